This design comes from an exercise in tuning for small area on the open sky130 flow, not from production work.
Only simulation tests tie the RTL to the original design; equivalence was not proved.
Order is by start time. A run may have started before the one above it ended, and the first run may already hold edits.
Not every run is shown, and edits may drop behaviour that the tests do not exercise.

==> flow/design.v <==
module dali_classify (
    input  wire [23:0] d,
    input  wire [23:0] te,
    input  wire [5:0]  tol,
    output wire        is_one,
    output wire        is_two
);
    wire [24:0] te2  = {te, 1'b0};
    wire [24:0] diff1 = (d >= te)  ? ({1'b0, d} - {1'b0, te}) : ({1'b0, te} - {1'b0, d});
    wire [24:0] diff2 = ({1'b0, d} >= te2) ? ({1'b0, d} - te2) : (te2 - {1'b0, d});
    wire [31:0] lhs1 = diff1 * 7'd100;
    wire [31:0] lhs2 = diff2 * 7'd100;
    wire [31:0] tolte = te * tol;
    wire [31:0] rhs1 = tolte;
    wire [31:0] rhs2 = {tolte[30:0], 1'b0};
    assign is_one = (lhs1 <= rhs1);
    assign is_two = !is_one && (lhs2 <= rhs2);
endmodule
module dali_bcb (
    input  wire        clk,
    input  wire        rst,
    input  wire        sense_active,
    output wire        drv_active,
    input  wire [31:0] cmd,
    input  wire        cmd_valid,
    output reg  [3:0]  rsp_status,
    output reg  [31:0] rsp_data,
    output wire        irq
);
    localparam [1:0] CAP_OFF = 2'd0, CAP_WAIT = 2'd1, CAP_RUN = 2'd2;
    localparam [1:0] TX_IDLE = 2'd0, TX_SEND = 2'd1, TX_BREAK = 2'd2;
    localparam [1:0] DEC_BITS = 2'd0, DEC_STOP = 2'd1, DEC_DONE = 2'd2;
    localparam [1:0] LK_UNKNOWN = 2'd0, LK_FWD = 2'd1, LK_BWD = 2'd2;
    localparam [2:0] EV_FRAME_RECEIVED = 3'd1, EV_TX_COMPLETED = 3'd2,
                     EV_COLLISION = 3'd3, EV_FRAME_ERROR = 3'd4,
                     EV_BUS_FAILURE = 3'd5;
    localparam [4:0] R_BAD_DURATION = 5'd1, R_NO_START = 5'd2,
                     R_BAD_SYMBOL = 5'd3, R_NO_STOP = 5'd4, R_TRAILING = 5'd5,
                     R_NONSTANDARD = 5'd6, R_LEN_MISMATCH = 5'd8,
                     R_DATA_MISMATCH = 5'd9, R_ECHO_TIMEOUT = 5'd10;
    localparam [3:0] ST_OK = 4'd0, ST_ILLEGAL = 4'd1, ST_BAD_ARG = 4'd2,
                     ST_FULL = 4'd3, ST_BUSY = 4'd4, ST_DISABLED = 4'd5;
    localparam [23:0] SAT24 = 24'hFFFFFF;
    reg [23:0] cfg_te, cfg_tol, cfg_long_idle, cfg_busfail;
    reg [23:0] cfg_gap_fwd, cfg_gap_bwd, cfg_echo_to, cfg_break;
    reg        ctrl_en, ctrl_irq_en;
    reg [31:0] now;
    reg        line;
    reg [31:0] last_edge;
    reg [23:0] idle_cnt;
    reg [1:0]  last_kind;
    reg [1:0]  cap;
    reg        run_level;
    reg [23:0] run_len;
    reg        run_first;       
    reg [1:0]  dec_st;
    reg        dec_start;       
    reg        dec_half;        
    reg        dec_a;           
    reg [5:0]  dec_n;           
    reg [23:0] dec_v;           
    reg [4:0]  dec_err;         
    reg [1:0]  txs;
    reg [23:0] tx_d;
    reg [1:0]  tx_len;          
    reg [5:0]  tx_hb;           
    reg [23:0] tx_cnt;          
    reg [23:0] brk_rem;
    reg        pv;
    reg [23:0] pd;
    reg [1:0]  pn;
    reg [31:0] pt;
    reg [25:0] txq_mem [0:3];
    reg [1:0]  txq_head, txq_tail;
    reg [2:0]  txq_cnt;
    reg [31:0] evq_mem [0:15];
    reg [3:0]  evq_head, evq_tail;
    reg [4:0]  evq_cnt;
    reg        evq_ovf;
    wire [5:0] tx_nbits = {1'b0, tx_len + 2'd1, 3'b000};
    wire [5:0] tx_bitpos = tx_nbits - 6'd1 - ((tx_hb - 6'd2) >> 1);
    reg        send_level;
    always @* begin
        if (tx_hb == 6'd0)
            send_level = 1'b1;
        else if (tx_hb == 6'd1)
            send_level = 1'b0;
        else if (tx_hb < tx_nbits + tx_nbits + 6'd2)
            send_level = tx_d[tx_bitpos[4:0]] ^ tx_hb[0];
        else
            send_level = 1'b0;
    end
    assign drv_active = !rst && ((txs == TX_BREAK) || (txs == TX_SEND && send_level));
    assign irq = !rst && ctrl_irq_en && (evq_cnt != 5'd0);
    wire s = sense_active;
    wire cls_one, cls_two;
    dali_classify u_classify (
        .d(run_len), .te(cfg_te), .tol(cfg_tol[5:0]),
        .is_one(cls_one), .is_two(cls_two)
    );
    wire [47:0] jc_two_max = {cfg_te, 1'b0} * (24'd100 + cfg_tol);
    wire [47:0] jc_li      = cfg_long_idle * 7'd100;
    wire [47:0] jc_bf      = cfg_busfail * 7'd100;
    wire [47:0] jc_echo    = cfg_te * 6'd52 + cfg_long_idle;
    wire joint_ok = (jc_li > jc_two_max) && (jc_bf > jc_two_max) &&
                    (cfg_gap_fwd >= cfg_long_idle) &&
                    (cfg_gap_bwd > cfg_gap_fwd) &&
                    ({24'd0, cfg_echo_to} > jc_echo);
    reg [23:0] n_cfg_te, n_cfg_tol, n_cfg_long_idle, n_cfg_busfail;
    reg [23:0] n_cfg_gap_fwd, n_cfg_gap_bwd, n_cfg_echo_to, n_cfg_break;
    reg        n_ctrl_en, n_ctrl_irq_en;
    reg [31:0] n_now, n_last_edge;
    reg        n_line;
    reg [23:0] n_idle_cnt;
    reg [1:0]  n_last_kind;
    reg [1:0]  n_cap;
    reg        n_run_level, n_run_first;
    reg [23:0] n_run_len;
    reg [1:0]  n_dec_st;
    reg        n_dec_start, n_dec_half, n_dec_a;
    reg [5:0]  n_dec_n;
    reg [23:0] n_dec_v;
    reg [4:0]  n_dec_err;
    reg [1:0]  n_txs;
    reg [23:0] n_tx_d, n_tx_cnt, n_brk_rem;
    reg [1:0]  n_tx_len;
    reg [5:0]  n_tx_hb;
    reg        n_pv;
    reg [23:0] n_pd;
    reg [1:0]  n_pn;
    reg [31:0] n_pt;
    reg [1:0]  n_txq_head, n_txq_tail;
    reg [2:0]  n_txq_cnt;
    reg        txq_we;
    reg [25:0] txq_wdata;
    reg [3:0]  n_evq_head, n_evq_tail;
    reg [4:0]  n_evq_cnt;
    reg        n_evq_ovf;
    reg        evq_we;
    reg [31:0] evq_wdata;
    reg [3:0]  n_rsp_status;
    reg [31:0] n_rsp_data;
    reg        pulse_done;      
    reg        pulse_level;
    reg [1:0]  nsym;
    reg        sym_bad;
    reg        burst_end, end_idle, end_busfail_first;
    integer    k;
    reg        r_busfail, r_err, r_frame;
    reg [4:0]  r_reason;
    reg [5:0]  r_n;
    reg [23:0] r_v;
    reg        emit;
    reg [31:0] emit_word;
    reg [1:0]  r_len;
    reg        r_std;
    reg [23:0] gap;
    reg [3:0]  idx;
    reg [23:0] val;
    reg [23:0] cfg_rd;
    reg [25:0] txq_top;
    always @* begin
        n_cfg_te = cfg_te; n_cfg_tol = cfg_tol; n_cfg_long_idle = cfg_long_idle;
        n_cfg_busfail = cfg_busfail; n_cfg_gap_fwd = cfg_gap_fwd;
        n_cfg_gap_bwd = cfg_gap_bwd; n_cfg_echo_to = cfg_echo_to;
        n_cfg_break = cfg_break; n_ctrl_en = ctrl_en; n_ctrl_irq_en = ctrl_irq_en;
        n_now = now; n_last_edge = last_edge; n_line = line;
        n_idle_cnt = idle_cnt; n_last_kind = last_kind;
        n_cap = cap; n_run_level = run_level; n_run_first = run_first;
        n_run_len = run_len;
        n_dec_st = dec_st; n_dec_start = dec_start; n_dec_half = dec_half;
        n_dec_a = dec_a; n_dec_n = dec_n; n_dec_v = dec_v; n_dec_err = dec_err;
        n_txs = txs; n_tx_d = tx_d; n_tx_len = tx_len; n_tx_hb = tx_hb;
        n_tx_cnt = tx_cnt; n_brk_rem = brk_rem;
        n_pv = pv; n_pd = pd; n_pn = pn; n_pt = pt;
        n_txq_head = txq_head; n_txq_tail = txq_tail; n_txq_cnt = txq_cnt;
        txq_we = 1'b0; txq_wdata = 26'd0;
        n_evq_head = evq_head; n_evq_tail = evq_tail; n_evq_cnt = evq_cnt;
        n_evq_ovf = evq_ovf; evq_we = 1'b0; evq_wdata = 32'd0;
        n_rsp_status = rsp_status; n_rsp_data = rsp_data;
        pulse_done = 1'b0; pulse_level = 1'b0; nsym = 2'd0; sym_bad = 1'b0;
        burst_end = 1'b0; end_idle = 1'b0; end_busfail_first = 1'b0;
        r_busfail = 1'b0; r_err = 1'b0; r_frame = 1'b0;
        r_reason = 5'd0; r_n = 6'd0; r_v = 24'd0;
        emit = 1'b0; emit_word = 32'd0; r_len = 2'd0; r_std = 1'b0;
        gap = 24'd0; idx = 4'd0; val = 24'd0; cfg_rd = 24'd0;
        if (s != line)
            n_last_edge = now;
        if (s)
            n_idle_cnt = 24'd0;
        else if (idle_cnt != SAT24)
            n_idle_cnt = idle_cnt + 24'd1;
        n_line = s;
        if (cap == CAP_WAIT) begin
            if (s) begin
                n_cap = CAP_RUN;
                n_run_level = 1'b1;
                n_run_len = 24'd1;
                n_run_first = 1'b1;
                n_dec_st = DEC_BITS;
                n_dec_start = 1'b1;
                n_dec_half = 1'b0;
                n_dec_a = 1'b0;
                n_dec_n = 6'd0;
                n_dec_v = 24'd0;
                n_dec_err = 5'd0;
            end
        end else if (cap == CAP_RUN) begin
            if (s == run_level) begin
                if (run_len != SAT24)
                    n_run_len = run_len + 24'd1;
            end else begin
                pulse_done = 1'b1;
                pulse_level = run_level;
                n_run_level = s;
                n_run_len = 24'd1;
                n_run_first = 1'b0;
            end
            if (!n_run_level && n_run_len >= cfg_long_idle) begin
                burst_end = 1'b1;
                end_idle = 1'b1;
            end else if (n_run_level && n_run_len >= cfg_busfail) begin
                burst_end = 1'b1;
                if (n_run_first)
                    end_busfail_first = 1'b1;
                else begin
                    pulse_done = 1'b1;
                    pulse_level = 1'b1;
                end
            end
        end
        if (pulse_done) begin
            if (burst_end) begin
                nsym = 2'd1;
                sym_bad = 1'b1;      
            end else if (cls_one)
                nsym = 2'd1;
            else if (cls_two)
                nsym = 2'd2;
            else begin
                nsym = 2'd1;
                sym_bad = 1'b1;
            end
        end
        for (k = 0; k < 2; k = k + 1) begin
            if (k < nsym) begin
                case (n_dec_st)
                    DEC_BITS: begin
                        if (!n_dec_half) begin
                            if (sym_bad) begin
                                n_dec_st = DEC_DONE;
                                n_dec_err = R_BAD_DURATION;
                            end else begin
                                n_dec_half = 1'b1;
                                n_dec_a = pulse_level;
                            end
                        end else begin
                            n_dec_half = 1'b0;
                            if (sym_bad) begin
                                n_dec_st = DEC_DONE;
                                n_dec_err = R_BAD_DURATION;
                            end else if (n_dec_start) begin
                                if (n_dec_a && !pulse_level)
                                    n_dec_start = 1'b0;
                                else begin
                                    n_dec_st = DEC_DONE;
                                    n_dec_err = R_NO_START;
                                end
                            end else if (n_dec_a != pulse_level) begin
                                n_dec_v = {n_dec_v[22:0], n_dec_a};
                                n_dec_n = n_dec_n + 6'd1;
                                if (n_dec_n == 6'd32) begin
                                    n_dec_st = DEC_DONE;
                                    n_dec_err = 5'd0;
                                end
                            end else if (!n_dec_a) begin
                                n_dec_st = DEC_STOP;
                            end else begin
                                n_dec_st = DEC_DONE;
                                n_dec_err = R_BAD_SYMBOL;
                            end
                        end
                    end
                    DEC_STOP: begin
                        n_dec_st = DEC_DONE;
                        n_dec_err = R_TRAILING;
                    end
                    default: ;
                endcase
            end
        end
        if (burst_end) begin
            n_cap = CAP_WAIT;
            r_v = n_dec_v;
            r_n = n_dec_n;
            if (end_busfail_first) begin
                r_busfail = 1'b1;
            end else if (n_dec_st == DEC_DONE) begin
                if (n_dec_err == 5'd0) r_frame = 1'b1;
                else begin r_err = 1'b1; r_reason = n_dec_err; end
            end else if (n_dec_st == DEC_STOP) begin
                r_frame = 1'b1;
            end else if (!end_idle) begin
                r_err = 1'b1;
                r_reason = R_NO_STOP;
            end else if (n_dec_start) begin
                if (n_dec_half && n_dec_a) r_frame = 1'b1;    
                else begin r_err = 1'b1; r_reason = R_NO_START; end
            end else begin
                r_frame = 1'b1;
                if (n_dec_half && n_dec_a) begin
                    r_v = {n_dec_v[22:0], 1'b1};
                    r_n = n_dec_n + 6'd1;
                end
            end
            r_len = (r_n == 6'd8) ? 2'd0 : (r_n == 6'd16) ? 2'd1 : 2'd2;
            r_std = (r_n == 6'd8) || (r_n == 6'd16) || (r_n == 6'd24);
            if (pv) begin
                emit = 1'b1;
                n_pv = 1'b0;
                n_last_kind = LK_UNKNOWN;
                if (r_busfail) begin
                    emit_word = {EV_BUS_FAILURE, 5'd1, 24'd0};
                    if (txs == TX_SEND) n_txs = TX_IDLE;
                end else if (r_err) begin
                    emit_word = {EV_COLLISION, r_reason, 24'd0};
                end else if (!r_std || r_len != pn) begin
                    emit_word = {EV_COLLISION, R_LEN_MISMATCH, 18'd0, r_n};
                end else if (r_v != pd) begin
                    emit_word = {EV_COLLISION, R_DATA_MISMATCH, r_v};
                end else begin
                    emit_word = {EV_TX_COMPLETED, 2'b00, pn == 2'd0, pn, pd};
                    n_last_kind = (pn == 2'd0) ? LK_BWD : LK_FWD;
                end
            end else begin
                if (r_busfail) begin
                    emit = 1'b1;
                    emit_word = {EV_BUS_FAILURE, 5'd0, 24'd0};
                    n_last_kind = LK_UNKNOWN;
                end else if (r_err) begin
                    emit = 1'b1;
                    emit_word = {EV_FRAME_ERROR, r_reason, 24'd0};
                    n_last_kind = LK_UNKNOWN;
                end else if (r_frame) begin
                    emit = 1'b1;
                    if (r_std) begin
                        emit_word = {EV_FRAME_RECEIVED, 2'b00, r_n == 6'd8, r_len, r_v};
                        n_last_kind = (r_n == 6'd8) ? LK_BWD : LK_FWD;
                    end else begin
                        emit_word = {EV_FRAME_ERROR, R_NONSTANDARD, 18'd0, r_n};
                        n_last_kind = LK_UNKNOWN;
                    end
                end
            end
        end
        if (n_pv && ((now - pt) >= {8'd0, cfg_echo_to})) begin
            emit = 1'b1;
            emit_word = {EV_COLLISION, R_ECHO_TIMEOUT, 24'd0};
            n_pv = 1'b0;
            n_last_kind = LK_UNKNOWN;
        end
        if (emit) begin
            if (evq_cnt != 5'd16) begin
                evq_we = 1'b1;
                evq_wdata = emit_word;
                n_evq_tail = evq_tail + 4'd1;
                n_evq_cnt = evq_cnt + 5'd1;
            end else
                n_evq_ovf = 1'b1;
        end
        if (n_txs == TX_SEND) begin
            if (tx_cnt + 24'd1 == cfg_te) begin
                n_tx_cnt = 24'd0;
                if (tx_hb == tx_nbits + tx_nbits + 6'd3)
                    n_txs = TX_IDLE;
                else
                    n_tx_hb = tx_hb + 6'd1;
            end else
                n_tx_cnt = tx_cnt + 24'd1;
        end else if (n_txs == TX_BREAK) begin
            if (brk_rem == 24'd1) begin
                n_txs = TX_IDLE;
                n_cap = CAP_WAIT;
                n_last_kind = LK_UNKNOWN;
            end else
                n_brk_rem = brk_rem - 24'd1;
        end
        gap = (n_last_kind == LK_FWD) ? cfg_gap_fwd : cfg_gap_bwd;
        txq_top = txq_mem[txq_head];
        if (ctrl_en && n_txs == TX_IDLE && !n_pv && txq_cnt != 3'd0 &&
            n_cap == CAP_WAIT && !n_line && n_idle_cnt >= gap) begin
            n_txq_head = txq_head + 2'd1;
            n_txq_cnt = txq_cnt - 3'd1;
            n_txs = TX_SEND;
            n_tx_d = txq_top[23:0];
            n_tx_len = txq_top[25:24];
            n_tx_hb = 6'd0;
            n_tx_cnt = 24'd0;
            n_pv = 1'b1;
            n_pd = txq_top[23:0];
            n_pn = txq_top[25:24];
            n_pt = now + 32'd1;
        end
        n_now = now + 32'd1;
        if (cmd_valid) begin
            idx = cmd[27:24];
            val = cmd[23:0];
            n_rsp_status = ST_OK;
            n_rsp_data = 32'd0;
            case (cmd[31:28])
                4'h0: if (cmd[27:0] != 28'd0) n_rsp_status = ST_ILLEGAL;
                4'h1: begin
                    if (cmd[27:26] != 2'd0 || cmd[25:24] == 2'd3)
                        n_rsp_status = ST_ILLEGAL;
                    else if (!ctrl_en)
                        n_rsp_status = ST_DISABLED;
                    else if ((cmd[25:24] == 2'd0 && val[23:8] != 16'd0) ||
                             (cmd[25:24] == 2'd1 && val[23:16] != 8'd0))
                        n_rsp_status = ST_BAD_ARG;
                    else if (n_txq_cnt == 3'd4)
                        n_rsp_status = ST_FULL;
                    else begin
                        txq_we = 1'b1;
                        txq_wdata = {cmd[25:24], val};
                        n_txq_tail = txq_tail + 2'd1;
                        n_txq_cnt = n_txq_cnt + 3'd1;
                        n_rsp_data = {29'd0, n_txq_cnt};
                    end
                end
                4'h2: begin
                    if (cmd[27:0] != 28'd0)
                        n_rsp_status = ST_ILLEGAL;
                    else if (!ctrl_en)
                        n_rsp_status = ST_DISABLED;
                    else if (n_txs != TX_IDLE || n_pv)
                        n_rsp_status = ST_BUSY;
                    else begin
                        n_txs = TX_BREAK;
                        n_brk_rem = cfg_break;
                        n_cap = CAP_OFF;
                    end
                end
                4'h3: begin
                    if (cmd[27:0] != 28'd0)
                        n_rsp_status = ST_ILLEGAL;
                    else if (n_evq_cnt != 5'd0) begin
                        n_rsp_data = (evq_cnt == 5'd0) ? evq_wdata : evq_mem[evq_head];
                        n_evq_head = evq_head + 4'd1;
                        n_evq_cnt = n_evq_cnt - 5'd1;
                    end
                end
                4'h4: begin
                    if (cmd[27:0] != 28'd0)
                        n_rsp_status = ST_ILLEGAL;
                    else begin
                        n_rsp_data = {27'd0, n_evq_cnt};
                        n_evq_head = n_evq_tail;
                        n_evq_cnt = 5'd0;
                    end
                end
                4'h5: begin
                    if (cmd[27:0] != 28'd0)
                        n_rsp_status = ST_ILLEGAL;
                    else begin
                        n_rsp_data[0]     = ctrl_en;
                        n_rsp_data[1]     = (n_txs == TX_SEND);
                        n_rsp_data[2]     = (n_txs == TX_BREAK);
                        n_rsp_data[3]     = n_pv;
                        n_rsp_data[4]     = n_line;
                        n_rsp_data[5]     = !n_line && n_idle_cnt >= gap;
                        n_rsp_data[6]     = (n_cap == CAP_RUN);
                        n_rsp_data[7]     = n_evq_ovf;
                        n_rsp_data[9:8]   = n_last_kind;
                        n_rsp_data[15:12] = {1'b0, n_txq_cnt};
                        n_rsp_data[23:16] = {3'd0, n_evq_cnt};
                        n_rsp_data[24]    = ctrl_irq_en && (n_evq_cnt != 5'd0);
                    end
                end
                4'h6: begin
                    if (idx >= 4'd9)
                        n_rsp_status = ST_ILLEGAL;
                    else if (idx == 4'd8) begin
                        if (val[23:2] != 22'd0)
                            n_rsp_status = ST_BAD_ARG;
                        else if (!ctrl_en && val[0] && !joint_ok)
                            n_rsp_status = ST_BAD_ARG;
                        else begin
                            n_ctrl_en = val[0];
                            n_ctrl_irq_en = val[1];
                            if (!ctrl_en && val[0]) begin
                                n_cap = CAP_WAIT;
                                n_last_kind = LK_UNKNOWN;
                            end
                            if (ctrl_en && !val[0]) begin
                                n_txs = TX_IDLE;
                                n_cap = CAP_OFF;
                                n_pv = 1'b0;
                                n_txq_head = 2'd0;
                                n_txq_tail = 2'd0;
                                n_txq_cnt = 3'd0;
                            end
                        end
                    end else begin
                        if (ctrl_en)
                            n_rsp_status = ST_BUSY;
                        else if (idx == 4'd1 && val > 24'd33)
                            n_rsp_status = ST_BAD_ARG;
                        else if (idx != 4'd1 && val == 24'd0)
                            n_rsp_status = ST_BAD_ARG;
                        else begin
                            case (idx[2:0])
                                3'd0: n_cfg_te = val;
                                3'd1: n_cfg_tol = val;
                                3'd2: n_cfg_long_idle = val;
                                3'd3: n_cfg_busfail = val;
                                3'd4: n_cfg_gap_fwd = val;
                                3'd5: n_cfg_gap_bwd = val;
                                3'd6: n_cfg_echo_to = val;
                                default: n_cfg_break = val;
                            endcase
                        end
                    end
                end
                4'h7: begin
                    if (idx >= 4'd9 || val != 24'd0)
                        n_rsp_status = ST_ILLEGAL;
                    else begin
                        case (idx)
                            4'd0: cfg_rd = cfg_te;
                            4'd1: cfg_rd = cfg_tol;
                            4'd2: cfg_rd = cfg_long_idle;
                            4'd3: cfg_rd = cfg_busfail;
                            4'd4: cfg_rd = cfg_gap_fwd;
                            4'd5: cfg_rd = cfg_gap_bwd;
                            4'd6: cfg_rd = cfg_echo_to;
                            4'd7: cfg_rd = cfg_break;
                            default: cfg_rd = {22'd0, ctrl_irq_en, ctrl_en};
                        endcase
                        n_rsp_data = {8'd0, cfg_rd};
                    end
                end
                4'h8: begin
                    if (cmd[27:1] != 27'd0)
                        n_rsp_status = ST_ILLEGAL;
                    else if (cmd[0])
                        n_evq_ovf = 1'b0;
                end
                4'h9: begin
                    if (cmd[27:1] != 27'd0)
                        n_rsp_status = ST_ILLEGAL;
                    else
                        n_rsp_data = cmd[0] ? n_last_edge : n_now;
                end
                default: n_rsp_status = ST_ILLEGAL;
            endcase
        end
    end
    always @(posedge clk) begin
        if (rst) begin
            cfg_te <= 24'd417;
            cfg_tol <= 24'd20;
            cfg_long_idle <= 24'd1668;
            cfg_busfail <= 24'd500000;
            cfg_gap_fwd <= 24'd9174;
            cfg_gap_bwd <= 24'd13500;
            cfg_echo_to <= 24'd43368;
            cfg_break <= 24'd1300;
            ctrl_en <= 1'b0;
            ctrl_irq_en <= 1'b0;
            now <= 32'd0;
            line <= 1'b0;
            last_edge <= 32'd0;
            idle_cnt <= 24'd0;
            last_kind <= LK_UNKNOWN;
            cap <= CAP_OFF;
            txs <= TX_IDLE;
            pv <= 1'b0;
            txq_head <= 2'd0;
            txq_tail <= 2'd0;
            txq_cnt <= 3'd0;
            evq_head <= 4'd0;
            evq_tail <= 4'd0;
            evq_cnt <= 5'd0;
            evq_ovf <= 1'b0;
            rsp_status <= 4'd0;
            rsp_data <= 32'd0;
        end else begin
            cfg_te <= n_cfg_te;
            cfg_tol <= n_cfg_tol;
            cfg_long_idle <= n_cfg_long_idle;
            cfg_busfail <= n_cfg_busfail;
            cfg_gap_fwd <= n_cfg_gap_fwd;
            cfg_gap_bwd <= n_cfg_gap_bwd;
            cfg_echo_to <= n_cfg_echo_to;
            cfg_break <= n_cfg_break;
            ctrl_en <= n_ctrl_en;
            ctrl_irq_en <= n_ctrl_irq_en;
            now <= n_now;
            line <= n_line;
            last_edge <= n_last_edge;
            idle_cnt <= n_idle_cnt;
            last_kind <= n_last_kind;
            cap <= n_cap;
            txs <= n_txs;
            pv <= n_pv;
            txq_head <= n_txq_head;
            txq_tail <= n_txq_tail;
            txq_cnt <= n_txq_cnt;
            evq_head <= n_evq_head;
            evq_tail <= n_evq_tail;
            evq_cnt <= n_evq_cnt;
            evq_ovf <= n_evq_ovf;
            rsp_status <= n_rsp_status;
            rsp_data <= n_rsp_data;
        end
    end
    always @(posedge clk) begin
        run_level <= n_run_level;
        run_len <= n_run_len;
        run_first <= n_run_first;
        dec_st <= n_dec_st;
        dec_start <= n_dec_start;
        dec_half <= n_dec_half;
        dec_a <= n_dec_a;
        dec_n <= n_dec_n;
        dec_v <= n_dec_v;
        dec_err <= n_dec_err;
        tx_d <= n_tx_d;
        tx_len <= n_tx_len;
        tx_hb <= n_tx_hb;
        tx_cnt <= n_tx_cnt;
        brk_rem <= n_brk_rem;
        pd <= n_pd;
        pn <= n_pn;
        pt <= n_pt;
        if (!rst && txq_we)
            txq_mem[txq_tail] <= txq_wdata;
        if (!rst && evq_we)
            evq_mem[evq_tail] <= evq_wdata;
    end
endmodule
==> flow/run.sh <==
#!/bin/bash
# synth_recipe.tcl (not shown) runs the flow's synth.tcl, then flattens the netlist and writes it again
# the make line also repeats each setting of config.mk as NAME=value (left out here)
make -C /OpenROAD-flow-scripts/flow DESIGN_CONFIG=/design/flow/config.mk WORK_HOME=/design/flow/orfs CLKGATE_MAP_FILE= SYNTH_SCRIPT=/design/flow/synth_recipe.tcl finish
==> flow/config.mk <==
export PLATFORM = sky130hd
export DESIGN_NAME = dali_bcb
export DESIGN_NICKNAME = dali_bcb
export VERILOG_FILES = /design/flow/design.v
export SDC_FILE = /design/flow/constraint.sdc
export NUM_CORES = 4
export LEC_CHECK = 0
export CAP_MARGIN = 20
export CORE_MARGIN = 2
export CORE_UTILIZATION = 40
export SLEW_MARGIN = 20
==> flow/constraint.sdc <==
create_clock -name core_clock -period 30.0 [get_ports {clk}]
set_input_delay 6.0000 -clock core_clock [delete_from_list [all_inputs] [get_ports {clk}]]
set_output_delay 6.0000 -clock core_clock [all_outputs]
set_load 0.01 [all_outputs]
==> flow_summary.ini, run 1 <==
[synth]
synth_cell_types = 118
async_flop_share_pct = 0
ys_seq_elements = 1144
syn-cell-area_um2 = 100000
yosys_most_used_dff = edfxtp_1
synth_edf_count = 700
avgSynthCellArea_um2 = 9.68
yosys-top-cells-area = edfxtp_1 21%, fa_1 14%, ha_1 13%
synth_warnings = 1
synthCells = 10400
yosys.area.top_type_share_pct = 21.0
yosysTopAreaCell = edfxtp_1
syn-num-nets = 12100
seq_area_frac_synth_pct = 29.8

[grt]
grtUsageMet1_pct = 38.9
grt_pass1_wl_mm = 515
globalRouteOverflowTotal = 0
grt_max_degree = 103
grt_pass1_vias = 78000
use_met3_pct = 4.15
track_usage_pct = 26.9
met2_usage_pct = 40.3
busiest_layer = met2
antenna_found_initial = 12

[clocking]
clock_path_buffers = 3
cts_resized = 0
cts.sinks = 1144
path_clk_slew_ns = 0.06
numCtsBuffers = 117
tritoncts = done
cts_root_buffer = clkbuf_16
post_cts_buffers = 0
hold_buffers = 0
insertion_delay_ns = 0.80
htree_levels = 3

[route]
drt_wl_total_mm = 348
first_iter_violations = 8490
firstDrtPassIters = 9
ant_nets = 0
wl_per_cell_um = 25.4
drc = 0
viasPerCell = 5.76
vias = 78900

[floorplanning]
coreArea_um2 = 249000
initial_core_util_pct = 40.3
dieWidth_um = 505
io-pin-count = 74
die_h_um = 505
die_area_um2 = 255000
rows = 183

[sta]
finalHoldViolations = 0
tns_ns = 0
slew_viol_final = 0
fmax_mhz = 42.5
fin_crit_ns = 23.53
finalClockSkew_ns = 0.0662
setup_viol = 0
tightest_slew_ns = 1.14
fin_crit_sh_pct = 78.4
rsz0062_at_grt = false
relSlewSlack_pct = 23.9

[finish]
final-seq-area_um2 = 30000
num-nets-final = 12000
multi_input_area_um2 = 64100
layout.cells.most_common = inv_1
final_cell_mix = 1285 x inv_1, 1240 x nand2_1, 1032 x ha_1
final_cells = 13700
syn2layout_area_growth_pct = 8.97
layout-drive-gt1-share_pct = 7.27
nFillCells = 23700

[setup_path]
ff2ff_path_depth = 93
r2r-start = cfg_te[1]
crit_start = cfg_te[1]
crit_path_max_incr_delay_ns = 0.77
cp_common_cell = a21o_1
rrSetupSlack_ns = 6.47
slowest_stage = xnor2_1
worstPathRequired_ns = 30.64
crit_path_end_kind = flip-flop
worstSetupEndpoint = rsp_data[0]
crit_type = reg -> reg
path_max_fanout = 40
worstPathArrival_ns = 24.17
startpoint_type = flip-flop
regToRegEndpoint = rsp_data[0]

[flow_run]
maxCapViolCount = 0

[place]
portBuffers = 72
dp_cells = 13500
gp_congestion = 0.994
dp_hpwl_mm = 263

[outcome]
status = complete, no violations

[min_path]
hold_class = reg -> reg
flip-flops by register name, indices dropped and copies added (netlist names), 32 cells and up, named ones only:
signal,cells
pt,32
now,32
rsp_data,32
txq_mem,104
evq_mem,512
last_edge,32
metrics by stage:
stage          worst slack (ns)  hold WS, ns  instance area (um^2)  util [%]
2_1_floorplan              9.78        0.429                100000         -
3_3_place_gp               7.10        0.443                105000      42.2
3_5_place_dp               6.85        0.455                105000      42.2
4_1_cts                    6.77        0.480                109000      43.9
5_1_grt                    4.90        0.508                109000      43.9
6_report                   6.47        0.475                109000      43.9
critical path: cells and delay by family (launching register included):
| kind | cells | cell delay [ns] |
|---|---|---|
| AND/OR/NAND/NOR | 13 | 3.21 |
| multiplexers | 2 | 0.64 |
| AO/OA/AOI/OAI | 56 | 11.72 |
| adder cells (fa/ha/maj) | 10 | 3.49 |
| flip-flops | 1 | 0.31 |
| XOR/XNOR | 5 | 2.01 |
| buffers and inverters | 7 | 1.96 |
metal layers:
metal  part of all wire [%]  vias to the layer above  routed length [um]
met5                      0                        -                   0
met3                    8.7                      531               30200
met1                     44                    39400              154000
met2                     43                     3473              149000
li1                       -                    35500                   -
met4                    4.3                        0               14800
how the worst min path moves through the flow:
| stage | startpoint | to | cells after the start |
|---|---|---|---|
| 3_3_place_gp | rsp_data[11] | rsp_data[11] | 2 |
| 5_1_grt | brk_rem[12] | brk_rem[12] | 2 |
| 3_5_place_dp | rsp_data[11] | rsp_data[11] | 2 |
| 4_1_cts | rsp_status[2] | rsp_status[2] | 2 |
| 6_report | rsp_status[2] | rsp_status[2] | 2 |
| 2_1_floorplan | dec_err[4] | dec_err[4] | 2 |
layout make-up:
cell class | instances | area share, %
multi-input combinational | 7464 | 58.6
inverter | 1287 | 4.42
timing repair buffer | 242 | 1.84
clock inverter | 65 | 0.810
antenna | 4 | 0.00916
clock buffer | 156 | 3.05
sequential | 1144 | 27.4
tap | 3330 | 3.81
cells by family after synthesis:
logic type | synth area share (%)
AOI/OAI and AO/OA | 12.1
other | 0.00374
adders and majority gates | 26.8
xor gates and xnor gates | 4.02
and+or+nand+nor | 14.8
DFF | 29.8
buffers and inverters | 6.61
muxes | 5.83
cells in the mapped netlist (all sizes together), types with 25 or more instances:
| cell type | number |
|---|---|
| nand2b | 85 |
| a31oi | 54 |
| a21oi | 574 |
| a221oi | 45 |
| xor2 | 142 |
| a211o | 28 |
| inv | 1285 |
| or3 | 40 |
| and2 | 371 |
| edfxtp | 700 |
| buf | 60 |
| nor2b | 140 |
| nor4 | 45 |
| ha | 1032 |
| nand2 | 1241 |
| clkbuf | 405 |
| o211ai | 48 |
| a22oi | 58 |
| a21o | 209 |
| mux4 | 193 |
| o21ai | 318 |
| o21a | 62 |
| mux2i | 128 |
| xnor2 | 314 |
| nand3 | 169 |
| nor2 | 559 |
| a222oi | 25 |
| fa | 697 |
| and3 | 68 |
| a211oi | 49 |
| a21boi | 39 |
| nand4 | 101 |
| dfxtp | 444 |
| o21bai | 43 |
| nand3b | 36 |
| o31ai | 35 |
| nor3 | 140 |
Power of run 1 is not shown: the default activity estimate is doubtful for this run.
==> run 2: changes to the inputs <==
==> flow/design.v (replaced) <==
module dali_classify (
    input  wire [23:0] d,
    input  wire [23:0] te,
    input  wire [5:0]  tol,       
    output wire        is_one,
    output wire        is_two,
    output wire        above2
);
    function [32:0] f_add(input [31:0] a, input [31:0] b, input ci);
        integer i;
        reg c;
        begin
            c = ci;
            for (i = 0; i < 32; i = i + 1) begin
                f_add[i] = a[i] ^ b[i] ^ c;
                c = (a[i] & b[i]) | (a[i] & c) | (b[i] & c);
            end
            f_add[32] = c;
        end
    endfunction
    function f_ge(input [31:0] a, input [31:0] b);
        integer i;
        reg c;
        begin
            c = 1'b1;
            for (i = 0; i < 32; i = i + 1)
                c = (a[i] & ~b[i]) | (a[i] & c) | (~b[i] & c);
            f_ge = c;
        end
    endfunction
    wire [31:0] p0 = tol[0] ? {8'd0, te} : 32'd0;
    wire [31:0] p1 = (tol[1] ? {7'd0, te, 1'b0} : 32'd0) |
                     (tol[5] ? {3'd0, te, 5'd0} : 32'd0);
    wire [31:0] p2 = tol[2] ? {6'd0, te, 2'd0} : 32'd0;
    wire [31:0] p3 = tol[3] ? {5'd0, te, 3'd0} : 32'd0;
    wire [31:0] p4 = tol[4] ? {4'd0, te, 4'd0} : 32'd0;
    wire [32:0] s01  = f_add(p0, p1, 1'b0);
    wire [32:0] s23  = f_add(p2, p3, 1'b0);
    wire [32:0] s014 = f_add(s01[31:0], p4, 1'b0);
    wire [32:0] tt   = f_add(s014[31:0], s23[31:0], 1'b0);
    wire [32:0] y1 = f_add({2'd0, te, 6'd0}, {3'd0, te, 5'd0}, 1'b0);
    wire [32:0] y  = f_add(y1[31:0], {6'd0, te, 2'd0}, 1'b0);
    wire [32:0] x1 = f_add({2'd0, d, 6'd0}, {3'd0, d, 5'd0}, 1'b0);
    wire [32:0] x  = f_add(x1[31:0], {6'd0, d, 2'd0}, 1'b0);
    wire [32:0] r  = f_add(y[31:0], tt[31:0], 1'b0);
    wire [32:0] m  = f_add(y[31:0], ~tt[31:0], 1'b1);
    wire ge1 = f_ge(x[31:0], m[31:0]);
    wire le1 = f_ge(r[31:0], x[31:0]);
    wire ge2 = f_ge({1'b0, x[31:1]}, m[31:0]);
    wire le2 = f_ge(r[31:0], {1'b0, x[31:1]});
    assign is_one = ge1 & le1;
    assign is_two = !(ge1 & le1) & ge2 & le2;
    assign above2 = !le2;
endmodule
module dali_bcb (
    input  wire        clk,
    input  wire        rst,
    input  wire        sense_active,
    output wire        drv_active,
    input  wire [31:0] cmd,
    input  wire        cmd_valid,
    output wire [3:0]  rsp_status,
    output reg  [31:0] rsp_data,
    output wire        irq
);
    function [32:0] f_add(input [31:0] a, input [31:0] b, input ci);
        integer i;
        reg c;
        begin
            c = ci;
            for (i = 0; i < 32; i = i + 1) begin
                f_add[i] = a[i] ^ b[i] ^ c;
                c = (a[i] & b[i]) | (a[i] & c) | (b[i] & c);
            end
            f_add[32] = c;
        end
    endfunction
    function [32:0] f_inc(input [31:0] a, input ci);
        integer i;
        reg c;
        begin
            c = ci;
            for (i = 0; i < 32; i = i + 1) begin
                f_inc[i] = a[i] ^ c;
                c = a[i] & c;
            end
            f_inc[32] = c;
        end
    endfunction
    function [31:0] f_dec(input [31:0] a, input bi);
        integer i;
        reg b;
        begin
            b = bi;
            for (i = 0; i < 32; i = i + 1) begin
                f_dec[i] = a[i] ^ b;
                b = ~a[i] & b;
            end
        end
    endfunction
    function f_ge(input [31:0] a, input [31:0] b);
        integer i;
        reg c;
        begin
            c = 1'b1;
            for (i = 0; i < 32; i = i + 1)
                c = (a[i] & ~b[i]) | (a[i] & c) | (~b[i] & c);
            f_ge = c;
        end
    endfunction
    localparam [1:0] CAP_OFF = 2'd0, CAP_WAIT = 2'd1, CAP_RUN = 2'd2;
    localparam [1:0] TX_IDLE = 2'd0, TX_SEND = 2'd1, TX_BREAK = 2'd2;
    localparam [1:0] DEC_BITS = 2'd0, DEC_STOP = 2'd1, DEC_DONE = 2'd2;
    localparam [1:0] LK_UNKNOWN = 2'd0, LK_FWD = 2'd1, LK_BWD = 2'd2;
    localparam [2:0] EV_FRAME_RECEIVED = 3'd1, EV_TX_COMPLETED = 3'd2,
                     EV_COLLISION = 3'd3, EV_FRAME_ERROR = 3'd4,
                     EV_BUS_FAILURE = 3'd5;
    localparam [4:0] R_BAD_DURATION = 5'd1, R_NO_START = 5'd2,
                     R_BAD_SYMBOL = 5'd3, R_TRAILING = 5'd5,
                     R_NONSTANDARD = 5'd6, R_LEN_MISMATCH = 5'd8,
                     R_DATA_MISMATCH = 5'd9, R_ECHO_TIMEOUT = 5'd10;
    localparam [2:0] ST_OK = 3'd0, ST_ILLEGAL = 3'd1, ST_BAD_ARG = 3'd2,
                     ST_FULL = 3'd3, ST_BUSY = 3'd4, ST_DISABLED = 3'd5;
    reg [23:0] cfg_te, cfg_long_idle, cfg_busfail;
    reg [23:0] cfg_gap_fwd, cfg_gap_bwd, cfg_echo_to, cfg_break;
    reg [5:0]  cfg_tol;
    reg        ctrl_en, ctrl_irq_en;
    reg [31:0] now;
    reg        line;            
    reg [31:0] last_edge;
    reg [23:0] idle_cnt;
    reg [1:0]  last_kind;
    reg [1:0]  cap;
    reg [23:0] run_len;
    reg        run_first;
    reg [1:0]  dec_st;
    reg        dec_start, dec_half, dec_a;
    reg [5:0]  dec_n;
    reg [23:0] dec_v;
    reg [2:0]  dec_err;
    reg [1:0]  txs;
    reg [5:0]  tx_hd;           
    reg [23:0] tx_cnt;
    reg [23:0] tmr;             
    reg        pv;
    reg [24:0] pe;              
    reg [24:0] txq_mem [0:3];
    reg [1:0]  txq_head, txq_tail;
    reg [2:0]  txq_cnt;
    reg [25:0] evq_mem [0:15];
    reg [3:0]  evq_head, evq_tail;
    reg [4:0]  evq_cnt;
    reg        evq_ovf;
    reg [2:0]  rsp_st;
    assign rsp_status = {1'b0, rsp_st};
    wire [1:0]  pn = {pe[24], ~pe[24] & pe[23]};
    wire [23:0] pd = {pe[24] & pe[23], pe[22:0]};
    wire [4:0] tx_pair = tx_hd[5:1];
    reg        send_level;
    always @* begin
        if (tx_pair == 5'd0)
            send_level = 1'b0;
        else if (tx_pair == {pn[1] | pn[0], ~pn[0], 3'b001})
            send_level = tx_hd[0];
        else
            send_level = pd[tx_pair - 5'd1] ~^ tx_hd[0];
    end
    assign drv_active = !rst && ((txs == TX_BREAK) || (txs == TX_SEND && send_level));
    assign irq = !rst && ctrl_irq_en && (evq_cnt != 5'd0);
    wire s = sense_active;
    wire li_le_bf = f_ge({8'd0, cfg_busfail}, {8'd0, cfg_long_idle});
    wire [23:0] cls_d = ctrl_en ? run_len : (li_le_bf ? cfg_long_idle : cfg_busfail);
    wire cls_one, cls_two, cls_above2;
    dali_classify u_classify (
        .d(cls_d), .te(cfg_te), .tol(cfg_tol),
        .is_one(cls_one), .is_two(cls_two), .above2(cls_above2)
    );
    wire [32:0] e1 = f_add({3'd0, cfg_te, 5'd0}, {4'd0, cfg_te, 4'd0}, 1'b0);
    wire [32:0] e2 = f_add({6'd0, cfg_te, 2'd0}, {8'd0, cfg_long_idle}, 1'b0);
    wire [32:0] e3 = f_add(e1[31:0], e2[31:0], 1'b0);
    wire echo_ok = !f_ge(e3[31:0], {8'd0, cfg_echo_to});
    wire joint_ok = cls_above2 && echo_ok &&
                    f_ge({8'd0, cfg_gap_fwd}, {8'd0, cfg_long_idle}) &&
                    !f_ge({8'd0, cfg_gap_fwd}, {8'd0, cfg_gap_bwd});
    wire [32:0] now_inc  = f_inc(now, 1'b1);
    wire [32:0] idle_inc = f_inc({8'd0, idle_cnt}, 1'b1);
    wire [32:0] run_inc  = f_inc({8'd0, run_len}, 1'b1);
    wire [32:0] cnt_inc  = f_inc({8'd0, tx_cnt}, 1'b1);
    wire [32:0] tmr_inc  = f_inc({8'd0, tmr}, 1'b1);
    reg [23:0] n_cfg_te, n_cfg_long_idle, n_cfg_busfail;
    reg [23:0] n_cfg_gap_fwd, n_cfg_gap_bwd, n_cfg_echo_to, n_cfg_break;
    reg [5:0]  n_cfg_tol;
    reg        n_ctrl_en, n_ctrl_irq_en;
    reg [31:0] n_last_edge;
    reg [23:0] n_idle_cnt;
    reg [1:0]  n_last_kind;
    reg [1:0]  n_cap;
    reg [23:0] n_run_len;
    reg        n_run_first;
    reg [1:0]  n_dec_st;
    reg        n_dec_start, n_dec_half, n_dec_a;
    reg [5:0]  n_dec_n;
    reg [23:0] n_dec_v;
    reg [2:0]  n_dec_err;
    reg [1:0]  n_txs;
    reg [5:0]  n_tx_hd;
    reg [23:0] n_tx_cnt, n_tmr;
    reg        n_pv;
    reg [24:0] n_pe;
    reg [1:0]  n_txq_head, n_txq_tail;
    reg [2:0]  n_txq_cnt;
    reg        txq_we;
    reg [3:0]  n_evq_head, n_evq_tail;
    reg [4:0]  n_evq_cnt;
    reg        n_evq_ovf;
    reg        evq_we;
    reg [2:0]  n_rsp_st;
    reg [31:0] n_rsp_data;
    reg        pulse_done, pulse_level, sym_bad;
    reg [1:0]  nsym;
    reg        burst_end, end_idle, end_busfail_first;
    integer    k;
    reg        r_busfail, r_err, r_frame;
    reg [4:0]  r_reason;
    reg [5:0]  r_n;
    reg [23:0] r_v;
    reg [1:0]  r_len;
    reg        r_std;
    reg        emit;
    reg [31:0] emit_word;
    reg [25:0] emit_pk;
    reg [23:0] gap;
    reg        gap_met;
    reg [3:0]  idx;
    reg [23:0] val;
    reg [23:0] cfg_rd;
    reg [24:0] txq_top;
    reg [25:0] ev_rd;
    reg [31:0] ev_word;
    always @* begin
        n_cfg_te = cfg_te; n_cfg_tol = cfg_tol; n_cfg_long_idle = cfg_long_idle;
        n_cfg_busfail = cfg_busfail; n_cfg_gap_fwd = cfg_gap_fwd;
        n_cfg_gap_bwd = cfg_gap_bwd; n_cfg_echo_to = cfg_echo_to;
        n_cfg_break = cfg_break; n_ctrl_en = ctrl_en; n_ctrl_irq_en = ctrl_irq_en;
        n_last_edge = last_edge; n_last_kind = last_kind;
        n_cap = cap; n_run_first = run_first;
        n_dec_st = dec_st; n_dec_start = dec_start; n_dec_half = dec_half;
        n_dec_a = dec_a; n_dec_n = dec_n; n_dec_v = dec_v; n_dec_err = dec_err;
        n_txs = txs; n_tx_hd = tx_hd; n_tx_cnt = tx_cnt; n_tmr = tmr_inc[23:0];
        n_pv = pv; n_pe = pe;
        n_txq_head = txq_head; n_txq_tail = txq_tail; n_txq_cnt = txq_cnt;
        txq_we = 1'b0;
        n_evq_head = evq_head; n_evq_tail = evq_tail; n_evq_cnt = evq_cnt;
        n_evq_ovf = evq_ovf; evq_we = 1'b0;
        n_rsp_st = rsp_st; n_rsp_data = rsp_data;
        pulse_done = 1'b0; pulse_level = line; nsym = 2'd0; sym_bad = 1'b0;
        burst_end = 1'b0; end_idle = 1'b0; end_busfail_first = 1'b0;
        r_busfail = 1'b0; r_err = 1'b0; r_frame = 1'b0;
        r_reason = 5'd0; r_n = 6'd0; r_v = 24'd0; r_len = 2'd0; r_std = 1'b0;
        emit = 1'b0; emit_word = 32'd0;
        idx = 4'd0; val = 24'd0; cfg_rd = 24'd0;
        if (s != line)
            n_last_edge = now;
        n_idle_cnt = s ? 24'd0 : (idle_inc[23:0] | {24{idle_inc[24]}});
        n_run_len = 24'd1;
        if (cap == CAP_WAIT) begin
            if (s) begin
                n_cap = CAP_RUN;
                n_run_first = 1'b1;
                n_dec_st = DEC_BITS;
                n_dec_start = 1'b1;
                n_dec_half = 1'b0;
                n_dec_a = 1'b0;
                n_dec_n = 6'd0;
                n_dec_v = 24'd0;
                n_dec_err = 3'd0;
            end
        end else if (cap == CAP_RUN) begin
            if (s == line) begin
                n_run_len = run_inc[23:0];
                if (run_inc[23:0] == (s ? cfg_busfail : cfg_long_idle)) begin
                    burst_end = 1'b1;
                    if (!s)
                        end_idle = 1'b1;
                    else if (run_first)
                        end_busfail_first = 1'b1;
                    else begin
                        pulse_done = 1'b1;
                        sym_bad = 1'b1;
                        nsym = 2'd1;
                    end
                end
            end else begin
                pulse_done = 1'b1;
                n_run_first = 1'b0;
                if (cls_one)
                    nsym = 2'd1;
                else if (cls_two)
                    nsym = 2'd2;
                else begin
                    nsym = 2'd1;
                    sym_bad = 1'b1;
                end
            end
        end
        for (k = 0; k < 2; k = k + 1) begin
            if (k < nsym) begin
                case (n_dec_st)
                    DEC_BITS: begin
                        if (!n_dec_half) begin
                            if (sym_bad) begin
                                n_dec_st = DEC_DONE;
                                n_dec_err = R_BAD_DURATION[2:0];
                            end else begin
                                n_dec_half = 1'b1;
                                n_dec_a = pulse_level;
                            end
                        end else begin
                            n_dec_half = 1'b0;
                            if (sym_bad) begin
                                n_dec_st = DEC_DONE;
                                n_dec_err = R_BAD_DURATION[2:0];
                            end else if (n_dec_start) begin
                                if (n_dec_a && !pulse_level)
                                    n_dec_start = 1'b0;
                                else begin
                                    n_dec_st = DEC_DONE;
                                    n_dec_err = R_NO_START[2:0];
                                end
                            end else if (n_dec_a != pulse_level) begin
                                n_dec_v = {n_dec_v[22:0], n_dec_a};
                                n_dec_n = f_inc({26'd0, n_dec_n}, 1'b1);
                                if (n_dec_n == 6'd32) begin
                                    n_dec_st = DEC_DONE;
                                    n_dec_err = 3'd0;
                                end
                            end else if (!n_dec_a) begin
                                n_dec_st = DEC_STOP;
                            end else begin
                                n_dec_st = DEC_DONE;
                                n_dec_err = R_BAD_SYMBOL[2:0];
                            end
                        end
                    end
                    DEC_STOP: begin
                        n_dec_st = DEC_DONE;
                        n_dec_err = R_TRAILING[2:0];
                    end
                    default: ;
                endcase
            end
        end
        if (burst_end) begin
            n_cap = CAP_WAIT;
            r_v = n_dec_v;
            r_n = n_dec_n;
            if (end_busfail_first) begin
                r_busfail = 1'b1;
            end else if (n_dec_st == DEC_DONE) begin
                if (n_dec_err == 3'd0) r_frame = 1'b1;
                else begin r_err = 1'b1; r_reason = {2'b00, n_dec_err}; end
            end else if (n_dec_st == DEC_STOP) begin
                r_frame = 1'b1;
            end else if (n_dec_start) begin
                if (n_dec_half && n_dec_a) r_frame = 1'b1;
                else begin r_err = 1'b1; r_reason = R_NO_START; end
            end else begin
                r_frame = 1'b1;
                if (n_dec_half && n_dec_a) begin
                    r_v = {n_dec_v[22:0], 1'b1};
                    r_n = f_inc({26'd0, n_dec_n}, 1'b1);
                end
            end
            r_len = (r_n == 6'd8) ? 2'd0 : (r_n == 6'd16) ? 2'd1 : 2'd2;
            r_std = (r_n == 6'd8) || (r_n == 6'd16) || (r_n == 6'd24);
            emit = 1'b1;
            if (pv) begin
                n_pv = 1'b0;
                n_last_kind = LK_UNKNOWN;
                if (r_busfail) begin
                    emit_word = {EV_BUS_FAILURE, 5'd1, 24'd0};
                    if (txs == TX_SEND) n_txs = TX_IDLE;
                end else if (r_err) begin
                    emit_word = {EV_COLLISION, r_reason, 24'd0};
                end else if (!r_std || r_len != pn) begin
                    emit_word = {EV_COLLISION, R_LEN_MISMATCH, 18'd0, r_n};
                end else if (r_v != pd) begin
                    emit_word = {EV_COLLISION, R_DATA_MISMATCH, r_v};
                end else begin
                    emit_word = {EV_TX_COMPLETED, 2'b00, pn == 2'd0, pn, pd};
                    n_last_kind = (pn == 2'd0) ? LK_BWD : LK_FWD;
                end
            end else begin
                n_last_kind = LK_UNKNOWN;
                if (r_busfail) begin
                    emit_word = {EV_BUS_FAILURE, 5'd0, 24'd0};
                end else if (r_err) begin
                    emit_word = {EV_FRAME_ERROR, r_reason, 24'd0};
                end else if (r_std) begin
                    emit_word = {EV_FRAME_RECEIVED, 2'b00, r_n == 6'd8, r_len, r_v};
                    n_last_kind = (r_n == 6'd8) ? LK_BWD : LK_FWD;
                end else begin
                    emit_word = {EV_FRAME_ERROR, R_NONSTANDARD, 18'd0, r_n};
                end
            end
        end
        if (n_pv && tmr == cfg_echo_to) begin
            emit = 1'b1;
            emit_word = {EV_COLLISION, R_ECHO_TIMEOUT, 24'd0};
            n_pv = 1'b0;
            n_last_kind = LK_UNKNOWN;
        end
        if ((emit_word[31:29] == EV_FRAME_RECEIVED || emit_word[31:29] == EV_TX_COMPLETED) &&
            emit_word[25:24] == 2'd2)
            emit_pk = {emit_word[30:29], emit_word[23:0]};
        else if (emit_word[31:29] == EV_COLLISION && emit_word[28:24] == R_DATA_MISMATCH)
            emit_pk = {2'd3, emit_word[23:0]};
        else
            emit_pk = {2'd0, emit_word[31:24], emit_word[15:0]};
        if (emit) begin
            if (!evq_cnt[4]) begin
                evq_we = 1'b1;
                n_evq_tail = f_inc({28'd0, evq_tail}, 1'b1);
                n_evq_cnt = f_inc({27'd0, evq_cnt}, 1'b1);
            end else
                n_evq_ovf = 1'b1;
        end
        if (n_txs == TX_SEND) begin
            if (cnt_inc[23:0] == cfg_te) begin
                n_tx_cnt = 24'd0;
                if (tx_hd == 6'd0)
                    n_txs = TX_IDLE;
                else
                    n_tx_hd = f_dec({26'd0, tx_hd}, 1'b1);
            end else
                n_tx_cnt = cnt_inc[23:0];
        end else if (n_txs == TX_BREAK) begin
            if (tmr == cfg_break) begin
                n_txs = TX_IDLE;
                n_cap = CAP_WAIT;
                n_last_kind = LK_UNKNOWN;
            end
        end
        gap = (n_last_kind == LK_FWD) ? cfg_gap_fwd : cfg_gap_bwd;
        gap_met = !s && f_ge({8'd0, n_idle_cnt}, {8'd0, gap});
        txq_top = txq_mem[txq_head];
        if (ctrl_en && n_txs == TX_IDLE && !n_pv && txq_cnt != 3'd0 &&
            n_cap == CAP_WAIT && gap_met) begin
            n_txq_head = txq_head + 2'd1;
            n_txq_cnt = f_dec({29'd0, txq_cnt}, 1'b1);
            n_txs = TX_SEND;
            n_pe = txq_top;
            n_tx_hd = txq_top[24] ? 6'd51 : txq_top[23] ? 6'd35 : 6'd19;
            n_tx_cnt = 24'd0;
            n_tmr = 24'd0;
            n_pv = 1'b1;
        end
        ev_rd = (evq_cnt == 5'd0) ? emit_pk : evq_mem[evq_head];
        if (ev_rd[25:24] != 2'd0)
            ev_word = {1'b0, ev_rd[25:24], (ev_rd[25:24] == 2'd3) ? R_DATA_MISMATCH : 5'd2, ev_rd[23:0]};
        else
            ev_word = {ev_rd[23:16], 8'd0, ev_rd[15:0]};
        if (cmd_valid) begin
            idx = cmd[27:24];
            val = cmd[23:0];
            n_rsp_st = ST_OK;
            n_rsp_data = 32'd0;
            case (cmd[31:28])
                4'h0: if (cmd[27:0] != 28'd0) n_rsp_st = ST_ILLEGAL;
                4'h1: begin
                    if (cmd[27:26] != 2'd0 || cmd[25:24] == 2'd3)
                        n_rsp_st = ST_ILLEGAL;
                    else if (!ctrl_en)
                        n_rsp_st = ST_DISABLED;
                    else if ((cmd[25:24] == 2'd0 && val[23:8] != 16'd0) ||
                             (cmd[25:24] == 2'd1 && val[23:16] != 8'd0))
                        n_rsp_st = ST_BAD_ARG;
                    else if (n_txq_cnt[2])
                        n_rsp_st = ST_FULL;
                    else begin
                        txq_we = 1'b1;
                        n_txq_tail = txq_tail + 2'd1;
                        n_txq_cnt = f_inc({29'd0, n_txq_cnt}, 1'b1);
                        n_rsp_data = {29'd0, n_txq_cnt};
                    end
                end
                4'h2: begin
                    if (cmd[27:0] != 28'd0)
                        n_rsp_st = ST_ILLEGAL;
                    else if (!ctrl_en)
                        n_rsp_st = ST_DISABLED;
                    else if (n_txs != TX_IDLE || n_pv)
                        n_rsp_st = ST_BUSY;
                    else begin
                        n_txs = TX_BREAK;
                        n_tmr = 24'd1;
                        n_cap = CAP_OFF;
                    end
                end
                4'h3: begin
                    if (cmd[27:0] != 28'd0)
                        n_rsp_st = ST_ILLEGAL;
                    else if (n_evq_cnt != 5'd0) begin
                        n_rsp_data = ev_word;
                        n_evq_head = f_inc({28'd0, evq_head}, 1'b1);
                        n_evq_cnt = f_dec({27'd0, n_evq_cnt}, 1'b1);
                    end
                end
                4'h4: begin
                    if (cmd[27:0] != 28'd0)
                        n_rsp_st = ST_ILLEGAL;
                    else begin
                        n_rsp_data = {27'd0, n_evq_cnt};
                        n_evq_head = n_evq_tail;
                        n_evq_cnt = 5'd0;
                    end
                end
                4'h5: begin
                    if (cmd[27:0] != 28'd0)
                        n_rsp_st = ST_ILLEGAL;
                    else begin
                        n_rsp_data[0]     = ctrl_en;
                        n_rsp_data[1]     = (n_txs == TX_SEND);
                        n_rsp_data[2]     = (n_txs == TX_BREAK);
                        n_rsp_data[3]     = n_pv;
                        n_rsp_data[4]     = s;
                        n_rsp_data[5]     = gap_met;
                        n_rsp_data[6]     = (n_cap == CAP_RUN);
                        n_rsp_data[7]     = n_evq_ovf;
                        n_rsp_data[9:8]   = n_last_kind;
                        n_rsp_data[15:12] = {1'b0, n_txq_cnt};
                        n_rsp_data[23:16] = {3'd0, n_evq_cnt};
                        n_rsp_data[24]    = ctrl_irq_en && (n_evq_cnt != 5'd0);
                    end
                end
                4'h6: begin
                    if (idx >= 4'd9)
                        n_rsp_st = ST_ILLEGAL;
                    else if (idx == 4'd8) begin
                        if (val[23:2] != 22'd0)
                            n_rsp_st = ST_BAD_ARG;
                        else if (!ctrl_en && val[0] && !joint_ok)
                            n_rsp_st = ST_BAD_ARG;
                        else begin
                            n_ctrl_en = val[0];
                            n_ctrl_irq_en = val[1];
                            if (!ctrl_en && val[0]) begin
                                n_cap = CAP_WAIT;
                                n_last_kind = LK_UNKNOWN;
                            end
                            if (ctrl_en && !val[0]) begin
                                n_txs = TX_IDLE;
                                n_cap = CAP_OFF;
                                n_pv = 1'b0;
                                n_txq_head = 2'd0;
                                n_txq_tail = 2'd0;
                                n_txq_cnt = 3'd0;
                            end
                        end
                    end else begin
                        if (ctrl_en)
                            n_rsp_st = ST_BUSY;
                        else if (idx == 4'd1 && (val[23:6] != 18'd0 || (val[5] && val[4:1] != 4'd0)))
                            n_rsp_st = ST_BAD_ARG;
                        else if (idx != 4'd1 && val == 24'd0)
                            n_rsp_st = ST_BAD_ARG;
                        else begin
                            case (idx[2:0])
                                3'd0: n_cfg_te = val;
                                3'd1: n_cfg_tol = val[5:0];
                                3'd2: n_cfg_long_idle = val;
                                3'd3: n_cfg_busfail = val;
                                3'd4: n_cfg_gap_fwd = val;
                                3'd5: n_cfg_gap_bwd = val;
                                3'd6: n_cfg_echo_to = val;
                                default: n_cfg_break = val;
                            endcase
                        end
                    end
                end
                4'h7: begin
                    if (idx >= 4'd9 || val != 24'd0)
                        n_rsp_st = ST_ILLEGAL;
                    else begin
                        case (idx)
                            4'd0: cfg_rd = cfg_te;
                            4'd1: cfg_rd = {18'd0, cfg_tol};
                            4'd2: cfg_rd = cfg_long_idle;
                            4'd3: cfg_rd = cfg_busfail;
                            4'd4: cfg_rd = cfg_gap_fwd;
                            4'd5: cfg_rd = cfg_gap_bwd;
                            4'd6: cfg_rd = cfg_echo_to;
                            4'd7: cfg_rd = cfg_break;
                            default: cfg_rd = {22'd0, ctrl_irq_en, ctrl_en};
                        endcase
                        n_rsp_data = {8'd0, cfg_rd};
                    end
                end
                4'h8: begin
                    if (cmd[27:1] != 27'd0)
                        n_rsp_st = ST_ILLEGAL;
                    else if (cmd[0])
                        n_evq_ovf = 1'b0;
                end
                4'h9: begin
                    if (cmd[27:1] != 27'd0)
                        n_rsp_st = ST_ILLEGAL;
                    else
                        n_rsp_data = cmd[0] ? n_last_edge : now_inc[31:0];
                end
                default: n_rsp_st = ST_ILLEGAL;
            endcase
        end
    end
    always @(posedge clk) begin
        if (rst) begin
            cfg_te <= 24'd417;
            cfg_tol <= 6'd20;
            cfg_long_idle <= 24'd1668;
            cfg_busfail <= 24'd500000;
            cfg_gap_fwd <= 24'd9174;
            cfg_gap_bwd <= 24'd13500;
            cfg_echo_to <= 24'd43368;
            cfg_break <= 24'd1300;
            ctrl_en <= 1'b0;
            ctrl_irq_en <= 1'b0;
            now <= 32'd0;
            line <= 1'b0;
            last_edge <= 32'd0;
            idle_cnt <= 24'd0;
            last_kind <= LK_UNKNOWN;
            cap <= CAP_OFF;
            txs <= TX_IDLE;
            pv <= 1'b0;
            txq_head <= 2'd0;
            txq_tail <= 2'd0;
            txq_cnt <= 3'd0;
            evq_head <= 4'd0;
            evq_tail <= 4'd0;
            evq_cnt <= 5'd0;
            evq_ovf <= 1'b0;
            rsp_st <= 3'd0;
            rsp_data <= 32'd0;
        end else begin
            cfg_te <= n_cfg_te;
            cfg_tol <= n_cfg_tol;
            cfg_long_idle <= n_cfg_long_idle;
            cfg_busfail <= n_cfg_busfail;
            cfg_gap_fwd <= n_cfg_gap_fwd;
            cfg_gap_bwd <= n_cfg_gap_bwd;
            cfg_echo_to <= n_cfg_echo_to;
            cfg_break <= n_cfg_break;
            ctrl_en <= n_ctrl_en;
            ctrl_irq_en <= n_ctrl_irq_en;
            now <= now_inc[31:0];
            line <= s;
            last_edge <= n_last_edge;
            idle_cnt <= n_idle_cnt;
            last_kind <= n_last_kind;
            cap <= n_cap;
            txs <= n_txs;
            pv <= n_pv;
            txq_head <= n_txq_head;
            txq_tail <= n_txq_tail;
            txq_cnt <= n_txq_cnt;
            evq_head <= n_evq_head;
            evq_tail <= n_evq_tail;
            evq_cnt <= n_evq_cnt;
            evq_ovf <= n_evq_ovf;
            rsp_st <= n_rsp_st;
            rsp_data <= n_rsp_data;
        end
    end
    always @(posedge clk) begin
        run_len <= n_run_len;
        run_first <= n_run_first;
        dec_st <= n_dec_st;
        dec_start <= n_dec_start;
        dec_half <= n_dec_half;
        dec_a <= n_dec_a;
        dec_n <= n_dec_n;
        dec_v <= n_dec_v;
        dec_err <= n_dec_err;
        tx_hd <= n_tx_hd;
        tx_cnt <= n_tx_cnt;
        tmr <= n_tmr;
        pe <= n_pe;
        if (!rst && txq_we)
            txq_mem[txq_tail] <= {cmd[25], cmd[25] ? cmd[23] : cmd[24], cmd[22:0]};
        if (!rst && evq_we)
            evq_mem[evq_tail] <= emit_pk;
    end
endmodule
==> run 2 against run 1 <==
Die area decreased by 43%. Clock-buffer cell count decreased by 18. Setup slack got worse by 3.0 ns. First-iteration DRC count decreased by 35%. Non-clock buffer count decreased by 44. Still clean.
==> flow_summary.ini, run 2 <==
[outcome]
status = complete, no violations

[synth]
avgSynthCellArea_um2 = 10.7
syn-num-nets = 5851
seq_area_frac_synth_pct = 44.1
yosysMostFrequentCell = nand2_1
netlist_top_cells_count = 621 x nand2_1, 548 x edfxtp_1, 442 x dfxtp_1
synth_edf_count = 548
syn-cell-area_um2 = 57300
yosys_most_used_dff = edfxtp_1
yosys-top-cells-area = edfxtp_1 29%, dfxtp_1 15%, fa_1 9.7%
yosys.area.top_type_share_pct = 28.7
synthCells = 5334
yosysTopAreaCell = edfxtp_1
synth_cell_types = 107
synth_warnings = 2
ys_seq_elements = 990
async_flop_share_pct = 0

[place]
gp_congestion = 0.998
dpl_cell_area_um2 = 60400
dp_slack_ns = 3.65
dp_hpwl_mm = 145
portBuffers = 72

[clocking]
clock_path_buffers = 3
htree_levels = 3
tritoncts = done
insertion_delay_ns = 0.77
cts.sinks = 990
hold_buffers = 0
cts_root_buffer = clkbuf_16
post_cts_buffers = 0
numCtsBuffers = 102
path_clk_slew_ns = 0.07
cts_resized = 0

[setup_path]
startpoint_type = flip-flop
crit_path_max_incr_delay_ns = 0.85
cp_top_family = adder cells
path_max_fanout = 32
cp_common_cell = fa_1
path_buf_inv = 10
crit_type = reg -> reg
worstPathRequired_ns = 30.60
worstPathArrival_ns = 27.15
crit_path_end_kind = flip-flop
slowest_stage = dfxtp_1

[route]
drc = 0
drt_wl_total_mm = 200
viasPerCell = 5.99
ant_nets = 0
firstDrtPassIters = 9
wl_per_cell_um = 27.3
first_iter_violations = 5558
vias = 43800

[finish]
num-nets-final = 5847
reg_top3 = evq_mem (416), txq_mem (100)
layout.cells.most_common = nand2_1
final_cell_mix = 621 x nand2_1, 548 x edfxtp_1, 437 x dfxtp_1
largest_reg_flops = 416
largest-register = evq_mem
final_area_um2 = 63900
syn2layout_area_growth_pct = 11.4
layout-drive-gt1-share_pct = 10.3

[flow_run]
maxCapViolCount = 0

[sta]
fin_crit_ns = 26.55
setup_viol = 0
worst_slack_ns = 3.45
slew_viol_final = 0
fmax_mhz = 37.7
relSlewSlack_pct = 16.4
tns_ns = 0
fin_crit_sh_pct = 88.5
rsz0062_at_grt = false
tightest_slew_ns = 1.24
finalClockSkew_ns = 0.0588
finalHoldViolations = 0

[floorplanning]
initial_core_util_pct = 40.4
die_h_um = 383
io-pin-count = 74
die_area_um2 = 146000
coreArea_um2 = 142000
dieWidth_um = 383
rows = 138

[grt]
grt_pass1_vias = 42300
antenna_found_initial = 19
globalRouteOverflowTotal = 0
track_usage_pct = 26.9
grt_max_degree = 79
grt_pass1_wl_mm = 291

[min_path]
hold_class = reg -> reg
[run 2: cell types whose count changed in the layout (fill, tap and decap cells not counted), moves of 152 or more]
cell      previous run  this run
inv_1             1285       388
ha_1              1032       204
nand2_1           1240       621
fa_1               697       277
and2_1             347       112
xnor2_1            300        82
a21o_1             209        13
a21oi_1            568       375
nor2_1             551       370
o21ai_0            306       145
edfxtp_1           700       548
[run 2: final timing paths]
path	to	cells past startpoint	slack, ns	startpoint
max	rsp_data[0]	85	3.45	cfg_tol[0]
max reg2reg	rsp_data[0]	85	3.45	cfg_tol[0]
min	run_len[0]	1	0.44	run_len[0]
min reg2reg	run_len[0]	1	0.44	run_len[0]
[run 2: cell type report]
cell class	instances	area, um^2
repair buffers	198	1670
diodes	8	20.0
multi-input cells	3638	29500
well taps	1890	2360
clock buffers	138	2820
inverters	400	1500
fillers	13300	78100
clock inverters	51	644
flip-flops and latches	990	25300
[run 2: per-layer routing]
layer  share of wire [%]  track usage (%)
met5                0.11            0.529
met1                  41             36.7
met4                 4.3             11.0
met2                  45             41.6
met3                 9.9             5.81
[run 2: stage by stage]
step / instances / util (%) / hold slack, ns
floorplan: 5334 / - / 0.394
global placement: 7115 / 42.5 / 0.416
detailed placement: 7115 / 42.5 / 0.420
CTS: 7304 / 45.0 / 0.438
global route: 7305 / 45.0 / 0.463
finish: 7313 / 45.0 / 0.441
[run 2: logic make-up after synthesis]
family / after synthesis / synth area share [%]
compound gates: 1095 / 12.5
xor+xnor: 139 / 2.15
fa+ha+maj: 540 / 15.2
buf+inv: 706 / 4.74
flops: 990 / 44.1
mux: 307 / 8.93
other cells: 1 / 0.00654
simple gates: 1556 / 12.3
Power of run 2 is not shown: the default activity estimate is doubtful for this run.
==> run 3: changes to the inputs <==
--- a/flow/design.v
+++ b/flow/design.v
@@ -130,6 +130,5 @@
     reg [31:0] last_edge;
-    reg [23:0] idle_cnt;
     reg [1:0]  last_kind;
     reg [1:0]  cap;
-    reg [23:0] run_len;
+    reg [23:0] rcnt;
     reg        run_first;
@@ -154,2 +153,9 @@
     reg [2:0]  rsp_st;
+    reg [25:0] evq_head_rd;
+    integer    q;
+    always @* begin
+        evq_head_rd = 26'd0;
+        for (q = 0; q < 16; q = q + 1)
+            evq_head_rd = evq_head_rd | (evq_mem[q] & {26{evq_head == q}});
+    end
     assign rsp_status = {1'b0, rsp_st};
@@ -171,3 +177,3 @@
     wire li_le_bf = f_ge({8'd0, cfg_busfail}, {8'd0, cfg_long_idle});
-    wire [23:0] cls_d = ctrl_en ? run_len : (li_le_bf ? cfg_long_idle : cfg_busfail);
+    wire [23:0] cls_d = ctrl_en ? rcnt : (li_le_bf ? cfg_long_idle : cfg_busfail);
     wire cls_one, cls_two, cls_above2;
@@ -185,15 +191,12 @@
     wire [32:0] now_inc  = f_inc(now, 1'b1);
-    wire [32:0] idle_inc = f_inc({8'd0, idle_cnt}, 1'b1);
-    wire [32:0] run_inc  = f_inc({8'd0, run_len}, 1'b1);
+    wire [32:0] rcnt_inc = f_inc({8'd0, rcnt}, 1'b1);
+    wire [23:0] n_rcnt = ((s != line) || (s && cap != CAP_RUN)) ? 24'd1 :
+                         (rcnt_inc[23:0] | {24{rcnt_inc[24]}});
     wire [32:0] cnt_inc  = f_inc({8'd0, tx_cnt}, 1'b1);
     wire [32:0] tmr_inc  = f_inc({8'd0, tmr}, 1'b1);
-    reg [23:0] n_cfg_te, n_cfg_long_idle, n_cfg_busfail;
-    reg [23:0] n_cfg_gap_fwd, n_cfg_gap_bwd, n_cfg_echo_to, n_cfg_break;
-    reg [5:0]  n_cfg_tol;
+    reg [7:0]  cfg_we;
     reg        n_ctrl_en, n_ctrl_irq_en;
     reg [31:0] n_last_edge;
-    reg [23:0] n_idle_cnt;
     reg [1:0]  n_last_kind;
     reg [1:0]  n_cap;
-    reg [23:0] n_run_len;
     reg        n_run_first;
@@ -240,6 +243,3 @@
     always @* begin
-        n_cfg_te = cfg_te; n_cfg_tol = cfg_tol; n_cfg_long_idle = cfg_long_idle;
-        n_cfg_busfail = cfg_busfail; n_cfg_gap_fwd = cfg_gap_fwd;
-        n_cfg_gap_bwd = cfg_gap_bwd; n_cfg_echo_to = cfg_echo_to;
-        n_cfg_break = cfg_break; n_ctrl_en = ctrl_en; n_ctrl_irq_en = ctrl_irq_en;
+        cfg_we = 8'd0; n_ctrl_en = ctrl_en; n_ctrl_irq_en = ctrl_irq_en;
         n_last_edge = last_edge; n_last_kind = last_kind;
@@ -254,3 +254,3 @@
         n_evq_ovf = evq_ovf; evq_we = 1'b0;
-        n_rsp_st = rsp_st; n_rsp_data = rsp_data;
+        n_rsp_st = ST_OK; n_rsp_data = 32'd0;
         pulse_done = 1'b0; pulse_level = line; nsym = 2'd0; sym_bad = 1'b0;
@@ -263,4 +263,2 @@
             n_last_edge = now;
-        n_idle_cnt = s ? 24'd0 : (idle_inc[23:0] | {24{idle_inc[24]}});
-        n_run_len = 24'd1;
         if (cap == CAP_WAIT) begin
@@ -279,4 +277,3 @@
             if (s == line) begin
-                n_run_len = run_inc[23:0];
-                if (run_inc[23:0] == (s ? cfg_busfail : cfg_long_idle)) begin
+                if (rcnt_inc[23:0] == (s ? cfg_busfail : cfg_long_idle)) begin
                     burst_end = 1'b1;
@@ -444,3 +441,3 @@
         gap = (n_last_kind == LK_FWD) ? cfg_gap_fwd : cfg_gap_bwd;
-        gap_met = !s && f_ge({8'd0, n_idle_cnt}, {8'd0, gap});
+        gap_met = !s && f_ge({8'd0, n_rcnt}, {8'd0, gap});
         txq_top = txq_mem[txq_head];
@@ -457,3 +454,3 @@
         end
-        ev_rd = (evq_cnt == 5'd0) ? emit_pk : evq_mem[evq_head];
+        ev_rd = (evq_cnt == 5'd0) ? emit_pk : evq_head_rd;
         if (ev_rd[25:24] != 2'd0)
@@ -566,14 +563,4 @@
                             n_rsp_st = ST_BAD_ARG;
-                        else begin
-                            case (idx[2:0])
-                                3'd0: n_cfg_te = val;
-                                3'd1: n_cfg_tol = val[5:0];
-                                3'd2: n_cfg_long_idle = val;
-                                3'd3: n_cfg_busfail = val;
-                                3'd4: n_cfg_gap_fwd = val;
-                                3'd5: n_cfg_gap_bwd = val;
-                                3'd6: n_cfg_echo_to = val;
-                                default: n_cfg_break = val;
-                            endcase
-                        end
+                        else
+                            cfg_we[idx[2:0]] = 1'b1;
                     end
@@ -616,10 +603,2 @@
         if (rst) begin
-            cfg_te <= 24'd417;
-            cfg_tol <= 6'd20;
-            cfg_long_idle <= 24'd1668;
-            cfg_busfail <= 24'd500000;
-            cfg_gap_fwd <= 24'd9174;
-            cfg_gap_bwd <= 24'd13500;
-            cfg_echo_to <= 24'd43368;
-            cfg_break <= 24'd1300;
             ctrl_en <= 1'b0;
@@ -628,4 +607,3 @@
             line <= 1'b0;
-            last_edge <= 32'd0;
-            idle_cnt <= 24'd0;
+            rcnt <= 24'd0;
             last_kind <= LK_UNKNOWN;
@@ -641,13 +619,3 @@
             evq_ovf <= 1'b0;
-            rsp_st <= 3'd0;
-            rsp_data <= 32'd0;
         end else begin
-            cfg_te <= n_cfg_te;
-            cfg_tol <= n_cfg_tol;
-            cfg_long_idle <= n_cfg_long_idle;
-            cfg_busfail <= n_cfg_busfail;
-            cfg_gap_fwd <= n_cfg_gap_fwd;
-            cfg_gap_bwd <= n_cfg_gap_bwd;
-            cfg_echo_to <= n_cfg_echo_to;
-            cfg_break <= n_cfg_break;
             ctrl_en <= n_ctrl_en;
@@ -656,4 +624,3 @@
             line <= s;
-            last_edge <= n_last_edge;
-            idle_cnt <= n_idle_cnt;
+            rcnt <= n_rcnt;
             last_kind <= n_last_kind;
@@ -669,4 +636,22 @@
             evq_ovf <= n_evq_ovf;
-            rsp_st <= n_rsp_st;
-            rsp_data <= n_rsp_data;
+        end
+    end
+    wire [23:0] val_set = cmd[23:0] | {24{rst}};     
+    wire [23:0] val_clr = cmd[23:0] & ~{24{rst}};    
+    function [23:0] f_rv(input [23:0] rv);
+        f_rv = (rv & val_set) | (~rv & val_clr);
+    endfunction
+    always @(posedge clk) begin
+        if (rst || cfg_we[0]) cfg_te <= f_rv(24'd417);
+        if (rst || cfg_we[1]) cfg_tol <= f_rv(24'd20);
+        if (rst || cfg_we[2]) cfg_long_idle <= f_rv(24'd1668);
+        if (rst || cfg_we[3]) cfg_busfail <= f_rv(24'd500000);
+        if (rst || cfg_we[4]) cfg_gap_fwd <= f_rv(24'd9174);
+        if (rst || cfg_we[5]) cfg_gap_bwd <= f_rv(24'd13500);
+        if (rst || cfg_we[6]) cfg_echo_to <= f_rv(24'd43368);
+        if (rst || cfg_we[7]) cfg_break <= f_rv(24'd1300);
+        if (rst || s != line) last_edge <= now & ~{32{rst}};
+        if (rst || cmd_valid) begin
+            rsp_st <= n_rsp_st & ~{3{rst}};
+            rsp_data <= n_rsp_data & ~{32{rst}};
         end
@@ -674,3 +659,2 @@
     always @(posedge clk) begin
-        run_len <= n_run_len;
         run_first <= n_run_first;
--- a/flow/config.mk
+++ b/flow/config.mk
@@ -9,3 +9,3 @@
 export CORE_MARGIN = 2
-export CORE_UTILIZATION = 40
+export CORE_UTILIZATION = 65
 export SLEW_MARGIN = 20
==> run 3 against run 2 <==
Still clean on timing, DRC and antenna. Flip-flop and latch count fell by 28. Maximum frequency increased by 3.0%. First-iteration DRC count grew 24%. Critical path depth down 12. Sequential share of layout area up 4.4 points. Utilization up 27 points. Setup slack improved by 0.78 ns. Synthesized cell count down 7.7%. Cell count decreased by 16%. Worst hold slack gained 0.017 ns. Global-route usage up 16 points. Clock skew increased by 0.0093 ns. Critical endpoint is now tmr[2].
==> flow_summary.ini, run 3 <==
[outcome]
status = complete, no violations

[finish]
largest_reg_flops = 416
layout.cells.most_common = edfxtp_1
fin_util_pct = 72.2
layout-drive-gt1-share_pct = 8.68
largest-register = evq_mem
nFillCells = 5891
reg_top3 = evq_mem (416), txq_mem (100)
syn2layout_area_growth_pct = 9.61
num-nets-final = 5449
final_cell_mix = 789 x edfxtp_1, 376 x nand2_1, 333 x inv_1

[floorplanning]
io-pin-count = 74
coreArea_um2 = 85400
die_h_um = 298
dieWidth_um = 298
die_area_um2 = 88900
initial_core_util_pct = 65.9
rows = 107

[synth]
yosysTopAreaCell = edfxtp_1
syn-num-nets = 5427
yosysMostFrequentCell = edfxtp_1
synthCells = 4922
synth_warnings = 2
synth_cell_types = 119
synth_edf_count = 789
yosys.area.top_type_share_pct = 42.1
seq_area_frac_synth_pct = 48.3
ys_seq_elements = 962
netlist_top_cells_count = 789 x edfxtp_1, 376 x nand2_1, 340 x nor2_1
yosys-top-cells-area = edfxtp_1 42%, fa_1 9.9%, dfxtp_1 6.2%
avgSynthCellArea_um2 = 11.4
async_flop_share_pct = 0
syn-cell-area_um2 = 56300
yosys_most_used_dff = edfxtp_1

[route]
vias = 43300
drt_wl_total_mm = 192
viasPerCell = 7.03
ant_nets = 0
firstDrtPassIters = 10
drc = 0
first_iter_violations = 6900
wl_per_cell_um = 31.1

[clocking]
hold_buffers = 0
tritoncts = done
numCtsBuffers = 97
path_clk_slew_ns = 0.06
cts_root_buffer = clkbuf_16
cts.sinks = 962
insertion_delay_ns = 0.71
cts_resized = 0
clock_path_buffers = 3
post_cts_buffers = 0
htree_levels = 3

[sta]
slew_viol_final = 0
tns_ns = 0
tightest_slew_ns = 1.18
fin_crit_sh_pct = 85.9
fin_crit_ns = 25.77
relSlewSlack_pct = 21.2
finalHoldViolations = 0
setup_viol = 0
finalClockSkew_ns = 0.0681
timing.hold.ws_ns = 0.457
rsz0062_at_grt = false
fmax_mhz = 38.8

[setup_path]
crit_path_end_kind = flip-flop
path_max_fanout = 55
cp_num_cells = 73
ff2ff_path_depth = 73
r2r-start = cfg_tol[1]
rrSetupSlack_ns = 4.23
slowest_stage = edfxtp_1
startpoint_type = flip-flop
worstPathArrival_ns = 26.35
cp_common_cell = fa_1
crit_type = reg -> reg
regToRegEndpoint = tmr[2]
worstSetupEndpoint = tmr[2]
crit_start = cfg_tol[1]
worstPathRequired_ns = 30.59
cp_top_family = adder cells
crit_path_max_incr_delay_ns = 0.98
path_buf_inv = 8

[grt]
grt_pass1_wl_mm = 278
grt_pass1_vias = 41900
track_usage_pct = 42.7
grt_max_degree = 77
antenna_found_initial = 3
globalRouteOverflowTotal = 0

[place]
dp_hpwl_mm = 139
gp_congestion = 1.03
portBuffers = 72

[min_path]
min-delay-start = tx_cnt[13]
hold_class = reg -> reg

[flow_run]
maxCapViolCount = 0
## run 3: cell count changes after synthesis, moves of 48 or more
cell / before / now
a21oi_1: 376 / 231
a221oi_1: 28 / 77
a22oi_1: 94 / 176
dfxtp_1: 442 / 173
edfxtp_1: 548 / 789
inv_1: 388 / 333
mux4_2: 161 / 32
nand2_1: 621 / 376
nor2_1: 388 / 340
nor2b_1: 66 / 150
## run 3: per-layer routing
layer | vias up | global-route usage [%] | wire length [um]
met5 | - | 0 | 40
met4 | 6 | 17.7 | 9070
met3 | 495 | 15.1 | 31400
met2 | 3413 | 59.8 | 79800
met1 | 21200 | 60.7 | 71500
li1 | 18200 | - | -
## run 3: worst reg2reg max path, delay by kind of cell (launching register included)
family	cells	cell delay (ns)
multiplexers	3	1.19
adder cells (fa/ha/maj)	37	13.91
flip-flops	1	0.98
AO/OA/AOI/OAI	14	4.16
buffers and inverters	8	1.54
AND/OR/NAND/NOR	11	3.89
## run 3: worst min-delay path by stage
stage	cells after the start	endpoint	slack, ns
2_1_floorplan	1	now[0]	0.42
3_3_place_gp	1	now[0]	0.44
3_5_place_dp	2	tx_cnt[18]	0.45
4_1_cts	2	tx_cnt[18]	0.46
5_1_grt	2	tx_cnt[18]	0.47
6_report	2	tx_cnt[13]	0.46
## run 3: layout make-up
class                           instances  area [um^2]  area share (%)
Tap cell                             1144         1430            2.32
Inverter                              338         1270            2.06
Sequential cell                       962        27200            44.0
Timing Repair Buffer                  190         1750            2.84
Antenna cell                            2         5.00         0.00812
Clock buffer                          127         2600            4.22
Multi-Input combinational cell       3355        27000            43.7
Clock inverter                         50          500           0.812
## run 3: logic make-up after synthesis
logic type | after synthesis | synth area share [%]
AND/OR/NAND/NOR | 1432 | 12.6
AO/OA/AOI/OAI | 1125 | 14.5
flip-flops | 962 | 48.3
buffers and inverters | 605 | 4.16
adder cells (fa/ha/maj) | 511 | 14.9
multiplexers | 148 | 3.42
XOR/XNOR | 138 | 2.17
other | 1 | 0.00667
## run 3: per-stage QoR
stage / instance area, um^2 / std cells / setup WS [ns]
final: 61700 / 6168 / 4.23
after global routing: 61700 / 6166 / 3.12
after CTS: 61500 / 6161 / 4.45
after detailed placement: 58400 / 5984 / 4.44
after global placement: 58300 / 5980 / 5.11
after floorplan: 56300 / 4922 / 7.79
Power of run 3 is not shown: the default activity estimate is doubtful for this run.
==> run 4: changes to the inputs <==
--- a/flow/design.v
+++ b/flow/design.v
@@ -6,3 +6,4 @@
     output wire        is_two,
-    output wire        above2
+    output wire        above2,
+    output wire [31:0] te100      
 );
@@ -53,2 +54,3 @@
     assign above2 = !le2;
+    assign te100 = y[31:0];
 endmodule
@@ -179,9 +181,9 @@
     wire cls_one, cls_two, cls_above2;
+    wire [31:0] te100;
     dali_classify u_classify (
         .d(cls_d), .te(cfg_te), .tol(cfg_tol),
-        .is_one(cls_one), .is_two(cls_two), .above2(cls_above2)
+        .is_one(cls_one), .is_two(cls_two), .above2(cls_above2), .te100(te100)
     );
-    wire [32:0] e1 = f_add({3'd0, cfg_te, 5'd0}, {4'd0, cfg_te, 4'd0}, 1'b0);
-    wire [32:0] e2 = f_add({6'd0, cfg_te, 2'd0}, {8'd0, cfg_long_idle}, 1'b0);
-    wire [32:0] e3 = f_add(e1[31:0], e2[31:0], 1'b0);
+    wire [32:0] e2 = f_add({7'd0, cfg_te, 1'b0}, {8'd0, cfg_long_idle}, 1'b0);
+    wire [32:0] e3 = f_add({1'b0, te100[31:1]}, e2[31:0], 1'b0);
     wire echo_ok = !f_ge(e3[31:0], {8'd0, cfg_echo_to});
--- a/flow/config.mk
+++ b/flow/config.mk
@@ -9,3 +9,4 @@
 export CORE_MARGIN = 2
-export CORE_UTILIZATION = 65
+export CORE_UTILIZATION = 40
+export CTS_BUF_LIST = sky130_fd_sc_hd__clkbuf_8
 export SLEW_MARGIN = 20
==> run 4 against run 3 <==
Still clean. Cell count up 14%. Sequential share of layout area shrank 0.54 points. Cell area is 1.2% higher. First-iteration DRC count fell by 19%. Area after synthesis is essentially flat. Worst hold slack got worse by 0.0013 ns. Via count is 2.5% lower.
==> flow_summary.ini, run 4 <==
[setup_path]
slowest_stage = nor3_1
cp_common_cell = fa_1
path_max_fanout = 41
regToRegEndpoint = rsp_data[0]
rrSetupSlack_ns = 3.50
ff2ff_path_depth = 87
crit_path_max_incr_delay_ns = 0.79
r2r-start = cfg_tol[1]
worstPathRequired_ns = 30.60
startpoint_type = flip-flop
crit_type = reg -> reg
worstPathArrival_ns = 27.09
crit_path_end_kind = flip-flop

[floorplanning]
dieWidth_um = 379
coreArea_um2 = 140000
die_h_um = 379
die_area_um2 = 144000
rows = 137
initial_core_util_pct = 40.3
io-pin-count = 74

[sta]
tns_ns = 0
finalClockSkew_ns = 0.0638
tightest_slew_ns = 1.24
relSlewSlack_pct = 16.5
fmax_mhz = 37.7
setup_viol = 0
slew_viol_final = 0
rsz0062_at_grt = false
finalHoldViolations = 0
fin_crit_sh_pct = 88.3
fin_crit_ns = 26.50

[clocking]
htree_levels = 4
tritoncts = done
cts.sinks = 962
insertion_delay_ns = 0.92
post_cts_buffers = 0
hold_buffers = 0
cts_root_buffer = clkbuf_8
clock_path_buffers = 3
path_clk_slew_ns = 0.06
cts_resized = 0
numCtsBuffers = 158

[grt]
grt_pass1_wl_mm = 285
grt_max_degree = 70
antenna_found_initial = 9
met2_usage_pct = 40.9
use_met3_pct = 6.01
grtUsageMet1_pct = 37.5
grt_pass1_vias = 40900
globalRouteOverflowTotal = 0
busiest_layer = met2
track_usage_pct = 27.2

[synth]
ys_seq_elements = 962
netlist_top_cells_count = 789 x edfxtp_1, 373 x inv_1, 316 x nand2_1
synth_fa_ha_area_share_pct = 15.5
async_flop_share_pct = 0
syn-cell-area_um2 = 56200
synth_comb_area_leader = adder cells
seq_area_frac_synth_pct = 48.3
synth_warnings = 2
yosysMostFrequentCell = edfxtp_1
synth_edf_count = 789
avgSynthCellArea_um2 = 11.5
synthSimpleGateAreaFrac_pct = 11.6
muxShareOfSynthArea_pct = 3.67
synth_cell_types = 117
synth_compound_area_share_pct = 14.1
yosys.area.top_type_share_pct = 42.1
yosys-top-cells-area = edfxtp_1 42%, fa_1 10%, dfxtp_1 6.2%
yosys_most_used_dff = edfxtp_1
synth_xor_xnor_area_share_pct = 2.22
synthCells = 4908
syn-num-nets = 5417
yosysTopAreaCell = edfxtp_1

[min_path]
worstHoldPathCells = 2
hold_class = reg -> reg
whs_endpoint = tx_cnt[15]
min-delay-start = tx_cnt[15]

[route]
vias = 42300
drt_wl_total_mm = 196
viasPerCell = 6.02
wl_per_cell_um = 28.0
ant_nets = 0
first_iter_violations = 5585
drc = 0
firstDrtPassIters = 11

[finish]
final-seq-area_um2 = 27200
nFillCells = 13000
largest_reg_flops = 416
layout.cells.most_common = edfxtp_1
largest-register = evq_mem
num-nets-final = 5519
layout-drive-gt1-share_pct = 10.5
final_cell_mix = 789 x edfxtp_1, 436 x inv_1, 316 x nand2_1
multi_input_area_um2 = 26700
reg_top3 = evq_mem (416), txq_mem (100)
syn2layout_area_growth_pct = 11.0

[outcome]
status = complete, no violations

[place]
dp_hpwl_mm = 141
gp_congestion = 0.999
portBuffers = 72

[flow_run]
maxCapViolCount = 0
## run 4: worst max-delay path by stage
stage                         end       start  slack (ns)  cells after the start
finish                rsp_data[0]  cfg_tol[1]        3.50                     87
global route             tx_hd[3]  cfg_tol[1]        2.50                     83
CTS                      tx_hd[3]  cfg_tol[1]        3.81                     81
detailed placement       tx_hd[3]  cfg_tol[1]        3.82                     81
global placement         tx_hd[2]  cfg_tol[1]        4.39                     78
floorplan           txq_mem[0][0]  cfg_tol[1]        7.91                     86
## run 4: final cells by class
cell class              instances  area share, %
diodes                         10         0.0401
clock buffers                 165           3.64
clock inverters               122           1.08
inverters                     382           2.30
multi-input cells            3297           42.8
flip-flops and latches        962           43.5
well taps                    1876           3.76
repair buffers                209           2.92
## run 4: cell families after synthesis
kind of cell | after synthesis
AND/OR/NAND/NOR | 1299
buffers and inverters | 649
flip-flops | 962
XOR/XNOR | 141
adder cells (fa/ha/maj) | 538
AO/OA/AOI/OAI | 1157
multiplexers | 161
other | 1
## run 4: per-stage QoR
stage	instances	hold slack [ns]	area, um^2	setup slack (ns)	utilization, %
6_report	7023	0.456	62400	3.50	44.7
5_1_grt	7018	0.474	62400	2.50	44.7
4_1_cts	7009	0.458	62300	3.81	44.7
3_5_place_dp	6722	0.450	59400	3.82	42.6
3_3_place_gp	6719	0.441	59300	4.39	42.5
2_1_floorplan	4908	0.416	56200	7.91	-
## run 4: layer usage
layer | vias to the layer above | share of wire (%)
met1 | 21200 | 41
met4 | 6 | 5.2
li1 | 18300 | -
met2 | 2244 | 44
met5 | - | 0.020
met3 | 467 | 9.9
## run 4: worst max-delay path: cells and delay by family (launching register included)
kind / cells / cell delay [ns]
AO/OA/AOI/OAI: 18 / 4.79
XOR/XNOR: 1 / 0.26
adder cells (fa/ha/maj): 39 / 14.21
buffers and inverters: 14 / 1.85
flip-flops: 1 / 0.73
multiplexers: 1 / 0.37
AND/OR/NAND/NOR: 14 / 3.87
Power of run 4 is not shown: the default activity estimate is doubtful for this run.
==> run 5: changes to the inputs <==
--- a/flow/design.v
+++ b/flow/design.v
@@ -155,2 +155,3 @@
     reg [2:0]  rsp_st;
+    reg        f_txok, f_pop, f_flush, f_status, f_cfgr, f_now, f_edge;
     reg [25:0] evq_head_rd;
@@ -160,3 +161,3 @@
         for (q = 0; q < 16; q = q + 1)
-            evq_head_rd = evq_head_rd | (evq_mem[q] & {26{evq_head == q}});
+            evq_head_rd = evq_head_rd | (evq_mem[q] & {26{f_pop && evq_cnt != 5'd0 && evq_head == q}});
     end
@@ -194,2 +195,4 @@
     wire [32:0] rcnt_inc = f_inc({8'd0, rcnt}, 1'b1);
+    wire [32:0] dec_n_inc32 = f_inc({26'd0, dec_n}, 1'b1);
+    wire [5:0]  dec_n_inc = dec_n_inc32[5:0];
     wire [23:0] n_rcnt = ((s != line) || (s && cap != CAP_RUN)) ? 24'd1 :
@@ -226,3 +229,2 @@
     reg        burst_end, end_idle, end_busfail_first;
-    integer    k;
     reg        r_busfail, r_err, r_frame;
@@ -234,3 +236,2 @@
     reg        emit;
-    reg [31:0] emit_word;
     reg [25:0] emit_pk;
@@ -243,2 +244,4 @@
     reg [25:0] ev_rd;
+    reg [4:0]  t_evq_cnt;
+    reg [2:0]  t_txq_cnt;
     reg [31:0] ev_word;
@@ -257,2 +260,4 @@
         n_rsp_st = ST_OK; n_rsp_data = 32'd0;
+        f_txok = 1'b0; f_pop = 1'b0; f_flush = 1'b0; f_status = 1'b0;
+        f_cfgr = 1'b0; f_now = 1'b0; f_edge = 1'b0;
         pulse_done = 1'b0; pulse_level = line; nsym = 2'd0; sym_bad = 1'b0;
@@ -261,3 +266,3 @@
         r_reason = 5'd0; r_n = 6'd0; r_v = 24'd0; r_len = 2'd0; r_std = 1'b0;
-        emit = 1'b0; emit_word = 32'd0;
+        emit = 1'b0; emit_pk = 26'd0;
         idx = 4'd0; val = 24'd0; cfg_rd = 24'd0;
@@ -304,38 +309,45 @@
         end
-        for (k = 0; k < 2; k = k + 1) begin
-            if (k < nsym) begin
-                case (n_dec_st)
-                    DEC_BITS: begin
-                        if (!n_dec_half) begin
-                            if (sym_bad) begin
+        if (nsym != 2'd0) begin
+            case (dec_st)
+                DEC_BITS: begin
+                    if (sym_bad) begin
+                        n_dec_st = DEC_DONE;
+                        n_dec_err = R_BAD_DURATION[2:0];
+                    end else if (!dec_half) begin
+                        if (nsym == 2'd1) begin
+                            n_dec_half = 1'b1;
+                            n_dec_a = pulse_level;
+                        end else begin
+                            n_dec_st = (dec_start || pulse_level) ? DEC_DONE : DEC_STOP;
+                            n_dec_err = dec_start ? R_NO_START[2:0] : R_BAD_SYMBOL[2:0];
+                        end
+                    end else begin
+                        n_dec_half = 1'b0;
+                        if (dec_start) begin
+                            if (dec_a && !pulse_level)
+                                n_dec_start = 1'b0;
+                            else begin
                                 n_dec_st = DEC_DONE;
-                                n_dec_err = R_BAD_DURATION[2:0];
-                            end else begin
-                                n_dec_half = 1'b1;
-                                n_dec_a = pulse_level;
+                                n_dec_err = R_NO_START[2:0];
                             end
-                        end else begin
-                            n_dec_half = 1'b0;
-                            if (sym_bad) begin
+                        end else if (dec_a != pulse_level) begin
+                            n_dec_v = {dec_v[22:0], dec_a};
+                            n_dec_n = dec_n_inc;
+                            if (dec_n_inc == 6'd32) begin
                                 n_dec_st = DEC_DONE;
-                                n_dec_err = R_BAD_DURATION[2:0];
-                            end else if (n_dec_start) begin
-                                if (n_dec_a && !pulse_level)
-                                    n_dec_start = 1'b0;
-                                else begin
-                                    n_dec_st = DEC_DONE;
-                                    n_dec_err = R_NO_START[2:0];
-                                end
-                            end else if (n_dec_a != pulse_level) begin
-                                n_dec_v = {n_dec_v[22:0], n_dec_a};
-                                n_dec_n = f_inc({26'd0, n_dec_n}, 1'b1);
-                                if (n_dec_n == 6'd32) begin
-                                    n_dec_st = DEC_DONE;
-                                    n_dec_err = 3'd0;
-                                end
-                            end else if (!n_dec_a) begin
-                                n_dec_st = DEC_STOP;
-                            end else begin
+                                n_dec_err = 3'd0;
+                            end
+                        end else if (!dec_a) begin
+                            n_dec_st = DEC_STOP;
+                        end else begin
+                            n_dec_st = DEC_DONE;
+                            n_dec_err = R_BAD_SYMBOL[2:0];
+                        end
+                        if (nsym == 2'd2) begin
+                            if (n_dec_st == DEC_BITS) begin
+                                n_dec_half = 1'b1;
+                                n_dec_a = pulse_level;
+                            end else if (n_dec_st == DEC_STOP) begin
                                 n_dec_st = DEC_DONE;
-                                n_dec_err = R_BAD_SYMBOL[2:0];
+                                n_dec_err = R_TRAILING[2:0];
                             end
@@ -343,9 +355,9 @@
                     end
-                    DEC_STOP: begin
-                        n_dec_st = DEC_DONE;
-                        n_dec_err = R_TRAILING[2:0];
-                    end
-                    default: ;
-                endcase
-            end
+                end
+                DEC_STOP: begin
+                    n_dec_st = DEC_DONE;
+                    n_dec_err = R_TRAILING[2:0];
+                end
+                default: ;
+            endcase
         end
@@ -353,13 +365,21 @@
             n_cap = CAP_WAIT;
-            r_v = n_dec_v;
-            r_n = n_dec_n;
+            r_v = dec_v;
+            r_n = dec_n;
             if (end_busfail_first) begin
                 r_busfail = 1'b1;
-            end else if (n_dec_st == DEC_DONE) begin
-                if (n_dec_err == 3'd0) r_frame = 1'b1;
-                else begin r_err = 1'b1; r_reason = {2'b00, n_dec_err}; end
-            end else if (n_dec_st == DEC_STOP) begin
+            end else if (!end_idle) begin
+                if (dec_st == DEC_DONE && dec_err == 3'd0)
+                    r_frame = 1'b1;
+                else begin
+                    r_err = 1'b1;
+                    r_reason = (dec_st == DEC_BITS) ? R_BAD_DURATION :
+                               (dec_st == DEC_STOP) ? R_TRAILING : {2'b00, dec_err};
+                end
+            end else if (dec_st == DEC_DONE) begin
+                if (dec_err == 3'd0) r_frame = 1'b1;
+                else begin r_err = 1'b1; r_reason = {2'b00, dec_err}; end
+            end else if (dec_st == DEC_STOP) begin
                 r_frame = 1'b1;
-            end else if (n_dec_start) begin
-                if (n_dec_half && n_dec_a) r_frame = 1'b1;
+            end else if (dec_start) begin
+                if (dec_half && dec_a) r_frame = 1'b1;
                 else begin r_err = 1'b1; r_reason = R_NO_START; end
@@ -367,5 +387,5 @@
                 r_frame = 1'b1;
-                if (n_dec_half && n_dec_a) begin
-                    r_v = {n_dec_v[22:0], 1'b1};
-                    r_n = f_inc({26'd0, n_dec_n}, 1'b1);
+                if (dec_half && dec_a) begin
+                    r_v = {dec_v[22:0], 1'b1};
+                    r_n = dec_n_inc;
                 end
@@ -375,30 +395,21 @@
             emit = 1'b1;
-            if (pv) begin
-                n_pv = 1'b0;
-                n_last_kind = LK_UNKNOWN;
-                if (r_busfail) begin
-                    emit_word = {EV_BUS_FAILURE, 5'd1, 24'd0};
-                    if (txs == TX_SEND) n_txs = TX_IDLE;
-                end else if (r_err) begin
-                    emit_word = {EV_COLLISION, r_reason, 24'd0};
-                end else if (!r_std || r_len != pn) begin
-                    emit_word = {EV_COLLISION, R_LEN_MISMATCH, 18'd0, r_n};
-                end else if (r_v != pd) begin
-                    emit_word = {EV_COLLISION, R_DATA_MISMATCH, r_v};
-                end else begin
-                    emit_word = {EV_TX_COMPLETED, 2'b00, pn == 2'd0, pn, pd};
-                    n_last_kind = (pn == 2'd0) ? LK_BWD : LK_FWD;
-                end
+            n_pv = 1'b0;
+            n_last_kind = LK_UNKNOWN;
+            if (r_busfail) begin
+                emit_pk = {2'd0, EV_BUS_FAILURE, 4'd0, pv, 16'd0};
+                if (pv && txs == TX_SEND) n_txs = TX_IDLE;
+            end else if (r_err) begin
+                emit_pk = {2'd0, pv ? EV_COLLISION : EV_FRAME_ERROR, r_reason, 16'd0};
+            end else if (!r_std || (pv && r_len != pn)) begin
+                emit_pk = {2'd0, pv ? EV_COLLISION : EV_FRAME_ERROR,
+                           pv ? R_LEN_MISMATCH : R_NONSTANDARD, 10'd0, r_n};
+            end else if (pv && r_v != pd) begin
+                emit_pk = {2'd3, r_v};
             end else begin
-                n_last_kind = LK_UNKNOWN;
-                if (r_busfail) begin
-                    emit_word = {EV_BUS_FAILURE, 5'd0, 24'd0};
-                end else if (r_err) begin
-                    emit_word = {EV_FRAME_ERROR, r_reason, 24'd0};
-                end else if (r_std) begin
-                    emit_word = {EV_FRAME_RECEIVED, 2'b00, r_n == 6'd8, r_len, r_v};
-                    n_last_kind = (r_n == 6'd8) ? LK_BWD : LK_FWD;
-                end else begin
-                    emit_word = {EV_FRAME_ERROR, R_NONSTANDARD, 18'd0, r_n};
-                end
+                if (r_len == 2'd2)
+                    emit_pk = {pv, !pv, r_v};
+                else
+                    emit_pk = {2'd0, pv ? EV_TX_COMPLETED : EV_FRAME_RECEIVED,
+                               2'b00, r_len == 2'd0, r_len, r_v[15:0]};
+                n_last_kind = (r_len == 2'd0) ? LK_BWD : LK_FWD;
             end
@@ -407,3 +418,3 @@
             emit = 1'b1;
-            emit_word = {EV_COLLISION, R_ECHO_TIMEOUT, 24'd0};
+            emit_pk = {2'd0, EV_COLLISION, R_ECHO_TIMEOUT, 16'd0};
             n_pv = 1'b0;
@@ -411,9 +422,2 @@
         end
-        if ((emit_word[31:29] == EV_FRAME_RECEIVED || emit_word[31:29] == EV_TX_COMPLETED) &&
-            emit_word[25:24] == 2'd2)
-            emit_pk = {emit_word[30:29], emit_word[23:0]};
-        else if (emit_word[31:29] == EV_COLLISION && emit_word[28:24] == R_DATA_MISMATCH)
-            emit_pk = {2'd3, emit_word[23:0]};
-        else
-            emit_pk = {2'd0, emit_word[31:24], emit_word[15:0]};
         if (emit) begin
@@ -456,7 +460,4 @@
         end
-        ev_rd = (evq_cnt == 5'd0) ? emit_pk : evq_head_rd;
-        if (ev_rd[25:24] != 2'd0)
-            ev_word = {1'b0, ev_rd[25:24], (ev_rd[25:24] == 2'd3) ? R_DATA_MISMATCH : 5'd2, ev_rd[23:0]};
-        else
-            ev_word = {ev_rd[23:16], 8'd0, ev_rd[15:0]};
+        t_evq_cnt = n_evq_cnt;
+        t_txq_cnt = n_txq_cnt;
         if (cmd_valid) begin
@@ -482,3 +483,3 @@
                         n_txq_cnt = f_inc({29'd0, n_txq_cnt}, 1'b1);
-                        n_rsp_data = {29'd0, n_txq_cnt};
+                        f_txok = 1'b1;
                     end
@@ -502,3 +503,3 @@
                     else if (n_evq_cnt != 5'd0) begin
-                        n_rsp_data = ev_word;
+                        f_pop = 1'b1;
                         n_evq_head = f_inc({28'd0, evq_head}, 1'b1);
@@ -511,3 +512,3 @@
                     else begin
-                        n_rsp_data = {27'd0, n_evq_cnt};
+                        f_flush = 1'b1;
                         n_evq_head = n_evq_tail;
@@ -520,14 +521,3 @@
                     else begin
-                        n_rsp_data[0]     = ctrl_en;
-                        n_rsp_data[1]     = (n_txs == TX_SEND);
-                        n_rsp_data[2]     = (n_txs == TX_BREAK);
-                        n_rsp_data[3]     = n_pv;
-                        n_rsp_data[4]     = s;
-                        n_rsp_data[5]     = gap_met;
-                        n_rsp_data[6]     = (n_cap == CAP_RUN);
-                        n_rsp_data[7]     = n_evq_ovf;
-                        n_rsp_data[9:8]   = n_last_kind;
-                        n_rsp_data[15:12] = {1'b0, n_txq_cnt};
-                        n_rsp_data[23:16] = {3'd0, n_evq_cnt};
-                        n_rsp_data[24]    = ctrl_irq_en && (n_evq_cnt != 5'd0);
+                        f_status = 1'b1;
                     end
@@ -573,14 +563,3 @@
                     else begin
-                        case (idx)
-                            4'd0: cfg_rd = cfg_te;
-                            4'd1: cfg_rd = {18'd0, cfg_tol};
-                            4'd2: cfg_rd = cfg_long_idle;
-                            4'd3: cfg_rd = cfg_busfail;
-                            4'd4: cfg_rd = cfg_gap_fwd;
-                            4'd5: cfg_rd = cfg_gap_bwd;
-                            4'd6: cfg_rd = cfg_echo_to;
-                            4'd7: cfg_rd = cfg_break;
-                            default: cfg_rd = {22'd0, ctrl_irq_en, ctrl_en};
-                        endcase
-                        n_rsp_data = {8'd0, cfg_rd};
+                        f_cfgr = 1'b1;
                     end
@@ -597,3 +576,6 @@
                     else
-                        n_rsp_data = cmd[0] ? n_last_edge : now_inc[31:0];
+                    begin
+                        f_now = !cmd[0];
+                        f_edge = cmd[0];
+                    end
                 end
@@ -602,2 +584,24 @@
         end
+        ev_rd = evq_head_rd | (emit_pk & {26{f_pop && evq_cnt == 5'd0}});
+        if (ev_rd[25:24] != 2'd0)
+            ev_word = {1'b0, ev_rd[25:24], (ev_rd[25:24] == 2'd3) ? R_DATA_MISMATCH : 5'd2, ev_rd[23:0]};
+        else
+            ev_word = {ev_rd[23:16], 8'd0, ev_rd[15:0]};
+        cfg_rd = (cfg_te & {24{f_cfgr && idx == 4'd0}}) |
+                 ({18'd0, cfg_tol} & {24{f_cfgr && idx == 4'd1}}) |
+                 (cfg_long_idle & {24{f_cfgr && idx == 4'd2}}) |
+                 (cfg_busfail & {24{f_cfgr && idx == 4'd3}}) |
+                 (cfg_gap_fwd & {24{f_cfgr && idx == 4'd4}}) |
+                 (cfg_gap_bwd & {24{f_cfgr && idx == 4'd5}}) |
+                 (cfg_echo_to & {24{f_cfgr && idx == 4'd6}}) |
+                 (cfg_break & {24{f_cfgr && idx == 4'd7}}) |
+                 ({22'd0, ctrl_irq_en, ctrl_en} & {24{f_cfgr && idx == 4'd8}});
+        n_rsp_data = ev_word | {8'd0, cfg_rd} |
+                     (now_inc[31:0] & {32{f_now}}) | (n_last_edge & {32{f_edge}}) |
+                     ({29'd0, n_txq_cnt} & {32{f_txok}}) |
+                     ({27'd0, t_evq_cnt} & {32{f_flush}}) |
+                     ({7'd0, ctrl_irq_en && (t_evq_cnt != 5'd0), 3'd0, t_evq_cnt,
+                       1'b0, t_txq_cnt, 2'b00, n_last_kind,
+                       n_evq_ovf, n_cap == CAP_RUN, gap_met, s, n_pv,
+                       n_txs == TX_BREAK, n_txs == TX_SEND, ctrl_en} & {32{f_status}});
     end
==> flow/flow/run.sh (new file) <==
#!/bin/bash
# The standard layout with three area-oriented settings; synthesis and
# everything else is the standard flow:
# - clock tree synthesis without dummy loads and with larger sink clusters;
# - the port buffers are the smallest buffer (the resizer may still size them);
# - after global routing, cells on paths with positive slack are downsized.
set -euo pipefail
cts="-sink_clustering_enable -repair_clock_nets -dont_use_dummy_load"
cts="$cts -sink_clustering_size 20 -sink_clustering_max_diameter 100"
bash standard.sh "CTS_ARGS=$cts" \
    "BUFFER_PORTS_ARGS=-buffer_cell sky130_fd_sc_hd__buf_1" \
    "RECOVER_POWER=100" finish > standard_flow.log 2>&1
==> flow/standard.sh (new file) <==
#!/bin/bash
# synth_recipe.tcl (not shown) runs the flow's synth.tcl, then flattens the netlist and writes it again
# the make line also repeats each setting of config.mk as NAME=value (left out here)
make -C /OpenROAD-flow-scripts/flow DESIGN_CONFIG=/design/flow/config.mk WORK_HOME=/design/flow/orfs CLKGATE_MAP_FILE= SYNTH_SCRIPT=/design/flow/synth_recipe.tcl "${@:-finish}"
--- a/flow/config.mk
+++ b/flow/config.mk
@@ -10,3 +10,2 @@
 export CORE_UTILIZATION = 40
-export CTS_BUF_LIST = sky130_fd_sc_hd__clkbuf_8
 export SLEW_MARGIN = 20
removed: flow/run.sh
==> run 5 against run 4 <==
Now fails the layout checks on capacitance limit, slew limit. Maximum frequency is 33% higher. Synthesized cell count is 3.2% lower. Die area is 2.2% lower. Sequential share of layout area is 2.7 points higher. Cell area is 5.9% lower. Critical path type is now in -> reg.
==> flow_summary.ini, run 5 <==
[finish]
syn2layout_area_growth_pct = 6.80
reg_top3 = evq_mem (416), txq_mem (100)
largest-register = evq_mem
final_cell_mix = 789 x edfxtp_1, 393 x nand2_1, 375 x inv_1
largest_reg_flops = 416
layout.cells.most_common = edfxtp_1
num-nets-final = 5238
fin_util_pct = 42.9
nFillCells = 12900
layout-drive-gt1-share_pct = 5.03

[min_path]
hold_class = reg -> reg
worstHoldPathCells = 1
min-delay-start = now[0]
whs_endpoint = now[0]

[clocking]
cts_root_buffer = clkbuf_16
numCtsBuffers = 55
htree_levels = 2
cts.sinks = 962
tritoncts = done
post_cts_buffers = 0
clock_path_buffers = 3
path_clk_slew_ns = 0.08
insertion_delay_ns = 0.71
hold_buffers = 0
cts_resized = 0

[route]
vias = 40200
wl_per_cell_um = 29.2
viasPerCell = 6.14
firstDrtPassIters = 9
drt_wl_total_mm = 191
first_iter_violations = 4666
ant_nets = 0
drc = 0

[synth]
synth_cell_types = 98
yosys-top-cells-area = edfxtp_1 43%, fa_1 10%, dfxtp_1 6.3%
syn-num-nets = 5249
yosys.area.top_type_share_pct = 43.1
seq_area_frac_synth_pct = 49.4
yosysTopAreaCell = edfxtp_1
netlist_top_cells_count = 789 x edfxtp_1, 393 x nand2_1, 375 x inv_1
syn-cell-area_um2 = 55000
synth_warnings = 2
avgSynthCellArea_um2 = 11.6
yosysMostFrequentCell = edfxtp_1
async_flop_share_pct = 0
ys_seq_elements = 962
synth_edf_count = 789
yosys_most_used_dff = edfxtp_1
synthCells = 4749

[sta]
tightest_slew_ns = 7.58
rsz0062_at_grt = false
finalHoldViolations = 0
tns_ns = 0
worst_slack_ns = 10.14
fmax_mhz = 50.4
relSlewSlack_pct = -405
fin_crit_sh_pct = 66.2
fin_crit_ns = 19.86
finalClockSkew_ns = 0.115
slew_viol_final = 1125
setup_viol = 0

[grt]
grt_pass1_wl_mm = 275
track_usage_pct = 26.7
grt_pass1_vias = 39000
antenna_found_initial = 16
grt_max_degree = 154
globalRouteOverflowTotal = 0

[setup_path]
regToRegEndpoint = dec_n[5]
worstPathRequired_ns = 30.25
rrSetupSlack_ns = 11.04
cp_common_cell = clkbuf_1
startpoint_type = input port
worstPathArrival_ns = 20.11
path_max_fanout = 43
crit_type = in -> reg
r2r-start = cfg_tol[1]
crit_path_max_incr_delay_ns = 2.49
path_buf_inv = 4
cp_top_family = compound AO/OA/AOI/OAI gates
slowest_stage = a2111oi_0
ff2ff_path_depth = 50
path_cells = clkbuf_2 -> clkbuf_1 -> mux2i_1 -> xnor2_1 -> nor4_1 -> nand4_1 -> nor3_1 -> clkbuf_1 -> o21ai_0 -> a2111o_1 -> o21ai_0 -> a311oi_1 -> a221o_1 -> a2111oi_0 -> nor2_2 -> a22o_1 -> mux2_1 -> and3_1 -> and2_0 -> clkbuf_1
crit_path_end_kind = flip-flop

[outcome]
check.faults = capacitance limit, slew limit
status = complete, but fails checks

[floorplanning]
coreArea_um2 = 137000
rows = 136
io-pin-count = 74
die_area_um2 = 140000
initial_core_util_pct = 40.1
die_h_um = 375
dieWidth_um = 375

[flow_run]
maxCapViolCount = 38

[place]
dp_slack_ns = 12.36
portBuffers = 72
gp_congestion = 1.00
dp_hpwl_mm = 139
[run 5: routing by layer]
layer	vias up	wire (um)	track usage, %
met5	-	65	0
met4	10	9920	12.0
met3	395	17300	5.17
met2	1960	86700	42.5
met1	20400	76900	35.5
li1	17400	-	-
[run 5: cells by family after synthesis]
group	count (synthesis)	synth area share, %
AO/OA/AOI/OAI	1092	14.3
XOR/XNOR	161	2.56
adder cells (fa/ha/maj)	499	15.0
buffers and inverters	626	4.37
flip-flops	962	49.4
multiplexers	102	2.62
other	1	0.00682
AND/OR/NAND/NOR	1306	11.8
[run 5: cell type report]
class                      instances  area [um^2]  share of cell area (%)
inverter                         375         1410                    2.40
tap                             1794         2240                    3.82
multi-input combinational       3161        25600                    43.5
timing repair buffer             183          947                    1.61
sequential                       962        27200                    46.2
clock buffer                      55         1380                    2.34
antenna                            9         22.5                  0.0383
[run 5: worst max path at each step]
stage / from / endpoint / slack [ns] / depth (start not counted)
floorplan: cfg_te[0] / dec_n[2] / 14.06 / 52
global placement: cfg_tol[1] / dec_n[5] / 12.59 / 52
detailed placement: cfg_tol[1] / dec_n[5] / 12.36 / 50
CTS: cfg_tol[1] / dec_n[5] / 12.41 / 50
global route: sense_active / txq_mem[1][2] / 9.90 / 20
finish: sense_active / txq_mem[1][2] / 10.14 / 20
[run 5: through the flow]
step	hold slack (ns)	cell area, um^2	instances
after global placement	0.452	57600	6472
after CTS	0.481	59000	6527
final	0.481	58700	6539
after global routing	0.504	58700	6531
after detailed placement	0.461	57600	6472
after floorplan	0.422	55000	4749
[run 5: worst register-to-register path, delay by kind of cell (launching register included)]
kind / cells / cell delay [ns]
buffers and inverters: 6 / 1.88
AO/OA/AOI/OAI: 8 / 2.53
AND/OR/NAND/NOR: 3 / 0.89
adder cells (fa/ha/maj): 33 / 12.83
flip-flops: 1 / 0.77
Power of run 5 is not shown: the default activity estimate is doubtful for this run.
==> run 6: changes to the inputs <==
==> flow/flow/run.sh (replaced) <==
#!/bin/bash
# The standard layout, with a leaner clock tree: clock tree synthesis
# without dummy loads and with larger sink clusters. Everything else,
# synthesis included, is the standard flow.
set -euo pipefail
cts="-sink_clustering_enable -repair_clock_nets -dont_use_dummy_load"
cts="$cts -sink_clustering_size 20 -sink_clustering_max_diameter 100"
bash standard.sh "CTS_ARGS=$cts" finish > standard_flow.log 2>&1
==> run 6 against run 5 <==
Now clean on timing, DRC and antenna. Flip-flop and latch count unchanged. Non-clock buffer count down 1. Setup slack better by 2.2 ns. Clock skew down 0.0044 ns. First-iteration DRC count up 2.4%. Routed wire length down 0.19%. Critical path depth up 30. Utilization up 0.53 points. Worst hold slack better by 0.0054 ns. Register-to-register slack better by 1.3 ns. Global-route usage about the same. Die area unchanged. Critical endpoint is now dec_n[5]. Highest routed layer unchanged.
==> flow_summary.ini, run 6 <==
[outcome]
status = complete, no violations

[grt]
grt_max_degree = 95
track_usage_pct = 26.7
grt_pass1_vias = 39100
grtUsageMet1_pct = 35.6
busiest_layer = met2
use_met3_pct = 4.75
met2_usage_pct = 42.0
globalRouteOverflowTotal = 0
grt_pass1_wl_mm = 275
antenna_found_initial = 17

[finish]
final-seq-area_um2 = 27200
largest_reg_flops = 416
num-nets-final = 5238
final_cell_mix = 789 x edfxtp_1, 390 x nand2_1, 375 x inv_1
layout.cells.most_common = edfxtp_1
syn2layout_area_growth_pct = 8.12
layout-drive-gt1-share_pct = 6.48
largest-register = evq_mem
nFillCells = 12800
reg_top3 = evq_mem (416), txq_mem (100)
multi_input_area_um2 = 25700

[synth]
synth_compound_area_share_pct = 14.3
avgSynthCellArea_um2 = 11.6
async_flop_share_pct = 0
synthSimpleGateAreaFrac_pct = 11.8
synth_warnings = 2
seq_area_frac_synth_pct = 49.4
yosys.area.top_type_share_pct = 43.1
syn-num-nets = 5249
muxShareOfSynthArea_pct = 2.62
synth_fa_ha_area_share_pct = 15.0
synth_xor_xnor_area_share_pct = 2.56
synth_cell_types = 98
yosysMostFrequentCell = edfxtp_1
synthCells = 4749
syn-cell-area_um2 = 55000
yosys-top-cells-area = edfxtp_1 43%, fa_1 10%, dfxtp_1 6.3%
netlist_top_cells_count = 789 x edfxtp_1, 393 x nand2_1, 375 x inv_1
ys_seq_elements = 962
yosys_most_used_dff = edfxtp_1
yosysTopAreaCell = edfxtp_1
synth_comb_area_leader = adder cells
synth_edf_count = 789

[setup_path]
path_max_fanout = 57
crit_path_end_kind = flip-flop
startpoint_type = flip-flop
crit_path_max_incr_delay_ns = 0.76
cp_common_cell = fa_1
worstPathArrival_ns = 18.25
crit_start = cfg_tol[1]
crit_type = reg -> reg
slowest_stage = edfxtp_1
r2r-start = cfg_tol[1]
worstPathRequired_ns = 30.62

[min_path]
hold_class = reg -> reg
min-delay-start = now[0]

[sta]
slew_viol_final = 0
finalHoldViolations = 0
finalClockSkew_ns = 0.110
rsz0062_at_grt = false
setup_viol = 0
tns_ns = 0
tightest_slew_ns = 1.26
fmax_mhz = 56.7
fin_crit_ns = 17.63
fin_crit_sh_pct = 58.8
relSlewSlack_pct = 13.5

[route]
first_iter_violations = 4778
ant_nets = 0
wl_per_cell_um = 29.2
vias = 40200
drt_wl_total_mm = 191
drc = 0
firstDrtPassIters = 9
viasPerCell = 6.16

[clocking]
path_clk_slew_ns = 0.10
hold_buffers = 0
htree_levels = 2
post_cts_buffers = 0
cts_root_buffer = clkbuf_16
cts.sinks = 962
cts_resized = 0
insertion_delay_ns = 0.72
numCtsBuffers = 56
clock_path_buffers = 3
tritoncts = done

[place]
gp_congestion = 0.998
dp_hpwl_mm = 139
portBuffers = 72

[flow_run]
maxCapViolCount = 0

[floorplanning]
io-pin-count = 74
dieWidth_um = 375
die_h_um = 375
rows = 136
die_area_um2 = 140000
initial_core_util_pct = 40.1
coreArea_um2 = 137000
## run 6: cell counts after synthesis
Identical to the previous run, type by type.
## run 6: through the flow
stage / instance area (um^2) / util, % / worst slack (ns) / hold WS, ns / instances
4_1_cts: 59400 / 43.4 / 12.40 / 0.488 / 6528
3_5_place_dp: 58000 / 42.3 / 12.33 / 0.467 / 6472
3_3_place_gp: 58000 / 42.3 / 12.55 / 0.458 / 6472
5_1_grt: 59400 / 43.4 / 11.65 / 0.522 / 6530
6_report: 59500 / 43.4 / 12.37 / 0.487 / 6538
2_1_floorplan: 55000 / - / 14.06 / 0.422 / 4749
## run 6: cell families (layout without fill, tap and decap cells)
logic type,after synthesis,count (layout)
AO/OA/AOI/OAI,1092,1092
multiplexers,102,102
other,1,9
flip-flops,962,962
AND/OR/NAND/NOR,1306,1306
XOR/XNOR,161,161
adder cells (fa/ha/maj),499,499
buffers and inverters,626,613
## run 6: path summary, 6_finish.rpt
check        slack [ns]  cells past startpoint       end
min                0.49                      1    now[0]
max               12.37                     50  dec_n[5]
max reg2reg       12.37                     50  dec_n[5]
min reg2reg        0.49                      1    now[0]
## run 6: per-layer routing
layer  share of wire, %  vias up  wire length [um]
met3                9.2      411             17500
met1                 40    20300             76200
met2                 45     2092             86000
met4                5.7       12             10900
met5              0.040        -                77
li1                   -    17400                 -
## run 6: cell type report
type                            count  share of cell area, %
Antenna cell                        8                 0.0337
Clock buffer                       56                   2.36
Inverter                          375                   2.37
Multi-Input combinational cell   3161                   43.2
Sequential cell                   962                   45.7
Tap cell                         1794                   3.78
Timing Repair Buffer              182                   2.59
## run 6: critical path: cells and delay by family (launching register included)
kind | cells | cell delay (ns)
AO/OA/AOI/OAI | 8 | 2.47
AND/OR/NAND/NOR | 3 | 0.78
buffers and inverters | 6 | 0.77
adder cells (fa/ha/maj) | 33 | 12.79
flip-flops | 1 | 0.76
Power of run 6 is not shown: the default activity estimate is doubtful for this run.
==> run 7: changes to the inputs <==
==> flow/flow/run.sh (replaced) <==
#!/bin/bash
# The standard layout with two area-oriented settings; synthesis and
# everything else is the standard flow:
# - clock tree synthesis without dummy loads and with larger sink clusters;
# - the port buffers are the smallest buffer (the resizer may still size them).
set -euo pipefail
cts="-sink_clustering_enable -repair_clock_nets -dont_use_dummy_load"
cts="$cts -sink_clustering_size 20 -sink_clustering_max_diameter 100"
bash standard.sh "CTS_ARGS=$cts" \
    "BUFFER_PORTS_ARGS=-buffer_cell sky130_fd_sc_hd__buf_1" finish > standard_flow.log 2>&1
==> run 7 against run 6 <==
Largest cell class unchanged. Critical endpoint unchanged. Critical path depth is the same. Global-route usage is essentially flat. Cell count is essentially flat.
==> flow_summary.ini, run 7 <==
[outcome]
status = complete, no violations

[finish]
final_cell_mix = 789 x edfxtp_1, 390 x nand2_1, 375 x inv_1
num-nets-final = 5238
fin_util_pct = 43.1
layout.cells.most_common = edfxtp_1
largest-register = evq_mem
syn2layout_area_growth_pct = 7.32
largest_reg_flops = 416
nFillCells = 12800
layout-drive-gt1-share_pct = 6.40
reg_top3 = evq_mem (416), txq_mem (100)

[synth]
seq_area_frac_synth_pct = 49.4
yosysTopAreaCell = edfxtp_1
yosys.area.top_type_share_pct = 43.1
synth_cell_types = 98
yosys-top-cells-area = edfxtp_1 43%, fa_1 10%, dfxtp_1 6.3%
netlist_top_cells_count = 789 x edfxtp_1, 393 x nand2_1, 375 x inv_1
yosysMostFrequentCell = edfxtp_1
synth_warnings = 2
ys_seq_elements = 962
synthCells = 4749
yosys_most_used_dff = edfxtp_1
synth_edf_count = 789
syn-num-nets = 5249
avgSynthCellArea_um2 = 11.6
syn-cell-area_um2 = 55000
async_flop_share_pct = 0

[route]
ant_nets = 0
firstDrtPassIters = 8
vias = 40200
drc = 0
wl_per_cell_um = 29.2
first_iter_violations = 4778
viasPerCell = 6.15
drt_wl_total_mm = 191

[floorplanning]
initial_core_util_pct = 40.1
io-pin-count = 74
die_area_um2 = 140000
coreArea_um2 = 137000
rows = 136
dieWidth_um = 375
die_h_um = 375

[setup_path]
startpoint_type = flip-flop
worstPathRequired_ns = 30.61
cp_common_cell = fa_1
rrSetupSlack_ns = 12.30
worstSetupEndpoint = dec_n[5]
r2r-start = cfg_tol[1]
crit_path_max_incr_delay_ns = 0.77
path_max_fanout = 57
ff2ff_path_depth = 50
slowest_stage = edfxtp_1
worstPathArrival_ns = 18.31
crit_type = reg -> reg
regToRegEndpoint = dec_n[5]
crit_path_end_kind = flip-flop
crit_start = cfg_tol[1]

[sta]
slew_viol_final = 0
finalClockSkew_ns = 0.117
rsz0062_at_grt = false
setup_viol = 0
relSlewSlack_pct = 16.7
fin_crit_ns = 17.70
tightest_slew_ns = 1.24
worst_slack_ns = 12.30
tns_ns = 0
finalHoldViolations = 0
fmax_mhz = 56.5
fin_crit_sh_pct = 59.0

[place]
dp_hpwl_mm = 139
gp_congestion = 1.00
dp_slack_ns = 12.36
portBuffers = 72

[clocking]
cts_root_buffer = clkbuf_16
tritoncts = done
cts_resized = 0
htree_levels = 2
clock_path_buffers = 3
cts.sinks = 962
numCtsBuffers = 55
hold_buffers = 0
post_cts_buffers = 0
path_clk_slew_ns = 0.09
insertion_delay_ns = 0.71

[min_path]
hold_class = reg -> reg

[flow_run]
maxCapViolCount = 0

[grt]
antenna_found_initial = 16
grt_pass1_vias = 39000
globalRouteOverflowTotal = 0
grt_pass1_wl_mm = 275
track_usage_pct = 26.7
grt_max_degree = 154
[run 7: worst min path at each step]
stage	slack, ns	from	to	cells after the start
2_1_floorplan	0.42	now[0]	now[0]	1
3_5_place_dp	0.46	now[0]	now[0]	1
6_report	0.48	now[0]	now[0]	1
5_1_grt	0.50	now[0]	now[0]	1
4_1_cts	0.48	now[0]	now[0]	1
3_3_place_gp	0.45	now[0]	now[0]	1
[run 7: cells by family after synthesis]
| group | Yosys count | synth area share [%] |
|---|---|---|
| other | 1 | 0.00682 |
| multiplexers | 102 | 2.62 |
| flip-flops | 962 | 49.4 |
| AO/OA/AOI/OAI | 1092 | 14.3 |
| XOR/XNOR | 161 | 2.56 |
| adder cells (fa/ha/maj) | 499 | 15.0 |
| buffers and inverters | 626 | 4.37 |
| AND/OR/NAND/NOR | 1306 | 11.8 |
[run 7: stage by stage]
stage / cells / area [um^2] / hold WS [ns]
4_1_cts: 6527 / 59000 / 0.481
3_3_place_gp: 6472 / 57600 / 0.452
2_1_floorplan: 4749 / 55000 / 0.422
6_report: 6536 / 59000 / 0.481
3_5_place_dp: 6472 / 57600 / 0.461
5_1_grt: 6531 / 59000 / 0.504
[run 7: layout make-up]
class                           count  area, um^2  area share [%]
Antenna cell                        6        15.0          0.0254
Timing Repair Buffer              183        1140            1.94
Clock buffer                       55        1380            2.33
Inverter                          375        1410            2.38
Sequential cell                   962       27200            46.0
Multi-Input combinational cell   3161       25700            43.5
Tap cell                         1794        2240            3.80
[run 7: worst max-delay path: cells and delay by family (launching register included)]
kind / cells / cell delay [ns]
compound gates: 8 / 2.46
fa+ha+maj: 33 / 12.83
buf+inv: 6 / 0.76
flops: 1 / 0.77
simple gates: 3 / 0.79
[run 7: layer usage]
metal / routed length [um] / GRT usage [%] / up-vias
met1: 76800 / 35.5 / 20400
met5: 69 / 0 / -
li1: - / - / 17400
met2: 86800 / 42.5 / 1919
met4: 9790 / 12.0 / 12
met3: 17400 / 5.17 / 380
Power of run 7 is not shown: the default activity estimate is doubtful for this run.
==> run 8: changes to the inputs <==
==> flow/flow/run.sh (replaced) <==
#!/bin/bash
# The standard layout, with a leaner clock tree: clock tree synthesis
# without dummy loads and with larger sink clusters. Everything else,
# synthesis included, is the standard flow.
set -euo pipefail
cts="-sink_clustering_enable -repair_clock_nets -dont_use_dummy_load"
cts="$cts -sink_clustering_size 24 -sink_clustering_max_diameter 100"
bash standard.sh "CTS_ARGS=$cts" finish > standard_flow.log 2>&1
==> run 8 against run 7 <==
Critical path depth unchanged. Highest routed layer unchanged. Via count is essentially flat. Die area unchanged. Cell count about the same. Routed wire length down 0.37%. Still clean.
==> flow_summary.ini, run 8 <==
[outcome]
status = complete, no violations

[min_path]
min-delay-start = now[0]
hold_class = reg -> reg

[sta]
tns_ns = 0
fin_crit_sh_pct = 59.2
fin_crit_ns = 17.76
setup_viol = 0
slew_viol_final = 0
tightest_slew_ns = 1.22
fmax_mhz = 56.3
finalClockSkew_ns = 0.107
finalHoldViolations = 0
relSlewSlack_pct = 18.1
rsz0062_at_grt = false

[route]
firstDrtPassIters = 7
drc = 0
viasPerCell = 6.15
vias = 40200
drt_wl_total_mm = 190
ant_nets = 0
first_iter_violations = 4845
wl_per_cell_um = 29.1

[grt]
grt_pass1_wl_mm = 274
antenna_found_initial = 12
track_usage_pct = 26.7
globalRouteOverflowTotal = 0
grt_pass1_vias = 39000
grt_max_degree = 95

[floorplanning]
die_area_um2 = 140000
coreArea_um2 = 137000
rows = 136
initial_core_util_pct = 40.1
io-pin-count = 74
dieWidth_um = 375
die_h_um = 375

[finish]
reg_top3 = evq_mem (416), txq_mem (100)
largest-register = evq_mem
num-nets-final = 5231
syn2layout_area_growth_pct = 7.80
largest_reg_flops = 416
layout-drive-gt1-share_pct = 6.34
layout.cells.most_common = edfxtp_1
final_area_um2 = 59300
final_cell_mix = 789 x edfxtp_1, 390 x nand2_1, 375 x inv_1

[clocking]
cts.sinks = 962
path_clk_slew_ns = 0.09
cts_resized = 0
htree_levels = 2
clock_path_buffers = 3
tritoncts = done
post_cts_buffers = 0
numCtsBuffers = 49
hold_buffers = 0
insertion_delay_ns = 0.69
cts_root_buffer = clkbuf_16

[synth]
netlist_top_cells_count = 789 x edfxtp_1, 393 x nand2_1, 375 x inv_1
syn-num-nets = 5249
yosysTopAreaCell = edfxtp_1
yosys-top-cells-area = edfxtp_1 43%, fa_1 10%, dfxtp_1 6.3%
yosys_most_used_dff = edfxtp_1
synthCells = 4749
avgSynthCellArea_um2 = 11.6
yosysMostFrequentCell = edfxtp_1
yosys.area.top_type_share_pct = 43.1
seq_area_frac_synth_pct = 49.4
ys_seq_elements = 962
async_flop_share_pct = 0
syn-cell-area_um2 = 55000
synth_warnings = 2
synth_edf_count = 789
synth_cell_types = 98

[setup_path]
crit_start = cfg_tol[1]
r2r-start = cfg_tol[1]
path_buf_inv = 6
rrSetupSlack_ns = 12.24
worstPathRequired_ns = 30.54
worstPathArrival_ns = 18.30
crit_path_max_incr_delay_ns = 0.75
path_max_fanout = 57
startpoint_type = flip-flop
crit_type = reg -> reg
cp_common_cell = fa_1
cp_top_family = adder cells
slowest_stage = edfxtp_1
crit_path_end_kind = flip-flop

[place]
gp_congestion = 0.998
dp_hpwl_mm = 139
portBuffers = 72
dpl_cell_area_um2 = 58000

[flow_run]
maxCapViolCount = 0
-- run 8: logic make-up after synthesis --
group           synth area share, %
compound gates                 14.3
xor+xnor                       2.56
fa+ha+maj                      15.0
buf+inv                        4.37
flops                          49.4
mux                            2.62
other cells                 0.00682
simple gates                   11.8
-- run 8: worst paths after layout --
path	to	depth (start not counted)
setup / recovery	dec_n[5]	50
hold / removal	now[0]	1
setup reg to reg	dec_n[5]	50
hold reg to reg	now[0]	1
-- run 8: metal layers --
layer / global-route usage [%] / up-vias / wire length, um
li1: - / 17400 / -
met1: 35.4 / 20400 / 76400
met2: 42.0 / 1930 / 85600
met3: 5.05 / 406 / 17300
met4: 13.2 / 8 / 10800
met5: 0 / - / 53
-- run 8: stage by stage --
step	instances	utilization [%]	worst slack, ns	hold slack (ns)
after floorplan	4749	-	14.06	0.422
after global placement	6472	42.3	12.55	0.458
after detailed placement	6472	42.3	12.33	0.467
after CTS	6521	43.2	12.34	0.490
after global routing	6523	43.3	11.61	0.525
final	6531	43.3	12.24	0.481
-- run 8: layout make-up --
class	count	area [um^2]
antenna	8	20.0
clock buffer	49	1230
fill	12800	77700
inverter	375	1410
multi-input combinational	3161	25700
sequential	962	27200
tap	1794	2240
timing repair buffer	182	1540
Power of run 8 is not shown: the default activity estimate is doubtful for this run.
==> run 9: changes to the inputs <==
==> flow/flow/run.sh (replaced) <==
#!/bin/bash
# The standard layout with two area-oriented settings; synthesis and
# everything else is the standard flow:
# - clock tree synthesis without dummy loads and with larger sink clusters;
# - the port buffers are the smallest buffer (the resizer may still size them).
set -euo pipefail
cts="-sink_clustering_enable -repair_clock_nets -dont_use_dummy_load"
cts="$cts -sink_clustering_size 20 -sink_clustering_max_diameter 100"
bash standard.sh "CTS_ARGS=$cts" \
    "BUFFER_PORTS_ARGS=-buffer_cell sky130_fd_sc_hd__buf_1" finish > standard_flow.log 2>&1
--- a/flow/config.mk
+++ b/flow/config.mk
@@ -7,5 +7,5 @@
 export LEC_CHECK = 0
-export CAP_MARGIN = 20
+export CAP_MARGIN = 5
 export CORE_MARGIN = 2
 export CORE_UTILIZATION = 40
-export SLEW_MARGIN = 20
+export SLEW_MARGIN = 5
==> run 9 against run 8 <==
Cell count is essentially flat. Setup slack got worse by 0.012 ns. Still clean. Critical path depth unchanged. Synthesized cell count did not move. Routed wire length increased by 0.24%. Critical endpoint unchanged.
==> flow_summary.ini, run 9 <==
[clocking]
post_cts_buffers = 0
cts_resized = 0
tritoncts = done
cts_root_buffer = clkbuf_16
numCtsBuffers = 56
cts.sinks = 962
insertion_delay_ns = 0.71
hold_buffers = 0
htree_levels = 2
clock_path_buffers = 3
path_clk_slew_ns = 0.09

[finish]
num-nets-final = 5236
final_cell_mix = 789 x edfxtp_1, 390 x nand2_1, 375 x inv_1
largest-register = evq_mem
reg_top3 = evq_mem (416), txq_mem (100)
final-seq-area_um2 = 27200
layout.cells.most_common = edfxtp_1
layout-drive-gt1-share_pct = 6.36
multi_input_area_um2 = 25700
largest_reg_flops = 416
final_area_um2 = 59000
syn2layout_area_growth_pct = 7.29
final_cells = 6535
nFillCells = 12700

[synth]
yosysTopAreaCell = edfxtp_1
avgSynthCellArea_um2 = 11.6
yosys_most_used_dff = edfxtp_1
async_flop_share_pct = 0
syn-cell-area_um2 = 55000
ys_seq_elements = 962
synthCells = 4749
synth_warnings = 2
netlist_top_cells_count = 789 x edfxtp_1, 393 x nand2_1, 375 x inv_1
synth_edf_count = 789
yosys-top-cells-area = edfxtp_1 43%, fa_1 10%, dfxtp_1 6.3%
yosys.area.top_type_share_pct = 43.1
syn-num-nets = 5249
synth_cell_types = 98
seq_area_frac_synth_pct = 49.4
yosysMostFrequentCell = edfxtp_1

[setup_path]
crit_path_max_incr_delay_ns = 0.76
r2r-start = cfg_tol[1]
worstPathRequired_ns = 30.60
crit_path_end_kind = flip-flop
startpoint_type = flip-flop
ff2ff_path_depth = 50
rrSetupSlack_ns = 12.23
crit_start = cfg_tol[1]
worstPathArrival_ns = 18.37
regToRegEndpoint = dec_n[5]
crit_type = reg -> reg
cp_common_cell = fa_1
path_max_fanout = 57
slowest_stage = edfxtp_1

[sta]
finalClockSkew_ns = 0.121
timing.hold.ws_ns = 0.486
rsz0062_at_grt = false
relSlewSlack_pct = 12.5
setup_viol = 0
finalHoldViolations = 0
slew_viol_final = 0
fin_crit_sh_pct = 59.2
tns_ns = 0
fin_crit_ns = 17.77
fmax_mhz = 56.3
tightest_slew_ns = 1.28

[floorplanning]
io-pin-count = 74
rows = 136
coreArea_um2 = 137000
die_area_um2 = 140000
die_h_um = 375
dieWidth_um = 375
initial_core_util_pct = 40.1

[route]
drt_wl_total_mm = 191
ant_nets = 0
firstDrtPassIters = 8
wl_per_cell_um = 29.2
drc = 0
first_iter_violations = 4884
viasPerCell = 6.13
vias = 40100

[min_path]
worstHoldPathCells = 1
min-delay-start = now[0]
hold_class = reg -> reg
whs_endpoint = now[0]

[grt]
grt_pass1_vias = 39000
antenna_found_initial = 14
globalRouteOverflowTotal = 0
grt_max_degree = 154
track_usage_pct = 26.7
grt_pass1_wl_mm = 275

[place]
portBuffers = 72
dpl_cell_area_um2 = 57600
dp_hpwl_mm = 139
gp_congestion = 1.00
dp_cells = 6472

[outcome]
status = complete, no violations

[flow_run]
maxCapViolCount = 0
## run 9: cell counts after synthesis
No cell type changed its count.
## run 9: cell type report
| cell class | count | area share [%] |
|---|---|---|
| flip-flops and latches | 962 | 46.0 |
| diodes | 7 | 0.0297 |
| multi-input cells | 3161 | 43.5 |
| clock buffers | 56 | 2.38 |
| repair buffers | 180 | 1.86 |
| inverters | 375 | 2.39 |
| well taps | 1794 | 3.80 |
## run 9: cells by family (layout without fill, tap and decap cells)
family | after synthesis | after routing | share of synthesized area [%]
flops | 962 | 962 | 49.4
fa+ha+maj | 499 | 499 | 15.0
xor+xnor | 161 | 161 | 2.56
buf+inv | 626 | 611 | 4.37
mux | 102 | 102 | 2.62
simple gates | 1306 | 1306 | 11.8
compound gates | 1092 | 1092 | 14.3
other cells | 1 | 8 | 0.00682
## run 9: stage by stage
step,util (%),worst slack (ns)
after global placement,42.0,12.59
after global routing,43.1,11.65
final,43.1,12.23
after floorplan,-,14.06
after detailed placement,42.0,12.37
after CTS,43.1,12.41
## run 9: worst max path at each step
stage,end,cells past startpoint,slack (ns)
2_1_floorplan,dec_n[2],52,14.06
3_3_place_gp,dec_n[5],52,12.59
3_5_place_dp,dec_n[5],50,12.37
4_1_cts,dec_n[5],50,12.41
5_1_grt,dec_n[5],50,11.65
6_report,dec_n[5],50,12.23
## run 9: critical path, delay by kind of cell (launching register included)
kind            cells  cell delay (ns)
compound gates      8             2.49
fa+ha+maj          33            12.88
buf+inv             6             0.77
flops               1             0.76
simple gates        3             0.78
## run 9: per-layer routing
layer,track usage (%),wire [um],up-vias
met2,42.7,87000,1994
li1,-,-,17400
met3,4.83,18100,392
met4,11.3,9440,12
met5,0,79,-
met1,35.7,76000,20300
Power of run 9 is not shown: the default activity estimate is doubtful for this run.
==> run 10: changes to the inputs <==
--- a/flow/design.v
+++ b/flow/design.v
@@ -253,3 +253,3 @@
         n_dec_a = dec_a; n_dec_n = dec_n; n_dec_v = dec_v; n_dec_err = dec_err;
-        n_txs = txs; n_tx_hd = tx_hd; n_tx_cnt = tx_cnt; n_tmr = tmr_inc[23:0];
+        n_txs = txs; n_tx_hd = tx_hd; n_tx_cnt = cnt_inc[23:0]; n_tmr = tmr_inc[23:0];
         n_pv = pv; n_pe = pe;
--- a/flow/flow/run.sh
+++ b/flow/flow/run.sh
@@ -7,3 +7,3 @@
 cts="-sink_clustering_enable -repair_clock_nets -dont_use_dummy_load"
-cts="$cts -sink_clustering_size 20 -sink_clustering_max_diameter 100"
+cts="$cts -sink_clustering_size 28 -sink_clustering_max_diameter 100"
 bash standard.sh "CTS_ARGS=$cts" \
--- a/flow/config.mk
+++ b/flow/config.mk
@@ -7,5 +7,5 @@
 export LEC_CHECK = 0
-export CAP_MARGIN = 5
+export CAP_MARGIN = 20
 export CORE_MARGIN = 2
 export CORE_UTILIZATION = 40
-export SLEW_MARGIN = 5
+export SLEW_MARGIN = 20
==> run 10 against run 9 <==
Critical endpoint is now dec_v[21]. Clock skew shrank 0.024 ns. Utilization about the same. Cell area shrank 1.3%. Still clean on timing, DRC and antenna. Cell count shrank 1.1%. Sequential share of layout area grew 0.61 points. Setup slack better by 0.064 ns. Via count fell by 1.8%. Worst hold slack better by 0.017 ns. Area after synthesis is 0.92% lower. Clock-buffer cell count down 13.
==> flow_summary.ini, run 10 <==
[clocking]
htree_levels = 2
cts_resized = 0
cts_root_buffer = clkbuf_16
post_cts_buffers = 0
hold_buffers = 0
tritoncts = done
insertion_delay_ns = 0.65
clock_path_buffers = 3
numCtsBuffers = 43
path_clk_slew_ns = 0.11
cts.sinks = 962

[sta]
slew_viol_final = 0
tightest_slew_ns = 1.32
finalHoldViolations = 0
finalClockSkew_ns = 0.0965
fmax_mhz = 56.5
relSlewSlack_pct = 11.9
setup_viol = 0
tns_ns = 0
fin_crit_sh_pct = 59.0
rsz0062_at_grt = false
fin_crit_ns = 17.71

[route]
drt_wl_total_mm = 184
drc = 0
wl_per_cell_um = 28.4
ant_nets = 0
viasPerCell = 6.09
firstDrtPassIters = 6
vias = 39400
first_iter_violations = 4506

[setup_path]
cp_common_cell = fa_1
startpoint_type = flip-flop
slowest_stage = o311ai_1
worstPathArrival_ns = 18.22
crit_path_end_kind = flip-flop
crit_path_max_incr_delay_ns = 0.80
crit_type = reg -> reg
path_max_fanout = 59
worstPathRequired_ns = 30.51

[grt]
track_usage_pct = 25.9
grt_pass1_vias = 38300
globalRouteOverflowTotal = 0
grtUsageMet1_pct = 35.9
use_met3_pct = 4.20
antenna_found_initial = 9
met2_usage_pct = 40.2
grt_max_degree = 113
grt_pass1_wl_mm = 265
busiest_layer = met2

[finish]
multi_input_area_um2 = 25200
num-nets-final = 5184
largest-register = evq_mem
final-seq-area_um2 = 27200
largest_reg_flops = 416
syn2layout_area_growth_pct = 6.88
reg_top3 = evq_mem (416), txq_mem (100)
layout-drive-gt1-share_pct = 5.89
layout.cells.most_common = edfxtp_1
nFillCells = 12500
final_cell_mix = 789 x edfxtp_1, 392 x inv_1, 335 x nand2_1

[synth]
synth_warnings = 2
yosys_most_used_dff = edfxtp_1
avgSynthCellArea_um2 = 11.6
yosysTopAreaCell = edfxtp_1
yosysMostFrequentCell = edfxtp_1
yosys.area.top_type_share_pct = 43.5
ys_seq_elements = 962
synthCells = 4702
async_flop_share_pct = 0
synth_cell_types = 93
yosys-top-cells-area = edfxtp_1 43%, fa_1 10%, dfxtp_1 6.4%
netlist_top_cells_count = 789 x edfxtp_1, 393 x inv_1, 337 x nand2_1
synth_edf_count = 789
syn-num-nets = 5202
syn-cell-area_um2 = 54500
seq_area_frac_synth_pct = 49.8

[floorplanning]
dieWidth_um = 373
io-pin-count = 74
initial_core_util_pct = 40.3
die_area_um2 = 139000
die_h_um = 373
rows = 135
coreArea_um2 = 135000

[place]
gp_congestion = 1.01
portBuffers = 72
dp_hpwl_mm = 133

[outcome]
status = complete, no violations

[min_path]
hold_class = reg -> reg

[flow_run]
maxCapViolCount = 0
run 10: changes by cell type after synthesis, moves of 22 or more:
cell	delta
clkbuf_1	-29
a22oi_1	+37
nand3_1	+23
nor3b_1	-24
nor2b_1	-22
nor2_1	+35
nand2_1	-56
nor3_1	+29
a21oi_1	-25
run 10: layout make-up:
type                       count  share of cell area, %
inverter                     394                   2.54
sequential                   962                   46.6
timing repair buffer         172                   1.91
antenna                        1                0.00430
clock buffer                  43                   1.85
multi-input combinational   3111                   43.2
tap                         1781                   3.83
run 10: worst paths after layout:
path,start,end,slack (ns),cells past startpoint
min reg2reg,tx_cnt[0],tx_cnt[0],0.50,1
max,cfg_tol[1],dec_v[21],12.29,54
max reg2reg,cfg_tol[1],dec_v[21],12.29,54
min,tx_cnt[0],tx_cnt[0],0.50,1
run 10: kinds of logic after synthesis:
logic type / count (synthesis) / synth area share, %
AOI/OAI and AO/OA: 1045 / 13.5
and+or+nand+nor: 1300 / 11.7
muxes: 103 / 2.68
buffers and inverters: 629 / 4.44
DFF: 962 / 49.8
xor gates and xnor gates: 151 / 2.43
other: 1 / 0.00688
adders and majority gates: 511 / 15.4
run 10: worst max-delay path, delay by kind of cell (launching register included):
kind | cells | cell delay, ns
AOI/OAI and AO/OA | 6 | 2.06
DFF | 1 | 0.74
and+or+nand+nor | 6 | 1.24
buffers and inverters | 9 | 0.84
adders and majority gates | 33 | 12.70
run 10: metrics by stage:
stage	util, %	area (um^2)	hold slack (ns)	instances	worst slack, ns
6_report	43.0	58200	0.503	6464	12.29
5_1_grt	43.0	58200	0.530	6463	11.42
4_1_cts	43.0	58200	0.494	6462	12.50
3_5_place_dp	42.2	57100	0.467	6419	12.52
3_3_place_gp	42.2	57000	0.458	6416	12.44
2_1_floorplan	-	54500	0.419	4702	13.81
run 10: layer usage:
layer / part of all wire (%) / routed length, um
met2: 45 / 82100
met5: 0.014 / 26
met3: 9.0 / 16500
met1: 41 / 76100
met4: 4.8 / 8800
Power of run 10 is not shown: the default activity estimate is doubtful for this run.
==> run 11: changes to the inputs <==
--- a/flow/flow/run.sh
+++ b/flow/flow/run.sh
@@ -7,3 +7,3 @@
 cts="-sink_clustering_enable -repair_clock_nets -dont_use_dummy_load"
-cts="$cts -sink_clustering_size 28 -sink_clustering_max_diameter 100"
+cts="$cts -sink_clustering_size 22 -sink_clustering_max_diameter 100"
 bash standard.sh "CTS_ARGS=$cts" \
==> run 11 against run 10 <==
Still clean on timing, DRC and antenna. Area after synthesis unchanged. Global-route usage up 0.11 points. Die area unchanged. Register-to-register slack worse by 0.10 ns. Clock skew up 0.0037 ns. First-iteration DRC count up 7.5%. Non-clock buffer count unchanged. Setup slack worse by 0.10 ns. Cell area up 0.30%. Synthesized cell count unchanged. Cell count up 0.12%. Via count about the same. Critical path type unchanged. Critical endpoint is now dec_v[16].
==> flow_summary.ini, run 11 <==
[outcome]
status = complete, no violations

[sta]
fin_crit_sh_pct = 59.4
setup_viol = 0
fin_crit_ns = 17.81
fmax_mhz = 56.2
worst_slack_ns = 12.19
tightest_slew_ns = 1.27
relSlewSlack_pct = 14.5
rsz0062_at_grt = false
finalClockSkew_ns = 0.100
tns_ns = 0
finalHoldViolations = 0
slew_viol_final = 0

[finish]
final_cell_mix = 789 x edfxtp_1, 392 x inv_1, 335 x nand2_1
final-seq-area_um2 = 27200
multi_input_area_um2 = 25200
num-nets-final = 5191
fin_util_pct = 43.2
syn2layout_area_growth_pct = 7.20
final_cells = 6472
largest_reg_flops = 416
largest-register = evq_mem
nFillCells = 12500
reg_top3 = evq_mem (416), txq_mem (100)
layout-drive-gt1-share_pct = 6.04
layout.cells.most_common = edfxtp_1

[floorplanning]
io-pin-count = 74
die_h_um = 373
coreArea_um2 = 135000
dieWidth_um = 373
rows = 135
die_area_um2 = 139000
initial_core_util_pct = 40.3

[setup_path]
path_max_fanout = 59
worstPathArrival_ns = 18.33
crit_type = reg -> reg
crit_path_max_incr_delay_ns = 0.79
crit_path_end_kind = flip-flop
worstPathRequired_ns = 30.52
cp_common_cell = fa_1
slowest_stage = o311ai_1
startpoint_type = flip-flop

[synth]
yosysTopAreaCell = edfxtp_1
ys_seq_elements = 962
syn-cell-area_um2 = 54500
synth_edf_count = 789
yosys_most_used_dff = edfxtp_1
seq_area_frac_synth_pct = 49.8
avgSynthCellArea_um2 = 11.6
yosys.area.top_type_share_pct = 43.5
yosysMostFrequentCell = edfxtp_1
synthCells = 4702
synth_warnings = 2
yosys-top-cells-area = edfxtp_1 43%, fa_1 10%, dfxtp_1 6.4%
syn-num-nets = 5202
synth_cell_types = 93
async_flop_share_pct = 0
netlist_top_cells_count = 789 x edfxtp_1, 393 x inv_1, 337 x nand2_1

[place]
gp_congestion = 1.01
dp_cells = 6419
dp_hpwl_mm = 133
dp_slack_ns = 12.52
portBuffers = 72

[route]
vias = 39400
drt_wl_total_mm = 184
wl_per_cell_um = 28.4
firstDrtPassIters = 6
viasPerCell = 6.08
drc = 0
ant_nets = 0
first_iter_violations = 4842

[clocking]
post_cts_buffers = 0
hold_buffers = 0
cts.sinks = 962
htree_levels = 2
clock_path_buffers = 3
tritoncts = done
insertion_delay_ns = 0.70
path_clk_slew_ns = 0.11
cts_resized = 0
cts_root_buffer = clkbuf_16
numCtsBuffers = 50

[grt]
grt_max_degree = 113
antenna_found_initial = 9
track_usage_pct = 26.0
grt_pass1_vias = 38400
grt_pass1_wl_mm = 266
globalRouteOverflowTotal = 0

[flow_run]
maxCapViolCount = 0

[min_path]
hold_class = reg -> reg
[run 11: cell types whose count changed in the layout (fill, tap and decap cells not counted)]
| cell | delta |
|---|---|
| clkbuf_16 | +7 |
| diode_2 | +1 |
[run 11: routing by layer]
metal | track usage (%) | up-vias | share of wire, % | routed length [um]
met5 | 0 | - | 0.013 | 23
met4 | 10.9 | 4 | 4.7 | 8710
met3 | 4.21 | 293 | 8.6 | 15900
met2 | 40.5 | 1841 | 45 | 82200
met1 | 36.0 | 20000 | 42 | 77100
li1 | - | 17200 | - | -
[run 11: area by class of cell]
class,instances,area share (%)
Clock buffer,50,2.14
Antenna cell,2,0.00857
Multi-Input combinational cell,3111,43.1
Timing Repair Buffer,172,1.90
Tap cell,1781,3.82
Sequential cell,962,46.5
Inverter,394,2.53
[run 11: metrics by stage]
stage	hold WS [ns]	instance area (um^2)
6_report	0.498	58400
5_1_grt	0.525	58400
4_1_cts	0.490	58400
3_5_place_dp	0.467	57100
3_3_place_gp	0.458	57000
2_1_floorplan	0.419	54500
[run 11: cells by family (layout without fill, tap and decap cells)]
family | after synthesis | count (layout) | synth area share [%]
AO/OA/AOI/OAI | 1045 | 1045 | 13.5
XOR/XNOR | 151 | 151 | 2.43
adder cells (fa/ha/maj) | 511 | 511 | 15.4
buffers and inverters | 629 | 616 | 4.44
flip-flops | 962 | 962 | 49.8
multiplexers | 103 | 103 | 2.68
other | 1 | 3 | 0.00688
AND/OR/NAND/NOR | 1300 | 1300 | 11.7
[run 11: worst max-delay path, delay by kind of cell, from the launching register on]
kind	cells	cell delay (ns)
flip-flops	1	0.75
AO/OA/AOI/OAI	6	2.08
AND/OR/NAND/NOR	6	1.27
adder cells (fa/ha/maj)	33	12.70
buffers and inverters	9	0.83
[run 11: path summary, 6_finish.rpt]
path	slack [ns]	cells past startpoint	start	to
max reg2reg	12.19	54	cfg_tol[1]	dec_v[16]
min	0.50	1	now[0]	now[0]
max	12.19	54	cfg_tol[1]	dec_v[16]
min reg2reg	0.50	1	now[0]	now[0]
Power of run 11 is not shown: the default activity estimate is doubtful for this run.
==> run 12: changes to the inputs <==
--- a/flow/flow/run.sh
+++ b/flow/flow/run.sh
@@ -7,3 +7,3 @@
 cts="-sink_clustering_enable -repair_clock_nets -dont_use_dummy_load"
-cts="$cts -sink_clustering_size 22 -sink_clustering_max_diameter 100"
+cts="$cts -sink_clustering_size 26 -sink_clustering_max_diameter 80"
 bash standard.sh "CTS_ARGS=$cts" \
==> run 12 against run 11 <==
Still clean. Area after synthesis unchanged. First-iteration DRC count decreased by 1.6%. Cell count barely moved. Critical path type unchanged. Highest routed layer unchanged.
==> flow_summary.ini, run 12 <==
[synth]
ys_seq_elements = 962
synth_warnings = 2
yosys.area.top_type_share_pct = 43.5
synth_cell_types = 93
syn-cell-area_um2 = 54500
avgSynthCellArea_um2 = 11.6
synthCells = 4702
netlist_top_cells_count = 789 x edfxtp_1, 393 x inv_1, 337 x nand2_1
yosysTopAreaCell = edfxtp_1
synth_edf_count = 789
seq_area_frac_synth_pct = 49.8
syn-num-nets = 5202
yosysMostFrequentCell = edfxtp_1
yosys-top-cells-area = edfxtp_1 43%, fa_1 10%, dfxtp_1 6.4%
async_flop_share_pct = 0
yosys_most_used_dff = edfxtp_1

[clocking]
path_clk_slew_ns = 0.08
cts_resized = 0
cts_root_buffer = clkbuf_16
hold_buffers = 0
insertion_delay_ns = 0.70
post_cts_buffers = 0
clock_path_buffers = 3
htree_levels = 2
cts.sinks = 962
tritoncts = done
numCtsBuffers = 48

[setup_path]
r2r-start = cfg_tol[1]
cp_common_cell = fa_1
worstPathArrival_ns = 18.23
startpoint_type = flip-flop
crit_path_max_incr_delay_ns = 0.78
rrSetupSlack_ns = 12.26
ff2ff_path_depth = 54
crit_type = reg -> reg
slowest_stage = o311ai_1
regToRegEndpoint = dec_v[16]
crit_start = cfg_tol[1]
path_max_fanout = 59
crit_path_end_kind = flip-flop
worstPathRequired_ns = 30.49

[flow_run]
maxCapViolCount = 0

[min_path]
whs_endpoint = tx_cnt[0]
worstHoldPathCells = 1
hold_class = reg -> reg
min-delay-start = tx_cnt[0]

[place]
portBuffers = 72
gp_congestion = 1.01
dp_cells = 6419
dp_hpwl_mm = 133

[finish]
multi_input_area_um2 = 25200
largest-register = evq_mem
num-nets-final = 5189
final-seq-area_um2 = 27200
final_cells = 6469
layout.cells.most_common = edfxtp_1
nFillCells = 12500
final_cell_mix = 789 x edfxtp_1, 392 x inv_1, 335 x nand2_1
syn2layout_area_growth_pct = 7.11
largest_reg_flops = 416
layout-drive-gt1-share_pct = 6.00
reg_top3 = evq_mem (416), txq_mem (100)
fin_util_pct = 43.1

[route]
first_iter_violations = 4764
viasPerCell = 6.09
drc = 0
drt_wl_total_mm = 184
firstDrtPassIters = 7
ant_nets = 0
vias = 39400
wl_per_cell_um = 28.5

[sta]
fin_crit_sh_pct = 59.1
tns_ns = 0
fin_crit_ns = 17.74
timing.hold.ws_ns = 0.497
setup_viol = 0
finalHoldViolations = 0
relSlewSlack_pct = 15.9
fmax_mhz = 56.4
tightest_slew_ns = 1.25
finalClockSkew_ns = 0.108
slew_viol_final = 0
rsz0062_at_grt = false

[grt]
grt_pass1_vias = 38400
track_usage_pct = 25.9
grt_pass1_wl_mm = 266
grt_max_degree = 113
antenna_found_initial = 8
globalRouteOverflowTotal = 0

[floorplanning]
io-pin-count = 74
die_area_um2 = 139000
rows = 135
coreArea_um2 = 135000
initial_core_util_pct = 40.3
dieWidth_um = 373
die_h_um = 373

[outcome]
status = complete, no violations
## run 12: per-layer routing
layer	track usage [%]	part of all wire, %	up-vias
met5	0	0.0071	-
met2	40.5	45	1883
met1	35.9	42	20000
li1	-	-	17200
met3	4.09	8.6	315
met4	10.7	4.7	2
## run 12: worst max-delay path by stage
stage,to,cells past startpoint
global route,dec_v[16],54
CTS,dec_v[13],54
detailed placement,dec_v[12],54
finish,dec_v[16],54
floorplan,dec_n[0],55
global placement,dec_v[2],54
## run 12: area by class of cell
type	instances	share of cell area (%)
flip-flops and latches	962	46.5
diodes	1	0.00429
multi-input cells	3111	43.1
repair buffers	172	1.91
well taps	1781	3.82
inverters	394	2.53
clock buffers	48	2.06
## run 12: logic make-up after synthesis
family / after synthesis / share of synthesized area, %
compound gates: 1045 / 13.5
xor+xnor: 151 / 2.43
fa+ha+maj: 511 / 15.4
buf+inv: 629 / 4.44
flops: 962 / 49.8
mux: 103 / 2.68
other cells: 1 / 0.00688
simple gates: 1300 / 11.7
## run 12: critical path: cells and delay by family, from the launching register on
family / cells / cell delay (ns)
AOI/OAI and AO/OA: 6 / 2.08
adders and majority gates: 33 / 12.69
buffers and inverters: 9 / 0.85
DFF: 1 / 0.72
and+or+nand+nor: 6 / 1.26
## run 12: stage by stage
stage          setup slack (ns)  instance area (um^2)
2_1_floorplan             13.81                 54500
3_3_place_gp              12.44                 57000
3_5_place_dp              12.52                 57100
4_1_cts                   12.49                 58300
5_1_grt                   11.40                 58400
6_report                  12.26                 58400
Power of run 12 is not shown: the default activity estimate is doubtful for this run.

re-timing with driven ports:
Ports are ideal in the flow. The routed layouts listed here were re-timed in OpenROAD.
Step 1 sets driving cells, clkbuf_16 on the clock port and buf_2 on the other inputs (assumed; they add their load-dependent delay and slew).
Step 2 times the ports against the registers' clock, not the clock port: input delays grow and output delays shrink by t, the midpoint of the rising clock arrivals with the driver on.
a / b / c = ideal / step 1 / step 2; a / b = the first two.
run	shift t [ns]	slack for setup (ns)	latest minus earliest clock arrival (ns)
run 1	0.840	6.469 / 6.469 / 6.469	0.067 / 0.067
run 2	0.812	3.452 / 3.452 / 3.452	0.060 / 0.059
run 3	0.754	4.234 / 4.234 / 4.234	0.068 / 0.069
run 4	0.962	3.501 / 3.501 / 3.501	0.064 / 0.064
run 5	0.734	10.142 / 10.198 / 9.464	0.115 / 0.115
run 6	0.743	12.368 / 12.368 / 12.368	0.111 / 0.111
run 7	0.732	12.305 / 12.305 / 12.305	0.117 / 0.118
run 8	0.717	12.242 / 12.242 / 12.242	0.107 / 0.107
run 9	0.732	12.230 / 12.230 / 12.230	0.120 / 0.121
run 10	0.684	12.294 / 12.294 / 12.294	0.097 / 0.096
run 11	0.729	12.191 / 12.191 / 12.191	0.100 / 0.100
run 12	0.716	12.264 / 12.264 / 12.264	0.109 / 0.109
For run 5, which loses most, drivers alone change the setup slack by +0.056 ns; drivers and shift together by -0.678 ns.
